This is an optimization exercise on Yosys and OpenROAD, whose aim is small area, a short achievable clock period and few clock cycles, not a production implementation. Where RTL was checked, it was by simulation tests only, not by an equivalence proof against the original. Runs are listed by start time; runs that overlapped did not see each other's results, and the first one shown may already differ from the original design. Not every run is shown, and edits may drop behaviour that the tests do not exercise. The RTL of runs 4 to 9 was laid out without a check of its function.

==> design.v <==
module zedmd_mode_sel (
    input  wire        aus,
    input  wire        ads,
    input  wire [15:0] lw,
    input  wire [15:0] lh,
    input  wire [15:0] nw,
    input  wire [15:0] nh,
    output reg  [2:0]  mode,
    output reg  [5:0]  xoff,
    output reg  [4:0]  yoff,
    output wire        geom_ok
);
    reg [17:0] cw, chh;
    always @(*) begin
        if (aus && lw == 16'd192 && nw == 16'd256)      mode = 3'd1;
        else if (ads && lw == 16'd192)                  mode = 3'd2;
        else if (aus && lh == 16'd16 && nh == 16'd32)   mode = 3'd3;
        else if (aus && lh == 16'd16 && nh == 16'd64)   mode = 3'd4;
        else if (ads && lw == 16'd256 && nw == 16'd128) mode = 3'd5;
        else if (aus && lw == 16'd128 && nw == 16'd256) mode = 3'd6;
        else                                            mode = 3'd7;
        case (mode)
            3'd1:    begin xoff = 6'd32; yoff = 5'd0;  end
            3'd2:    begin xoff = 6'd16; yoff = 5'd0;  end
            3'd3:    begin xoff = 6'd0;  yoff = 5'd8;  end
            3'd4:    begin xoff = 6'd0;  yoff = 5'd16; end
            default: begin xoff = 6'd0;  yoff = 5'd0;  end
        endcase
        case (mode)
            3'd2, 3'd5: begin cw = {3'b0, lw[15:1]}; chh = {3'b0, lh[15:1]}; end
            3'd4, 3'd6: begin cw = {1'b0, lw, 1'b0}; chh = {1'b0, lh, 1'b0}; end
            default:    begin cw = {2'b0, lw};       chh = {2'b0, lh};       end
        endcase
    end
    assign geom_ok = (mode == 3'd7) ? (lw == nw && lh == nh)
                   : ((cw + {12'd0, xoff} <= {2'b0, nw}) && (chh + {13'd0, yoff} <= {2'b0, nh}));
endmodule
module zedmd_half_pick (
    input  wire [23:0] ul,
    input  wire [23:0] ur,
    input  wire [23:0] ll,
    input  wire [23:0] lr,
    input  wire        left,
    input  wire        top,
    output reg  [23:0] pix
);
    reg [23:0] q, a, b, c;
    always @(*) begin
        case ({top, left})
            2'b11:   begin q = ul; a = ur; b = ll; c = lr; end
            2'b10:   begin q = ur; a = ul; b = lr; c = ll; end
            2'b01:   begin q = ll; a = lr; b = ul; c = ur; end
            default: begin q = lr; a = ll; b = ur; c = ul; end
        endcase
        if (q == a || q == b || q == c) pix = q;
        else if (a == b || a == c)      pix = a;
        else if (b == c)                pix = b;
        else                            pix = q;
    end
endmodule
module zedmd_scale2x (
    input  wire [23:0] e,
    input  wire [23:0] b,
    input  wire [23:0] h,
    input  wire [23:0] d,
    input  wire [23:0] f,
    output wire [23:0] tl,
    output wire [23:0] tr,
    output wire [23:0] bl,
    output wire [23:0] br
);
    wire edge_dir = (b != h) && (d != f);
    assign tl = (edge_dir && d == b) ? d : e;
    assign tr = (edge_dir && b == f) ? f : e;
    assign bl = (edge_dir && d == h) ? d : e;
    assign br = (edge_dir && h == f) ? f : e;
endmodule
module zedmd_scaler (
    input  wire        clk,
    input  wire        rst,
    input  wire        start,
    input  wire [15:0] cfg_lw,
    input  wire [15:0] cfg_lh,
    input  wire [15:0] cfg_nw,
    input  wire [15:0] cfg_nh,
    input  wire        cfg_aus,
    input  wire        cfg_ads,
    input  wire        cfg_rgb,
    output wire        busy,
    output wire        done,
    output reg  [2:0]  mode,
    output reg         geom_err,
    output wire        rd_req,
    output reg  [13:0] rd_addr,
    input  wire        rd_ready,
    input  wire [23:0] rd_data,
    output wire        wr_en,
    output reg  [13:0] wr_addr,
    output reg  [23:0] wr_data,
    input  wire        wr_ready
);
    localparam S_IDLE = 3'd0;
    localparam S_FILL = 3'd1;
    localparam S_RD   = 3'd2;
    localparam S_RDW  = 3'd3;
    localparam S_WR   = 3'd4;
    localparam S_DONE = 3'd5;
    localparam T_COPY = 2'd0;
    localparam T_HALF = 2'd1;
    localparam T_DBL  = 2'd2;
    reg [2:0]  state;
    reg [1:0]  xform;
    reg [15:0] lw, lh, nw, nh;
    reg        rgb;
    reg [5:0]  xoff;
    reg [4:0]  yoff;
    reg [15:0] x, y;           
    reg [2:0]  k;              
    reg [13:0] src_base;       
    reg [13:0] dst_base;       
    reg [13:0] fill_idx;
    reg [23:0] pix [0:4];      
    wire [2:0] sel_mode;
    wire [5:0] sel_xoff;
    wire [4:0] sel_yoff;
    wire       sel_geom_ok;
    zedmd_mode_sel u_mode_sel (
        .aus(cfg_aus), .ads(cfg_ads),
        .lw(cfg_lw), .lh(cfg_lh), .nw(cfg_nw), .nh(cfg_nh),
        .mode(sel_mode), .xoff(sel_xoff), .yoff(sel_yoff),
        .geom_ok(sel_geom_ok)
    );
    wire accept = (state == S_IDLE || state == S_DONE) && start;
    assign busy   = !(state == S_IDLE || state == S_DONE);
    assign done   = (state == S_DONE);
    assign rd_req = (state == S_RD);
    assign wr_en  = (state == S_FILL || state == S_WR);
    wire [13:0] lw14 = lw[13:0];
    wire [13:0] nw14 = nw[13:0];
    wire [13:0] x14  = x[13:0];
    wire x_last  = (x == lw - 16'd1);
    wire y_last  = (y == lh - 16'd1);
    wire [13:0] row_up = (y == 16'd0) ? src_base : src_base - lw14;
    wire [13:0] row_dn = y_last       ? src_base : src_base + lw14;
    wire [13:0] col_l  = (x == 16'd0) ? x14 : x14 - 14'd1;
    wire [13:0] col_r  = x_last       ? x14 : x14 + 14'd1;
    wire hs_left = (x < {1'b0, lw[15:1]});
    wire hs_top  = (y < {1'b0, lh[15:1]});
    wire [2:0] n_reads  = (xform == T_HALF) ? 3'd4 : (xform == T_DBL) ? 3'd5 : 3'd1;
    wire [2:0] n_writes = (xform == T_DBL) ? 3'd4 : 3'd1;
    always @(*) begin
        case (xform)
            T_HALF: case (k)
                3'd0:    rd_addr = src_base + x14;
                3'd1:    rd_addr = src_base + x14 + 14'd1;
                3'd2:    rd_addr = src_base + lw14 + x14;
                default: rd_addr = src_base + lw14 + x14 + 14'd1;
            endcase
            T_DBL: case (k)
                3'd0:    rd_addr = src_base + x14;
                3'd1:    rd_addr = row_up + x14;
                3'd2:    rd_addr = row_dn + x14;
                3'd3:    rd_addr = src_base + col_l;
                default: rd_addr = src_base + col_r;
            endcase
            default: rd_addr = src_base + x14;
        endcase
    end
    wire [23:0] rd_pix = rgb ? rd_data : {16'd0, rd_data[7:0]};
    wire [23:0] half_pix;
    zedmd_half_pick u_half_pick (
        .ul(pix[0]), .ur(pix[1]), .ll(pix[2]), .lr(pix[3]),
        .left(hs_left), .top(hs_top), .pix(half_pix)
    );
    wire [23:0] s2x_tl, s2x_tr, s2x_bl, s2x_br;
    zedmd_scale2x u_scale2x (
        .e(pix[0]), .b(pix[1]), .h(pix[2]), .d(pix[3]), .f(pix[4]),
        .tl(s2x_tl), .tr(s2x_tr), .bl(s2x_bl), .br(s2x_br)
    );
    always @(*) begin
        if (state == S_FILL) begin
            wr_addr = fill_idx;
            wr_data = 24'd0;
        end else begin
            case (xform)
                T_HALF: begin
                    wr_addr = dst_base + {1'b0, x14[13:1]};
                    wr_data = half_pix;
                end
                T_DBL: case (k)
                    3'd0:    begin wr_addr = dst_base + {x14[12:0], 1'b0};               wr_data = s2x_tl; end
                    3'd1:    begin wr_addr = dst_base + {x14[12:0], 1'b1};               wr_data = s2x_tr; end
                    3'd2:    begin wr_addr = dst_base + nw14 + {x14[12:0], 1'b0};        wr_data = s2x_bl; end
                    default: begin wr_addr = dst_base + nw14 + {x14[12:0], 1'b1};        wr_data = s2x_br; end
                endcase
                default: begin
                    wr_addr = dst_base + x14;
                    wr_data = pix[0];
                end
            endcase
        end
    end
    wire [13:0] dst_start = (yoff == 5'd8)  ? {nw14[10:0], 3'b000} + {8'd0, xoff}
                          : (yoff == 5'd16) ? {nw14[9:0], 4'b0000} + {8'd0, xoff}
                          : {8'd0, xoff};
    wire hs_more_rows = ({1'b0, y} + 17'd4 <= {1'b0, lh});
    always @(posedge clk) begin
        if (rst) begin
            state    <= S_IDLE;
            mode     <= 3'd0;
            geom_err <= 1'b0;
        end else begin
            case (state)
                S_IDLE, S_DONE: begin
                    state <= S_IDLE;
                    if (accept) begin
                        lw       <= cfg_lw;
                        lh       <= cfg_lh;
                        nw       <= cfg_nw;
                        nh       <= cfg_nh;
                        rgb      <= cfg_rgb;
                        mode     <= sel_mode;
                        xoff     <= sel_xoff;
                        yoff     <= sel_yoff;
                        geom_err <= !sel_geom_ok;
                        case (sel_mode)
                            3'd2, 3'd5: xform <= T_HALF;
                            3'd4, 3'd6: xform <= T_DBL;
                            default:    xform <= T_COPY;
                        endcase
                        x        <= 16'd0;
                        y        <= 16'd0;
                        k        <= 3'd0;
                        fill_idx <= 14'd0;
                        src_base <= 14'd0;
                        dst_base <= 14'd0;
                        if (!sel_geom_ok)
                            state <= S_DONE;
                        else if (sel_mode == 3'd7)
                            state <= S_RD;
                        else
                            state <= S_FILL;
                    end
                end
                S_FILL: if (wr_ready) begin
                    fill_idx <= fill_idx + 14'd1;
                    if (x == nw - 16'd1) begin
                        x <= 16'd0;
                        if (y == nh - 16'd1) begin
                            y        <= 16'd0;
                            dst_base <= dst_start;
                            if (xform == T_HALF && lh < 16'd2)
                                state <= S_DONE;
                            else
                                state <= S_RD;
                        end else begin
                            y <= y + 16'd1;
                        end
                    end else begin
                        x <= x + 16'd1;
                    end
                end
                S_RD: if (rd_ready) state <= S_RDW;
                S_RDW: begin
                    pix[k] <= rd_pix;
                    if (k == n_reads - 3'd1) begin
                        k     <= 3'd0;
                        state <= S_WR;
                    end else begin
                        k     <= k + 3'd1;
                        state <= S_RD;
                    end
                end
                S_WR: if (wr_ready) begin
                    if (k != n_writes - 3'd1) begin
                        k <= k + 3'd1;
                    end else begin
                        k     <= 3'd0;
                        state <= S_RD;
                        case (xform)
                            T_HALF: begin
                                if (x == lw - 16'd2) begin
                                    x <= 16'd0;
                                    if (hs_more_rows) begin
                                        y        <= y + 16'd2;
                                        src_base <= src_base + {lw14[12:0], 1'b0};
                                        dst_base <= dst_base + nw14;
                                    end else begin
                                        state <= S_DONE;
                                    end
                                end else begin
                                    x <= x + 16'd2;
                                end
                            end
                            default: begin
                                if (x_last) begin
                                    x <= 16'd0;
                                    if (y_last) begin
                                        state <= S_DONE;
                                    end else begin
                                        y        <= y + 16'd1;
                                        src_base <= src_base + lw14;
                                        dst_base <= dst_base + ((xform == T_DBL) ? {nw14[12:0], 1'b0} : nw14);
                                    end
                                end else begin
                                    x <= x + 16'd1;
                                end
                            end
                        endcase
                    end
                end
                default: state <= S_IDLE;
            endcase
        end
    end
endmodule
==> run.sh <==
#!/bin/bash
# synth_recipe.tcl (not shown) runs the flow's synth.tcl, then flattens the netlist and writes it again
# the make line also repeats each setting of config.mk as NAME=value (left out here)
make -C /OpenROAD-flow-scripts/flow DESIGN_CONFIG=/design/flow/config.mk WORK_HOME=/design/flow/orfs CLKGATE_MAP_FILE= SYNTH_SCRIPT=/design/flow/synth_recipe.tcl finish
==> config.mk <==
export PLATFORM = sky130hd
export DESIGN_NAME = zedmd_scaler
export DESIGN_NICKNAME = zedmd_scaler
export VERILOG_FILES = /design/flow/design.v
export SDC_FILE = /design/flow/constraint.sdc
export NUM_CORES = 4
export LEC_CHECK = 0
export CAP_MARGIN = 20
export CORE_MARGIN = 2
export CORE_UTILIZATION = 40
export PLACE_DENSITY = 0.6
export SLEW_MARGIN = 20
==> constraint.sdc <==
create_clock -name core_clock -period 9.5 [get_ports {clk}]
set_input_delay 1.9000 -clock core_clock [delete_from_list [all_inputs] [get_ports {clk}]]
set_output_delay 1.9000 -clock core_clock [all_outputs]
set_load 0.01 [all_outputs]
==> results of run 1 <==
## path summary, 6_finish.rpt
kind                       to  slack (ns)
setup / recovery  rd_addr[12]        0.48
hold / removal        mode[1]        0.47
setup reg to reg  dst_base[4]        3.89
hold reg to reg       mode[1]        0.47
## flip-flops by register name, summed over array words and instances, names as in the netlist, 2 cells and up
name      flops
nw           16
xoff          2
state         3
yoff          2
pix         120
mode          3
xform         2
nh           16
fill_idx     14
lh           16
dst_base     14
y            16
src_base     14
lw           16
k             3
x            16
## per-layer routing
metal / up-vias / GRT usage [%]
met2: 1347 / 41.7
li1: 14600 / -
met4: 4 / 7.61
met5: - / 0
met1: 14900 / 39.5
met3: 183 / 3.59
## cell families after synthesis
group / share of synthesized area [%]
adders and majority gates: 11.1
xor gates and xnor gates: 14.3
and+or+nand+nor: 20.2
AOI/OAI and AO/OA: 20.6
DFF: 25.0
muxes: 3.37
buffers and inverters: 5.40
## layout make-up
type	instances	area, um2	area share (%)
Inverter	171	642	1.76
Clock inverter	24	238	0.652
Multi-Input combinational cell	3261	22900	62.8
Timing Repair Buffer	231	2120	5.82
Sequential cell	275	8190	22.5
Clock buffer	49	1030	2.84
Tap cell	1060	1330	3.64
## worst min-delay path: stages, from the launching register on
cell                      delay [ns]
sky130_fd_sc_hd__dfxtp_1        0.31
sky130_fd_sc_hd__nand2_1        0.06
sky130_fd_sc_hd__a21oi_1        0.05
## what timing repair did
action,in CTS,in global routing
endpoints found under the setup margin,0,5
resized for setup,0,4
setup buffers,0,0
hold endpoints to repair,0,0
## layout by cell type (no fill, tap or decap), types with 76 or more instances in the layout
cell type / instances
sky130_fd_sc_hd__nand2_1: 369
sky130_fd_sc_hd__xnor2_1: 334
sky130_fd_sc_hd__nor2_1: 269
sky130_fd_sc_hd__edfxtp_1: 268
sky130_fd_sc_hd__ha_1: 262
sky130_fd_sc_hd__a21oi_1: 240
sky130_fd_sc_hd__o21ai_0: 212
sky130_fd_sc_hd__xor2_1: 200
sky130_fd_sc_hd__inv_1: 167
sky130_fd_sc_hd__clkdlybuf4s50_1: 155
sky130_fd_sc_hd__nand3_1: 106
sky130_fd_sc_hd__nor3_1: 95
sky130_fd_sc_hd__nand4_1: 90
sky130_fd_sc_hd__buf_4: 76
## per-stage QoR
| step | cells | area (um2) | util (%) | setup WS (ns) |
|---|---|---|---|---|
| CTS | 5071 | 36400 | 45.1 | 0.129 |
| finish | 5071 | 36400 | 45.2 | 0.479 |
| global placement | 4998 | 35100 | 43.6 | 0.588 |
| floorplan | 4002 | 32700 | - | 1.63 |
| detailed placement | 4998 | 35100 | 43.6 | 0.674 |
| global route | 5071 | 36400 | 45.2 | 0.0887 |
==> impl_summary.txt, run 1 <==
----------------------------------------------------
[Worst setup path]
  Library cell appearing most often on the critical path ... sky130_fd_sc_hd__a21oi_1
  Worst stage delay on the critical path ... 0.58 ns
  Category of the worst setup path capture point ... output port
  Crit. Startpoint ... lh[4]
  Logic depth of the worst setup path including buffers ... 24
  Max Fanout on Critical Path ... 7
  Crit path cell chain ... or4_4, or3_4, or4_4, a2111oi_2, o2111a_1, nand3_2, inv_1, a21oi_1, a21oi_1, ha_1, inv_1, fa_1, nor2b_1, o21ai_0, a21boi_0, o21ai_0, a21oi_1, nand4_1, a31oi_1, xor2_1, a22oi_1, o221ai_1, a31o_2, clkdlybuf4s50_1
  Required time of the critical path ... 7.60 ns
  Highest-delay cell along the critical path ... sky130_fd_sc_hd__or4_4
  Number of buffer and inverter instances along the worst setup path ... 3
  Depth of the most critical reg-to-reg path ... 18
  Cell type group with the largest total delay on the critical path ... compound AO/OA/AOI/OAI gates
  Startpoint type of the worst setup path ... register
  Arrival time at the worst endpoint ... 7.12 ns
  Startpoint of the most critical register-to-register path ... y[3]
  Startpoint-to-endpoint class of the critical path ... reg -> out

[CTS]
  Source-to-sink clock delay at the later pin of the worst-skew pair ... 0.61 ns
  Cell at the root of the clock tree ... sky130_fd_sc_hd__clkbuf_16
  Count of hold-fix buffers inserted at cts ... 0
  Max Root-Sink Buffers ... 3
  Deepest level of the CTS H-tree ... 2
  Total CTS buffers ... 40
  TritonCTS Sinks ... 275
  Clock tree from TritonCTS ... built
  Register clock-pin slew on the reported worst setup and hold paths ... 0.06 ns

[Floorplanning]
  Total die area ... 84100 um2
  Placeable Area ... 80700 um2
  Effective utilization at floorplan ... 40.5%
  IO Pins ... 156
  Die H ... 290 um
  Cell Rows ... 104
  Overall die width ... 290 um

[Synthesis]
  Most common flop cell mapped by yosys ... sky130_fd_sc_hd__edfxtp_1
  Count of cell types in the netlist ... 98
  Net count after synthesis ... 4378
  Number of storage elements in the synthesis netlist ... 275
  Number of enable-type register cells in the synthesized netlist ... 268
  Leading post-synthesis cells by cell area ... sky130_fd_sc_hd__edfxtp_1 25%, sky130_fd_sc_hd__ha_1 10%, sky130_fd_sc_hd__xnor2_1 8.9%
  Post-Synthesis Cells ... 4002
  Share of flip-flops with an asynchronous set or reset after synthesis ... 0%
  Synth area leader ... sky130_fd_sc_hd__edfxtp_1
  Cell area after technology mapping ... 32700 um2
  Share of Yosys cell area claimed by the top area cell type ... 24.6%
  Per-instance average area after synthesis ... 8.17 um2
  Post-synthesis sequential area ratio ... 25.0%
  Warning count from the yosys run ... 3
  Most common cell in the netlist ... sky130_fd_sc_hd__nand2_1
  Commonest cells post-synth ... 372 x sky130_fd_sc_hd__nand2_1, 334 x sky130_fd_sc_hd__xnor2_1, 275 x sky130_fd_sc_hd__nor2_1

[Place]
  Detailed placer's ending HPWL ... 90.6 mm
  Routability congestion estimate from global placement ... 0.994
  Count of input and output buffers ... 155

[Timing]
  Peak clock frequency supported by timing ... 111 MHz
  Final Max Tran Viols ... 0
  Min Clock Period, post-route ... 9.02 ns
  Max-slew headroom ... 20.7%
  Setup repair after global routing missed its margin ... false
  Hold violation total from the final report ... 0
  Tightest hold margin ... 0.467 ns
  Sum of negative setup slack ... 0 ns
  Largest clock skew in the final design ... 0.0445 ns
  Worst-margin pin slew ... 1.18 ns
  Final clock period utilization by the worst path ... 95.0%
  Final count of negative-setup-slack endpoints ... 0

[Drt]
  DR vias ... 31100
  Drt first pass iters ... 8
  Highest routed metal layer ... met5
  DRT antenna net count ... 0
  Number of remaining DRC errors ... 0
  Met3 WL post-DR ... 9.09 mm
  Total wire length ... 119 mm
  Count of routing violations after the opening detailed-route iteration ... 3290
  Met1 Routed Length ... 54.8 mm
  Ratio of routed vias to standard cells ... 6.13
  Average detailed-routed wire length per instance ... 23.4 um
  Met2 Wirelength ... 51.4 mm

[Min path]
  Hold_sp ... mode[1]
  Number of stages on the worst hold path ... 2
  Hold crit path type ... reg -> reg

[Final layout]
  Fraction of layout instances using a drive strength above 1 ... 6.16%
  Area overhead of the layout relative to synthesis ... 11.4%
  Layout net count ... 4356
  Filler cell count in the final layout ... 7968
  Diodes inserted ... 0

[GRT]
  Pin count of the biggest net entering global routing ... 72
  Remaining global-route overflow ... 0
  Total routing resource utilization after global routing ... 27.1%
  Antenna violations before repair ... 2
  Via count of the first global-routing pass ... 28500
  First-pass GRT wire length ... 178 mm

[Run]
  MaxCap Viol Count ... 0

[Status]
  Outcome ... timing/DRC/antenna clean

----------------------------------------------------
Testbench counts, summed over its fixed seeds: cycles 1,273,888.
Power of run 1 is not shown: the default activity estimate is doubtful for this run.
==> inputs of run 2 (changes only) <==
==> design.v (replaced) <==
module zedmd_mode_sel (
    input  wire        aus,
    input  wire        ads,
    input  wire [15:0] lw,
    input  wire [15:0] lh,
    input  wire [15:0] nw,
    input  wire [15:0] nh,
    output reg  [2:0]  mode,
    output reg  [5:0]  xoff,
    output reg  [4:0]  yoff,
    output wire        geom_ok
);
    reg [17:0] cw, chh;
    always @(*) begin
        if (aus && lw == 16'd192 && nw == 16'd256)      mode = 3'd1;
        else if (ads && lw == 16'd192)                  mode = 3'd2;
        else if (aus && lh == 16'd16 && nh == 16'd32)   mode = 3'd3;
        else if (aus && lh == 16'd16 && nh == 16'd64)   mode = 3'd4;
        else if (ads && lw == 16'd256 && nw == 16'd128) mode = 3'd5;
        else if (aus && lw == 16'd128 && nw == 16'd256) mode = 3'd6;
        else                                            mode = 3'd7;
        case (mode)
            3'd1:    begin xoff = 6'd32; yoff = 5'd0;  end
            3'd2:    begin xoff = 6'd16; yoff = 5'd0;  end
            3'd3:    begin xoff = 6'd0;  yoff = 5'd8;  end
            3'd4:    begin xoff = 6'd0;  yoff = 5'd16; end
            default: begin xoff = 6'd0;  yoff = 5'd0;  end
        endcase
        case (mode)
            3'd2, 3'd5: begin cw = {3'b0, lw[15:1]}; chh = {3'b0, lh[15:1]}; end
            3'd4, 3'd6: begin cw = {1'b0, lw, 1'b0}; chh = {1'b0, lh, 1'b0}; end
            default:    begin cw = {2'b0, lw};       chh = {2'b0, lh};       end
        endcase
    end
    assign geom_ok = (mode == 3'd7) ? (lw == nw && lh == nh)
                   : ((cw + {12'd0, xoff} <= {2'b0, nw}) && (chh + {13'd0, yoff} <= {2'b0, nh}));
endmodule
module zedmd_half_pick (
    input  wire       eq_ul_ll,
    input  wire       eq_ul_ur,
    input  wire       eq_ll_ur,
    input  wire       eq_ul_lr,
    input  wire       eq_ll_lr,
    input  wire       eq_ur_lr,
    input  wire       left,
    input  wire       top,
    output reg  [1:0] pick
);
    localparam UL = 2'd0, LL = 2'd1, UR = 2'd2, LR = 2'd3;
    reg       qa, qb, qc, ab, ac, bc;
    reg [1:0] q, a, b;
    always @(*) begin
        case ({top, left})
            2'b11: begin q = UL; a = UR; b = LL;
                         qa = eq_ul_ur; qb = eq_ul_ll; qc = eq_ul_lr;
                         ab = eq_ll_ur; ac = eq_ur_lr; bc = eq_ll_lr; end
            2'b10: begin q = UR; a = UL; b = LR;
                         qa = eq_ul_ur; qb = eq_ur_lr; qc = eq_ll_ur;
                         ab = eq_ul_lr; ac = eq_ul_ll; bc = eq_ll_lr; end
            2'b01: begin q = LL; a = LR; b = UL;
                         qa = eq_ll_lr; qb = eq_ul_ll; qc = eq_ll_ur;
                         ab = eq_ul_lr; ac = eq_ur_lr; bc = eq_ul_ur; end
            default: begin q = LR; a = LL; b = UR;
                         qa = eq_ll_lr; qb = eq_ur_lr; qc = eq_ul_lr;
                         ab = eq_ll_ur; ac = eq_ul_ll; bc = eq_ul_ur; end
        endcase
        if (qa || qb || qc)  pick = q;
        else if (ab || ac)   pick = a;
        else if (bc)         pick = b;
        else                 pick = q;
    end
endmodule
module zedmd_scale2x (
    input  wire       eq_db,
    input  wire       eq_df,
    input  wire       eq_bf,
    input  wire       eq_dh,
    input  wire       eq_hf,
    input  wire       eq_bh,
    output wire [3:0] sel
);
    wire edge_dir = !eq_bh && !eq_df;
    assign sel[0] = edge_dir && eq_db;
    assign sel[1] = edge_dir && eq_dh;
    assign sel[2] = edge_dir && eq_bf;
    assign sel[3] = edge_dir && eq_hf;
endmodule
module zedmd_scaler (
    input  wire        clk,
    input  wire        rst,
    input  wire        start,
    input  wire [15:0] cfg_lw,
    input  wire [15:0] cfg_lh,
    input  wire [15:0] cfg_nw,
    input  wire [15:0] cfg_nh,
    input  wire        cfg_aus,
    input  wire        cfg_ads,
    input  wire        cfg_rgb,
    output wire        busy,
    output wire        done,
    output reg  [2:0]  mode,
    output reg         geom_err,
    output wire        rd_req,
    output reg  [13:0] rd_addr,
    input  wire        rd_ready,
    input  wire [23:0] rd_data,
    output wire        wr_en,
    output reg  [13:0] wr_addr,
    output reg  [23:0] wr_data,
    input  wire        wr_ready
);
    localparam S_IDLE  = 3'd0;
    localparam S_INIT1 = 3'd1;
    localparam S_INIT2 = 3'd2;
    localparam S_RUN   = 3'd3;
    localparam S_DONE  = 3'd4;
    localparam P_ZTOP = 4'd0;    
    localparam P_SPAN = 4'd1;    
    localparam P_GAP  = 4'd2;    
    localparam P_GAPL = 4'd3;    
    localparam P_BOT  = 4'd4;    
    localparam P_MT   = 4'd5;    
    localparam P_MB   = 4'd6;    
    localparam P_G    = 4'd7;    
    localparam P_GE   = 4'd8;    
    localparam P_PRE1 = 4'd9;    
    localparam P_PRE2 = 4'd10;   
    localparam P_PRE3 = 4'd11;   
    localparam P_FIN  = 4'd12;
    localparam O_NOP = 4'd0;
    localparam O_ZR  = 4'd1;     
    localparam O_ZT  = 4'd2;     
    localparam O_ZB  = 4'd3;     
    localparam O_WE  = 4'd4;     
    localparam O_WF  = 4'd5;     
    localparam O_TL  = 4'd6;     
    localparam O_BL  = 4'd7;     
    localparam O_TR  = 4'd8;     
    localparam O_BR  = 4'd9;     
    localparam O_ROT = 4'd10;    
    localparam O_G   = 4'd11;    
    localparam T_E  = 3'd0;      
    localparam T_F  = 3'd1;      
    localparam T_E0 = 3'd2;      
    localparam T_B  = 3'd3;      
    localparam T_D  = 3'd4;      
    localparam T_H  = 3'd5;      
    localparam T_Q  = 3'd6;      
    reg [2:0]  state;
    reg [14:0] lw, lh, nw, nh;
    reg        aus, ads, rgb;
    reg        half, dbl;
    wire [2:0] sel_mode;
    wire [5:0] sel_xoff;
    wire [4:0] sel_yoff;
    wire       sel_geom_ok;
    zedmd_mode_sel u_mode_sel (
        .aus(aus), .ads(ads),
        .lw({1'b0, lw}), .lh({1'b0, lh}), .nw({1'b0, nw}), .nh({1'b0, nh}),
        .mode(sel_mode), .xoff(sel_xoff), .yoff(sel_yoff),
        .geom_ok(sel_geom_ok)
    );
    wire [5:0] xoff = (mode == 3'd1) ? 6'd32 : (mode == 3'd2) ? 6'd16 : 6'd0;
    wire [4:0] yoff = (mode == 3'd3) ? 5'd8  : (mode == 3'd4) ? 5'd16 : 5'd0;
    wire [14:0] units = half ? {1'b0, lw[14:1]} : lw;    
    wire [14:0] rows  = half ? {1'b0, lh[14:1]} : lh;    
    wire [16:0] cwn   = half ? {3'b0, lw[14:1]} : dbl ? {1'b0, lw, 1'b0} : {2'b0, lw};
    wire [16:0] chn   = half ? {3'b0, lh[14:1]} : dbl ? {1'b0, lh, 1'b0} : {2'b0, lh};
    wire [17:0] gap_w = {3'b0, nw} - {1'b0, cwn};
    wire [17:0] rmarg = gap_w - {12'd0, xoff};
    wire [17:0] bmarg = {3'b0, nh} - {1'b0, chn} - {13'd0, yoff};
    wire        geom_ok = (mode == 3'd7) ? (rmarg == 18'd0 && bmarg == 18'd0)
                                         : (!rmarg[17] && !bmarg[17]);
    wire [13:0] top_len = (yoff == 5'd16) ? {nw[9:0], 4'd0}
                        : (yoff == 5'd8)  ? {nw[10:0], 3'd0}
                        : (rows != 15'd0) ? {8'd0, xoff} : 14'd0;
    wire accept = (state == S_IDLE || state == S_DONE) && start;
    assign busy = !(state == S_IDLE || state == S_DONE);
    assign done = (state == S_DONE);
    wire fire = (state == S_RUN) && rd_ready && wr_ready;
    reg [3:0]  ph;
    reg [1:0]  sub;
    reg [13:0] zc;        
    reg [13:0] crem;      
    reg [13:0] rrem;      
    reg [7:0]  brem;      
    reg [14:0] gap;       
    reg [13:0] p0, p1, p2;
    reg        pp, frow, y0;
    wire [13:0] units_m1 = units[13:0] - 14'd1;
    wire [13:0] nw_m1    = nw[13:0] - 14'd1;
    wire [13:0] gap_m1   = gap[13:0] - 14'd1;
    wire        c_last   = (crem == 14'd0);
    wire        gap_zero = (gap == 15'd0);
    wire        gapl_zero = (gap == {9'd0, xoff});
    reg        la_rd;
    reg [1:0]  la_ptr;
    reg [2:0]  la_tag;
    reg [3:0]  la_op;
    always @(*) begin
        la_rd  = 1'b0;
        la_ptr = 2'd0;
        la_tag = T_E;
        la_op  = O_NOP;
        case (ph)
            P_ZTOP, P_GAP, P_GAPL, P_BOT: la_op = O_ZR;
            P_MT: la_op = O_ZT;
            P_MB: la_op = O_ZB;
            P_G, P_GE: la_op = O_G;
            P_PRE1: begin la_rd = 1'b1; la_ptr = 2'd1; la_tag = T_E0; end
            P_PRE2: begin la_rd = 1'b1; la_ptr = 2'd0; la_tag = T_B;  end
            P_PRE3: begin la_rd = 1'b1; la_ptr = 2'd1; la_tag = T_D;  la_op = O_ROT; end
            P_SPAN: begin
                if (dbl) begin
                    case (sub)
                        2'd0: begin la_rd = 1'b1;    la_ptr = 2'd2; la_tag = T_H; la_op = O_TL; end
                        2'd1: begin                                             la_op = O_BL; end
                        2'd2: begin la_rd = !c_last; la_ptr = 2'd0; la_tag = T_B; la_op = O_TR; end
                        default: begin la_rd = !c_last; la_ptr = 2'd1; la_tag = T_D; la_op = O_BR; end
                    endcase
                end else if (half) begin
                    case (sub)
                        2'd0: begin la_rd = 1'b1; la_ptr = 2'd0; la_tag = T_E; end
                        2'd1: begin la_rd = 1'b1; la_ptr = 2'd1; la_tag = T_B; end
                        2'd2: begin la_rd = 1'b1; la_ptr = 2'd0; la_tag = T_D; end
                        default: begin la_rd = 1'b1; la_ptr = 2'd1; la_tag = T_Q; la_op = O_WF; end
                    endcase
                end else begin
                    la_rd  = 1'b1;
                    la_ptr = 2'd0;
                    la_tag = pp ? T_F : T_E;
                    la_op  = pp ? O_WF : O_WE;
                end
            end
            default: ;
        endcase
    end
    assign rd_req = (state == S_RUN) && la_rd;
    always @(*) begin
        case (la_ptr)
            2'd0:    rd_addr = p0;
            2'd1:    rd_addr = p1;
            default: rd_addr = p2;
        endcase
    end
    wire hs_left = ({1'b0, crem} >= {2'b0, lw[14:2]});
    wire hs_top  = ({1'b0, rrem} >= {2'b0, lh[14:2]});
    reg [3:0] dl0, dl1;
    function is_wr(input [3:0] op);
        is_wr = (op >= O_ZR) && (op <= O_BR);
    endfunction
    always @(posedge clk) begin
        if (rst) begin
            state    <= S_IDLE;
            mode     <= 3'd0;
            geom_err <= 1'b0;
        end else begin
            case (state)
                S_IDLE, S_DONE: begin
                    state <= S_IDLE;
                    if (accept) begin
                        lw    <= cfg_lw[14:0];
                        lh    <= cfg_lh[14:0];
                        nw    <= cfg_nw[14:0];
                        nh    <= cfg_nh[14:0];
                        aus   <= cfg_aus;
                        ads   <= cfg_ads;
                        rgb   <= cfg_rgb;
                        state <= S_INIT1;
                    end
                end
                S_INIT1: begin
                    mode  <= sel_mode;
                    half  <= (sel_mode == 3'd2) || (sel_mode == 3'd5);
                    dbl   <= (sel_mode == 3'd4) || (sel_mode == 3'd6);
                    state <= S_INIT2;
                end
                S_INIT2: begin
                    geom_err <= !geom_ok;
                    state    <= geom_ok ? S_RUN : S_DONE;
                end
                S_RUN: begin
                    if (fire && ph == P_FIN && !is_wr(dl1))
                        state <= S_DONE;
                end
                default: state <= S_IDLE;
            endcase
        end
    end
    always @(posedge clk) begin
        if (state == S_INIT2) begin
            gap  <= gap_w[14:0];
            brem <= bmarg[7:0];
            rrem <= rows[13:0] - 14'd1;
            crem <= units_m1;
            zc   <= top_len - 14'd1;
            sub  <= 2'd0;
            p0   <= 14'd0;
            p1   <= 14'd0;
            p2   <= (rows == 15'd1) ? 14'd0 : lw[13:0];
            pp   <= 1'b0;
            frow <= 1'b1;
            y0   <= 1'b1;
            dl0  <= O_NOP;
            dl1  <= O_NOP;
            if (top_len != 14'd0)
                ph <= P_ZTOP;
            else if (rows == 15'd0) begin
                ph <= (bmarg[7:0] != 8'd0) ? P_BOT : P_FIN;
                zc <= nw_m1;
            end else
                ph <= dbl ? P_G : P_SPAN;
        end else if (fire) begin
            dl1 <= la_op;
            dl0 <= dl1;
            case (ph)
                P_ZTOP: begin
                    zc <= zc - 14'd1;
                    if (zc == 14'd0) ph <= dbl ? P_G : P_SPAN;
                end
                P_GAP: begin
                    zc <= zc - 14'd1;
                    if (zc == 14'd0) ph <= P_SPAN;
                end
                P_GAPL: begin
                    zc <= zc - 14'd1;
                    if (zc == {8'd0, xoff}) begin
                        ph <= (brem != 8'd0) ? P_BOT : P_FIN;
                        zc <= nw_m1;
                    end
                end
                P_BOT: begin
                    zc <= zc - 14'd1;
                    if (zc == 14'd0) begin
                        zc   <= nw_m1;
                        brem <= brem - 8'd1;
                        if (brem == 8'd1) ph <= P_FIN;
                    end
                end
                P_MT: begin
                    zc <= zc - 14'd1;
                    if (zc == 14'd0) begin
                        ph <= P_MB;
                        zc <= gap_m1;
                    end
                end
                P_MB: begin
                    zc <= zc - 14'd1;
                    if (zc == 14'd0) ph <= (rrem != 14'd0) ? P_G : P_GE;
                end
                P_G: begin
                    crem <= units_m1;
                    ph   <= P_PRE1;
                    frow <= 1'b0;
                    if (!frow) begin
                        rrem <= rrem - 14'd1;
                        y0   <= 1'b0;
                        p1   <= p1 + 14'd1;
                        if (y0) p0 <= 14'd0;
                        if (rrem == 14'd1) p2 <= p1 + 14'd1;
                    end
                end
                P_GE: begin
                    ph <= (brem != 8'd0) ? P_BOT : P_FIN;
                    zc <= nw_m1;
                end
                P_PRE1: begin
                    if (!c_last) p1 <= p1 + 14'd1;
                    ph <= P_PRE2;
                end
                P_PRE2: begin
                    p0 <= p0 + 14'd1;
                    ph <= P_PRE3;
                end
                P_PRE3: begin
                    if (crem >= 14'd2) p1 <= p1 + 14'd1;
                    ph  <= P_SPAN;
                    sub <= 2'd0;
                end
                P_SPAN: begin
                    if (dbl) begin
                        sub <= sub + 2'd1;
                        case (sub)
                            2'd0: p2 <= p2 + 14'd1;
                            2'd1: ;
                            2'd2: if (!c_last) p0 <= p0 + 14'd1;
                            default: begin
                                if (crem >= 14'd3) p1 <= p1 + 14'd1;
                                if (c_last) begin
                                    if (!gap_zero) begin
                                        ph <= P_MT;
                                        zc <= gap_m1;
                                    end else
                                        ph <= (rrem != 14'd0) ? P_G : P_GE;
                                end else
                                    crem <= crem - 14'd1;
                            end
                        endcase
                    end else begin
                        if (half) begin
                            sub <= sub + 2'd1;
                            case (sub)
                                2'd0: begin p0 <= p0 + 14'd1; p1 <= p0 + lw[13:0]; end
                                2'd1: p1 <= p1 + 14'd1;
                                2'd2: p0 <= p0 + 14'd1;
                                default: if (c_last) p0 <= p1 + 14'd1;
                            endcase
                        end else begin
                            p0 <= p0 + 14'd1;
                            pp <= !pp;
                        end
                        if (!half || sub == 2'd3) begin
                            if (c_last) begin
                                crem <= units_m1;
                                if (rrem != 14'd0) begin
                                    rrem <= rrem - 14'd1;
                                    if (!gap_zero) begin
                                        ph <= P_GAP;
                                        zc <= gap_m1;
                                    end
                                end else if (!gapl_zero) begin
                                    ph <= P_GAPL;
                                    zc <= gap_m1;
                                end else begin
                                    ph <= (brem != 8'd0) ? P_BOT : P_FIN;
                                    zc <= nw_m1;
                                end
                            end else
                                crem <= crem - 14'd1;
                        end
                    end
                end
                default: ;
            endcase
        end
    end
    reg        arr_v;
    reg [2:0]  arr_tag;
    reg        arr_left, arr_top;
    always @(posedge clk) begin
        if (rst) arr_v <= 1'b0;
        else     arr_v <= fire && la_rd;
        arr_tag  <= la_tag;
        arr_left <= hs_left;
        arr_top  <= hs_top;
    end
    reg [23:0] pd, pe, pf, pb;
    reg        fa, fb, fc, fd, fe, ff;
    reg [3:0]  csel;
    wire [23:0] rdp = rgb ? rd_data : {16'd0, rd_data[7:0]};
    wire cE = (rdp == pe);
    wire cB = (rdp == pb);
    wire cD = (rdp == pd);
    wire [1:0] pick;
    zedmd_half_pick u_half_pick (
        .eq_ul_ll(fa), .eq_ul_ur(fb), .eq_ll_ur(fc),
        .eq_ul_lr(cE), .eq_ll_lr(cB), .eq_ur_lr(cD),
        .left(arr_left), .top(arr_top), .pick(pick)
    );
    reg [23:0] pick_pix;
    always @(*) begin
        case (pick)
            2'd0:    pick_pix = pe;
            2'd1:    pick_pix = pb;
            2'd2:    pick_pix = pd;
            default: pick_pix = rdp;
        endcase
    end
    wire hbyp = arr_v && (arr_tag == T_H);
    wire [3:0] sel_now;
    zedmd_scale2x u_scale2x (
        .eq_db(fa), .eq_df(fb), .eq_bf(fc),
        .eq_dh(hbyp ? cE : fd), .eq_hf(hbyp ? cD : fe), .eq_bh(hbyp ? cB : ff),
        .sel(sel_now)
    );
    wire rot = fire && (dl0 == O_BR || dl0 == O_ROT);
    always @(posedge clk) begin
        if (rot) begin
            pd   <= pe;
            pe   <= pf;
            pf   <= pd;
            csel <= sel_now;
        end
        if (arr_v) begin
            case (arr_tag)
                T_E:  pe <= rdp;
                T_F:  pf <= rdp;
                T_E0: begin pe <= rdp; pf <= rdp; end
                T_B:  begin pb <= rdp; fa <= cE; end
                T_D:  begin pd <= rdp; fb <= cE; fc <= cB; end
                T_H:  begin fd <= cE; fe <= cD; ff <= cB; end
                T_Q:  pf <= pick_pix;
                default: ;
            endcase
        end
    end
    reg [13:0] wt, wb;
    assign wr_en = (state == S_RUN) && is_wr(dl0);
    always @(*) begin
        wr_addr = (dl0 == O_ZB || dl0 == O_BL || dl0 == O_BR) ? wb : wt;
        case (dl0)
            O_WE:    wr_data = pe;
            O_WF:    wr_data = pf;
            O_TL:    wr_data = csel[0] ? pd : pe;
            O_BL:    wr_data = csel[1] ? pd : pe;
            O_TR:    wr_data = csel[2] ? pf : pe;
            O_BR:    wr_data = csel[3] ? pf : pe;
            default: wr_data = 24'd0;
        endcase
    end
    always @(posedge clk) begin
        if (state == S_INIT2) begin
            wt <= 14'd0;
            wb <= 14'd0;
        end else if (fire) begin
            case (dl0)
                O_ZR: begin wt <= wt + 14'd1; wb <= wb + 14'd1; end
                O_ZT, O_WE, O_WF, O_TL, O_TR: wt <= wt + 14'd1;
                O_ZB, O_BL, O_BR: wb <= wb + 14'd1;
                O_G: begin wt <= wb; wb <= wb + nw[13:0]; end
                default: ;
            endcase
        end
    end
endmodule
==> impl_summary.txt, run 2 <==
----------------------------------------------------
[Status]
  Outcome ... timing/DRC/antenna clean

[GRT]
  Pin count of the biggest net entering global routing ... 71 (-1.4%)
  Antenna violations before repair ... 1 (-1)
  Remaining global-route overflow ... 0 (unchanged)
  Total routing resource utilization after global routing ... 23.6% (-3.4 points)
  Via count of the first global-routing pass ... 23000 (-20%)
  First-pass GRT wire length ... 126 mm (-29%)

[Drt]
  DR vias ... 23800 (-23%)
  Total wire length ... 80.7 mm (-32%)
  Number of remaining DRC errors ... 0 (unchanged)
  Count of routing violations after the opening detailed-route iteration ... 2621 (-20%)
  Drt first pass iters ... 8 (unchanged)
  Average detailed-routed wire length per instance ... 20.2 um (-14%)
  Ratio of routed vias to standard cells ... 5.94 (-3.1%)
  DRT antenna net count ... 0 (unchanged)

[Floorplanning]
  Overall die width ... 257 um (-11%)
  Total die area ... 66000 um2 (-22%)
  Effective utilization at floorplan ... 40.5% (about the same)
  IO Pins ... 156 (unchanged)
  Cell Rows ... 92 (-12%)
  Die H ... 257 um (-11%)
  Placeable Area ... 63100 um2 (-22%)

[Timing]
  Final clock period utilization by the worst path ... 72.2% (-23 points)
  Setup repair after global routing missed its margin ... false
  Peak clock frequency supported by timing ... 146 MHz (+32%)
  Largest clock skew in the final design ... 0.0397 ns (-0.00479 ns)
  Max-slew headroom ... 26.3% (+5.6 points)
  Worst-margin pin slew ... 1.10 ns (-0.0831 ns)
  Final Max Tran Viols ... 0 (unchanged)
  Final count of negative-setup-slack endpoints ... 0 (unchanged)
  Hold violation total from the final report ... 0 (unchanged)
  Min Clock Period, post-route ... 6.86 ns (-2.17 ns)
  Tightest hold margin ... 0.466 ns (-0.000674 ns)
  Sum of negative setup slack ... 0 ns (unchanged)

[Worst setup path]
  Setup slack on the worst flop-to-flop path ... 3.87 ns (-0.02 ns)
  Startpoint of the most critical register-to-register path ... half
  Category of the worst setup path capture point ... output port
  Highest-delay cell along the critical path ... sky130_fd_sc_hd__edfxtp_1
  Required time of the critical path ... 7.60 ns (about the same)
  Arrival time at the worst endpoint ... 4.96 ns (-2.16 ns)
  Crit path cell chain ... nand2_1, nor2_1, nand2_1, nor2_1, nand3_1, o211a_1, a222oi_1, inv_1, clkdlybuf4s50_1
  Worst stage delay on the critical path ... 0.86 ns (+0.28 ns)
  Cell type group with the largest total delay on the critical path ... simple AND/OR/NAND/NOR gates
  Startpoint type of the worst setup path ... register
  Number of buffer and inverter instances along the worst setup path ... 2 (-1)
  Startpoint-to-endpoint class of the critical path ... reg -> out
  Max Fanout on Critical Path ... 26 (+19)
  Endpoint of the worst-slack reg-to-reg timing path ... state[2]
  Depth of the most critical reg-to-reg path ... 18 (unchanged)

[Final layout]
  Layout net count ... 3342 (-23%)
  Area overhead of the layout relative to synthesis ... 13.4%
  Sequential cell area ... 8550 um2 (+4.4%)
  Fraction of layout instances using a drive strength above 1 ... 5.95% (-0.21 points)
  Most common library cell in the layout ignoring fill and taps ... sky130_fd_sc_hd__nand2_1
  Filler cell count in the final layout ... 6195 (-22%)
  Diodes inserted ... 0 (unchanged)
  Leading cell types in the layout, fill and taps excluded ... 340 x sky130_fd_sc_hd__nand2_1, 280 x sky130_fd_sc_hd__nor2_1, 264 x sky130_fd_sc_hd__o21ai_0, 185 x sky130_fd_sc_hd__a21oi_1, 182 x sky130_fd_sc_hd__edfxtp_1
  Multi-input gate area in the final layout ... 15600 um2 (-32%)
  Post-route design area ... 29000 um2 (-20%)

[Run]
  MaxCap Viol Count ... 0 (unchanged)

[Synthesis]
  Synth area leader ... sky130_fd_sc_hd__edfxtp_1
  Most common cell in the netlist ... sky130_fd_sc_hd__nand2_1
  Commonest cells post-synth ... 340 x sky130_fd_sc_hd__nand2_1, 283 x sky130_fd_sc_hd__nor2_1, 265 x sky130_fd_sc_hd__o21ai_0
  Post-synthesis sequential area ratio ... 33.4% (+8.4 points)
  Share of flip-flops with an asynchronous set or reset after synthesis ... 0% (unchanged)
  Most common flop cell mapped by yosys ... sky130_fd_sc_hd__edfxtp_1
  Warning count from the yosys run ... 3 (unchanged)
  Per-instance average area after synthesis ... 8.27 um2 (+1.2%)
  Number of enable-type register cells in the synthesized netlist ... 182 (-32%)
  Leading post-synthesis cells by cell area ... sky130_fd_sc_hd__edfxtp_1 21%, sky130_fd_sc_hd__dfxtp_1 12%, sky130_fd_sc_hd__ha_1 5.6%
  Net count after synthesis ... 3307 (-24%)
  Share of Yosys cell area claimed by the top area cell type ... 21.4% (-3.2 points)
  Number of storage elements in the synthesis netlist ... 336 (+22%)
  Count of cell types in the netlist ... 99 (+1.0%)
  Post-Synthesis Cells ... 3092 (-23%)
  Cell area after technology mapping ... 25600 um2 (-22%)

[CTS]
  Register clock-pin slew on the reported worst setup and hold paths ... 0.06 ns (about the same)
  Cell at the root of the clock tree ... sky130_fd_sc_hd__clkbuf_16
  Total CTS buffers ... 42 (+5.0%)
  TritonCTS Sinks ... 336 (+22%)
  Buffer count from post-CTS setup fixing ... 0 (unchanged)
  Source-to-sink clock delay at the later pin of the worst-skew pair ... 0.61 ns (about the same)
  Count of hold-fix buffers inserted at cts ... 0 (unchanged)
  Post-cts gate resize count ... 0 (unchanged)
  Max Root-Sink Buffers ... 3 (unchanged)
  Deepest level of the CTS H-tree ... 2 (unchanged)
  Clock tree from TritonCTS ... built

[Place]
  Routability congestion estimate from global placement ... 0.920 (-7.5%)
  Detailed placer's ending HPWL ... 57.1 mm (-37%)
  Placement Cell Area ... 27600 um2 (-22%)
  Count of input and output buffers ... 151 (-2.6%)

[Min path]
  Hold_sp ... y0
  Worst-case hold path end point ... y0
  Number of stages on the worst hold path ... 2 (unchanged)
  Hold crit path type ... reg -> reg

----------------------------------------------------
-- run 2: how the worst max path moves through the flow --
| stage | start | to | slack (ns) | cells past startpoint |
|---|---|---|---|---|
| finish | ph[0] | rd_addr[13] | 2.64 | 9 |
| global route | ph[0] | rd_addr[0] | 2.28 | 9 |
| CTS | ph[0] | rd_addr[13] | 2.75 | 9 |
| detailed placement | rd_data[9] | pf[1] | 2.34 | 13 |
| global placement | rd_data[9] | pf[10] | 2.50 | 13 |
| floorplan | half | state[2] | 3.99 | 22 |
-- run 2: routing by layer --
metal,global-route usage (%),vias up,part of all wire [%]
li1,-,11400,-
met1,29.4,11400,42
met2,41.4,870,49
met3,3.02,187,5.4
met4,9.25,0,3.5
met5,0,-,0
-- run 2: worst min-delay path, stage by stage, from the launching register on --
cell	delay (ns)
sky130_fd_sc_hd__dfxtp_1	0.31
sky130_fd_sc_hd__o31ai_1	0.06
sky130_fd_sc_hd__nand2_1	0.05
-- run 2: cells by family (layout without fill, tap and decap cells) --
logic type / count (synthesis) / count (layout) / synth area share (%)
xor+xnor: 206 / 206 / 7.06
flops: 336 / 336 / 33.4
fa+ha+maj: 119 / 119 / 5.97
simple gates: 1084 / 1084 / 20.5
buf+inv: 352 / 421 / 5.69
compound gates: 854 / 854 / 21.7
mux: 141 / 141 / 5.73
-- run 2: final cells by class --
cell class,instances,share of cell area [%]
Clock buffer,65,4.46
Multi-Input combinational cell,2404,53.9
Inverter,162,2.11
Sequential cell,336,29.5
Timing Repair Buffer,181,5.99
Tap cell,846,3.65
Clock inverter,13,0.393
-- run 2: per-stage QoR --
| stage | instances | setup WS, ns | util (%) |
|---|---|---|---|
| 2_1_floorplan | 3092 | 3.99 | - |
| 3_3_place_gp | 3929 | 2.50 | 43.7 |
| 3_5_place_dp | 3929 | 2.34 | 43.7 |
| 4_1_cts | 4007 | 2.75 | 46.0 |
| 5_1_grt | 4007 | 2.28 | 46.0 |
| 6_report | 4007 | 2.64 | 46.0 |
Testbench counts for the RTL of run 2, summed over its fixed seeds: cycles 382,372.
Power of run 2 is not shown: the default activity estimate is doubtful for this run.
==> inputs of run 3 (changes only) <==
--- a/config.mk
+++ b/config.mk
@@ -11,2 +11,3 @@
 export PLACE_DENSITY = 0.6
+export SETUP_SLACK_MARGIN = 4.5
 export SLEW_MARGIN = 20
==> impl_summary.txt, run 3 <==
----------------------------------------------------
[Status]
  Outcome ... timing/DRC/antenna clean

[Worst setup path]
  Worst stage delay on the critical path ... 0.71 ns (-0.15 ns)
  Startpoint type of the worst setup path ... primary input
  Crit path cell chain ... clkdlybuf4s50_1, xor2_1, o22ai_1, a22oi_1, nor4_4, a31oi_1, nor3b_1, mux2i_4, a211o_4, nor3b_4, nor2_1, buf_4, o211ai_1
  Cell type group with the largest total delay on the critical path ... compound AO/OA/AOI/OAI gates
  Category of the worst setup path capture point ... register
  Startpoint-to-endpoint class of the critical path ... in -> reg
  Arrival time at the worst endpoint ... 5.42 ns (+0.46 ns)
  Startpoint of the most critical register-to-register path ... half
  Required time of the critical path ... 10.03 ns (+2.43 ns)
  Crit. Startpoint ... rd_data[8]
  Highest-delay cell along the critical path ... sky130_fd_sc_hd__clkdlybuf4s50_1
  Logic depth of the worst setup path including buffers ... 13 (+4)
  Number of buffer and inverter instances along the worst setup path ... 2 (unchanged)
  Depth of the most critical reg-to-reg path ... 21 (+3)
  Max Fanout on Critical Path ... 11 (-58%)

[Synthesis]
  Most common cell in the netlist ... sky130_fd_sc_hd__nand2_1
  Number of storage elements in the synthesis netlist ... 336 (unchanged)
  Share of Yosys cell area claimed by the top area cell type ... 21.4% (unchanged)
  Net count after synthesis ... 3307 (unchanged)
  Share of flip-flops with an asynchronous set or reset after synthesis ... 0% (unchanged)
  Cell area after technology mapping ... 25600 um2 (unchanged)
  Count of cell types in the netlist ... 99 (unchanged)
  Post-Synthesis Cells ... 3092 (unchanged)
  Number of enable-type register cells in the synthesized netlist ... 182 (unchanged)
  Commonest cells post-synth ... 340 x sky130_fd_sc_hd__nand2_1, 283 x sky130_fd_sc_hd__nor2_1, 265 x sky130_fd_sc_hd__o21ai_0
  Warning count from the yosys run ... 3 (unchanged)
  Leading post-synthesis cells by cell area ... sky130_fd_sc_hd__edfxtp_1 21%, sky130_fd_sc_hd__dfxtp_1 12%, sky130_fd_sc_hd__ha_1 5.6%
  Post-synthesis sequential area ratio ... 33.4% (unchanged)
  Most common flop cell mapped by yosys ... sky130_fd_sc_hd__edfxtp_1
  Synth area leader ... sky130_fd_sc_hd__edfxtp_1
  Per-instance average area after synthesis ... 8.27 um2 (unchanged)

[Floorplanning]
  Effective utilization at floorplan ... 40.5% (unchanged)
  IO Pins ... 156 (unchanged)
  Overall die width ... 257 um (unchanged)
  Cell Rows ... 92 (unchanged)
  Placeable Area ... 63100 um2 (unchanged)
  Total die area ... 66000 um2 (unchanged)
  Die H ... 257 um (unchanged)

[Timing]
  Peak clock frequency supported by timing ... 204 MHz (+40%)
  Setup repair after global routing missed its margin ... true
  Sum of negative setup slack ... 0 ns (unchanged)
  Worst-margin pin slew ... 1.06 ns (-0.0358 ns)
  Hold violation total from the final report ... 0 (unchanged)
  Final clock period utilization by the worst path ... 51.6% (-21 points)
  Max-slew headroom ... 28.4% (+2.1 points)
  Final count of negative-setup-slack endpoints ... 0 (unchanged)
  Final Max Tran Viols ... 0 (unchanged)
  Min Clock Period, post-route ... 4.90 ns (-1.96 ns)
  Largest clock skew in the final design ... 0.0375 ns (-0.00220 ns)

[Final layout]
  Area overhead of the layout relative to synthesis ... 16.6%
  Most common library cell in the layout ignoring fill and taps ... sky130_fd_sc_hd__nand2_1
  Leading cell types in the layout, fill and taps excluded ... 338 x sky130_fd_sc_hd__nand2_1, 275 x sky130_fd_sc_hd__nor2_1, 263 x sky130_fd_sc_hd__o21ai_0, 183 x sky130_fd_sc_hd__a21oi_1, 182 x sky130_fd_sc_hd__edfxtp_1
  Diodes inserted ... 0 (unchanged)
  Layout net count ... 3393 (+1.5%)
  Filler cell count in the final layout ... 6119 (-1.2%)
  Post-route design area ... 29800 um2 (+2.9%)
  Fraction of layout instances using a drive strength above 1 ... 8.69% (+2.7 points)

[Drt]
  DR vias ... 24200 (+1.6%)
  Number of remaining DRC errors ... 0 (unchanged)
  Count of routing violations after the opening detailed-route iteration ... 2561 (-2.3%)
  Ratio of routed vias to standard cells ... 5.96 (+0.35%)
  Average detailed-routed wire length per instance ... 20.4 um (+1.3%)
  Drt first pass iters ... 9 (+1)
  Total wire length ... 82.9 mm (+2.6%)
  DRT antenna net count ... 0 (unchanged)

[Min path]
  Number of stages on the worst hold path ... 2 (unchanged)
  Hold_sp ... y0
  Hold crit path type ... reg -> reg

[Run]
  MaxCap Viol Count ... 0 (unchanged)

[CTS]
  Max Root-Sink Buffers ... 3 (unchanged)
  TritonCTS Sinks ... 336 (unchanged)
  Deepest level of the CTS H-tree ... 2 (unchanged)
  Cell at the root of the clock tree ... sky130_fd_sc_hd__clkbuf_16
  Register clock-pin slew on the reported worst setup and hold paths ... 0.06 ns (about the same)
  Clock tree from TritonCTS ... built
  Source-to-sink clock delay at the later pin of the worst-skew pair ... 0.61 ns (about the same)
  Count of hold-fix buffers inserted at cts ... 0 (unchanged)
  Total CTS buffers ... 42 (unchanged)

[GRT]
  Via count of the first global-routing pass ... 23600 (+2.6%)
  Antenna violations before repair ... 1 (unchanged)
  Total routing resource utilization after global routing ... 24.3% (+0.64 points)
  Pin count of the biggest net entering global routing ... 79 (+11%)
  Remaining global-route overflow ... 0 (unchanged)
  First-pass GRT wire length ... 130 mm (+2.6%)

[Place]
  Placement Cell Area ... 27600 um2 (about the same)
  Count of input and output buffers ... 151 (unchanged)
  Routability congestion estimate from global placement ... 0.912 (-0.80%)
  Detailed placer's ending HPWL ... 57.4 mm (+0.53%)

----------------------------------------------------
## run 3: cell types whose count changed in the layout (fill, tap and decap cells not counted), moves of 4 or more
cell,previous run,this run
sky130_fd_sc_hd__buf_4,30,64
sky130_fd_sc_hd__clkdlybuf4s50_1,151,117
sky130_fd_sc_hd__dlygate4sd2_1,0,17
sky130_fd_sc_hd__nor2_1,280,275
sky130_fd_sc_hd__dfxtp_1,154,150
sky130_fd_sc_hd__nor4_4,2,6
sky130_fd_sc_hd__dlymetal6s2s_1,0,15
sky130_fd_sc_hd__buf_12,0,6
sky130_fd_sc_hd__nor4_1,33,28
## run 3: cells by family (layout without fill, tap and decap cells)
| kind of cell | after synthesis | after routing | share of synthesized area, % |
|---|---|---|---|
| and+or+nand+nor | 1084 | 1084 | 20.5 |
| AOI/OAI and AO/OA | 854 | 855 | 21.7 |
| buffers and inverters | 352 | 471 | 5.69 |
| DFF | 336 | 336 | 33.4 |
| xor gates and xnor gates | 206 | 206 | 7.06 |
| muxes | 141 | 141 | 5.73 |
| adders and majority gates | 119 | 119 | 5.97 |
## run 3: timing repair
| action | CTS | global route |
|---|---|---|
| setup endpoints to repair | 76 | 73 |
| gates resized for setup | 70 | 43 |
| pin swaps | 20 | 10 |
| setup buffers | 33 | 9 |
| gates cloned | 4 | 2 |
## run 3: area by class of cell
type / instances / area [um2] / area share (%)
sequential: 336 / 8560 / 28.7
clock buffer: 61 / 1220 / 4.10
clock inverter: 17 / 155 / 0.520
inverter: 162 / 611 / 2.05
timing repair buffer: 231 / 2290 / 7.69
tap: 846 / 1060 / 3.55
multi-input combinational: 2405 / 15900 / 53.4
## run 3: worst paths after layout
path,to,slack [ns]
max,pf[10],4.60
min,y0,0.47
max reg2reg,state[2],4.71
min reg2reg,y0,0.47
## run 3: through the flow
stage	hold slack [ns]	worst slack (ns)	std cells	utilization [%]
4_1_cts	0.474	4.48	4047	46.9
2_1_floorplan	0.435	4.42	3092	-
5_1_grt	0.497	4.40	4058	47.3
6_report	0.470	4.60	4058	47.3
3_3_place_gp	0.447	2.74	3932	43.8
3_5_place_dp	0.465	2.69	3932	43.8
## run 3: worst register-to-register path, stage by stage (launching register included)
cell,delay (ns)
sky130_fd_sc_hd__edfxtp_1,0.52
sky130_fd_sc_hd__buf_12,0.23
sky130_fd_sc_hd__nor2_4,0.18
sky130_fd_sc_hd__nand2_1,0.08
sky130_fd_sc_hd__o21ai_1,0.10
sky130_fd_sc_hd__ha_1,0.18
sky130_fd_sc_hd__inv_1,0.06
sky130_fd_sc_hd__fa_1,0.45
sky130_fd_sc_hd__a21o_1,0.18
sky130_fd_sc_hd__a21oi_1,0.18
sky130_fd_sc_hd__xor2_1,0.24
sky130_fd_sc_hd__ha_1,0.19
sky130_fd_sc_hd__inv_1,0.05
sky130_fd_sc_hd__a21oi_2,0.16
sky130_fd_sc_hd__nor3b_2,0.20
sky130_fd_sc_hd__o2111ai_2,0.19
sky130_fd_sc_hd__xnor2_1,0.17
sky130_fd_sc_hd__nand4b_1,0.18
sky130_fd_sc_hd__or4b_2,0.69
sky130_fd_sc_hd__o21bai_4,0.17
sky130_fd_sc_hd__nand2_1,0.07
sky130_fd_sc_hd__o211a_1,0.21
## run 3: per-layer routing
metal | vias up | wire, um | global-route usage (%)
li1 | 11500 | - | -
met1 | 11700 | 35000 | 30.0
met2 | 852 | 40600 | 42.4
met3 | 197 | 4350 | 3.06
met4 | 2 | 2940 | 10.4
met5 | - | 8 | 0
Power of run 3 is not shown: the default activity estimate is doubtful for this run.
==> inputs of run 4 (changes only) <==
==> design.v (replaced) <==
module zedmd_mode_sel (
    input  wire        aus,
    input  wire        ads,
    input  wire [15:0] lw,
    input  wire [15:0] lh,
    input  wire [15:0] nw,
    input  wire [15:0] nh,
    output reg  [2:0]  mode,
    output reg  [5:0]  xoff,
    output reg  [4:0]  yoff,
    output wire        geom_ok
);
    reg [17:0] cw, chh;
    always @(*) begin
        if (aus && lw == 16'd192 && nw == 16'd256)      mode = 3'd1;
        else if (ads && lw == 16'd192)                  mode = 3'd2;
        else if (aus && lh == 16'd16 && nh == 16'd32)   mode = 3'd3;
        else if (aus && lh == 16'd16 && nh == 16'd64)   mode = 3'd4;
        else if (ads && lw == 16'd256 && nw == 16'd128) mode = 3'd5;
        else if (aus && lw == 16'd128 && nw == 16'd256) mode = 3'd6;
        else                                            mode = 3'd7;
        case (mode)
            3'd1:    begin xoff = 6'd32; yoff = 5'd0;  end
            3'd2:    begin xoff = 6'd16; yoff = 5'd0;  end
            3'd3:    begin xoff = 6'd0;  yoff = 5'd8;  end
            3'd4:    begin xoff = 6'd0;  yoff = 5'd16; end
            default: begin xoff = 6'd0;  yoff = 5'd0;  end
        endcase
        case (mode)
            3'd2, 3'd5: begin cw = {3'b0, lw[15:1]}; chh = {3'b0, lh[15:1]}; end
            3'd4, 3'd6: begin cw = {1'b0, lw, 1'b0}; chh = {1'b0, lh, 1'b0}; end
            default:    begin cw = {2'b0, lw};       chh = {2'b0, lh};       end
        endcase
    end
    assign geom_ok = (mode == 3'd7) ? (lw == nw && lh == nh)
                   : ((cw + {12'd0, xoff} <= {2'b0, nw}) && (chh + {13'd0, yoff} <= {2'b0, nh}));
endmodule
module zedmd_half_pick (
    input  wire       eq_ul_ll,
    input  wire       eq_ul_ur,
    input  wire       eq_ll_ur,
    input  wire       eq_ul_lr,
    input  wire       eq_ll_lr,
    input  wire       eq_ur_lr,
    input  wire       left,
    input  wire       top,
    output reg  [1:0] pick
);
    localparam UL = 2'd0, LL = 2'd1, UR = 2'd2, LR = 2'd3;
    reg       qa, qb, qc, ab, ac, bc;
    reg [1:0] q, a, b;
    always @(*) begin
        case ({top, left})
            2'b11: begin q = UL; a = UR; b = LL;
                         qa = eq_ul_ur; qb = eq_ul_ll; qc = eq_ul_lr;
                         ab = eq_ll_ur; ac = eq_ur_lr; bc = eq_ll_lr; end
            2'b10: begin q = UR; a = UL; b = LR;
                         qa = eq_ul_ur; qb = eq_ur_lr; qc = eq_ll_ur;
                         ab = eq_ul_lr; ac = eq_ul_ll; bc = eq_ll_lr; end
            2'b01: begin q = LL; a = LR; b = UL;
                         qa = eq_ll_lr; qb = eq_ul_ll; qc = eq_ll_ur;
                         ab = eq_ul_lr; ac = eq_ur_lr; bc = eq_ul_ur; end
            default: begin q = LR; a = LL; b = UR;
                         qa = eq_ll_lr; qb = eq_ur_lr; qc = eq_ul_lr;
                         ab = eq_ll_ur; ac = eq_ul_ll; bc = eq_ul_ur; end
        endcase
        if (qa || qb || qc)  pick = q;
        else if (ab || ac)   pick = a;
        else if (bc)         pick = b;
        else                 pick = q;
    end
endmodule
module zedmd_scale2x (
    input  wire       eq_db,
    input  wire       eq_df,
    input  wire       eq_bf,
    input  wire       eq_dh,
    input  wire       eq_hf,
    input  wire       eq_bh,
    output wire [3:0] sel
);
    wire edge_dir = !eq_bh && !eq_df;
    assign sel[0] = edge_dir && eq_db;
    assign sel[1] = edge_dir && eq_dh;
    assign sel[2] = edge_dir && eq_bf;
    assign sel[3] = edge_dir && eq_hf;
endmodule
module zedmd_scaler (
    input  wire        clk,
    input  wire        rst,
    input  wire        start,
    input  wire [15:0] cfg_lw,
    input  wire [15:0] cfg_lh,
    input  wire [15:0] cfg_nw,
    input  wire [15:0] cfg_nh,
    input  wire        cfg_aus,
    input  wire        cfg_ads,
    input  wire        cfg_rgb,
    output wire        busy,
    output wire        done,
    output reg  [2:0]  mode,
    output reg         geom_err,
    output wire        rd_req,
    output reg  [13:0] rd_addr,
    input  wire        rd_ready,
    input  wire [23:0] rd_data,
    output wire        wr_en,
    output wire [13:0] wr_addr,
    output reg  [23:0] wr_data,
    input  wire        wr_ready
);
    localparam P_ZTOP = 4'd0;    
    localparam P_SPAN = 4'd1;    
    localparam P_GAP  = 4'd2;    
    localparam P_GAPL = 4'd3;    
    localparam P_BOT  = 4'd4;    
    localparam P_MT   = 4'd5;    
    localparam P_MB   = 4'd6;    
    localparam P_G    = 4'd7;    
    localparam P_GE   = 4'd8;    
    localparam P_PRE1 = 4'd9;    
    localparam P_PRE2 = 4'd10;   
    localparam P_PRE3 = 4'd11;   
    localparam P_FIN  = 4'd12;
    localparam O_NOP = 4'd0;
    localparam O_ZR  = 4'd1;     
    localparam O_ZT  = 4'd2;     
    localparam O_ZB  = 4'd3;     
    localparam O_WE  = 4'd4;     
    localparam O_WF  = 4'd5;     
    localparam O_TL  = 4'd6;     
    localparam O_BL  = 4'd7;     
    localparam O_TR  = 4'd8;     
    localparam O_BR  = 4'd9;     
    localparam O_ROT = 4'd10;    
    localparam O_G   = 4'd11;    
    localparam T_E  = 3'd0;      
    localparam T_F  = 3'd1;      
    localparam T_E0 = 3'd2;      
    localparam T_B  = 3'd3;      
    localparam T_D  = 3'd4;      
    localparam T_H  = 3'd5;      
    localparam T_Q  = 3'd6;      
    function [13:0] f_inc(input [13:0] a);
        integer i;
        reg c;
        begin
            c = 1'b1;
            for (i = 0; i < 14; i = i + 1) begin
                f_inc[i] = a[i] ^ c;
                c = c & a[i];
            end
        end
    endfunction
    function [13:0] f_dec(input [13:0] a);
        integer i;
        reg b;
        begin
            b = 1'b1;
            for (i = 0; i < 14; i = i + 1) begin
                f_dec[i] = a[i] ^ b;
                b = b & !a[i];
            end
        end
    endfunction
    function [13:0] f_add(input [13:0] a, input [13:0] b);
        integer i;
        reg c;
        begin
            c = 1'b0;
            for (i = 0; i < 14; i = i + 1) begin
                f_add[i] = a[i] ^ b[i] ^ c;
                c = (a[i] & b[i]) | (c & (a[i] ^ b[i]));
            end
        end
    endfunction
    function [17:0] f_sub(input [17:0] a, input [17:0] b);
        integer i;
        reg c;
        begin
            c = 1'b1;
            for (i = 0; i < 18; i = i + 1) begin
                f_sub[i] = a[i] ^ !b[i] ^ c;
                c = (a[i] & !b[i]) | (c & (a[i] ^ !b[i]));
            end
        end
    endfunction
    function f_gt(input [13:0] a, input [13:0] b);
        integer i;
        reg g;
        begin
            g = 1'b0;
            for (i = 0; i < 14; i = i + 1)
                g = (a[i] & !b[i]) | (!(a[i] ^ b[i]) & g);
            f_gt = g;
        end
    endfunction
    reg s_idle, s_init1, s_init2, s_run, s_done;
    reg [14:0] lw, lh, nw, nh;
    reg        aus, ads, rgb;
    reg        half, dbl;
    wire [2:0] sel_mode;
    wire [5:0] sel_xoff;
    wire [4:0] sel_yoff;
    wire       sel_geom_ok;
    zedmd_mode_sel u_mode_sel (
        .aus(aus), .ads(ads),
        .lw({1'b0, lw}), .lh({1'b0, lh}), .nw({1'b0, nw}), .nh({1'b0, nh}),
        .mode(sel_mode), .xoff(sel_xoff), .yoff(sel_yoff),
        .geom_ok(sel_geom_ok)
    );
    wire m1 = (mode == 3'd1);
    wire m2 = (mode == 3'd2);
    wire m3 = (mode == 3'd3);
    wire m4 = (mode == 3'd4);
    wire m7 = (mode == 3'd7);
    wire [5:0] xoff = m1 ? 6'd32 : m2 ? 6'd16 : 6'd0;
    wire [14:0] units = half ? {1'b0, lw[14:1]} : lw;    
    wire [14:0] rows  = half ? {1'b0, lh[14:1]} : lh;    
    wire [16:0] cwn   = half ? {3'b0, lw[14:1]} : dbl ? {1'b0, lw, 1'b0} : {2'b0, lw};
    wire [16:0] chn   = half ? {3'b0, lh[14:1]} : dbl ? {1'b0, lh, 1'b0} : {2'b0, lh};
    wire [17:0] gap_w = f_sub({3'b0, nw}, {1'b0, cwn});        
    wire [17:0] hgt_w = f_sub({3'b0, nh}, {1'b0, chn});        
    wire        w_ok  = !gap_w[17] && (!m2 || gap_w[16:4] != 13'd0);
    wire        h_ok  = !hgt_w[17];
    wire        geom_ok = m7 ? (gap_w == 18'd0 && hgt_w == 18'd0) : (w_ok && h_ok);
    wire [13:0] bmarg = m3 ? 14'd8 : m4 ? 14'd16 : hgt_w[13:0];    
    wire [13:0] top_len = m4 ? {nw[9:0], 4'd0}
                        : m3 ? {nw[10:0], 3'd0}
                        : (rows != 15'd0) ? {8'd0, xoff} : 14'd0;
    wire        gap_zero = (gap_w[13:0] == 14'd0);
    wire        gapl_zero = (gap_w[13:0] == {8'd0, xoff});
    wire        bm_zero  = (bmarg == 14'd0);
    wire accept = (s_idle || s_done) && start;
    assign busy = s_init1 || s_init2 || s_run;
    assign done = s_done;
    wire fire = s_run && rd_ready && wr_ready;
    reg [3:0]  ph;
    reg [1:0]  sub;
    reg [13:0] cnt;       
    reg [13:0] rcnt;      
    reg [13:0] p0, p1, p2;
    reg        pp, frow, y0;
    reg        rq;        
    reg [2:0]  rs;        
    reg [2:0]  rtag;      
    wire c_last = (cnt == 14'd1);
    wire c_more = (cnt[13:1] != 13'd0);    
    wire r_more = (rcnt[13:1] != 13'd0);   
    always @(*) begin
        case (1'b1)
            rs[1]:   rd_addr = p1;
            rs[2]:   rd_addr = p2;
            default: rd_addr = p0;
        endcase
    end
    wire [13:0] inc = f_inc(rd_addr);
    assign rd_req = rq;
    reg [3:0] la_op;
    always @(*) begin
        la_op = O_NOP;
        case (ph)
            P_ZTOP, P_GAP, P_GAPL, P_BOT: la_op = O_ZR;
            P_MT:       la_op = O_ZT;
            P_MB:       la_op = O_ZB;
            P_G, P_GE:  la_op = O_G;
            P_PRE3:     la_op = O_ROT;
            P_SPAN: begin
                if (dbl)
                    la_op = (sub == 2'd0) ? O_TL : (sub == 2'd1) ? O_BL : (sub == 2'd2) ? O_TR : O_BR;
                else if (half)
                    la_op = (sub == 2'd3) ? O_WF : O_NOP;
                else
                    la_op = pp ? O_WF : O_WE;
            end
            default: ;
        endcase
    end
    wire [13:0] cnt_dec  = f_dec(cnt);
    wire [13:0] rcnt_dec = f_dec(rcnt);
    reg [3:0]  ph_n;
    reg [1:0]  sub_n;
    reg [13:0] cnt_n, rcnt_n, p0_n, p1_n, p2_n;
    reg        pp_n, frow_n, y0_n;
    always @(*) begin
        ph_n = ph; sub_n = sub; cnt_n = cnt; rcnt_n = rcnt;
        p0_n = p0; p1_n = p1; p2_n = p2;
        pp_n = pp; frow_n = frow; y0_n = y0;
        if (s_init2) begin
            sub_n  = 2'd0;
            p0_n   = 14'd0;
            p1_n   = 14'd0;
            p2_n   = (rows == 15'd1) ? 14'd0 : lw[13:0];
            pp_n   = 1'b0;
            frow_n = 1'b1;
            y0_n   = 1'b1;
            rcnt_n = rows[13:0];
            if (!geom_ok)
                ph_n = P_FIN;
            else if (top_len != 14'd0) begin
                ph_n  = P_ZTOP;
                cnt_n = top_len;
            end else if (rows == 15'd0) begin
                ph_n   = P_BOT;          
                cnt_n  = nw[13:0];
                rcnt_n = bmarg;
            end else begin
                ph_n  = dbl ? P_G : P_SPAN;
                cnt_n = units[13:0];
            end
        end else begin
            case (ph)
                P_ZTOP: begin
                    cnt_n = cnt_dec;
                    if (c_last) begin
                        ph_n  = dbl ? P_G : P_SPAN;
                        cnt_n = units[13:0];
                    end
                end
                P_GAP: begin
                    cnt_n = cnt_dec;
                    if (c_last) begin
                        ph_n  = P_SPAN;
                        cnt_n = units[13:0];
                    end
                end
                P_GAPL: begin
                    cnt_n = cnt_dec;
                    if (cnt == (m1 ? 14'd33 : m2 ? 14'd17 : 14'd1)) begin
                        ph_n   = bm_zero ? P_FIN : P_BOT;
                        cnt_n  = nw[13:0];
                        rcnt_n = bmarg;
                    end
                end
                P_BOT: begin
                    cnt_n = cnt_dec;
                    if (c_last) begin
                        cnt_n  = nw[13:0];
                        rcnt_n = rcnt_dec;
                        if (rcnt == 14'd1) ph_n = P_FIN;
                    end
                end
                P_MT: begin
                    cnt_n = cnt_dec;
                    if (c_last) begin
                        ph_n  = P_MB;
                        cnt_n = gap_w[13:0];
                    end
                end
                P_MB: begin
                    cnt_n = cnt_dec;
                    if (c_last) ph_n = r_more ? P_G : P_GE;
                end
                P_G: begin
                    cnt_n  = units[13:0];
                    ph_n   = P_PRE1;
                    frow_n = 1'b0;
                    if (!frow) begin
                        rcnt_n = rcnt_dec;
                        y0_n   = 1'b0;
                        p1_n   = inc;                        
                        if (y0) p0_n = 14'd0;
                        if (rcnt == 14'd2) p2_n = inc;
                    end
                end
                P_GE: begin
                    ph_n   = bm_zero ? P_FIN : P_BOT;
                    cnt_n  = nw[13:0];
                    rcnt_n = bmarg;
                end
                P_PRE1: begin
                    if (c_more) p1_n = inc;
                    ph_n = P_PRE2;
                end
                P_PRE2: begin
                    p0_n = inc;
                    ph_n = P_PRE3;
                end
                P_PRE3: begin
                    if (cnt[13:1] != 13'd0 && cnt != 14'd2) p1_n = inc;    
                    ph_n  = P_SPAN;
                    sub_n = 2'd0;
                end
                P_SPAN: begin
                    if (dbl) begin
                        sub_n = sub + 2'd1;
                        case (sub)
                            2'd0: p2_n = inc;
                            2'd1: ;
                            2'd2: if (!c_last) p0_n = inc;
                            default: begin
                                if (cnt[13:2] != 12'd0) p1_n = inc;    
                                if (c_last) begin
                                    if (!gap_zero) begin
                                        ph_n  = P_MT;
                                        cnt_n = gap_w[13:0];
                                    end else
                                        ph_n = r_more ? P_G : P_GE;
                                end else
                                    cnt_n = cnt_dec;
                            end
                        endcase
                    end else begin
                        if (half) begin
                            sub_n = sub + 2'd1;
                            case (sub)
                                2'd0: begin p0_n = inc; p1_n = f_add(p0, lw[13:0]); end
                                2'd1: p1_n = inc;
                                2'd2: p0_n = inc;
                                default: if (c_last) p0_n = inc;    
                            endcase
                        end else begin
                            p0_n = inc;
                            pp_n = !pp;
                        end
                        if (!half || sub == 2'd3) begin
                            if (c_last) begin
                                cnt_n = units[13:0];
                                if (r_more) begin
                                    rcnt_n = rcnt_dec;
                                    if (!gap_zero) begin
                                        ph_n  = P_GAP;
                                        cnt_n = gap_w[13:0];
                                    end
                                end else if (!gapl_zero) begin
                                    ph_n  = P_GAPL;
                                    cnt_n = gap_w[13:0];
                                end else begin
                                    ph_n   = bm_zero ? P_FIN : P_BOT;
                                    cnt_n  = nw[13:0];
                                    rcnt_n = bmarg;
                                end
                            end else
                                cnt_n = cnt_dec;
                        end
                    end
                end
                default: ;
            endcase
        end
    end
    reg        rq_n;
    reg [2:0]  rs_n;
    reg [2:0]  rtag_n;
    wire       c_last_n = (cnt_n == 14'd1);
    always @(*) begin
        rq_n   = 1'b0;
        rs_n   = 3'b001;
        rtag_n = T_E;
        case (ph_n)
            P_G:    rs_n = 3'b010;
            P_PRE1: begin rq_n = 1'b1; rs_n = 3'b010; rtag_n = T_E0; end
            P_PRE2: begin rq_n = 1'b1; rs_n = 3'b001; rtag_n = T_B;  end
            P_PRE3: begin rq_n = 1'b1; rs_n = 3'b010; rtag_n = T_D;  end
            P_SPAN: begin
                if (dbl) begin
                    case (sub_n)
                        2'd0: begin rq_n = 1'b1;      rs_n = 3'b100; rtag_n = T_H; end
                        2'd1: ;
                        2'd2: begin rq_n = !c_last_n; rs_n = 3'b001; rtag_n = T_B; end
                        default: begin rq_n = !c_last_n; rs_n = 3'b010; rtag_n = T_D; end
                    endcase
                end else if (half) begin
                    rq_n = 1'b1;
                    case (sub_n)
                        2'd0: begin rs_n = 3'b001; rtag_n = T_E; end
                        2'd1: begin rs_n = 3'b010; rtag_n = T_B; end
                        2'd2: begin rs_n = 3'b001; rtag_n = T_D; end
                        default: begin rs_n = 3'b010; rtag_n = T_Q; end
                    endcase
                end else begin
                    rq_n   = 1'b1;
                    rs_n   = 3'b001;
                    rtag_n = pp_n ? T_F : T_E;
                end
            end
            default: ;
        endcase
    end
    wire hs_left = f_gt(cnt, m2 ? 14'd48 : 14'd64);
    wire hs_top  = f_gt(rcnt, lh[14:2]);
    reg [3:0] dl1;
    reg       w_en, w_wb, w_zr, w_g, w_rot;
    reg       w_e, w_f, w_tl, w_bl, w_tr, w_br;
    function is_wr(input [3:0] op);
        is_wr = (op != O_NOP) && (op != O_ROT) && (op != O_G);
    endfunction
    always @(posedge clk) begin
        if (rst) begin
            s_idle   <= 1'b1;
            s_init1  <= 1'b0;
            s_init2  <= 1'b0;
            s_run    <= 1'b0;
            s_done   <= 1'b0;
            mode     <= 3'd0;
            geom_err <= 1'b0;
        end else begin
            if (accept) begin
                lw      <= cfg_lw[14:0];
                lh      <= cfg_lh[14:0];
                nw      <= cfg_nw[14:0];
                nh      <= cfg_nh[14:0];
                aus     <= cfg_aus;
                ads     <= cfg_ads;
                rgb     <= cfg_rgb;
            end
            if (s_idle || s_done) begin
                s_idle  <= !accept;
                s_done  <= 1'b0;
                s_init1 <= accept;
            end
            if (s_init1) begin
                mode    <= sel_mode;
                half    <= (sel_mode == 3'd2) || (sel_mode == 3'd5);
                dbl     <= (sel_mode == 3'd4) || (sel_mode == 3'd6);
                s_init1 <= 1'b0;
                s_init2 <= 1'b1;
            end
            if (s_init2) begin
                geom_err <= !geom_ok;
                s_init2  <= 1'b0;
                s_run    <= geom_ok;
                s_done   <= !geom_ok;
            end
            if (fire && ph == P_FIN && !is_wr(dl1)) begin
                s_run  <= 1'b0;
                s_done <= 1'b1;
            end
        end
    end
    always @(posedge clk) begin
        if (s_init2 || fire) begin
            ph   <= ph_n;
            sub  <= sub_n;
            cnt  <= cnt_n;
            rcnt <= rcnt_n;
            p0   <= p0_n;
            p1   <= p1_n;
            p2   <= p2_n;
            pp   <= pp_n;
            frow <= frow_n;
            y0   <= y0_n;
            rs   <= rs_n;
            rtag <= rtag_n;
        end
    end
    always @(posedge clk) begin
        if (rst || s_init2) begin
            rq    <= 1'b0;
            dl1   <= O_NOP;
            w_en  <= 1'b0;
            w_zr  <= 1'b0;
            w_g   <= 1'b0;
            w_rot <= 1'b0;
        end
        if (s_init2 && !rst)
            rq <= rq_n;
        if (fire && !rst) begin
            rq    <= rq_n;
            dl1   <= la_op;
            w_en  <= is_wr(dl1);
            w_wb  <= (dl1 == O_ZB) || (dl1 == O_BL) || (dl1 == O_BR);
            w_zr  <= (dl1 == O_ZR);
            w_g   <= (dl1 == O_G);
            w_rot <= (dl1 == O_BR) || (dl1 == O_ROT);
            w_e   <= (dl1 == O_WE);
            w_f   <= (dl1 == O_WF);
            w_tl  <= (dl1 == O_TL);
            w_bl  <= (dl1 == O_BL);
            w_tr  <= (dl1 == O_TR);
            w_br  <= (dl1 == O_BR);
        end
    end
    reg        arr_v;
    reg [2:0]  arr_tag;
    reg        arr_left, arr_top;
    always @(posedge clk) begin
        if (rst) arr_v <= 1'b0;
        else     arr_v <= fire && rq;
        arr_tag  <= rtag;
        arr_left <= hs_left;
        arr_top  <= hs_top;
    end
    reg [23:0] pd, pe, pf, pb;
    reg        fa, fb, fc, fd, fe, ff;
    reg [3:0]  csel;
    wire cE = (rd_data[7:0] == pe[7:0]) && (!rgb || rd_data[23:8] == pe[23:8]);
    wire cB = (rd_data[7:0] == pb[7:0]) && (!rgb || rd_data[23:8] == pb[23:8]);
    wire cD = (rd_data[7:0] == pd[7:0]) && (!rgb || rd_data[23:8] == pd[23:8]);
    wire [1:0] pk [0:7];
    genvar k;
    generate
        for (k = 0; k < 8; k = k + 1) begin : g_pick
            zedmd_half_pick u_half_pick (
                .eq_ul_ll(fa), .eq_ul_ur(fb), .eq_ll_ur(fc),
                .eq_ul_lr(k[2] != 0), .eq_ll_lr(k[1] != 0), .eq_ur_lr(k[0] != 0),
                .left(arr_left), .top(arr_top), .pick(pk[k])
            );
        end
    endgenerate
    wire [1:0] pick = pk[{cE, cB, cD}];
    reg [23:0] pick_pix;
    always @(*) begin
        case (pick)
            2'd0:    pick_pix = pe;
            2'd1:    pick_pix = pb;
            2'd2:    pick_pix = pd;
            default: pick_pix = rd_data;
        endcase
    end
    wire hbyp = arr_v && (arr_tag == T_H);
    wire [3:0] sel_now;
    zedmd_scale2x u_scale2x (
        .eq_db(fa), .eq_df(fb), .eq_bf(fc),
        .eq_dh(hbyp ? cE : fd), .eq_hf(hbyp ? cD : fe), .eq_bh(hbyp ? cB : ff),
        .sel(sel_now)
    );
    wire rot = fire && w_rot;
    always @(posedge clk) begin
        if (rot) begin
            pd   <= pe;
            pe   <= pf;
            pf   <= pd;
            csel <= sel_now;
        end
        if (arr_v) begin
            case (arr_tag)
                T_E:  pe <= rd_data;
                T_F:  pf <= rd_data;
                T_E0: begin pe <= rd_data; pf <= rd_data; end
                T_B:  begin pb <= rd_data; fa <= cE; end
                T_D:  begin pd <= rd_data; fb <= cE; fc <= cB; end
                T_H:  begin fd <= cE; fe <= cD; ff <= cB; end
                T_Q:  pf <= pick_pix;
                default: ;
            endcase
        end
    end
    reg [13:0] wt, wb;
    assign wr_en   = w_en;
    assign wr_addr = w_wb ? wb : wt;
    wire [13:0] winc = f_inc(wr_addr);
    wire sel_d = (w_tl && csel[0]) || (w_bl && csel[1]);
    wire sel_f = w_f || (w_tr && csel[2]) || (w_br && csel[3]);
    wire sel_e = w_e || (w_tl && !csel[0]) || (w_bl && !csel[1])
                     || (w_tr && !csel[2]) || (w_br && !csel[3]);
    always @(*) begin
        wr_data = ({24{sel_d}} & pd) | ({24{sel_e}} & pe) | ({24{sel_f}} & pf);
    end
    always @(posedge clk) begin
        if (s_init2) begin
            wt <= 14'd0;
            wb <= 14'd0;
        end else if (fire) begin
            if (w_g) begin
                wt <= wb;
                wb <= f_add(wb, nw[13:0]);
            end else if (w_en) begin
                if (!w_wb || w_zr) wt <= winc;
                if (w_wb || w_zr)  wb <= winc;
            end
        end
    end
endmodule
--- a/config.mk
+++ b/config.mk
@@ -11,3 +11,3 @@
 export PLACE_DENSITY = 0.6
-export SETUP_SLACK_MARGIN = 4.5
+export SETUP_SLACK_MARGIN = 5
 export SLEW_MARGIN = 20
==> impl_summary.txt, run 4 <==
----------------------------------------------------
[Status]
  Outcome ... timing/DRC/antenna clean

[Timing]
  Setup repair after global routing missed its margin ... true
  Peak clock frequency supported by timing ... 111 MHz (-46%)
  Largest clock skew in the final design ... 0.0353 ns (-0.00217 ns)
  Final clock period utilization by the worst path ... 94.9% (+43 points)
  Min Clock Period, post-route ... 9.02 ns (+4.12 ns)
  Sum of negative setup slack ... 0 ns (unchanged)
  Hold violation total from the final report ... 0 (unchanged)
  Worst-margin pin slew ... 1.20 ns (+0.135 ns)
  Max-slew headroom ... 20.0% (-8.4 points)
  Final Max Tran Viols ... 0 (unchanged)
  Final count of negative-setup-slack endpoints ... 0 (unchanged)

[Final layout]
  Filler cell count in the final layout ... 5218 (-15%)
  Leading cell types in the layout, fill and taps excluded ... 277 x sky130_fd_sc_hd__nand2_1, 199 x sky130_fd_sc_hd__edfxtp_1, 171 x sky130_fd_sc_hd__nor2_1, 166 x sky130_fd_sc_hd__o21ai_0, 156 x sky130_fd_sc_hd__a21oi_1
  Layout net count ... 2873 (-15%)
  Diodes inserted ... 0 (unchanged)
  Most common library cell in the layout ignoring fill and taps ... sky130_fd_sc_hd__nand2_1
  Area overhead of the layout relative to synthesis ... 24.4%
  Fraction of layout instances using a drive strength above 1 ... 19.2% (+10 points)
  Post-route design area ... 28200 um2 (-5.4%)

[GRT]
  Via count of the first global-routing pass ... 20500 (-13%)
  Antenna violations before repair ... 1 (unchanged)
  Remaining global-route overflow ... 0 (unchanged)
  First-pass GRT wire length ... 127 mm (-1.7%)
  Total routing resource utilization after global routing ... 28.1% (+3.8 points)
  Pin count of the biggest net entering global routing ... 66 (-16%)

[Synthesis]
  Net count after synthesis ... 2707 (-18%)
  Per-instance average area after synthesis ... 9.17 um2 (+11%)
  Post-synthesis sequential area ratio ... 36.5% (+3.1 points)
  Count of cell types in the netlist ... 92 (-7.1%)
  Most common flop cell mapped by yosys ... sky130_fd_sc_hd__edfxtp_1
  Cell area after technology mapping ... 22700 um2 (-11%)
  Most common cell in the netlist ... sky130_fd_sc_hd__nand2_1
  Number of storage elements in the synthesis netlist ... 314 (-6.5%)
  Post-Synthesis Cells ... 2473 (-20%)
  Share of Yosys cell area claimed by the top area cell type ... 26.4% (+5.0 points)
  Leading post-synthesis cells by cell area ... sky130_fd_sc_hd__edfxtp_1 26%, sky130_fd_sc_hd__dfxtp_1 10%, sky130_fd_sc_hd__mux2i_1 5.7%
  Number of enable-type register cells in the synthesized netlist ... 199 (+9.3%)
  Share of flip-flops with an asynchronous set or reset after synthesis ... 0% (unchanged)
  Warning count from the yosys run ... 3 (unchanged)
  Commonest cells post-synth ... 284 x sky130_fd_sc_hd__nand2_1, 199 x sky130_fd_sc_hd__edfxtp_1, 178 x sky130_fd_sc_hd__nor2_1
  Synth area leader ... sky130_fd_sc_hd__edfxtp_1

[Worst setup path]
  Number of buffer and inverter instances along the worst setup path ... 6 (+4)
  Startpoint-to-endpoint class of the critical path ... reg -> reg
  Category of the worst setup path capture point ... register
  Required time of the critical path ... 9.84 ns (-0.19 ns)
  Cell type group with the largest total delay on the critical path ... adder cells
  Startpoint type of the worst setup path ... register
  Highest-delay cell along the critical path ... sky130_fd_sc_hd__or4bb_4
  Worst stage delay on the critical path ... 0.55 ns (-0.16 ns)
  Arrival time at the worst endpoint ... 9.35 ns (+3.93 ns)
  Library cell appearing most often on the critical path ... sky130_fd_sc_hd__fa_2
  Max Fanout on Critical Path ... 7 (-4)

[Min path]
  Hold crit path type ... reg -> reg

[Floorplanning]
  Cell Rows ... 87 (-5.4%)
  Die H ... 242 um (-5.7%)
  IO Pins ... 156 (unchanged)
  Effective utilization at floorplan ... 40.4% (-0.16 points)
  Overall die width ... 242 um (-5.7%)
  Total die area ... 58600 um2 (-11%)
  Placeable Area ... 56200 um2 (-11%)

[Drt]
  DR vias ... 21100 (-13%)
  Average detailed-routed wire length per instance ... 24.7 um (+21%)
  Count of routing violations after the opening detailed-route iteration ... 2035 (-21%)
  DRT antenna net count ... 0 (unchanged)
  Ratio of routed vias to standard cells ... 6.14 (+3.1%)
  Drt first pass iters ... 7 (-2)
  Total wire length ... 84.8 mm (+2.3%)
  Number of remaining DRC errors ... 0 (unchanged)

[CTS]
  TritonCTS Sinks ... 314 (-6.5%)
  Total CTS buffers ... 40 (-4.8%)
  Source-to-sink clock delay at the later pin of the worst-skew pair ... 0.60 ns (about the same)
  Deepest level of the CTS H-tree ... 2 (unchanged)
  Register clock-pin slew on the reported worst setup and hold paths ... 0.06 ns (about the same)
  Max Root-Sink Buffers ... 3 (unchanged)
  Clock tree from TritonCTS ... built
  Cell at the root of the clock tree ... sky130_fd_sc_hd__clkbuf_16

[Place]
  Placement Cell Area ... 25200 um2 (-8.6%)
  Routability congestion estimate from global placement ... 1.01 (+11%)
  Count of input and output buffers ... 151 (unchanged)
  Detailed placer's ending HPWL ... 58.0 mm (+0.97%)

[Run]
  MaxCap Viol Count ... 0 (unchanged)

----------------------------------------------------
==> run 4: changes by cell type in the layout (fill, tap and decap cells not counted), sizes merged, moves of 55 or more <==
cell,before,now
nand2,341,286
o21ai,270,177
buf,76,172
nor2,283,178
xnor2,129,39
==> run 4: repair_timing <==
item	CTS	global route
setup buffers	45	30
cloned	6	2
gates resized for setup	239	104
pin swaps	66	58
hold buffers	0	0
endpoints found under the setup margin	153	141
==> run 4: cell families after synthesis <==
logic type | count (synthesis) | synth area share (%)
AO/OA/AOI/OAI | 665 | 19.4
XOR/XNOR | 81 | 3.13
adder cells (fa/ha/maj) | 138 | 9.34
buffers and inverters | 317 | 5.76
flip-flops | 314 | 36.5
multiplexers | 173 | 9.12
AND/OR/NAND/NOR | 785 | 16.7
==> run 4: per-stage QoR <==
stage | hold WS (ns) | cells | setup slack, ns | util [%]
after floorplan | 0.323 | 2473 | 0.566 | -
after global placement | 0.331 | 3270 | 0.290 | 44.9
after detailed placement | 0.331 | 3270 | 0.214 | 44.9
after CTS | 0.344 | 3394 | 0.519 | 49.1
after global routing | 0.362 | 3426 | 0.226 | 50.2
final | 0.342 | 3426 | 0.483 | 50.2
==> run 4: path summary, 6_finish.rpt <==
kind / start / to / depth (start not counted) / slack (ns)
max: half / rq / 33 / 0.48
max reg2reg: half / rq / 33 / 0.48
min reg2reg: rtag[2] / arr_tag[2] / 0 / 0.34
min: rtag[2] / arr_tag[2] / 0 / 0.34
==> run 4: layout make-up <==
class | instances | area [um2] | share of cell area [%]
clock buffers | 51 | 1070 | 3.80
clock inverters | 22 | 240 | 0.852
inverters | 131 | 504 | 1.79
multi-input cells | 1845 | 14100 | 50.0
flip-flops and latches | 314 | 8280 | 29.4
well taps | 756 | 946 | 3.35
repair buffers | 307 | 3050 | 10.8
==> run 4: routing by layer <==
| metal | global-route usage [%] | vias to the layer above | wire, um |
|---|---|---|---|
| met3 | 4.95 | 281 | 6270 |
| met4 | 14.3 | 0 | 4880 |
| met5 | 0 | - | 0 |
| met1 | 35.4 | 10300 | 33800 |
| met2 | 46.4 | 971 | 39800 |
| li1 | - | 9506 | - |
Power of run 4 is not shown: the default activity estimate is doubtful for this run.
==> inputs of run 5 (changes only) <==
==> flow/run.sh (new file) <==
#!/bin/bash
export BUFFER_PORTS_ARGS="-buffer_cell sky130_fd_sc_hd__buf_4"
bash standard.sh > standard.log 2>&1
==> standard.sh (new file) <==
#!/bin/bash
# synth_recipe.tcl (not shown) runs the flow's synth.tcl, then flattens the netlist and writes it again
# the make line also repeats each setting of config.mk as NAME=value (left out here)
make -C /OpenROAD-flow-scripts/flow DESIGN_CONFIG=/design/flow/config.mk WORK_HOME=/design/flow/orfs CLKGATE_MAP_FILE= SYNTH_SCRIPT=/design/flow/synth_recipe.tcl "${@:-finish}"
removed: run.sh
==> impl_summary.txt, run 5 <==
----------------------------------------------------
[Place]
  Routability congestion estimate from global placement ... 0.992 (-1.8%)
  Detailed placer's ending HPWL ... 57.7 mm (-0.40%)
  Placement Cell Area ... 24800 um2 (-1.7%)
  Count of input and output buffers ... 151 (unchanged)

[Synthesis]
  Compound-cell area share of the yosys netlist ... 19.4% (unchanged)
  Synth area leader ... sky130_fd_sc_hd__edfxtp_1
  Warning count from the yosys run ... 3 (unchanged)
  Multiplexer area fraction after synthesis ... 9.12% (unchanged)
  Main combinational cell family by area after synthesis ... compound AO/OA/AOI/OAI gates
  Net count after synthesis ... 2707 (unchanged)
  Per-instance average area after synthesis ... 9.17 um2 (unchanged)
  Count of cell types in the netlist ... 92 (unchanged)
  Number of enable-type register cells in the synthesized netlist ... 199 (unchanged)
  Commonest cells post-synth ... 284 x sky130_fd_sc_hd__nand2_1, 199 x sky130_fd_sc_hd__edfxtp_1, 178 x sky130_fd_sc_hd__nor2_1
  Share of flip-flops with an asynchronous set or reset after synthesis ... 0% (unchanged)
  Most common flop cell mapped by yosys ... sky130_fd_sc_hd__edfxtp_1
  Area share of fa/ha/maj cells after synthesis ... 9.34% (unchanged)
  Post-synthesis sequential area ratio ... 36.5% (unchanged)
  Leading post-synthesis cells by cell area ... sky130_fd_sc_hd__edfxtp_1 26%, sky130_fd_sc_hd__dfxtp_1 10%, sky130_fd_sc_hd__mux2i_1 5.7%
  Number of storage elements in the synthesis netlist ... 314 (unchanged)
  Most common cell in the netlist ... sky130_fd_sc_hd__nand2_1
  Share of Yosys cell area claimed by the top area cell type ... 26.4% (unchanged)
  Cell area after technology mapping ... 22700 um2 (unchanged)
  Synthesized-area fraction occupied by and/or/nand/nor cells ... 16.7% (unchanged)
  Post-synthesis share of cell area spent on xor and xnor gates ... 3.13% (unchanged)
  Post-Synthesis Cells ... 2473 (unchanged)

[Final layout]
  Most common library cell in the layout ignoring fill and taps ... sky130_fd_sc_hd__nand2_1
  Filler cell count in the final layout ... 5261 (+0.82%)
  Sequential cell area ... 8280 um2 (unchanged)
  Area overhead of the layout relative to synthesis ... 22.7%
  Layout net count ... 2869 (-0.14%)
  Fraction of layout instances using a drive strength above 1 ... 23.7% (+4.5 points)
  Diodes inserted ... 0 (unchanged)
  Multi-input gate area in the final layout ... 14100 um2 (about the same)
  Post-route design area ... 27800 um2 (-1.4%)
  Leading cell types in the layout, fill and taps excluded ... 276 x sky130_fd_sc_hd__nand2_1, 242 x sky130_fd_sc_hd__buf_4, 199 x sky130_fd_sc_hd__edfxtp_1, 172 x sky130_fd_sc_hd__nor2_1, 164 x sky130_fd_sc_hd__o21ai_0

[Worst setup path]
  Startpoint type of the worst setup path ... register
  Startpoint-to-endpoint class of the critical path ... reg -> reg
  Required time of the critical path ... 9.84 ns (about the same)
  Highest-delay cell along the critical path ... sky130_fd_sc_hd__or4bb_4
  Depth of the most critical reg-to-reg path ... 32 (-3.0%)
  Worst stage delay on the critical path ... 0.53 ns (-0.02 ns)
  Category of the worst setup path capture point ... register
  Max Fanout on Critical Path ... 5 (-2)
  Arrival time at the worst endpoint ... 9.22 ns (-0.13 ns)
  Library cell appearing most often on the critical path ... sky130_fd_sc_hd__fa_2

[Status]
  Outcome ... timing/DRC/antenna clean

[GRT]
  Remaining global-route overflow ... 0 (unchanged)
  Pin count of the biggest net entering global routing ... 83 (+26%)
  Via count of the first global-routing pass ... 21100 (+2.6%)
  Antenna violations before repair ... 0 (-1)
  First-pass GRT wire length ... 129 mm (+1.5%)
  Total routing resource utilization after global routing ... 28.5% (+0.39 points)

[Floorplanning]
  IO Pins ... 156 (unchanged)
  Effective utilization at floorplan ... 40.4% (unchanged)
  Die H ... 242 um (unchanged)
  Total die area ... 58600 um2 (unchanged)
  Cell Rows ... 87 (unchanged)
  Overall die width ... 242 um (unchanged)
  Placeable Area ... 56200 um2 (unchanged)

[Drt]
  Number of remaining DRC errors ... 0 (unchanged)
  Total wire length ... 85.4 mm (+0.80%)
  DR vias ... 21200 (+0.71%)
  Ratio of routed vias to standard cells ... 6.20 (+0.86%)
  Count of routing violations after the opening detailed-route iteration ... 1732 (-15%)
  Drt first pass iters ... 6 (-1)
  Average detailed-routed wire length per instance ... 25.0 um (+0.95%)
  DRT antenna net count ... 0 (unchanged)

[Timing]
  Setup repair after global routing missed its margin ... true
  Final clock period utilization by the worst path ... 93.4% (-1.5 points)
  Max-slew headroom ... 30.1% (+10 points)
  Largest clock skew in the final design ... 0.0235 ns (-0.0118 ns)
  Final count of negative-setup-slack endpoints ... 0 (unchanged)
  Final Max Tran Viols ... 0 (unchanged)
  Sum of negative setup slack ... 0 ns (unchanged)
  Min Clock Period, post-route ... 8.88 ns (-0.142 ns)
  Peak clock frequency supported by timing ... 113 MHz (+1.6%)
  Worst-margin pin slew ... 1.03 ns (-0.162 ns)
  Hold violation total from the final report ... 0 (unchanged)

[CTS]
  Count of hold-fix buffers inserted at cts ... 0 (unchanged)
  TritonCTS Sinks ... 314 (unchanged)
  Clock tree from TritonCTS ... built
  Register clock-pin slew on the reported worst setup and hold paths ... 0.06 ns (about the same)
  Deepest level of the CTS H-tree ... 2 (unchanged)
  Cell at the root of the clock tree ... sky130_fd_sc_hd__clkbuf_16
  Source-to-sink clock delay at the later pin of the worst-skew pair ... 0.59 ns (about the same)
  Max Root-Sink Buffers ... 3 (unchanged)
  Total CTS buffers ... 39 (-2.5%)

[Min path]
  Hold crit path type ... reg -> reg
  Number of stages on the worst hold path ... 0 (unchanged)

[Run]
  MaxCap Viol Count ... 0 (unchanged)

----------------------------------------------------
## run 5: kinds of logic after synthesis
family,Yosys count
DFF,314
buffers and inverters,317
xor gates and xnor gates,81
muxes,173
AOI/OAI and AO/OA,665
adders and majority gates,138
and+or+nand+nor,785
## run 5: final timing paths
check	from	to	slack (ns)
worst max-delay path	half	rq	0.62
worst min-delay path	rtag[2]	arr_tag[2]	0.34
worst max register to register	half	rq	0.62
worst min register to register	rtag[2]	arr_tag[2]	0.34
## run 5: layer usage
| layer | vias to the layer above | global-route usage, % | share of wire [%] |
|---|---|---|---|
| met5 | - | 0 | 0 |
| met3 | 294 | 4.93 | 7.4 |
| met1 | 10400 | 35.7 | 40 |
| met2 | 1053 | 47.2 | 47 |
| met4 | 0 | 14.9 | 5.9 |
| li1 | 9493 | - | - |
## run 5: critical path: cells and delay by family (launching register included)
family | cells | cell delay (ns)
simple gates | 7 | 1.98
compound gates | 4 | 0.82
buf+inv | 5 | 0.27
flops | 1 | 0.49
fa+ha+maj | 16 | 5.07
## run 5: stage by stage
step / setup WS [ns] / util [%] / std cells / hold WS, ns
after CTS: 0.552 / 48.6 / 3401 / 0.344
after detailed placement: 0.306 / 44.2 / 3263 / 0.331
after floorplan: 0.566 / - / 2473 / 0.323
after global routing: 0.384 / 49.5 / 3421 / 0.364
after global placement: 0.282 / 44.2 / 3263 / 0.331
final: 0.625 / 49.5 / 3421 / 0.341
## run 5: cell type report
| type | count | area share (%) |
|---|---|---|
| Clock inverter | 16 | 0.526 |
| Tap cell | 756 | 3.40 |
| Inverter | 131 | 1.77 |
| Multi-Input combinational cell | 1844 | 50.7 |
| Timing Repair Buffer | 305 | 9.93 |
| Sequential cell | 314 | 29.8 |
| Clock buffer | 55 | 3.87 |
## run 5: what timing repair did
item	CTS	global route
gates resized for setup	133	62
endpoints found under the hold margin	0	0
pin swaps	79	54
gates cloned	9	1
setup buffers	58	19
setup endpoints to repair	145	125
Power of run 5 is not shown: the default activity estimate is doubtful for this run.
==> inputs of run 6 (changes only) <==
--- a/design.v
+++ b/design.v
@@ -145,9 +145,5 @@
         integer i;
-        reg c;
         begin
-            c = 1'b1;
-            for (i = 0; i < 14; i = i + 1) begin
-                f_inc[i] = a[i] ^ c;
-                c = c & a[i];
-            end
+            for (i = 0; i < 14; i = i + 1)
+                f_inc[i] = a[i] ^ ((a & ((14'd1 << i) - 14'd1)) == ((14'd1 << i) - 14'd1));
         end
@@ -156,46 +152,11 @@
         integer i;
-        reg b;
-        begin
-            b = 1'b1;
-            for (i = 0; i < 14; i = i + 1) begin
-                f_dec[i] = a[i] ^ b;
-                b = b & !a[i];
-            end
-        end
-    endfunction
-    function [13:0] f_add(input [13:0] a, input [13:0] b);
-        integer i;
-        reg c;
         begin
-            c = 1'b0;
-            for (i = 0; i < 14; i = i + 1) begin
-                f_add[i] = a[i] ^ b[i] ^ c;
-                c = (a[i] & b[i]) | (c & (a[i] ^ b[i]));
-            end
-        end
-    endfunction
-    function [17:0] f_sub(input [17:0] a, input [17:0] b);
-        integer i;
-        reg c;
-        begin
-            c = 1'b1;
-            for (i = 0; i < 18; i = i + 1) begin
-                f_sub[i] = a[i] ^ !b[i] ^ c;
-                c = (a[i] & !b[i]) | (c & (a[i] ^ !b[i]));
-            end
-        end
-    endfunction
-    function f_gt(input [13:0] a, input [13:0] b);
-        integer i;
-        reg g;
-        begin
-            g = 1'b0;
             for (i = 0; i < 14; i = i + 1)
-                g = (a[i] & !b[i]) | (!(a[i] ^ b[i]) & g);
-            f_gt = g;
+                f_dec[i] = a[i] ^ ((a & ((14'd1 << i) - 14'd1)) == 14'd0);
         end
     endfunction
-    reg s_idle, s_init1, s_init2, s_run, s_done;
-    reg [14:0] lw, lh, nw, nh;
-    reg        aus, ads, rgb;
+    reg s_idle, s_init, s_run, s_done;
+    reg [15:0] cw, ch;
+    reg [14:0] nw, nh;
+    reg        rgb;
     reg        half, dbl;
@@ -206,4 +167,4 @@
     zedmd_mode_sel u_mode_sel (
-        .aus(aus), .ads(ads),
-        .lw({1'b0, lw}), .lh({1'b0, lh}), .nw({1'b0, nw}), .nh({1'b0, nh}),
+        .aus(cfg_aus), .ads(cfg_ads),
+        .lw(cfg_lw), .lh(cfg_lh), .nw(cfg_nw), .nh(cfg_nh),
         .mode(sel_mode), .xoff(sel_xoff), .yoff(sel_yoff),
@@ -211,2 +172,4 @@
     );
+    wire sel_half = (sel_mode == 3'd2) || (sel_mode == 3'd5);
+    wire sel_dbl  = (sel_mode == 3'd4) || (sel_mode == 3'd6);
     wire m1 = (mode == 3'd1);
@@ -217,8 +180,7 @@
     wire [5:0] xoff = m1 ? 6'd32 : m2 ? 6'd16 : 6'd0;
-    wire [14:0] units = half ? {1'b0, lw[14:1]} : lw;    
-    wire [14:0] rows  = half ? {1'b0, lh[14:1]} : lh;    
-    wire [16:0] cwn   = half ? {3'b0, lw[14:1]} : dbl ? {1'b0, lw, 1'b0} : {2'b0, lw};
-    wire [16:0] chn   = half ? {3'b0, lh[14:1]} : dbl ? {1'b0, lh, 1'b0} : {2'b0, lh};
-    wire [17:0] gap_w = f_sub({3'b0, nw}, {1'b0, cwn});        
-    wire [17:0] hgt_w = f_sub({3'b0, nh}, {1'b0, chn});        
+    wire [14:0] units = dbl ? cw[15:1] : cw[14:0];       
+    wire [14:0] rows  = dbl ? ch[15:1] : ch[14:0];       
+    wire [13:0] lw14  = half ? {cw[12:0], 1'b0} : cw[14:1];    
+    wire [17:0] gap_w = {3'b0, nw} - {2'b0, cw};         
+    wire [17:0] hgt_w = {3'b0, nh} - {2'b0, ch};         
     wire        w_ok  = !gap_w[17] && (!m2 || gap_w[16:4] != 13'd0);
@@ -226,3 +188,3 @@
     wire        geom_ok = m7 ? (gap_w == 18'd0 && hgt_w == 18'd0) : (w_ok && h_ok);
-    wire [13:0] bmarg = m3 ? 14'd8 : m4 ? 14'd16 : hgt_w[13:0];    
+    wire [7:0]  bmarg_w = m3 ? 8'd8 : m4 ? 8'd16 : hgt_w[7:0];    
     wire [13:0] top_len = m4 ? {nw[9:0], 4'd0}
@@ -230,7 +192,7 @@
                         : (rows != 15'd0) ? {8'd0, xoff} : 14'd0;
-    wire        gap_zero = (gap_w[13:0] == 14'd0);
-    wire        gapl_zero = (gap_w[13:0] == {8'd0, xoff});
-    wire        bm_zero  = (bmarg == 14'd0);
+    reg  [13:0] gap;
+    reg  [7:0]  bmarg;
+    reg         gap_zero, gapl_zero, bm_zero;
     wire accept = (s_idle || s_done) && start;
-    assign busy = s_init1 || s_init2 || s_run;
+    assign busy = s_init || s_run;
     assign done = s_done;
@@ -288,3 +250,3 @@
         pp_n = pp; frow_n = frow; y0_n = y0;
-        if (s_init2) begin
+        if (s_init) begin
             sub_n  = 2'd0;
@@ -292,3 +254,3 @@
             p1_n   = 14'd0;
-            p2_n   = (rows == 15'd1) ? 14'd0 : lw[13:0];
+            p2_n   = (rows == 15'd1) ? 14'd0 : lw14;
             pp_n   = 1'b0;
@@ -305,3 +267,3 @@
                 cnt_n  = nw[13:0];
-                rcnt_n = bmarg;
+                rcnt_n = {6'd0, bmarg_w};
             end else begin
@@ -331,3 +293,3 @@
                         cnt_n  = nw[13:0];
-                        rcnt_n = bmarg;
+                        rcnt_n = {6'd0, bmarg};
                     end
@@ -346,3 +308,3 @@
                         ph_n  = P_MB;
-                        cnt_n = gap_w[13:0];
+                        cnt_n = gap;
                     end
@@ -368,3 +330,3 @@
                     cnt_n  = nw[13:0];
-                    rcnt_n = bmarg;
+                    rcnt_n = {6'd0, bmarg};
                 end
@@ -395,3 +357,3 @@
                                         ph_n  = P_MT;
-                                        cnt_n = gap_w[13:0];
+                                        cnt_n = gap;
                                     end else
@@ -406,3 +368,3 @@
                             case (sub)
-                                2'd0: begin p0_n = inc; p1_n = f_add(p0, lw[13:0]); end
+                                2'd0: begin p0_n = inc; p1_n = p0 + lw14; end
                                 2'd1: p1_n = inc;
@@ -422,3 +384,3 @@
                                         ph_n  = P_GAP;
-                                        cnt_n = gap_w[13:0];
+                                        cnt_n = gap;
                                     end
@@ -426,3 +388,3 @@
                                     ph_n  = P_GAPL;
-                                    cnt_n = gap_w[13:0];
+                                    cnt_n = gap;
                                 end else begin
@@ -430,3 +392,3 @@
                                     cnt_n  = nw[13:0];
-                                    rcnt_n = bmarg;
+                                    rcnt_n = {6'd0, bmarg};
                                 end
@@ -479,4 +441,4 @@
     end
-    wire hs_left = f_gt(cnt, m2 ? 14'd48 : 14'd64);
-    wire hs_top  = f_gt(rcnt, lh[14:2]);
+    wire hs_left = (cnt > (m2 ? 14'd48 : 14'd64));
+    wire hs_top  = (rcnt > ch[14:1]);
     reg [3:0] dl1;
@@ -490,4 +452,3 @@
             s_idle   <= 1'b1;
-            s_init1  <= 1'b0;
-            s_init2  <= 1'b0;
+            s_init   <= 1'b0;
             s_run    <= 1'b0;
@@ -498,25 +459,24 @@
             if (accept) begin
-                lw      <= cfg_lw[14:0];
-                lh      <= cfg_lh[14:0];
-                nw      <= cfg_nw[14:0];
-                nh      <= cfg_nh[14:0];
-                aus     <= cfg_aus;
-                ads     <= cfg_ads;
-                rgb     <= cfg_rgb;
+                mode <= sel_mode;
+                half <= sel_half;
+                dbl  <= sel_dbl;
+                cw   <= sel_half ? {1'b0, cfg_lw[15:1]} : sel_dbl ? {cfg_lw[14:0], 1'b0} : cfg_lw;
+                ch   <= sel_half ? {1'b0, cfg_lh[15:1]} : sel_dbl ? {cfg_lh[14:0], 1'b0} : cfg_lh;
+                nw   <= cfg_nw[14:0];
+                nh   <= cfg_nh[14:0];
+                rgb  <= cfg_rgb;
             end
             if (s_idle || s_done) begin
-                s_idle  <= !accept;
-                s_done  <= 1'b0;
-                s_init1 <= accept;
-            end
-            if (s_init1) begin
-                mode    <= sel_mode;
-                half    <= (sel_mode == 3'd2) || (sel_mode == 3'd5);
-                dbl     <= (sel_mode == 3'd4) || (sel_mode == 3'd6);
-                s_init1 <= 1'b0;
-                s_init2 <= 1'b1;
-            end
-            if (s_init2) begin
+                s_idle <= !accept;
+                s_done <= 1'b0;
+                s_init <= accept;
+            end
+            if (s_init) begin
+                gap       <= gap_w[13:0];
+                bmarg     <= bmarg_w;
+                gap_zero  <= (gap_w[13:0] == 14'd0);
+                gapl_zero <= (gap_w[13:0] == {8'd0, xoff});
+                bm_zero   <= (bmarg_w == 8'd0);
                 geom_err <= !geom_ok;
-                s_init2  <= 1'b0;
+                s_init   <= 1'b0;
                 s_run    <= geom_ok;
@@ -531,3 +491,3 @@
     always @(posedge clk) begin
-        if (s_init2 || fire) begin
+        if (s_init || fire) begin
             ph   <= ph_n;
@@ -547,3 +507,3 @@
     always @(posedge clk) begin
-        if (rst || s_init2) begin
+        if (rst || s_init) begin
             rq    <= 1'b0;
@@ -555,3 +515,3 @@
         end
-        if (s_init2 && !rst)
+        if (s_init && !rst)
             rq <= rq_n;
@@ -650,3 +610,3 @@
     always @(posedge clk) begin
-        if (s_init2) begin
+        if (s_init) begin
             wt <= 14'd0;
@@ -656,3 +616,3 @@
                 wt <= wb;
-                wb <= f_add(wb, nw[13:0]);
+                wb <= wb + nw[13:0];
             end else if (w_en) begin
==> run.sh (new file) <==
#!/bin/bash
# synth_recipe.tcl (not shown) runs the flow's synth.tcl, then flattens the netlist and writes it again
# the make line also repeats each setting of config.mk as NAME=value (left out here)
make -C /OpenROAD-flow-scripts/flow DESIGN_CONFIG=/design/flow/config.mk WORK_HOME=/design/flow/orfs CLKGATE_MAP_FILE= SYNTH_SCRIPT=/design/flow/synth_recipe.tcl finish
removed: flow/run.sh
removed: standard.sh
==> impl_summary.txt, run 6 <==
----------------------------------------------------
[CTS]
  Cell at the root of the clock tree ... sky130_fd_sc_hd__clkbuf_16
  Register clock-pin slew on the reported worst setup and hold paths ... 0.07 ns (about the same)
  TritonCTS Sinks ... 338 (+7.6%)
  Source-to-sink clock delay at the later pin of the worst-skew pair ... 0.59 ns (about the same)
  Clock tree from TritonCTS ... built
  Total CTS buffers ... 42 (+7.7%)
  Deepest level of the CTS H-tree ... 2 (unchanged)
  Max Root-Sink Buffers ... 3 (unchanged)

[Timing]
  Final count of negative-setup-slack endpoints ... 0 (unchanged)
  Worst-margin pin slew ... 1.15 ns (+0.111 ns)
  Final clock period utilization by the worst path ... 49.9% (-44 points)
  Peak clock frequency supported by timing ... 211 MHz (+87%)
  Min Clock Period, post-route ... 4.74 ns (-4.14 ns)
  Setup repair after global routing missed its margin ... true
  Max-slew headroom ... 23.6% (-6.5 points)
  Sum of negative setup slack ... 0 ns (unchanged)
  Largest clock skew in the final design ... 0.0346 ns (+0.0111 ns)
  Hold violation total from the final report ... 0 (unchanged)
  Final Max Tran Viols ... 0 (unchanged)

[Worst setup path]
  Endpoint of the worst-slack reg-to-reg timing path ... rq
  Category of the worst setup path capture point ... register
  Startpoint-to-endpoint class of the critical path ... reg -> reg
  Required time of the critical path ... 9.83 ns (about the same)
  Startpoint of the most critical register-to-register path ... cnt[1]
  Arrival time at the worst endpoint ... 5.07 ns (-4.15 ns)
  Startpoint type of the worst setup path ... register
  Setup slack on the worst flop-to-flop path ... 4.76 ns (+4.14 ns)
  Max Fanout on Critical Path ... 9 (+4)
  Depth of the most critical reg-to-reg path ... 15 (-53%)

[Drt]
  Met2 Wirelength ... 41.1 mm (+2.9%)
  Total wire length ... 90.2 mm (+5.6%)
  Number of remaining DRC errors ... 0 (unchanged)
  Ratio of routed vias to standard cells ... 6.28 (+1.3%)
  Met3 WL post-DR ... 7.28 mm (+15%)
  Highest routed metal layer ... met4
  Drt first pass iters ... 7 (+1)
  Count of routing violations after the opening detailed-route iteration ... 2794 (+61%)
  DR vias ... 23400 (+10%)
  Met1 Routed Length ... 36.4 mm (+6.7%)
  DRT antenna net count ... 0 (unchanged)
  Average detailed-routed wire length per instance ... 24.2 um (-3.0%)

[Synthesis]
  Count of cell types in the netlist ... 97 (+5.4%)
  Per-instance average area after synthesis ... 8.74 um2 (-4.7%)
  Leading post-synthesis cells by cell area ... sky130_fd_sc_hd__edfxtp_1 28%, sky130_fd_sc_hd__dfxtp_1 9.4%, sky130_fd_sc_hd__ha_1 5.4%
  Most common flop cell mapped by yosys ... sky130_fd_sc_hd__edfxtp_1
  Post-synthesis sequential area ratio ... 37.0% (+0.49 points)
  Net count after synthesis ... 2992 (+11%)
  Post-Synthesis Cells ... 2787 (+13%)
  Warning count from the yosys run ... 3 (unchanged)
  Most common cell in the netlist ... sky130_fd_sc_hd__nand2_1
  Number of storage elements in the synthesis netlist ... 338 (+7.6%)
  Cell area after technology mapping ... 24300 um2 (+7.4%)
  Share of Yosys cell area claimed by the top area cell type ... 27.6% (+1.3 points)
  Share of flip-flops with an asynchronous set or reset after synthesis ... 0% (unchanged)
  Number of enable-type register cells in the synthesized netlist ... 224 (+13%)
  Commonest cells post-synth ... 306 x sky130_fd_sc_hd__nand2_1, 248 x sky130_fd_sc_hd__o21ai_0, 224 x sky130_fd_sc_hd__edfxtp_1
  Synth area leader ... sky130_fd_sc_hd__edfxtp_1

[Place]
  Placement Cell Area ... 26600 um2 (+7.3%)
  Placed cell count ... 3585 (+9.9%)
  Count of input and output buffers ... 155 (+2.6%)
  Routability congestion estimate from global placement ... 1.09 (+10%)
  Detailed placer's ending HPWL ... 62.2 mm (+7.7%)

[Min path]
  Number of stages on the worst hold path ... 0 (unchanged)
  Worst-case hold path end point ... arr_tag[0]
  Hold_sp ... rtag[0]
  Hold crit path type ... reg -> reg

[Final layout]
  Most common library cell in the layout ignoring fill and taps ... sky130_fd_sc_hd__nand2_1
  Final standard cell count with taps included and fillers excluded ... 3723 (+8.8%)
  Multi-input gate area in the final layout ... 14800 um2 (+4.7%)
  Area overhead of the layout relative to synthesis ... 20.3%
  Fraction of layout instances using a drive strength above 1 ... 12.2% (-11 points)
  Layout net count ... 3112 (+8.5%)
  Filler cell count in the final layout ... 5633 (+7.1%)
  Post-route design area ... 29300 um2 (+5.3%)
  Leading cell types in the layout, fill and taps excluded ... 302 x sky130_fd_sc_hd__nand2_1, 242 x sky130_fd_sc_hd__o21ai_0, 224 x sky130_fd_sc_hd__edfxtp_1, 216 x sky130_fd_sc_hd__nor2_1, 190 x sky130_fd_sc_hd__a21oi_1
  Sequential cell area ... 9010 um2 (+8.8%)

[Floorplanning]
  Effective utilization at floorplan ... 40.4% (+0.049 points)
  Cell Rows ... 90 (+3.4%)
  Total die area ... 62900 um2 (+7.3%)
  Die H ... 251 um (+3.6%)
  Overall die width ... 251 um (+3.6%)
  IO Pins ... 156 (unchanged)
  Placeable Area ... 60200 um2 (+7.3%)

[GRT]
  Antenna violations before repair ... 0 (unchanged)
  Remaining global-route overflow ... 0 (unchanged)
  Pin count of the biggest net entering global routing ... 77 (-7.2%)
  Total routing resource utilization after global routing ... 27.6% (-0.85 points)
  Via count of the first global-routing pass ... 22600 (+7.5%)
  First-pass GRT wire length ... 136 mm (+4.9%)

[Run]
  MaxCap Viol Count ... 0 (unchanged)

[Status]
  Outcome ... timing/DRC/antenna clean

----------------------------------------------------
## run 6: cell count changes in the layout (fill, tap and decap cells not counted), moves of 31 or more
cell	before	now
sky130_fd_sc_hd__o21ai_0	164	242
sky130_fd_sc_hd__fa_2	50	1
sky130_fd_sc_hd__clkdlybuf4s50_1	0	107
sky130_fd_sc_hd__buf_4	242	83
sky130_fd_sc_hd__a21oi_1	155	190
sky130_fd_sc_hd__inv_1	115	155
sky130_fd_sc_hd__nor2_1	172	216
sky130_fd_sc_hd__xnor2_1	36	67
sky130_fd_sc_hd__xor2_1	32	69
## run 6: layout make-up
| type | instances | share of cell area, % |
|---|---|---|
| Clock buffer | 53 | 3.84 |
| Multi-Input combinational cell | 2103 | 50.4 |
| Antenna cell | 1 | 0.00854 |
| Inverter | 166 | 2.13 |
| Clock inverter | 24 | 0.884 |
| Tap cell | 782 | 3.34 |
| Timing Repair Buffer | 256 | 8.62 |
| Sequential cell | 338 | 30.8 |
## run 6: routing by layer
| layer | up-vias | global-route usage (%) |
|---|---|---|
| met5 | - | 0 |
| met4 | 0 | 15.9 |
| met3 | 338 | 4.39 |
| met2 | 1256 | 44.7 |
| met1 | 11200 | 35.2 |
| li1 | 10600 | - |
## run 6: cell families after synthesis
kind of cell | synth area share, %
and+or+nand+nor | 16.5
xor gates and xnor gates | 5.04
muxes | 8.13
AOI/OAI and AO/OA | 22.2
DFF | 37.0
adders and majority gates | 5.72
buffers and inverters | 5.46
## run 6: worst max path at each step
| stage | to | slack [ns] | from | cells after the start |
|---|---|---|---|---|
| 3_5_place_dp | pf[11] | 3.49 | rd_data[12] | 13 |
| 2_1_floorplan | pf[11] | 4.72 | rd_data[18] | 13 |
| 5_1_grt | rq | 4.71 | cnt[1] | 15 |
| 6_report | rq | 4.76 | cnt[1] | 15 |
| 3_3_place_gp | pf[11] | 3.56 | rd_data[10] | 13 |
| 4_1_cts | rq | 4.86 | nw[9] | 15 |
## run 6: worst max-delay path, cell delays in order, from the launching register on
cell                       delay (ns)
sky130_fd_sc_hd__edfxtp_1        0.57
sky130_fd_sc_hd__inv_1           0.16
sky130_fd_sc_hd__ha_1            0.27
sky130_fd_sc_hd__nor3b_4         0.33
sky130_fd_sc_hd__and4bb_2        0.42
sky130_fd_sc_hd__ha_1            0.23
sky130_fd_sc_hd__and2_1          0.18
sky130_fd_sc_hd__a31oi_1         0.05
sky130_fd_sc_hd__o221ai_1        0.26
sky130_fd_sc_hd__nor2_1          0.07
sky130_fd_sc_hd__o21ai_0         0.17
sky130_fd_sc_hd__a31oi_1         0.28
sky130_fd_sc_hd__or4_1           0.59
sky130_fd_sc_hd__or4b_1          0.49
sky130_fd_sc_hd__o311ai_2        0.22
sky130_fd_sc_hd__o211ai_1        0.15
## run 6: what timing repair did
action | 4_1_cts | 5_1_grt
endpoints found under the setup margin | 85 | 78
endpoints found under the hold margin | 0 | 0
cloned | 5 | 3
gates resized for setup | 220 | 71
pin swaps | 53 | 30
setup buffers | 43 | 9
hold buffers | 0 | 0
## run 6: per-stage QoR
stage	util (%)	setup WS (ns)	hold WS, ns
floorplan	-	4.72	0.323
global placement	44.2	3.56	0.326
detailed placement	44.2	3.49	0.327
CTS	47.9	4.86	0.340
global route	48.6	4.71	0.361
finish	48.6	4.76	0.338
Power of run 6 is not shown: the default activity estimate is doubtful for this run.
==> inputs of run 7 (changes only) <==
==> flow/run.sh (new file) <==
#!/bin/bash
export BUFFER_PORTS_ARGS="-buffer_cell sky130_fd_sc_hd__buf_4"
bash standard.sh > standard.log 2>&1
==> standard.sh (new file) <==
#!/bin/bash
# synth_recipe.tcl (not shown) runs the flow's synth.tcl, then flattens the netlist and writes it again
# the make line also repeats each setting of config.mk as NAME=value (left out here)
make -C /OpenROAD-flow-scripts/flow DESIGN_CONFIG=/design/flow/config.mk WORK_HOME=/design/flow/orfs CLKGATE_MAP_FILE= SYNTH_SCRIPT=/design/flow/synth_recipe.tcl "${@:-finish}"
removed: run.sh
==> impl_summary.txt, run 7 <==
----------------------------------------------------
[Status]
  Outcome ... timing/DRC/antenna clean

[CTS]
  Deepest level of the CTS H-tree ... 2 (unchanged)
  Cell at the root of the clock tree ... sky130_fd_sc_hd__clkbuf_16
  Clock tree from TritonCTS ... built
  Max Root-Sink Buffers ... 3 (unchanged)
  Register clock-pin slew on the reported worst setup and hold paths ... 0.07 ns (about the same)
  Count of hold-fix buffers inserted at cts ... 0 (unchanged)
  Source-to-sink clock delay at the later pin of the worst-skew pair ... 0.59 ns (about the same)
  Total CTS buffers ... 42 (unchanged)
  TritonCTS Sinks ... 338 (unchanged)

[Synthesis]
  Compound-cell area share of the yosys netlist ... 22.2% (unchanged)
  Cell area after technology mapping ... 24300 um2 (unchanged)
  Number of enable-type register cells in the synthesized netlist ... 224 (unchanged)
  Synthesized-area fraction occupied by and/or/nand/nor cells ... 16.5% (unchanged)
  Count of cell types in the netlist ... 97 (unchanged)
  Post-Synthesis Cells ... 2787 (unchanged)
  Synth area leader ... sky130_fd_sc_hd__edfxtp_1
  Commonest cells post-synth ... 306 x sky130_fd_sc_hd__nand2_1, 248 x sky130_fd_sc_hd__o21ai_0, 224 x sky130_fd_sc_hd__edfxtp_1
  Net count after synthesis ... 2992 (unchanged)
  Leading post-synthesis cells by cell area ... sky130_fd_sc_hd__edfxtp_1 28%, sky130_fd_sc_hd__dfxtp_1 9.4%, sky130_fd_sc_hd__ha_1 5.4%
  Number of storage elements in the synthesis netlist ... 338 (unchanged)
  Multiplexer area fraction after synthesis ... 8.13% (unchanged)
  Area share of fa/ha/maj cells after synthesis ... 5.72% (unchanged)
  Warning count from the yosys run ... 3 (unchanged)
  Share of Yosys cell area claimed by the top area cell type ... 27.6% (unchanged)
  Post-synthesis share of cell area spent on xor and xnor gates ... 5.04% (unchanged)
  Most common cell in the netlist ... sky130_fd_sc_hd__nand2_1
  Most common flop cell mapped by yosys ... sky130_fd_sc_hd__edfxtp_1
  Share of flip-flops with an asynchronous set or reset after synthesis ... 0% (unchanged)
  Per-instance average area after synthesis ... 8.74 um2 (unchanged)
  Main combinational cell family by area after synthesis ... compound AO/OA/AOI/OAI gates
  Post-synthesis sequential area ratio ... 37.0% (unchanged)

[Worst setup path]
  Arrival time at the worst endpoint ... 5.25 ns (+0.18 ns)
  Max Fanout on Critical Path ... 9 (unchanged)
  Endpoint of the worst-slack reg-to-reg timing path ... rq
  Depth of the most critical reg-to-reg path ... 14 (-1)
  Setup slack on the worst flop-to-flop path ... 4.57 ns (-0.20 ns)
  Startpoint-to-endpoint class of the critical path ... reg -> reg
  Startpoint type of the worst setup path ... register
  Critical path destination ... rq
  Crit. Startpoint ... cnt[1]
  Startpoint of the most critical register-to-register path ... cnt[1]
  Category of the worst setup path capture point ... register
  Required time of the critical path ... 9.81 ns (-0.02 ns)

[Floorplanning]
  Cell Rows ... 90 (unchanged)
  Die H ... 251 um (unchanged)
  Effective utilization at floorplan ... 40.4% (unchanged)
  Overall die width ... 251 um (unchanged)
  IO Pins ... 156 (unchanged)
  Total die area ... 62900 um2 (unchanged)
  Placeable Area ... 60200 um2 (unchanged)

[Place]
  Detailed placer's ending HPWL ... 63.9 mm (+2.7%)
  Count of input and output buffers ... 155 (unchanged)
  Routability congestion estimate from global placement ... 1.04 (-4.3%)

[Timing]
  Max-slew headroom ... 23.0% (-0.62 points)
  Min Clock Period, post-route ... 4.93 ns (+0.195 ns)
  Final clock period utilization by the worst path ... 51.9% (+2.1 points)
  Final count of negative-setup-slack endpoints ... 0 (unchanged)
  Peak clock frequency supported by timing ... 203 MHz (-4.0%)
  Largest clock skew in the final design ... 0.0388 ns (+0.00416 ns)
  Worst-margin pin slew ... 1.14 ns (-0.00277 ns)
  Hold violation total from the final report ... 0 (unchanged)
  Final Max Tran Viols ... 0 (unchanged)
  Setup repair after global routing missed its margin ... true
  Sum of negative setup slack ... 0 ns (unchanged)

[Drt]
  Total wire length ... 90.9 mm (+0.80%)
  DRT antenna net count ... 0 (unchanged)
  DR vias ... 23400 (+0.056%)
  Ratio of routed vias to standard cells ... 6.24 (-0.56%)
  Number of remaining DRC errors ... 0 (unchanged)
  Average detailed-routed wire length per instance ... 24.3 um (+0.18%)
  Count of routing violations after the opening detailed-route iteration ... 2594 (-7.2%)
  Drt first pass iters ... 7 (unchanged)

[Final layout]
  Multi-input gate area in the final layout ... 14800 um2 (+0.34%)
  Leading cell types in the layout, fill and taps excluded ... 303 x sky130_fd_sc_hd__nand2_1, 254 x sky130_fd_sc_hd__buf_4, 238 x sky130_fd_sc_hd__o21ai_0, 224 x sky130_fd_sc_hd__edfxtp_1, 216 x sky130_fd_sc_hd__nor2_1
  Filler cell count in the final layout ... 5707 (+1.3%)
  Layout net count ... 3134 (+0.71%)
  Sequential cell area ... 9010 um2 (unchanged)
  Area overhead of the layout relative to synthesis ... 19.9%
  Fraction of layout instances using a drive strength above 1 ... 17.7% (+5.5 points)
  Most common library cell in the layout ignoring fill and taps ... sky130_fd_sc_hd__nand2_1

[Run]
  MaxCap Viol Count ... 0 (unchanged)

[GRT]
  Via count of the first global-routing pass ... 22300 (-1.6%)
  Pin count of the biggest net entering global routing ... 66 (-14%)
  Remaining global-route overflow ... 0 (unchanged)
  First-pass GRT wire length ... 136 mm (+0.41%)
  Total routing resource utilization after global routing ... 28.0% (+0.32 points)
  Antenna violations before repair ... 2 (+2)

[Min path]
  Hold crit path type ... reg -> reg

----------------------------------------------------
run 7: critical path, stage by stage (launching register included):
cell,delay [ns]
sky130_fd_sc_hd__edfxtp_1,0.59
sky130_fd_sc_hd__inv_1,0.18
sky130_fd_sc_hd__ha_1,0.23
sky130_fd_sc_hd__nor3b_1,0.28
sky130_fd_sc_hd__nand4_1,0.18
sky130_fd_sc_hd__nor2_2,0.46
sky130_fd_sc_hd__nand4_1,0.48
sky130_fd_sc_hd__o21ai_0,0.32
sky130_fd_sc_hd__a21oi_1,0.06
sky130_fd_sc_hd__inv_1,0.08
sky130_fd_sc_hd__a2bb2oi_1,0.16
sky130_fd_sc_hd__or4_1,0.57
sky130_fd_sc_hd__or4b_1,0.59
sky130_fd_sc_hd__o311ai_2,0.32
sky130_fd_sc_hd__o211ai_1,0.14
run 7: cell type report:
cell class              instances  share of cell area, %
inverters                     166                   2.14
diodes                          1                0.00857
multi-input cells            2102                   50.8
repair buffers                279                   7.98
well taps                     782                   3.35
clock inverters                25                   1.06
clock buffers                  53                   3.81
flip-flops and latches        338                   30.9
run 7: logic make-up (layout without fill, tap and decap cells):
group	count (synthesis)	in the layout
other cells	0	1
compound gates	836	836
fa+ha+maj	109	109
mux	165	165
xor+xnor	140	140
buf+inv	348	523
flops	338	338
simple gates	851	852
run 7: timing repair:
item,CTS,global route
setup buffers,43,26
endpoints found under the setup margin,82,36
gates cloned,4,1
pin swaps,32,39
resized for setup,112,55
run 7: metal layers:
layer  up-vias  wire, um  global-route usage (%)
met2      1248     41300                    44.5
li1      10600         -                       -
met4         0      4870                    14.0
met5         -         0                       0
met1     11200     36600                    36.4
met3       282      8100                    5.23
run 7: worst min path at each step:
stage | from | end | cells after the start
5_1_grt | rtag[2] | arr_tag[2] | 0
3_5_place_dp | rtag[2] | arr_tag[2] | 0
2_1_floorplan | rtag[0] | arr_tag[0] | 0
6_report | rtag[2] | arr_tag[2] | 0
4_1_cts | rtag[2] | arr_tag[2] | 0
3_3_place_gp | rtag[2] | arr_tag[2] | 0
run 7: stage by stage:
stage               std cells  utilization (%)  hold WS [ns]  instance area (um2)  worst slack [ns]
finish                   3746             48.4         0.343                29200              4.57
global route             3745             48.4         0.363                29200              4.57
CTS                      3718             47.7         0.340                28700              4.90
detailed placement       3593             43.6         0.327                26300              3.62
global placement         3593             43.6         0.330                26300              3.76
floorplan                2787                -         0.323                24500              4.72
Power of run 7 is not shown: the default activity estimate is doubtful for this run.
==> inputs of run 8 (changes only) <==
--- a/design.v
+++ b/design.v
@@ -124,2 +124,3 @@
     localparam P_FIN  = 4'd12;
+    localparam P_HW   = 4'd13;   
     localparam O_NOP = 4'd0;
@@ -157,3 +158,3 @@
     endfunction
-    reg s_idle, s_init, s_run, s_done;
+    reg s_idle, s_cov, s_marg, s_geom, s_init, s_run, s_done;
     reg [15:0] cw, ch;
@@ -185,5 +186,2 @@
     wire [17:0] hgt_w = {3'b0, nh} - {2'b0, ch};         
-    wire        w_ok  = !gap_w[17] && (!m2 || gap_w[16:4] != 13'd0);
-    wire        h_ok  = !hgt_w[17];
-    wire        geom_ok = m7 ? (gap_w == 18'd0 && hgt_w == 18'd0) : (w_ok && h_ok);
     wire [7:0]  bmarg_w = m3 ? 8'd8 : m4 ? 8'd16 : hgt_w[7:0];    
@@ -195,4 +193,6 @@
     reg         gap_zero, gapl_zero, bm_zero;
+    reg         geom_okq, top_nz, rows_zero, rows_one;
+    reg         gap_neg, gap_lt16, gap_zf, hgt_neg, hgt_zf;
     wire accept = (s_idle || s_done) && start;
-    assign busy = s_init || s_run;
+    assign busy = s_cov || s_marg || s_geom || s_init || s_run;
     assign done = s_done;
@@ -229,2 +229,3 @@
             P_PRE3:     la_op = O_ROT;
+            P_HW:       la_op = O_WF;
             P_SPAN: begin
@@ -233,3 +234,3 @@
                 else if (half)
-                    la_op = (sub == 2'd3) ? O_WF : O_NOP;
+                    la_op = (sub == 2'd0 && pp) ? O_WF : O_NOP;
                 else
@@ -242,2 +243,23 @@
     wire [13:0] rcnt_dec = f_dec(rcnt);
+    reg [3:0]  re_ph;
+    reg [13:0] re_cnt, re_rcnt;
+    always @(*) begin
+        re_ph   = P_SPAN;
+        re_cnt  = units[13:0];
+        re_rcnt = rcnt;
+        if (r_more) begin
+            re_rcnt = rcnt_dec;
+            if (!gap_zero) begin
+                re_ph  = P_GAP;
+                re_cnt = gap;
+            end
+        end else if (!gapl_zero) begin
+            re_ph  = P_GAPL;
+            re_cnt = gap;
+        end else begin
+            re_ph   = bm_zero ? P_FIN : P_BOT;
+            re_cnt  = nw[13:0];
+            re_rcnt = {6'd0, bmarg};
+        end
+    end
     reg [3:0]  ph_n;
@@ -254,3 +276,3 @@
             p1_n   = 14'd0;
-            p2_n   = (rows == 15'd1) ? 14'd0 : lw14;
+            p2_n   = rows_one ? 14'd0 : lw14;
             pp_n   = 1'b0;
@@ -259,11 +281,11 @@
             rcnt_n = rows[13:0];
-            if (!geom_ok)
+            if (!geom_okq)
                 ph_n = P_FIN;
-            else if (top_len != 14'd0) begin
+            else if (top_nz) begin
                 ph_n  = P_ZTOP;
                 cnt_n = top_len;
-            end else if (rows == 15'd0) begin
+            end else if (rows_zero) begin
                 ph_n   = P_BOT;          
                 cnt_n  = nw[13:0];
-                rcnt_n = {6'd0, bmarg_w};
+                rcnt_n = {6'd0, bmarg};
             end else begin
@@ -332,2 +354,8 @@
                 end
+                P_HW: begin
+                    pp_n   = 1'b0;
+                    ph_n   = re_ph;
+                    cnt_n  = re_cnt;
+                    rcnt_n = re_rcnt;
+                end
                 P_PRE1: begin
@@ -368,6 +396,9 @@
                             case (sub)
-                                2'd0: begin p0_n = inc; p1_n = p0 + lw14; end
+                                2'd0: begin p0_n = inc; p1_n = p0 + lw14; pp_n = 1'b0; end
                                 2'd1: p1_n = inc;
                                 2'd2: p0_n = inc;
-                                default: if (c_last) p0_n = inc;    
+                                default: begin
+                                    pp_n = 1'b1;
+                                    if (c_last) p0_n = inc;    
+                                end
                             endcase
@@ -379,16 +410,8 @@
                             if (c_last) begin
-                                cnt_n = units[13:0];
-                                if (r_more) begin
-                                    rcnt_n = rcnt_dec;
-                                    if (!gap_zero) begin
-                                        ph_n  = P_GAP;
-                                        cnt_n = gap;
-                                    end
-                                end else if (!gapl_zero) begin
-                                    ph_n  = P_GAPL;
-                                    cnt_n = gap;
-                                end else begin
-                                    ph_n   = bm_zero ? P_FIN : P_BOT;
-                                    cnt_n  = nw[13:0];
-                                    rcnt_n = {6'd0, bmarg};
+                                if (half)
+                                    ph_n = P_HW;
+                                else begin
+                                    ph_n   = re_ph;
+                                    cnt_n  = re_cnt;
+                                    rcnt_n = re_rcnt;
                                 end
@@ -406,3 +429,2 @@
     reg [2:0]  rtag_n;
-    wire       c_last_n = (cnt_n == 14'd1);
     always @(*) begin
@@ -421,4 +443,4 @@
                         2'd1: ;
-                        2'd2: begin rq_n = !c_last_n; rs_n = 3'b001; rtag_n = T_B; end
-                        default: begin rq_n = !c_last_n; rs_n = 3'b010; rtag_n = T_D; end
+                        2'd2: begin rq_n = !c_last; rs_n = 3'b001; rtag_n = T_B; end    
+                        default: begin rq_n = !c_last; rs_n = 3'b010; rtag_n = T_D; end
                     endcase
@@ -445,3 +467,2 @@
     reg       w_en, w_wb, w_zr, w_g, w_rot;
-    reg       w_e, w_f, w_tl, w_bl, w_tr, w_br;
     function is_wr(input [3:0] op);
@@ -452,2 +473,5 @@
             s_idle   <= 1'b1;
+            s_cov    <= 1'b0;
+            s_marg   <= 1'b0;
+            s_geom   <= 1'b0;
             s_init   <= 1'b0;
@@ -462,4 +486,4 @@
                 dbl  <= sel_dbl;
-                cw   <= sel_half ? {1'b0, cfg_lw[15:1]} : sel_dbl ? {cfg_lw[14:0], 1'b0} : cfg_lw;
-                ch   <= sel_half ? {1'b0, cfg_lh[15:1]} : sel_dbl ? {cfg_lh[14:0], 1'b0} : cfg_lh;
+                cw   <= cfg_lw;
+                ch   <= cfg_lh;
                 nw   <= cfg_nw[14:0];
@@ -471,5 +495,11 @@
                 s_done <= 1'b0;
-                s_init <= accept;
+                s_cov  <= accept;
             end
-            if (s_init) begin
+            if (s_cov) begin
+                cw     <= half ? {1'b0, cw[15:1]} : dbl ? {cw[14:0], 1'b0} : cw;
+                ch     <= half ? {1'b0, ch[15:1]} : dbl ? {ch[14:0], 1'b0} : ch;
+                s_cov  <= 1'b0;
+                s_marg <= 1'b1;
+            end
+            if (s_marg) begin
                 gap       <= gap_w[13:0];
@@ -479,6 +509,23 @@
                 bm_zero   <= (bmarg_w == 8'd0);
-                geom_err <= !geom_ok;
+                gap_neg   <= gap_w[17];
+                gap_lt16  <= (gap_w[16:4] == 13'd0);
+                gap_zf    <= (gap_w == 18'd0);
+                hgt_neg   <= hgt_w[17];
+                hgt_zf    <= (hgt_w == 18'd0);
+                top_nz    <= (top_len != 14'd0);
+                rows_zero <= (rows == 15'd0);
+                rows_one  <= (rows == 15'd1);
+                s_marg    <= 1'b0;
+                s_geom    <= 1'b1;
+            end
+            if (s_geom) begin
+                geom_okq <= m7 ? (gap_zf && hgt_zf) : (!gap_neg && !(m2 && gap_lt16) && !hgt_neg);
+                s_geom   <= 1'b0;
+                s_init   <= 1'b1;
+            end
+            if (s_init) begin
+                geom_err <= !geom_okq;
                 s_init   <= 1'b0;
-                s_run    <= geom_ok;
-                s_done   <= !geom_ok;
+                s_run    <= geom_okq;
+                s_done   <= !geom_okq;
             end
@@ -525,8 +572,2 @@
             w_rot <= (dl1 == O_BR) || (dl1 == O_ROT);
-            w_e   <= (dl1 == O_WE);
-            w_f   <= (dl1 == O_WF);
-            w_tl  <= (dl1 == O_TL);
-            w_bl  <= (dl1 == O_BL);
-            w_tr  <= (dl1 == O_TR);
-            w_br  <= (dl1 == O_BR);
         end
@@ -549,14 +590,20 @@
     wire cD = (rd_data[7:0] == pd[7:0]) && (!rgb || rd_data[23:8] == pd[23:8]);
-    wire [1:0] pk [0:7];
-    genvar k;
-    generate
-        for (k = 0; k < 8; k = k + 1) begin : g_pick
-            zedmd_half_pick u_half_pick (
-                .eq_ul_ll(fa), .eq_ul_ur(fb), .eq_ll_ur(fc),
-                .eq_ul_lr(k[2] != 0), .eq_ll_lr(k[1] != 0), .eq_ur_lr(k[0] != 0),
-                .left(arr_left), .top(arr_top), .pick(pk[k])
-            );
+    reg        qE, qB, qD, ql, qt, st2;
+    always @(posedge clk) begin
+        if (rst) st2 <= 1'b0;
+        else     st2 <= arr_v && (arr_tag == T_Q);
+        if (arr_v && arr_tag == T_Q) begin
+            qE <= cE;
+            qB <= cB;
+            qD <= cD;
+            ql <= arr_left;
+            qt <= arr_top;
         end
-    endgenerate
-    wire [1:0] pick = pk[{cE, cB, cD}];
+    end
+    wire [1:0] pick;
+    zedmd_half_pick u_half_pick (
+        .eq_ul_ll(fa), .eq_ul_ur(fb), .eq_ll_ur(fc),
+        .eq_ul_lr(qE), .eq_ll_lr(qB), .eq_ur_lr(qD),
+        .left(ql), .top(qt), .pick(pick)
+    );
     reg [23:0] pick_pix;
@@ -566,4 +613,3 @@
             2'd1:    pick_pix = pb;
-            2'd2:    pick_pix = pd;
-            default: pick_pix = rd_data;
+            default: pick_pix = pd;
         endcase
@@ -585,2 +631,4 @@
         end
+        if (st2 && pick != 2'd3)
+            pf <= pick_pix;
         if (arr_v) begin
@@ -593,3 +641,3 @@
                 T_H:  begin fd <= cE; fe <= cD; ff <= cB; end
-                T_Q:  pf <= pick_pix;
+                T_Q:  begin pf <= rd_data; end
                 default: ;
@@ -601,7 +649,14 @@
     assign wr_addr = w_wb ? wb : wt;
-    wire [13:0] winc = f_inc(wr_addr);
-    wire sel_d = (w_tl && csel[0]) || (w_bl && csel[1]);
-    wire sel_f = w_f || (w_tr && csel[2]) || (w_br && csel[3]);
-    wire sel_e = w_e || (w_tl && !csel[0]) || (w_bl && !csel[1])
-                     || (w_tr && !csel[2]) || (w_br && !csel[3]);
+    wire [13:0] wt_inc = f_inc(wt);
+    wire [13:0] wb_inc = f_inc(wb);
+    reg sel_d, sel_e, sel_f;
+    wire [3:0] csel_new = rot ? sel_now : csel;
+    always @(posedge clk) begin
+        if (fire) begin
+            sel_d <= (dl1 == O_TL && csel_new[0]) || (dl1 == O_BL && csel_new[1]);
+            sel_f <= (dl1 == O_WF) || (dl1 == O_TR && csel_new[2]) || (dl1 == O_BR && csel_new[3]);
+            sel_e <= (dl1 == O_WE) || (dl1 == O_TL && !csel_new[0]) || (dl1 == O_BL && !csel_new[1])
+                                   || (dl1 == O_TR && !csel_new[2]) || (dl1 == O_BR && !csel_new[3]);
+        end
+    end
     always @(*) begin
@@ -618,4 +673,4 @@
             end else if (w_en) begin
-                if (!w_wb || w_zr) wt <= winc;
-                if (w_wb || w_zr)  wb <= winc;
+                if (!w_wb || w_zr) wt <= wt_inc;    
+                if (w_wb || w_zr)  wb <= w_zr ? wt_inc : wb_inc;
             end
==> flow/run.sh (replaced) <==
#!/bin/bash
bash standard.sh SETUP_SLACK_MARGIN=6 finish > standard.log 2>&1
--- a/config.mk
+++ b/config.mk
@@ -9,4 +9,4 @@
 export CORE_MARGIN = 2
-export CORE_UTILIZATION = 40
-export PLACE_DENSITY = 0.6
+export CORE_UTILIZATION = 60
+export PLACE_DENSITY = 0.7
 export SETUP_SLACK_MARGIN = 5
==> impl_summary.txt, run 8 <==
----------------------------------------------------
[Worst setup path]
  Startpoint type of the worst setup path ... register
  Crit path cell chain ... buf_6, buf_12, a222oi_1, inv_1, buf_2
  Arrival time at the worst endpoint ... 2.03 ns (-3.22 ns)
  Setup slack on the worst flop-to-flop path ... 6.07 ns (+1.50 ns)
  Worst stage delay on the critical path ... 0.46 ns (-0.13 ns)
  Highest-delay cell along the critical path ... sky130_fd_sc_hd__a222oi_1
  Required time of the critical path ... 7.60 ns (-2.21 ns)
  Category of the worst setup path capture point ... output port
  Endpoint of the worst-slack reg-to-reg timing path ... cnt[9]
  Depth of the most critical reg-to-reg path ... 8 (-6)
  Max Fanout on Critical Path ... 6 (-3)
  Startpoint-to-endpoint class of the critical path ... reg -> out
  Number of buffer and inverter instances along the worst setup path ... 4 (+2)
  Cell type group with the largest total delay on the critical path ... buffers and inverters
  Startpoint of the most critical register-to-register path ... rcnt[8]
  Logic depth of the worst setup path including buffers ... 5 (-9)

[Synthesis]
  Cell area after technology mapping ... 24200 um2 (-0.79%)
  Post-synthesis sequential area ratio ... 38.8% (+1.8 points)
  Warning count from the yosys run ... 3 (unchanged)
  Share of Yosys cell area claimed by the top area cell type ... 28.7% (+1.1 points)
  Synth area leader ... sky130_fd_sc_hd__edfxtp_1
  Commonest cells post-synth ... 266 x sky130_fd_sc_hd__nor2_1, 231 x sky130_fd_sc_hd__edfxtp_1, 219 x sky130_fd_sc_hd__nand2_1
  Net count after synthesis ... 2912 (-2.7%)
  Most common flop cell mapped by yosys ... sky130_fd_sc_hd__edfxtp_1
  Number of enable-type register cells in the synthesized netlist ... 231 (+3.1%)
  Leading post-synthesis cells by cell area ... sky130_fd_sc_hd__edfxtp_1 29%, sky130_fd_sc_hd__dfxtp_1 10%, sky130_fd_sc_hd__ha_1 5.6%
  Number of storage elements in the synthesis netlist ... 353 (+4.4%)
  Post-Synthesis Cells ... 2703 (-3.0%)
  Per-instance average area after synthesis ... 8.94 um2 (+2.3%)
  Count of cell types in the netlist ... 97 (unchanged)
  Share of flip-flops with an asynchronous set or reset after synthesis ... 0% (unchanged)
  Most common cell in the netlist ... sky130_fd_sc_hd__nor2_1

[CTS]
  Clock tree from TritonCTS ... built
  Max Root-Sink Buffers ... 3 (unchanged)
  Total CTS buffers ... 40 (-4.8%)
  Register clock-pin slew on the reported worst setup and hold paths ... 0.06 ns (about the same)
  Count of hold-fix buffers inserted at cts ... 0 (unchanged)
  Deepest level of the CTS H-tree ... 2 (unchanged)
  Cell at the root of the clock tree ... sky130_fd_sc_hd__clkbuf_16
  Source-to-sink clock delay at the later pin of the worst-skew pair ... 0.58 ns (about the same)
  TritonCTS Sinks ... 353 (+4.4%)

[Place]
  Detailed placer's ending HPWL ... 53.7 mm (-16%)
  Routability congestion estimate from global placement ... 0.988 (-5.4%)
  Post-placement worst setup slack ... 3.90 ns (+0.276 ns)
  Count of input and output buffers ... 155 (unchanged)

[GRT]
  Met1 usage ... 49.1% (+13 points)
  Busiest layer in global routing ... met2
  Remaining global-route overflow ... 0 (unchanged)
  M3 GR Usage ... 8.37% (+3.1 points)
  Antenna violations before repair ... 2 (unchanged)
  Pin count of the biggest net entering global routing ... 80 (+21%)
  First-pass GRT wire length ... 121 mm (-11%)
  Total routing resource utilization after global routing ... 37.1% (+9.1 points)
  Via count of the first global-routing pass ... 21500 (-3.6%)
  GRT met2 Usage ... 59.4% (+15 points)

[Timing]
  Min Clock Period, post-route ... 3.93 ns (-1.01 ns)
  Setup repair after global routing missed its margin ... true
  Final clock period utilization by the worst path ... 41.3% (-11 points)
  Peak clock frequency supported by timing ... 255 MHz (+26%)
  Final count of negative-setup-slack endpoints ... 0 (unchanged)
  Largest clock skew in the final design ... 0.0192 ns (-0.0195 ns)
  Tightest hold margin ... 0.339 ns (-0.00400 ns)
  Worst-margin pin slew ... 1.12 ns (-0.0228 ns)
  Hold violation total from the final report ... 0 (unchanged)
  Fin worst setup slack ... 5.57 ns (+1.01 ns)
  Max-slew headroom ... 25.2% (+2.2 points)
  Final Max Tran Viols ... 0 (unchanged)
  Sum of negative setup slack ... 0 ns (unchanged)

[Min path]
  Hold crit path type ... reg -> reg
  Hold_sp ... rtag[1]
  Number of stages on the worst hold path ... 0 (unchanged)
  Worst-case hold path end point ... arr_tag[1]

[Floorplanning]
  Die H ... 205 um (-18%)
  Cell Rows ... 73 (-19%)
  Placeable Area ... 39700 um2 (-34%)
  Total die area ... 41900 um2 (-33%)
  IO Pins ... 156 (unchanged)
  Overall die width ... 205 um (-18%)
  Effective utilization at floorplan ... 60.8% (+20 points)

[Final layout]
  Most common library cell in the layout ignoring fill and taps ... sky130_fd_sc_hd__nor2_1
  Area overhead of the layout relative to synthesis ... 19.9% (about the same)
  Diodes inserted ... 0 (-1)
  Utilization of the core after routing ... 72.9% (+24 points)
  Layout net count ... 3067 (-2.1%)
  Fraction of layout instances using a drive strength above 1 ... 15.5% (-2.1 points)
  Leading cell types in the layout, fill and taps excluded ... 257 x sky130_fd_sc_hd__nor2_1, 231 x sky130_fd_sc_hd__edfxtp_1, 215 x sky130_fd_sc_hd__nand2_1, 191 x sky130_fd_sc_hd__a21oi_1, 173 x sky130_fd_sc_hd__o21ai_0

[Drt]
  Number of remaining DRC errors ... 0 (unchanged)
  Count of routing violations after the opening detailed-route iteration ... 2973 (+15%)
  DR vias ... 23000 (-1.7%)
  Drt first pass iters ... 8 (+1)
  Ratio of routed vias to standard cells ... 6.73 (+7.9%)
  DRT antenna net count ... 0 (unchanged)
  Total wire length ... 80.6 mm (-11%)
  Average detailed-routed wire length per instance ... 23.6 um (-2.7%)

[Status]
  Outcome ... timing/DRC/antenna clean

[Run]
  MaxCap Viol Count ... 0 (unchanged)

----------------------------------------------------
==> run 8: through the flow <==
stage,std cells,area [um2]
floorplan,2703,24300
global placement,3236,26000
detailed placement,3236,26000
CTS,3379,28300
global route,3413,29000
finish,3413,29000
==> run 8: worst register-to-register path, stage by stage, from the launching register on <==
cell	delay [ns]
sky130_fd_sc_hd__edfxtp_1	0.49
sky130_fd_sc_hd__or4_4	0.63
sky130_fd_sc_hd__nor4_2	0.44
sky130_fd_sc_hd__nand2_1	0.45
sky130_fd_sc_hd__o221ai_2	0.34
sky130_fd_sc_hd__o211ai_1	0.11
sky130_fd_sc_hd__a222oi_1	0.37
sky130_fd_sc_hd__o21bai_1	0.16
sky130_fd_sc_hd__a32oi_1	0.14
==> run 8: cells by family (layout without fill, tap and decap cells) <==
family	Yosys count	after routing	share of synthesized area [%]
flip-flops	353	353	38.8
buffers and inverters	320	502	5.08
adder cells (fa/ha/maj)	113	113	5.98
XOR/XNOR	146	146	5.29
AND/OR/NAND/NOR	804	807	16.0
AO/OA/AOI/OAI	797	797	21.5
multiplexers	170	170	7.30
==> run 8: worst max-delay path by stage <==
| stage | start | to |
|---|---|---|
| finish | sel_d | wr_data[20] |
| global route | sel_d | wr_data[20] |
| CTS | sel_d | wr_data[12] |
| detailed placement | rd_ready | pf[14] |
| global placement | rd_ready | pf[3] |
| floorplan | rd_data[11] | sel_e |
==> run 8: per-layer routing <==
layer  routed length, um  vias to the layer above
met2               36700                     1446
met3                9050                      220
met1               32000                    10900
met5                   0                        -
met4                2860                        0
li1                    -                    10400
==> run 8: layout make-up <==
type / instances / area (um2)
clock buffers: 47 / 1050
clock inverters: 25 / 362
repair buffers: 282 / 2690
multi-input cells: 2033 / 14200
well taps: 525 / 657
flip-flops and latches: 353 / 9400
fillers: 2930 / 10800
inverters: 148 / 561
==> run 8: timing repair <==
action / CTS / global route
pin swaps: 57 / 44
gates cloned: 7 / 0
resized for setup: 380 / 150
setup buffers: 64 / 34
setup endpoints to repair: 317 / 198
Power of run 8 is not shown: the default activity estimate is doubtful for this run.
==> inputs of run 9 (changes only) <==
==> flow/run.sh (replaced) <==
#!/bin/bash
export BUFFER_PORTS_ARGS="-buffer_cell sky130_fd_sc_hd__buf_1"
bash standard.sh SETUP_SLACK_MARGIN=6 finish > standard.log 2>&1
==> impl_summary.txt, run 9 <==
----------------------------------------------------
[Timing]
  Peak clock frequency supported by timing ... 260 MHz (+2.0%)
  Final clock period utilization by the worst path ... 40.5% (-0.80 points)
  Final count of negative-setup-slack endpoints ... 0 (unchanged)
  Min Clock Period, post-route ... 3.85 ns (-0.0764 ns)
  Setup repair after global routing missed its margin ... true
  Final Max Tran Viols ... 0 (unchanged)
  Worst-margin pin slew ... 1.07 ns (-0.0548 ns)
  Max-slew headroom ... 28.7% (+3.5 points)
  Sum of negative setup slack ... 0 ns (unchanged)
  Hold violation total from the final report ... 0 (unchanged)
  Largest clock skew in the final design ... 0.0203 ns (+0.00106 ns)

[Floorplanning]
  Total die area ... 41900 um2 (unchanged)
  Cell Rows ... 73 (unchanged)
  IO Pins ... 156 (unchanged)
  Effective utilization at floorplan ... 60.8% (unchanged)
  Overall die width ... 205 um (unchanged)
  Placeable Area ... 39700 um2 (unchanged)
  Die H ... 205 um (unchanged)

[Run]
  MaxCap Viol Count ... 0 (unchanged)

[Place]
  Count of input and output buffers ... 155 (unchanged)
  Detailed placer's ending HPWL ... 53.4 mm (-0.58%)
  Routability congestion estimate from global placement ... 1.03 (+4.1%)

[Worst setup path]
  Arrival time at the worst endpoint ... 1.95 ns (-0.08 ns)
  Endpoint of the worst-slack reg-to-reg timing path ... cnt[3]
  Crit. Startpoint ... rs[2]
  Startpoint-to-endpoint class of the critical path ... reg -> out
  Required time of the critical path ... 7.60 ns (about the same)
  Category of the worst setup path capture point ... output port
  Max Fanout on Critical Path ... 8 (+2)
  Startpoint type of the worst setup path ... register
  Setup slack on the worst flop-to-flop path ... 6.03 ns (-0.04 ns)
  Startpoint of the most critical register-to-register path ... ph[2]
  Depth of the most critical reg-to-reg path ... 8 (unchanged)

[Drt]
  Total wire length ... 77.8 mm (-3.5%)
  DRT antenna net count ... 0 (unchanged)
  Average detailed-routed wire length per instance ... 22.9 um (-3.1%)
  Drt first pass iters ... 10 (+2)
  DR vias ... 22600 (-1.7%)
  Count of routing violations after the opening detailed-route iteration ... 3251 (+9.4%)
  Ratio of routed vias to standard cells ... 6.65 (-1.3%)
  Number of remaining DRC errors ... 0 (unchanged)

[Status]
  Outcome ... timing/DRC/antenna clean

[GRT]
  First-pass GRT wire length ... 118 mm (-2.8%)
  Antenna violations before repair ... 2 (unchanged)
  Pin count of the biggest net entering global routing ... 79 (-1.3%)
  Total routing resource utilization after global routing ... 36.0% (-1.1 points)
  Remaining global-route overflow ... 0 (unchanged)
  Via count of the first global-routing pass ... 20800 (-3.2%)

[Synthesis]
  Net count after synthesis ... 2912 (unchanged)
  Share of flip-flops with an asynchronous set or reset after synthesis ... 0% (unchanged)
  Number of storage elements in the synthesis netlist ... 353 (unchanged)
  Leading post-synthesis cells by cell area ... sky130_fd_sc_hd__edfxtp_1 29%, sky130_fd_sc_hd__dfxtp_1 10%, sky130_fd_sc_hd__ha_1 5.6%
  Count of cell types in the netlist ... 97 (unchanged)
  Synth area leader ... sky130_fd_sc_hd__edfxtp_1
  Post-synthesis sequential area ratio ... 38.8% (unchanged)
  Number of enable-type register cells in the synthesized netlist ... 231 (unchanged)
  Cell area after technology mapping ... 24200 um2 (unchanged)
  Post-Synthesis Cells ... 2703 (unchanged)
  Commonest cells post-synth ... 266 x sky130_fd_sc_hd__nor2_1, 231 x sky130_fd_sc_hd__edfxtp_1, 219 x sky130_fd_sc_hd__nand2_1
  Per-instance average area after synthesis ... 8.94 um2 (unchanged)
  Most common cell in the netlist ... sky130_fd_sc_hd__nor2_1
  Most common flop cell mapped by yosys ... sky130_fd_sc_hd__edfxtp_1
  Warning count from the yosys run ... 3 (unchanged)
  Share of Yosys cell area claimed by the top area cell type ... 28.7% (unchanged)

[Min path]
  Number of stages on the worst hold path ... 0 (unchanged)
  Hold crit path type ... reg -> reg
  Hold_sp ... rtag[1]
  Worst-case hold path end point ... arr_tag[1]

[CTS]
  Register clock-pin slew on the reported worst setup and hold paths ... 0.06 ns (about the same)
  Max Root-Sink Buffers ... 3 (unchanged)
  Cell at the root of the clock tree ... sky130_fd_sc_hd__clkbuf_16
  TritonCTS Sinks ... 353 (unchanged)
  Deepest level of the CTS H-tree ... 2 (unchanged)
  Clock tree from TritonCTS ... built
  Count of hold-fix buffers inserted at cts ... 0 (unchanged)
  Total CTS buffers ... 41 (+2.5%)
  Source-to-sink clock delay at the later pin of the worst-skew pair ... 0.58 ns (about the same)

[Final layout]
  Most common library cell in the layout ignoring fill and taps ... sky130_fd_sc_hd__nor2_1
  Area overhead of the layout relative to synthesis ... 14.7%
  Leading cell types in the layout, fill and taps excluded ... 260 x sky130_fd_sc_hd__nor2_1, 231 x sky130_fd_sc_hd__edfxtp_1, 217 x sky130_fd_sc_hd__nand2_1, 188 x sky130_fd_sc_hd__a21oi_1, 177 x sky130_fd_sc_hd__o21ai_0
  Layout net count ... 3048 (-0.62%)
  Fraction of layout instances using a drive strength above 1 ... 12.6% (-3.0 points)

----------------------------------------------------
run 9: cell types whose count changed in the layout (fill, tap and decap cells not counted), moves of 8 or more:
cell                              previous run  this run
sky130_fd_sc_hd__buf_6                      47        23
sky130_fd_sc_hd__clkdlybuf4s50_1            73         0
sky130_fd_sc_hd__buf_2                      33        13
sky130_fd_sc_hd__xnor2_1                    71        79
sky130_fd_sc_hd__dlygate4sd2_1               8         0
sky130_fd_sc_hd__clkbuf_1                    5        13
sky130_fd_sc_hd__buf_1                       0       120
run 9: layer usage:
layer | GRT usage [%] | routed length [um] | vias up | part of all wire, %
li1 | - | - | 10300 | -
met1 | 49.2 | 32300 | 10800 | 42
met2 | 57.0 | 35000 | 1213 | 45
met3 | 6.79 | 7780 | 208 | 10
met4 | 13.4 | 2650 | 2 | 3.4
met5 | 0 | 17 | - | 0.022
run 9: cell type report:
cell class / instances / area [um2]
diodes: 2 / 5.00
flip-flops and latches: 353 / 9380
clock inverters: 13 / 114
well taps: 525 / 657
repair buffers: 264 / 1740
inverters: 148 / 559
multi-input cells: 2031 / 14000
fillers: 3195 / 12000
clock buffers: 63 / 1220
run 9: worst max path at each step:
stage,to,slack (ns),cells after the start
detailed placement,pf[13],4.34,8
floorplan,sel_e,5.78,9
global route,rd_addr[7],5.60,6
finish,rd_addr[9],5.65,6
global placement,pf[5],4.44,8
CTS,rd_addr[9],5.64,6
run 9: cell families after synthesis:
| family | Yosys count | share of synthesized area [%] |
|---|---|---|
| flops | 353 | 38.8 |
| xor+xnor | 146 | 5.29 |
| fa+ha+maj | 113 | 5.98 |
| simple gates | 804 | 16.0 |
| mux | 170 | 7.30 |
| compound gates | 797 | 21.5 |
| buf+inv | 320 | 5.08 |
run 9: stage by stage:
stage | area (um2) | hold WS, ns | utilization, % | worst slack [ns] | std cells
floorplan | 24300 | 0.323 | - | 5.78 | 2703
global placement | 25000 | 0.324 | 63.0 | 4.44 | 3236
detailed placement | 25000 | 0.327 | 63.0 | 4.34 | 3236
CTS | 27000 | 0.341 | 68.0 | 5.64 | 3357
global route | 27700 | 0.366 | 69.7 | 5.60 | 3397
finish | 27700 | 0.340 | 69.7 | 5.65 | 3399
run 9: worst max-delay path, cell delays in order (launching register included):
cell and delay, ns:
sky130_fd_sc_hd__edfxtp_1 0.42, sky130_fd_sc_hd__buf_12 0.17, sky130_fd_sc_hd__buf_8 0.12, sky130_fd_sc_hd__mux2_4 0.30, sky130_fd_sc_hd__mux2i_4 0.15, sky130_fd_sc_hd__inv_1 0.07
sky130_fd_sc_hd__buf_2 0.13
run 9: what timing repair did:
item | CTS | global route
gates cloned | 0 | 1
gates resized for setup | 85 | 95
pin swaps | 21 | 41
setup buffers | 45 | 39
endpoints found under the setup margin | 180 | 141
Power of run 9 is not shown: the default activity estimate is doubtful for this run.

-- port drivers added, routing unchanged --
Ports are ideal in the flow. The routed layouts listed here were re-timed in OpenROAD. Step 1 (the two cells are an assumption about what drives the block):
set clk [get_ports {clk}]
set_driving_cell -lib_cell sky130_fd_sc_hd__clkbuf_16 $clk
set_driving_cell -lib_cell sky130_fd_sc_hd__buf_2 [delete_from_list [all_inputs] $clk]
Step 2 times the ports against the registers' clock, not the clock port: input delays grow and output delays shrink by t, the midpoint of the rising clock arrivals with the driver on. a / b / c = ideal / step 1 / step 2; a / b = the first two.
run	t (ns)	setup WS [ns]	worst register clock-pin slew, ns	worst data-port slew with drivers (ns)	cell pins on the clock port's net
run 1	0.650	0.479 / 0.420 / 0.476	0.06 / 0.06	0.10	1
run 2	0.657	2.645 / 2.581 / 2.260	0.06 / 0.06	0.07	1
run 3	0.657	4.602 / 4.598 / 3.978	0.07 / 0.07	0.07	1
run 4	0.645	0.483 / 0.483 / 0.483	0.06 / 0.06	0.08	1
run 5	0.643	0.625 / 0.625 / 0.625	0.07 / 0.07	0.10	1
run 6	0.639	4.762 / 4.762 / 4.293	0.07 / 0.07	0.08	1
run 7	0.641	4.566 / 4.566 / 4.318	0.07 / 0.07	0.10	1
run 8	0.631	5.574 / 5.516 / 5.388	0.07 / 0.07	0.10	1
run 9	0.635	5.651 / 5.591 / 5.387	0.06 / 0.06	0.08	1
After both steps setup and hold are still met in every run listed. For run 3, which loses most, drivers alone change the setup slack by -0.004 ns; drivers and shift together by -0.624 ns.
